Source: an optimization exercise on an open RTL-to-GDS flow (aim: small area, a short achievable clock period and few clock cycles). Production flows keep margins and buffers that such runs may drop.
RTL that was checked went through simulation tests only; none was proved equivalent to the original.
The runs stand in the order in which they began. Some may have run side by side, so a run need not build on the results above it, and the first need not be the original design.
Not every run is shown, and edits may drop behaviour that the tests do not exercise.
Function not checked in runs 1, 2 and 4 to 8: the RTL went through the layout flow alone.
Power and IR drop assume default switching activity.

==> flow/run.sh <==
#!/bin/bash
# synth_recipe.tcl (not shown) runs the flow's synth.tcl, then flattens the netlist and writes it again
# the make line also repeats each setting of config.mk as NAME=value (left out here)
make -C /OpenROAD-flow-scripts/flow DESIGN_CONFIG=/design/flow/config.mk WORK_HOME=/design/flow/orfs CLKGATE_MAP_FILE= SYNTH_SCRIPT=/design/flow/synth_recipe.tcl finish
==> flow/config.mk <==
export PLATFORM = sky130hd
export DESIGN_NAME = psyn_core
export DESIGN_NICKNAME = psyn_core
export VERILOG_FILES = /design/flow/design.v
export SDC_FILE = /design/flow/constraint.sdc
export NUM_CORES = 4
export LEC_CHECK = 0
export CAP_MARGIN = 20
export CORE_MARGIN = 2
export CORE_UTILIZATION = 40
export SLEW_MARGIN = 20
==> flow/constraint.sdc <==
create_clock -name core_clock -period 90.0 [get_ports {clk}]
set_input_delay 18.0000 -clock core_clock [delete_from_list [all_inputs] [get_ports {clk}]]
set_output_delay 18.0000 -clock core_clock [all_outputs]
set_load 0.01 [all_outputs]
==> flow/design.v <==
module psyn_sine_lut (
    input  wire [8:0] idx,
    output reg  [7:0] val
);
    always @(*) begin
        case (idx)
            9'd0: val = 8'd0;
            9'd1: val = 8'd1;
            9'd2: val = 8'd2;
            9'd3: val = 8'd3;
            9'd4: val = 8'd4;
            9'd5: val = 8'd6;
            9'd6: val = 8'd7;
            9'd7: val = 8'd8;
            9'd8: val = 8'd9;
            9'd9: val = 8'd10;
            9'd10: val = 8'd11;
            9'd11: val = 8'd12;
            9'd12: val = 8'd13;
            9'd13: val = 8'd14;
            9'd14: val = 8'd16;
            9'd15: val = 8'd17;
            9'd16: val = 8'd18;
            9'd17: val = 8'd19;
            9'd18: val = 8'd20;
            9'd19: val = 8'd21;
            9'd20: val = 8'd22;
            9'd21: val = 8'd23;
            9'd22: val = 8'd24;
            9'd23: val = 8'd25;
            9'd24: val = 8'd27;
            9'd25: val = 8'd28;
            9'd26: val = 8'd29;
            9'd27: val = 8'd30;
            9'd28: val = 8'd31;
            9'd29: val = 8'd32;
            9'd30: val = 8'd33;
            9'd31: val = 8'd34;
            9'd32: val = 8'd35;
            9'd33: val = 8'd36;
            9'd34: val = 8'd38;
            9'd35: val = 8'd39;
            9'd36: val = 8'd40;
            9'd37: val = 8'd41;
            9'd38: val = 8'd42;
            9'd39: val = 8'd43;
            9'd40: val = 8'd44;
            9'd41: val = 8'd45;
            9'd42: val = 8'd46;
            9'd43: val = 8'd47;
            9'd44: val = 8'd48;
            9'd45: val = 8'd50;
            9'd46: val = 8'd51;
            9'd47: val = 8'd52;
            9'd48: val = 8'd53;
            9'd49: val = 8'd54;
            9'd50: val = 8'd55;
            9'd51: val = 8'd56;
            9'd52: val = 8'd57;
            9'd53: val = 8'd58;
            9'd54: val = 8'd59;
            9'd55: val = 8'd60;
            9'd56: val = 8'd61;
            9'd57: val = 8'd63;
            9'd58: val = 8'd64;
            9'd59: val = 8'd65;
            9'd60: val = 8'd66;
            9'd61: val = 8'd67;
            9'd62: val = 8'd68;
            9'd63: val = 8'd69;
            9'd64: val = 8'd70;
            9'd65: val = 8'd71;
            9'd66: val = 8'd72;
            9'd67: val = 8'd73;
            9'd68: val = 8'd74;
            9'd69: val = 8'd75;
            9'd70: val = 8'd76;
            9'd71: val = 8'd77;
            9'd72: val = 8'd78;
            9'd73: val = 8'd80;
            9'd74: val = 8'd81;
            9'd75: val = 8'd82;
            9'd76: val = 8'd83;
            9'd77: val = 8'd84;
            9'd78: val = 8'd85;
            9'd79: val = 8'd86;
            9'd80: val = 8'd87;
            9'd81: val = 8'd88;
            9'd82: val = 8'd89;
            9'd83: val = 8'd90;
            9'd84: val = 8'd91;
            9'd85: val = 8'd92;
            9'd86: val = 8'd93;
            9'd87: val = 8'd94;
            9'd88: val = 8'd95;
            9'd89: val = 8'd96;
            9'd90: val = 8'd97;
            9'd91: val = 8'd98;
            9'd92: val = 8'd99;
            9'd93: val = 8'd100;
            9'd94: val = 8'd101;
            9'd95: val = 8'd102;
            9'd96: val = 8'd103;
            9'd97: val = 8'd104;
            9'd98: val = 8'd105;
            9'd99: val = 8'd106;
            9'd100: val = 8'd107;
            9'd101: val = 8'd108;
            9'd102: val = 8'd109;
            9'd103: val = 8'd110;
            9'd104: val = 8'd111;
            9'd105: val = 8'd112;
            9'd106: val = 8'd113;
            9'd107: val = 8'd114;
            9'd108: val = 8'd115;
            9'd109: val = 8'd116;
            9'd110: val = 8'd117;
            9'd111: val = 8'd118;
            9'd112: val = 8'd119;
            9'd113: val = 8'd120;
            9'd114: val = 8'd121;
            9'd115: val = 8'd122;
            9'd116: val = 8'd123;
            9'd117: val = 8'd124;
            9'd118: val = 8'd125;
            9'd119: val = 8'd126;
            9'd120: val = 8'd127;
            9'd121: val = 8'd128;
            9'd122: val = 8'd129;
            9'd123: val = 8'd130;
            9'd124: val = 8'd131;
            9'd125: val = 8'd132;
            9'd126: val = 8'd133;
            9'd127: val = 8'd134;
            9'd128: val = 8'd135;
            9'd129: val = 8'd136;
            9'd130: val = 8'd136;
            9'd131: val = 8'd137;
            9'd132: val = 8'd138;
            9'd133: val = 8'd139;
            9'd134: val = 8'd140;
            9'd135: val = 8'd141;
            9'd136: val = 8'd142;
            9'd137: val = 8'd143;
            9'd138: val = 8'd144;
            9'd139: val = 8'd145;
            9'd140: val = 8'd146;
            9'd141: val = 8'd147;
            9'd142: val = 8'd147;
            9'd143: val = 8'd148;
            9'd144: val = 8'd149;
            9'd145: val = 8'd150;
            9'd146: val = 8'd151;
            9'd147: val = 8'd152;
            9'd148: val = 8'd153;
            9'd149: val = 8'd154;
            9'd150: val = 8'd155;
            9'd151: val = 8'd156;
            9'd152: val = 8'd156;
            9'd153: val = 8'd157;
            9'd154: val = 8'd158;
            9'd155: val = 8'd159;
            9'd156: val = 8'd160;
            9'd157: val = 8'd161;
            9'd158: val = 8'd162;
            9'd159: val = 8'd162;
            9'd160: val = 8'd163;
            9'd161: val = 8'd164;
            9'd162: val = 8'd165;
            9'd163: val = 8'd166;
            9'd164: val = 8'd167;
            9'd165: val = 8'd167;
            9'd166: val = 8'd168;
            9'd167: val = 8'd169;
            9'd168: val = 8'd170;
            9'd169: val = 8'd171;
            9'd170: val = 8'd172;
            9'd171: val = 8'd172;
            9'd172: val = 8'd173;
            9'd173: val = 8'd174;
            9'd174: val = 8'd175;
            9'd175: val = 8'd176;
            9'd176: val = 8'd176;
            9'd177: val = 8'd177;
            9'd178: val = 8'd178;
            9'd179: val = 8'd179;
            9'd180: val = 8'd180;
            9'd181: val = 8'd180;
            9'd182: val = 8'd181;
            9'd183: val = 8'd182;
            9'd184: val = 8'd183;
            9'd185: val = 8'd183;
            9'd186: val = 8'd184;
            9'd187: val = 8'd185;
            9'd188: val = 8'd186;
            9'd189: val = 8'd187;
            9'd190: val = 8'd187;
            9'd191: val = 8'd188;
            9'd192: val = 8'd189;
            9'd193: val = 8'd189;
            9'd194: val = 8'd190;
            9'd195: val = 8'd191;
            9'd196: val = 8'd192;
            9'd197: val = 8'd192;
            9'd198: val = 8'd193;
            9'd199: val = 8'd194;
            9'd200: val = 8'd195;
            9'd201: val = 8'd195;
            9'd202: val = 8'd196;
            9'd203: val = 8'd197;
            9'd204: val = 8'd197;
            9'd205: val = 8'd198;
            9'd206: val = 8'd199;
            9'd207: val = 8'd199;
            9'd208: val = 8'd200;
            9'd209: val = 8'd201;
            9'd210: val = 8'd202;
            9'd211: val = 8'd202;
            9'd212: val = 8'd203;
            9'd213: val = 8'd204;
            9'd214: val = 8'd204;
            9'd215: val = 8'd205;
            9'd216: val = 8'd205;
            9'd217: val = 8'd206;
            9'd218: val = 8'd207;
            9'd219: val = 8'd207;
            9'd220: val = 8'd208;
            9'd221: val = 8'd209;
            9'd222: val = 8'd209;
            9'd223: val = 8'd210;
            9'd224: val = 8'd211;
            9'd225: val = 8'd211;
            9'd226: val = 8'd212;
            9'd227: val = 8'd212;
            9'd228: val = 8'd213;
            9'd229: val = 8'd214;
            9'd230: val = 8'd214;
            9'd231: val = 8'd215;
            9'd232: val = 8'd215;
            9'd233: val = 8'd216;
            9'd234: val = 8'd217;
            9'd235: val = 8'd217;
            9'd236: val = 8'd218;
            9'd237: val = 8'd218;
            9'd238: val = 8'd219;
            9'd239: val = 8'd219;
            9'd240: val = 8'd220;
            9'd241: val = 8'd221;
            9'd242: val = 8'd221;
            9'd243: val = 8'd222;
            9'd244: val = 8'd222;
            9'd245: val = 8'd223;
            9'd246: val = 8'd223;
            9'd247: val = 8'd224;
            9'd248: val = 8'd224;
            9'd249: val = 8'd225;
            9'd250: val = 8'd225;
            9'd251: val = 8'd226;
            9'd252: val = 8'd226;
            9'd253: val = 8'd227;
            9'd254: val = 8'd227;
            9'd255: val = 8'd228;
            9'd256: val = 8'd228;
            9'd257: val = 8'd229;
            9'd258: val = 8'd229;
            9'd259: val = 8'd230;
            9'd260: val = 8'd230;
            9'd261: val = 8'd231;
            9'd262: val = 8'd231;
            9'd263: val = 8'd232;
            9'd264: val = 8'd232;
            9'd265: val = 8'd232;
            9'd266: val = 8'd233;
            9'd267: val = 8'd233;
            9'd268: val = 8'd234;
            9'd269: val = 8'd234;
            9'd270: val = 8'd235;
            9'd271: val = 8'd235;
            9'd272: val = 8'd236;
            9'd273: val = 8'd236;
            9'd274: val = 8'd236;
            9'd275: val = 8'd237;
            9'd276: val = 8'd237;
            9'd277: val = 8'd238;
            9'd278: val = 8'd238;
            9'd279: val = 8'd238;
            9'd280: val = 8'd239;
            9'd281: val = 8'd239;
            9'd282: val = 8'd239;
            9'd283: val = 8'd240;
            9'd284: val = 8'd240;
            9'd285: val = 8'd241;
            9'd286: val = 8'd241;
            9'd287: val = 8'd241;
            9'd288: val = 8'd242;
            9'd289: val = 8'd242;
            9'd290: val = 8'd242;
            9'd291: val = 8'd243;
            9'd292: val = 8'd243;
            9'd293: val = 8'd243;
            9'd294: val = 8'd244;
            9'd295: val = 8'd244;
            9'd296: val = 8'd244;
            9'd297: val = 8'd244;
            9'd298: val = 8'd245;
            9'd299: val = 8'd245;
            9'd300: val = 8'd245;
            9'd301: val = 8'd246;
            9'd302: val = 8'd246;
            9'd303: val = 8'd246;
            9'd304: val = 8'd246;
            9'd305: val = 8'd247;
            9'd306: val = 8'd247;
            9'd307: val = 8'd247;
            9'd308: val = 8'd247;
            9'd309: val = 8'd248;
            9'd310: val = 8'd248;
            9'd311: val = 8'd248;
            9'd312: val = 8'd248;
            9'd313: val = 8'd249;
            9'd314: val = 8'd249;
            9'd315: val = 8'd249;
            9'd316: val = 8'd249;
            9'd317: val = 8'd250;
            9'd318: val = 8'd250;
            9'd319: val = 8'd250;
            9'd320: val = 8'd250;
            9'd321: val = 8'd250;
            9'd322: val = 8'd251;
            9'd323: val = 8'd251;
            9'd324: val = 8'd251;
            9'd325: val = 8'd251;
            9'd326: val = 8'd251;
            9'd327: val = 8'd251;
            9'd328: val = 8'd252;
            9'd329: val = 8'd252;
            9'd330: val = 8'd252;
            9'd331: val = 8'd252;
            9'd332: val = 8'd252;
            9'd333: val = 8'd252;
            9'd334: val = 8'd252;
            9'd335: val = 8'd252;
            9'd336: val = 8'd253;
            9'd337: val = 8'd253;
            9'd338: val = 8'd253;
            9'd339: val = 8'd253;
            9'd340: val = 8'd253;
            9'd341: val = 8'd253;
            9'd342: val = 8'd253;
            9'd343: val = 8'd253;
            9'd344: val = 8'd253;
            9'd345: val = 8'd253;
            9'd346: val = 8'd254;
            9'd347: val = 8'd254;
            9'd348: val = 8'd254;
            9'd349: val = 8'd254;
            9'd350: val = 8'd254;
            9'd351: val = 8'd254;
            9'd352: val = 8'd254;
            9'd353: val = 8'd254;
            9'd354: val = 8'd254;
            9'd355: val = 8'd254;
            9'd356: val = 8'd254;
            9'd357: val = 8'd254;
            9'd358: val = 8'd254;
            9'd359: val = 8'd254;
            default: val = 8'd0;
        endcase
    end
endmodule
module psyn_core #(
    parameter N             = 8,
    parameter SAMPLE_RATE   = 32000,
    parameter MAX_FREQUENCY = 16000
) (
    input  wire        clk,
    input  wire        rst,
    input  wire        op_valid,
    input  wire        op_tick,
    input  wire [31:0] op_word,
    output wire        op_ready,
    output reg         resp_valid,
    output reg  [2:0]  resp_status,
    output reg  [15:0] resp_sample
);
    localparam CW = (N > 1) ? $clog2(N) : 1;
    localparam [2:0] ST_OK        = 3'd0;
    localparam [2:0] ST_INV_EVENT = 3'd1;
    localparam [2:0] ST_RANGE     = 3'd2;
    localparam [2:0] ST_BUSY      = 3'd3;
    localparam [2:0] ST_INV_CHAN  = 3'd4;
    localparam [3:0] K_END    = 4'd0;
    localparam [3:0] K_TIME   = 4'd1;
    localparam [3:0] K_ENABLE = 4'd2;
    localparam [3:0] K_MUTE   = 4'd3;
    localparam [3:0] K_SETF   = 4'd4;
    localparam [3:0] K_FSTEP  = 4'd5;
    localparam [3:0] K_PMSRC  = 4'd6;
    localparam [3:0] K_SETA   = 4'd7;
    localparam [3:0] K_ASTEP  = 4'd8;
    localparam [3:0] K_AMSRC  = 4'd9;
    localparam [3:0] K_ASCALE = 4'd10;
    localparam [3:0] K_SINT   = 4'd11;
    reg [16*N-1:0] last_sample_q;
    reg [16*N-1:0] time_q;
    reg [16*N-1:0] frequency_q;
    reg [16*N-1:0] frequency_step_q;
    reg [16*N-1:0] step_interval_q;
    reg [8*N-1:0]  amplitude_q;
    reg [8*N-1:0]  amplitude_step_q;
    reg [5*N-1:0]  amplitude_scale_q;
    reg [N-1:0]    pm_en_q;
    reg [CW*N-1:0] pm_src_q;
    reg [N-1:0]    am_en_q;
    reg [CW*N-1:0] am_src_q;
    reg [15:0] enabled_mask_q;
    reg [15:0] muted_mask_q;
    reg [15:0] remaining_q;
    reg [15:0] lfsr_q;
    wire [15:0] lfsr_next = {lfsr_q[14:0], lfsr_q[15] ^ lfsr_q[13] ^ lfsr_q[12] ^ lfsr_q[10]};
    reg        busy_q;      
    reg [CW-1:0] ch_q;      
    reg signed [19:0] acc_q;
    assign op_ready = !busy_q;
    wire accept    = op_valid && op_ready;
    wire do_apply  = accept && !op_tick;
    wire tick_req  = accept && op_tick;
    wire [3:0]  ev_kind = op_word[31:28];
    wire [3:0]  ev_chan = op_word[27:24];
    wire [15:0] ev_val  = op_word[15:0];
    wire        running = (remaining_q != 16'd0);
    wire        src_dis = (ev_val == 16'hFFFF);
    reg [2:0] ev_status;
    reg       ev_write;    
    always @(*) begin
        ev_status = ST_OK;
        ev_write  = 1'b1;
        if (ev_kind == K_END || ev_kind == K_TIME) begin
            ev_status = ST_OK;
        end else if (running) begin
            ev_status = ST_BUSY;
            ev_write  = 1'b0;
        end else if (ev_kind >= 4'd12) begin
            ev_status = ST_INV_EVENT;
            ev_write  = 1'b0;
        end else if (ev_kind == K_ENABLE || ev_kind == K_MUTE) begin
            ev_status = ST_OK;
        end else if (ev_chan >= N) begin
            ev_status = ST_INV_CHAN;
            ev_write  = 1'b0;
        end else if ((ev_kind == K_PMSRC || ev_kind == K_AMSRC) && !src_dis && ev_val[3:0] >= N) begin
            ev_status = ST_INV_CHAN;
            ev_write  = 1'b0;
        end else if (ev_kind == K_ASCALE && ev_val > 16'd31) begin
            ev_status = ST_RANGE;
            ev_write  = 1'b0;
        end
    end
    wire [15:0]   v_frequency  = frequency_q[ch_q*16 +: 16];
    wire [15:0]   v_time       = time_q[ch_q*16 +: 16];
    wire [15:0]   v_fstep      = frequency_step_q[ch_q*16 +: 16];
    wire [15:0]   v_interval   = step_interval_q[ch_q*16 +: 16];
    wire [7:0]    v_amplitude  = amplitude_q[ch_q*8 +: 8];
    wire [7:0]    v_astep      = amplitude_step_q[ch_q*8 +: 8];
    wire [4:0]    v_scale      = amplitude_scale_q[ch_q*5 +: 5];
    wire          v_pm_en      = pm_en_q[ch_q];
    wire [CW-1:0] v_pm_src     = pm_src_q[ch_q*CW +: CW];
    wire          v_am_en      = am_en_q[ch_q];
    wire [CW-1:0] v_am_src     = am_src_q[ch_q*CW +: CW];
    wire [15:0]   v_last       = last_sample_q[ch_q*16 +: 16];
    wire          v_enabled    = enabled_mask_q[ch_q];
    wire          v_muted      = muted_mask_q[ch_q];
    wire signed [15:0] am_sample = last_sample_q[v_am_src*16 +: 16];
    wire signed [15:0] pm_sample = last_sample_q[v_pm_src*16 +: 16];
    wire signed [17:0] amp = $signed({10'd0, v_amplitude}) +
                             (v_am_en ? {{2{am_sample[15]}}, am_sample} : 18'sd0);
    wire [43:0] ang_prod = 44'd1440 * v_frequency * v_time;
    wire [43:0] ang_raw  = ang_prod / SAMPLE_RATE;
    wire signed [45:0] ang_pm = $signed({2'b00, ang_raw}) +
                                (v_pm_en ? {{30{pm_sample[15]}}, pm_sample} : 46'sd0);
    wire signed [45:0] ang_rem = ang_pm % 46'sd1440;
    wire signed [45:0] ang_mod = (ang_rem < 0) ? ang_rem + 46'sd1440 : ang_rem;
    wire [10:0] ang = ang_mod[10:0];
    wire        sin_neg  = (ang >= 11'd720);
    wire [10:0] ang_half = sin_neg ? (11'd1439 - ang) : ang;
    wire [10:0] ang_q    = (ang_half >= 11'd360) ? (11'd719 - ang_half) : ang_half;
    wire [7:0]  lut_val;
    psyn_sine_lut u_lut (.idx(ang_q[8:0]), .val(lut_val));
    wire signed [8:0] sine = sin_neg ? -$signed({1'b0, lut_val}) : $signed({1'b0, lut_val});
    wire signed [8:0] noise_r = lfsr_q[8:0];
    wire v_is_dc    = (v_frequency == 16'd0);
    wire v_is_noise = (v_frequency == 16'hFFFF);
    wire amp_nz     = (amp != 18'sd0);
    reg signed [26:0] s_raw;
    always @(*) begin
        if (v_is_dc)
            s_raw = amp;
        else if (v_is_noise)
            s_raw = noise_r * amp;
        else
            s_raw = sine * amp;
    end
    wire signed [26:0] s_shift = amp_nz ? (s_raw >>> v_scale) : 27'sd0;
    wire signed [15:0] s_clip = (s_shift > 27'sd32767)  ? 16'sh7FFF :
                                (s_shift < -27'sd32768) ? 16'sh8000 :
                                s_shift[15:0];
    wire ramp_tick = (v_interval != 16'd0) && ((v_time % v_interval) == 16'd0);
    wire signed [17:0] f_sum = $signed({2'b00, v_frequency}) + {{2{v_fstep[15]}}, v_fstep};
    wire [15:0] f_ramped = (f_sum < 0) ? 16'd0 :
                           (f_sum > MAX_FREQUENCY) ? MAX_FREQUENCY[15:0] : f_sum[15:0];
    wire signed [9:0] a_sum = $signed({2'b00, v_amplitude}) + {{2{v_astep[7]}}, v_astep};
    wire noise_draw = v_is_noise && amp_nz;
    wire signed [15:0] mix_in  = v_enabled ? s_clip : $signed(v_last);
    wire signed [19:0] acc_add = acc_q + (v_muted ? 20'sd0 : {{4{mix_in[15]}}, mix_in});
    wire signed [15:0] acc_sat = (acc_add > 20'sd32767)  ? 16'sh7FFF :
                                 (acc_add < -20'sd32768) ? 16'sh8000 :
                                 acc_add[15:0];
    wire last_ch = (ch_q == N - 1);
    integer i;
    always @(posedge clk) begin
        if (rst) begin
            last_sample_q     <= {16*N{1'b0}};
            time_q            <= {16*N{1'b0}};
            frequency_q       <= {16*N{1'b0}};
            frequency_step_q  <= {16*N{1'b0}};
            step_interval_q   <= {16*N{1'b0}};
            amplitude_q       <= {8*N{1'b0}};
            amplitude_step_q  <= {8*N{1'b0}};
            amplitude_scale_q <= {5*N{1'b0}};
            pm_en_q           <= {N{1'b0}};
            pm_src_q          <= {CW*N{1'b0}};
            am_en_q           <= {N{1'b0}};
            am_src_q          <= {CW*N{1'b0}};
            enabled_mask_q    <= 16'd0;
            muted_mask_q      <= 16'd0;
            remaining_q       <= 16'd0;
            lfsr_q            <= 16'hACE1;
            busy_q            <= 1'b0;
            ch_q              <= {CW{1'b0}};
            acc_q             <= 20'sd0;
            resp_valid        <= 1'b0;
            resp_status       <= 3'd0;
            resp_sample       <= 16'd0;
        end else begin
            resp_valid <= 1'b0;
            if (do_apply) begin
                resp_valid  <= 1'b1;
                resp_status <= ev_status;
                resp_sample <= 16'd0;
                if (ev_write) begin
                    case (ev_kind)
                        K_END: begin
                            last_sample_q     <= {16*N{1'b0}};
                            time_q            <= {16*N{1'b0}};
                            frequency_q       <= {16*N{1'b0}};
                            frequency_step_q  <= {16*N{1'b0}};
                            step_interval_q   <= {16*N{1'b0}};
                            amplitude_q       <= {8*N{1'b0}};
                            amplitude_step_q  <= {8*N{1'b0}};
                            amplitude_scale_q <= {5*N{1'b0}};
                            pm_en_q           <= {N{1'b0}};
                            pm_src_q          <= {CW*N{1'b0}};
                            am_en_q           <= {N{1'b0}};
                            am_src_q          <= {CW*N{1'b0}};
                            enabled_mask_q    <= 16'd0;
                            muted_mask_q      <= 16'd0;
                            remaining_q       <= 16'd0;
                        end
                        K_TIME:   remaining_q    <= ev_val;
                        K_ENABLE: enabled_mask_q <= ev_val;
                        K_MUTE:   muted_mask_q   <= ev_val;
                        K_SETF: begin
                            frequency_q[ev_chan[CW-1:0]*16 +: 16] <= ev_val;
                            time_q[ev_chan[CW-1:0]*16 +: 16]      <= 16'd0;
                        end
                        K_FSTEP:  frequency_step_q[ev_chan[CW-1:0]*16 +: 16] <= ev_val;
                        K_PMSRC: begin
                            pm_en_q[ev_chan[CW-1:0]]             <= !src_dis;
                            pm_src_q[ev_chan[CW-1:0]*CW +: CW]   <= src_dis ? {CW{1'b0}} : ev_val[CW-1:0];
                        end
                        K_SETA:   amplitude_q[ev_chan[CW-1:0]*8 +: 8]      <= ev_val[7:0];
                        K_ASTEP:  amplitude_step_q[ev_chan[CW-1:0]*8 +: 8] <= ev_val[7:0];
                        K_AMSRC: begin
                            am_en_q[ev_chan[CW-1:0]]             <= !src_dis;
                            am_src_q[ev_chan[CW-1:0]*CW +: CW]   <= src_dis ? {CW{1'b0}} : ev_val[CW-1:0];
                        end
                        K_ASCALE: amplitude_scale_q[ev_chan[CW-1:0]*5 +: 5] <= ev_val[4:0];
                        K_SINT:   step_interval_q[ev_chan[CW-1:0]*16 +: 16]  <= ev_val;
                        default: ;
                    endcase
                end
            end
            if (tick_req) begin
                if (running) begin
                    busy_q <= 1'b1;
                    ch_q   <= {CW{1'b0}};
                    acc_q  <= 20'sd0;
                end else begin
                    resp_valid  <= 1'b1;
                    resp_status <= ST_OK;
                    resp_sample <= 16'd0;
                end
            end
            if (busy_q) begin
                if (v_enabled) begin
                    last_sample_q[ch_q*16 +: 16] <= s_clip;
                    time_q[ch_q*16 +: 16]        <= v_time + 16'd1;
                    if (noise_draw)
                        lfsr_q <= lfsr_next;
                    if (ramp_tick) begin
                        if (v_fstep != 16'd0)
                            frequency_q[ch_q*16 +: 16] <= f_ramped;
                        if (v_astep != 8'd0) begin
                            if (a_sum < 0) begin
                                amplitude_q[ch_q*8 +: 8]      <= 8'd0;
                                amplitude_step_q[ch_q*8 +: 8] <= 8'd0;
                            end else if (a_sum > 10'sd255) begin
                                amplitude_q[ch_q*8 +: 8]      <= 8'd255;
                                amplitude_step_q[ch_q*8 +: 8] <= 8'd0;
                            end else begin
                                amplitude_q[ch_q*8 +: 8]      <= a_sum[7:0];
                            end
                        end
                    end
                end
                acc_q <= acc_add;
                ch_q  <= ch_q + 1'b1;
                if (last_ch) begin
                    busy_q      <= 1'b0;
                    remaining_q <= remaining_q - 16'd1;
                    resp_valid  <= 1'b1;
                    resp_status <= ST_OK;
                    resp_sample <= acc_sat;
                end
            end
        end
    end
endmodule
==> summary.txt, run 1 <==
status=no timing/DRC/antenna violations; chip height=between 500 and 600 µm; crit-path max FO=between 50 and 60; vias in the first global route=93800; synth-to-layout area growth=7.53%; routed vias=~100k; Synth Flop Type=dfxtp_1; Slew @ Worst Pin=1260 ps; I/O Buffers=48; Cell Rows=187; Total GRT Usage=0.265; Synth Instances=13100; Cell variety after synth=approximately 180; min setup slack post-route=6870 ps; # setup viols final=0; most common cell after layout, fill and taps aside=nor2_1; fin nets=approximately 14000; Achievable Freq=~12 MHz; die span in x=between 500 and 600 µm; Post-Syn Area=between 0.1 and 0.15 mm²; number of flops mapped to enable cells by yosys=0; Clock Skew=about 53 ps; WP data arrival=roughly 84000 ps; max-cap viol count=0; TritonCTS Sinks=roughly 960; RSZ-0062 raised after global routing=no; initial antenna violation count=10; first-pass GRT wire length=564000 µm; Setup crit start kind=flop; dpl hpwl=roughly 250000 µm; max_slew headroom=0.157; Crit Path Class=flop to flop; initial core utilization=0.403; layout cell share with drive strength beyond 1=0.105; Synth async-reset ratio=0; Die Area=about 0.27 mm²; crit-path max cell delay=between 700 and 800 ps; I/O pin count=57; clock buffer count from CTS=106; commonest cells after routing, fill and taps aside=1789 x nor2_1, 1267 x nand2_1, 961 x dfxtp_1; Yosys top cell area share=0.184; largest net degree at the start of global routing=between 200 and 250; Tmin final=83130 ps; Seq cells post-synth=between 900 and 1000; DR pass1 iterations=8; Synth area leaders=dfxtp_1 18%, fa_1 11%, nor2_1 6.5%, ha_1 6.3%, a22oi_1 5.1%; GP Congestion=about 0.92; core area=between 0.2 and 0.3 mm²; post-synthesis sequential area ratio=0.184; most frequent CP cell=a21oi_1; Yosys top cell by area=dfxtp_1; Mean Syn Cell Area=~8.0 µm²; Remaining DRCs=0; min-delay worst type=flop to flop; Tcrit/Tclk final=0.924; final hold violations=0; H-tree Lvls=3; syn_nets=approximately 14000; Slew Limit Fails=0; CTS tree=built; Clk pin slew, worst setup/hold paths=roughly 60 ps; 1st-iter DRT viols=~12000; total global routing overflow=0; WL/cell=around 22 µm; CTS root buf=clkbuf_16; vias per cell=between 6 and 7; ANT nets after route=0; crit end category=flop; TNS Setup=0 ps; worst skew pair latency=about 780 ps; critical path's slowest cell=ha_1; CTS hold repair buffers=0; WL final=approximately 370000 µm; Place WS=6130 ps; CP Data Required Time=90680 ps; Max Root-Sink Buffers=3; Ys Warns=2
synthesized netlist by cell type, types with 43 or more instances:
cell,count
inv_1,838
a31oi_1,112
mux2i_1,239
a22o_1,94
ha_1,526
or2_2,54
nor3_1,325
nand2_1,1268
nor4_1,74
nand3_1,220
mux2_2,107
a211oi_1,121
xor2_1,123
and3_1,43
o31ai_1,80
o21ai_1,84
nand2b_1,77
or3_1,62
o21bai_1,94
a211o_1,44
a32oi_1,161
o21a_1,153
mux4_2,222
nor2b_1,97
a32o_1,51
a221oi_1,44
a21oi_1,653
nor2_1,1805
fa_1,569
a21o_1,102
o21ai_0,429
dfxtp_1,964
xnor2_1,352
and2_1,219
o211ai_1,133
a22oi_1,718
nand4_1,98
buf_1,55
clkbuf_1,708
registers in the layout, indices dropped and copies added (netlist names), 20 cells and up:
| register | cells |
|---|---|
| acc_q | 20 |
| am_src_q | 24 |
| amplitude_q | 64 |
| amplitude_scale_q | 40 |
| amplitude_step_q | 64 |
| frequency_q | 128 |
| frequency_step_q | 128 |
| last_sample_q | 128 |
| pm_src_q | 24 |
| step_interval_q | 128 |
| time_q | 128 |
per-layer routing:
| layer | share of wire | vias to the layer above | GRT usage |
|---|---|---|---|
| met3 | 0.089 | 738 | 0.0421 |
| met1 | 0.43 | 48500 | 0.365 |
| met2 | 0.44 | 4577 | 0.418 |
| li1 | - | 46400 | - |
| met4 | 0.039 | 6 | 0.0971 |
| met5 | 0.00019 | - | 0 |
critical path: cells and delay by family, from the launching register on:
| kind | cells | cell delay (ps) |
|---|---|---|
| AO/OA/AOI/OAI | 155 | 43770 |
| XOR/XNOR | 13 | 4330 |
| adder cells (fa/ha/maj) | 24 | 10040 |
| buffers and inverters | 27 | 4520 |
| flip-flops | 1 | 710 |
| multiplexers | 14 | 5660 |
| AND/OR/NAND/NOR | 52 | 13780 |
stage by stage:
stage	cells	utilization	hold WS, ps	cell area [µm²]
floorplan	13100	-	429	105000
global placement	16100	0.418	442	109000
detailed placement	16100	0.418	444	109000
CTS	16300	0.432	452	112000
global route	16300	0.433	477	113000
finish	16300	0.433	452	113000
path summary, 6_finish.rpt:
path / startpoint / to / slack [ps] / depth (start not counted)
setup / recovery: ch_q[1] / resp_sample[0] / 6870 / 285
hold / removal: muted_mask_q[5] / muted_mask_q[5] / 450 / 2
setup reg to reg: ch_q[1] / resp_sample[0] / 6870 / 285
hold reg to reg: muted_mask_q[5] / muted_mask_q[5] / 450 / 2
layout make-up:
type	instances	area, µm²
multi-input cells	10400	79000
clock inverters	50	674
flip-flops and latches	964	19300
repair buffers	345	2800
inverters	860	3240
clock buffers	150	3110
fillers	26200	147000
diodes	3	7.51
well taps	3496	4370
kinds of logic (layout without fill, tap and decap cells):
logic type / after synthesis / count (layout) / share of synthesized area
compound gates: 3665 / 3665 / 0.253
xor+xnor: 489 / 489 / 0.0420
fa+ha+maj: 1112 / 1112 / 0.173
buf+inv: 1719 / 1405 / 0.0670
flops: 964 / 964 / 0.184
mux: 578 / 578 / 0.0834
other cells: 0 / 3 / 0
simple gates: 4556 / 4556 / 0.197
repair_timing:
action	in CTS	in global routing
gates resized for setup	0	9
hold endpoints to repair	0	0
setup buffers	0	3
endpoints found under the setup margin	0	20
Power of run 1 is left out: the tool's default activity adds up to more than one toggle a clock period on the data nets, which glitch-free logic cannot reach.
==> run 2: changes to the inputs <==
--- a/flow/design.v
+++ b/flow/design.v
@@ -370,7 +370,661 @@
 endmodule
-module psyn_core #(
-    parameter N             = 8,
-    parameter SAMPLE_RATE   = 32000,
-    parameter MAX_FREQUENCY = 16000
-) (
+module psyn_pm_tab (
+    input  wire [8:0] v,
+    output reg  [5:0] r
+);
+    always @(*) begin
+        case (v)
+            9'd0: r = 6'd0;
+            9'd1: r = 6'd4;
+            9'd2: r = 6'd8;
+            9'd3: r = 6'd12;
+            9'd4: r = 6'd16;
+            9'd5: r = 6'd20;
+            9'd6: r = 6'd24;
+            9'd7: r = 6'd28;
+            9'd8: r = 6'd32;
+            9'd9: r = 6'd36;
+            9'd10: r = 6'd40;
+            9'd11: r = 6'd44;
+            9'd12: r = 6'd3;
+            9'd13: r = 6'd7;
+            9'd14: r = 6'd11;
+            9'd15: r = 6'd15;
+            9'd16: r = 6'd19;
+            9'd17: r = 6'd23;
+            9'd18: r = 6'd27;
+            9'd19: r = 6'd31;
+            9'd20: r = 6'd35;
+            9'd21: r = 6'd39;
+            9'd22: r = 6'd43;
+            9'd23: r = 6'd2;
+            9'd24: r = 6'd6;
+            9'd25: r = 6'd10;
+            9'd26: r = 6'd14;
+            9'd27: r = 6'd18;
+            9'd28: r = 6'd22;
+            9'd29: r = 6'd26;
+            9'd30: r = 6'd30;
+            9'd31: r = 6'd34;
+            9'd32: r = 6'd38;
+            9'd33: r = 6'd42;
+            9'd34: r = 6'd1;
+            9'd35: r = 6'd5;
+            9'd36: r = 6'd9;
+            9'd37: r = 6'd13;
+            9'd38: r = 6'd17;
+            9'd39: r = 6'd21;
+            9'd40: r = 6'd25;
+            9'd41: r = 6'd29;
+            9'd42: r = 6'd33;
+            9'd43: r = 6'd37;
+            9'd44: r = 6'd41;
+            9'd45: r = 6'd0;
+            9'd46: r = 6'd4;
+            9'd47: r = 6'd8;
+            9'd48: r = 6'd12;
+            9'd49: r = 6'd16;
+            9'd50: r = 6'd20;
+            9'd51: r = 6'd24;
+            9'd52: r = 6'd28;
+            9'd53: r = 6'd32;
+            9'd54: r = 6'd36;
+            9'd55: r = 6'd40;
+            9'd56: r = 6'd44;
+            9'd57: r = 6'd3;
+            9'd58: r = 6'd7;
+            9'd59: r = 6'd11;
+            9'd60: r = 6'd15;
+            9'd61: r = 6'd19;
+            9'd62: r = 6'd23;
+            9'd63: r = 6'd27;
+            9'd64: r = 6'd31;
+            9'd65: r = 6'd35;
+            9'd66: r = 6'd39;
+            9'd67: r = 6'd43;
+            9'd68: r = 6'd2;
+            9'd69: r = 6'd6;
+            9'd70: r = 6'd10;
+            9'd71: r = 6'd14;
+            9'd72: r = 6'd18;
+            9'd73: r = 6'd22;
+            9'd74: r = 6'd26;
+            9'd75: r = 6'd30;
+            9'd76: r = 6'd34;
+            9'd77: r = 6'd38;
+            9'd78: r = 6'd42;
+            9'd79: r = 6'd1;
+            9'd80: r = 6'd5;
+            9'd81: r = 6'd9;
+            9'd82: r = 6'd13;
+            9'd83: r = 6'd17;
+            9'd84: r = 6'd21;
+            9'd85: r = 6'd25;
+            9'd86: r = 6'd29;
+            9'd87: r = 6'd33;
+            9'd88: r = 6'd37;
+            9'd89: r = 6'd41;
+            9'd90: r = 6'd0;
+            9'd91: r = 6'd4;
+            9'd92: r = 6'd8;
+            9'd93: r = 6'd12;
+            9'd94: r = 6'd16;
+            9'd95: r = 6'd20;
+            9'd96: r = 6'd24;
+            9'd97: r = 6'd28;
+            9'd98: r = 6'd32;
+            9'd99: r = 6'd36;
+            9'd100: r = 6'd40;
+            9'd101: r = 6'd44;
+            9'd102: r = 6'd3;
+            9'd103: r = 6'd7;
+            9'd104: r = 6'd11;
+            9'd105: r = 6'd15;
+            9'd106: r = 6'd19;
+            9'd107: r = 6'd23;
+            9'd108: r = 6'd27;
+            9'd109: r = 6'd31;
+            9'd110: r = 6'd35;
+            9'd111: r = 6'd39;
+            9'd112: r = 6'd43;
+            9'd113: r = 6'd2;
+            9'd114: r = 6'd6;
+            9'd115: r = 6'd10;
+            9'd116: r = 6'd14;
+            9'd117: r = 6'd18;
+            9'd118: r = 6'd22;
+            9'd119: r = 6'd26;
+            9'd120: r = 6'd30;
+            9'd121: r = 6'd34;
+            9'd122: r = 6'd38;
+            9'd123: r = 6'd42;
+            9'd124: r = 6'd1;
+            9'd125: r = 6'd5;
+            9'd126: r = 6'd9;
+            9'd127: r = 6'd13;
+            9'd128: r = 6'd17;
+            9'd129: r = 6'd21;
+            9'd130: r = 6'd25;
+            9'd131: r = 6'd29;
+            9'd132: r = 6'd33;
+            9'd133: r = 6'd37;
+            9'd134: r = 6'd41;
+            9'd135: r = 6'd0;
+            9'd136: r = 6'd4;
+            9'd137: r = 6'd8;
+            9'd138: r = 6'd12;
+            9'd139: r = 6'd16;
+            9'd140: r = 6'd20;
+            9'd141: r = 6'd24;
+            9'd142: r = 6'd28;
+            9'd143: r = 6'd32;
+            9'd144: r = 6'd36;
+            9'd145: r = 6'd40;
+            9'd146: r = 6'd44;
+            9'd147: r = 6'd3;
+            9'd148: r = 6'd7;
+            9'd149: r = 6'd11;
+            9'd150: r = 6'd15;
+            9'd151: r = 6'd19;
+            9'd152: r = 6'd23;
+            9'd153: r = 6'd27;
+            9'd154: r = 6'd31;
+            9'd155: r = 6'd35;
+            9'd156: r = 6'd39;
+            9'd157: r = 6'd43;
+            9'd158: r = 6'd2;
+            9'd159: r = 6'd6;
+            9'd160: r = 6'd10;
+            9'd161: r = 6'd14;
+            9'd162: r = 6'd18;
+            9'd163: r = 6'd22;
+            9'd164: r = 6'd26;
+            9'd165: r = 6'd30;
+            9'd166: r = 6'd34;
+            9'd167: r = 6'd38;
+            9'd168: r = 6'd42;
+            9'd169: r = 6'd1;
+            9'd170: r = 6'd5;
+            9'd171: r = 6'd9;
+            9'd172: r = 6'd13;
+            9'd173: r = 6'd17;
+            9'd174: r = 6'd21;
+            9'd175: r = 6'd25;
+            9'd176: r = 6'd29;
+            9'd177: r = 6'd33;
+            9'd178: r = 6'd37;
+            9'd179: r = 6'd41;
+            9'd180: r = 6'd0;
+            9'd181: r = 6'd4;
+            9'd182: r = 6'd8;
+            9'd183: r = 6'd12;
+            9'd184: r = 6'd16;
+            9'd185: r = 6'd20;
+            9'd186: r = 6'd24;
+            9'd187: r = 6'd28;
+            9'd188: r = 6'd32;
+            9'd189: r = 6'd36;
+            9'd190: r = 6'd40;
+            9'd191: r = 6'd44;
+            9'd192: r = 6'd3;
+            9'd193: r = 6'd7;
+            9'd194: r = 6'd11;
+            9'd195: r = 6'd15;
+            9'd196: r = 6'd19;
+            9'd197: r = 6'd23;
+            9'd198: r = 6'd27;
+            9'd199: r = 6'd31;
+            9'd200: r = 6'd35;
+            9'd201: r = 6'd39;
+            9'd202: r = 6'd43;
+            9'd203: r = 6'd2;
+            9'd204: r = 6'd6;
+            9'd205: r = 6'd10;
+            9'd206: r = 6'd14;
+            9'd207: r = 6'd18;
+            9'd208: r = 6'd22;
+            9'd209: r = 6'd26;
+            9'd210: r = 6'd30;
+            9'd211: r = 6'd34;
+            9'd212: r = 6'd38;
+            9'd213: r = 6'd42;
+            9'd214: r = 6'd1;
+            9'd215: r = 6'd5;
+            9'd216: r = 6'd9;
+            9'd217: r = 6'd13;
+            9'd218: r = 6'd17;
+            9'd219: r = 6'd21;
+            9'd220: r = 6'd25;
+            9'd221: r = 6'd29;
+            9'd222: r = 6'd33;
+            9'd223: r = 6'd37;
+            9'd224: r = 6'd41;
+            9'd225: r = 6'd0;
+            9'd226: r = 6'd4;
+            9'd227: r = 6'd8;
+            9'd228: r = 6'd12;
+            9'd229: r = 6'd16;
+            9'd230: r = 6'd20;
+            9'd231: r = 6'd24;
+            9'd232: r = 6'd28;
+            9'd233: r = 6'd32;
+            9'd234: r = 6'd36;
+            9'd235: r = 6'd40;
+            9'd236: r = 6'd44;
+            9'd237: r = 6'd3;
+            9'd238: r = 6'd7;
+            9'd239: r = 6'd11;
+            9'd240: r = 6'd15;
+            9'd241: r = 6'd19;
+            9'd242: r = 6'd23;
+            9'd243: r = 6'd27;
+            9'd244: r = 6'd31;
+            9'd245: r = 6'd35;
+            9'd246: r = 6'd39;
+            9'd247: r = 6'd43;
+            9'd248: r = 6'd2;
+            9'd249: r = 6'd6;
+            9'd250: r = 6'd10;
+            9'd251: r = 6'd14;
+            9'd252: r = 6'd18;
+            9'd253: r = 6'd22;
+            9'd254: r = 6'd26;
+            9'd255: r = 6'd30;
+            9'd256: r = 6'd11;
+            9'd257: r = 6'd15;
+            9'd258: r = 6'd19;
+            9'd259: r = 6'd23;
+            9'd260: r = 6'd27;
+            9'd261: r = 6'd31;
+            9'd262: r = 6'd35;
+            9'd263: r = 6'd39;
+            9'd264: r = 6'd43;
+            9'd265: r = 6'd2;
+            9'd266: r = 6'd6;
+            9'd267: r = 6'd10;
+            9'd268: r = 6'd14;
+            9'd269: r = 6'd18;
+            9'd270: r = 6'd22;
+            9'd271: r = 6'd26;
+            9'd272: r = 6'd30;
+            9'd273: r = 6'd34;
+            9'd274: r = 6'd38;
+            9'd275: r = 6'd42;
+            9'd276: r = 6'd1;
+            9'd277: r = 6'd5;
+            9'd278: r = 6'd9;
+            9'd279: r = 6'd13;
+            9'd280: r = 6'd17;
+            9'd281: r = 6'd21;
+            9'd282: r = 6'd25;
+            9'd283: r = 6'd29;
+            9'd284: r = 6'd33;
+            9'd285: r = 6'd37;
+            9'd286: r = 6'd41;
+            9'd287: r = 6'd0;
+            9'd288: r = 6'd4;
+            9'd289: r = 6'd8;
+            9'd290: r = 6'd12;
+            9'd291: r = 6'd16;
+            9'd292: r = 6'd20;
+            9'd293: r = 6'd24;
+            9'd294: r = 6'd28;
+            9'd295: r = 6'd32;
+            9'd296: r = 6'd36;
+            9'd297: r = 6'd40;
+            9'd298: r = 6'd44;
+            9'd299: r = 6'd3;
+            9'd300: r = 6'd7;
+            9'd301: r = 6'd11;
+            9'd302: r = 6'd15;
+            9'd303: r = 6'd19;
+            9'd304: r = 6'd23;
+            9'd305: r = 6'd27;
+            9'd306: r = 6'd31;
+            9'd307: r = 6'd35;
+            9'd308: r = 6'd39;
+            9'd309: r = 6'd43;
+            9'd310: r = 6'd2;
+            9'd311: r = 6'd6;
+            9'd312: r = 6'd10;
+            9'd313: r = 6'd14;
+            9'd314: r = 6'd18;
+            9'd315: r = 6'd22;
+            9'd316: r = 6'd26;
+            9'd317: r = 6'd30;
+            9'd318: r = 6'd34;
+            9'd319: r = 6'd38;
+            9'd320: r = 6'd42;
+            9'd321: r = 6'd1;
+            9'd322: r = 6'd5;
+            9'd323: r = 6'd9;
+            9'd324: r = 6'd13;
+            9'd325: r = 6'd17;
+            9'd326: r = 6'd21;
+            9'd327: r = 6'd25;
+            9'd328: r = 6'd29;
+            9'd329: r = 6'd33;
+            9'd330: r = 6'd37;
+            9'd331: r = 6'd41;
+            9'd332: r = 6'd0;
+            9'd333: r = 6'd4;
+            9'd334: r = 6'd8;
+            9'd335: r = 6'd12;
+            9'd336: r = 6'd16;
+            9'd337: r = 6'd20;
+            9'd338: r = 6'd24;
+            9'd339: r = 6'd28;
+            9'd340: r = 6'd32;
+            9'd341: r = 6'd36;
+            9'd342: r = 6'd40;
+            9'd343: r = 6'd44;
+            9'd344: r = 6'd3;
+            9'd345: r = 6'd7;
+            9'd346: r = 6'd11;
+            9'd347: r = 6'd15;
+            9'd348: r = 6'd19;
+            9'd349: r = 6'd23;
+            9'd350: r = 6'd27;
+            9'd351: r = 6'd31;
+            9'd352: r = 6'd35;
+            9'd353: r = 6'd39;
+            9'd354: r = 6'd43;
+            9'd355: r = 6'd2;
+            9'd356: r = 6'd6;
+            9'd357: r = 6'd10;
+            9'd358: r = 6'd14;
+            9'd359: r = 6'd18;
+            9'd360: r = 6'd22;
+            9'd361: r = 6'd26;
+            9'd362: r = 6'd30;
+            9'd363: r = 6'd34;
+            9'd364: r = 6'd38;
+            9'd365: r = 6'd42;
+            9'd366: r = 6'd1;
+            9'd367: r = 6'd5;
+            9'd368: r = 6'd9;
+            9'd369: r = 6'd13;
+            9'd370: r = 6'd17;
+            9'd371: r = 6'd21;
+            9'd372: r = 6'd25;
+            9'd373: r = 6'd29;
+            9'd374: r = 6'd33;
+            9'd375: r = 6'd37;
+            9'd376: r = 6'd41;
+            9'd377: r = 6'd0;
+            9'd378: r = 6'd4;
+            9'd379: r = 6'd8;
+            9'd380: r = 6'd12;
+            9'd381: r = 6'd16;
+            9'd382: r = 6'd20;
+            9'd383: r = 6'd24;
+            9'd384: r = 6'd28;
+            9'd385: r = 6'd32;
+            9'd386: r = 6'd36;
+            9'd387: r = 6'd40;
+            9'd388: r = 6'd44;
+            9'd389: r = 6'd3;
+            9'd390: r = 6'd7;
+            9'd391: r = 6'd11;
+            9'd392: r = 6'd15;
+            9'd393: r = 6'd19;
+            9'd394: r = 6'd23;
+            9'd395: r = 6'd27;
+            9'd396: r = 6'd31;
+            9'd397: r = 6'd35;
+            9'd398: r = 6'd39;
+            9'd399: r = 6'd43;
+            9'd400: r = 6'd2;
+            9'd401: r = 6'd6;
+            9'd402: r = 6'd10;
+            9'd403: r = 6'd14;
+            9'd404: r = 6'd18;
+            9'd405: r = 6'd22;
+            9'd406: r = 6'd26;
+            9'd407: r = 6'd30;
+            9'd408: r = 6'd34;
+            9'd409: r = 6'd38;
+            9'd410: r = 6'd42;
+            9'd411: r = 6'd1;
+            9'd412: r = 6'd5;
+            9'd413: r = 6'd9;
+            9'd414: r = 6'd13;
+            9'd415: r = 6'd17;
+            9'd416: r = 6'd21;
+            9'd417: r = 6'd25;
+            9'd418: r = 6'd29;
+            9'd419: r = 6'd33;
+            9'd420: r = 6'd37;
+            9'd421: r = 6'd41;
+            9'd422: r = 6'd0;
+            9'd423: r = 6'd4;
+            9'd424: r = 6'd8;
+            9'd425: r = 6'd12;
+            9'd426: r = 6'd16;
+            9'd427: r = 6'd20;
+            9'd428: r = 6'd24;
+            9'd429: r = 6'd28;
+            9'd430: r = 6'd32;
+            9'd431: r = 6'd36;
+            9'd432: r = 6'd40;
+            9'd433: r = 6'd44;
+            9'd434: r = 6'd3;
+            9'd435: r = 6'd7;
+            9'd436: r = 6'd11;
+            9'd437: r = 6'd15;
+            9'd438: r = 6'd19;
+            9'd439: r = 6'd23;
+            9'd440: r = 6'd27;
+            9'd441: r = 6'd31;
+            9'd442: r = 6'd35;
+            9'd443: r = 6'd39;
+            9'd444: r = 6'd43;
+            9'd445: r = 6'd2;
+            9'd446: r = 6'd6;
+            9'd447: r = 6'd10;
+            9'd448: r = 6'd14;
+            9'd449: r = 6'd18;
+            9'd450: r = 6'd22;
+            9'd451: r = 6'd26;
+            9'd452: r = 6'd30;
+            9'd453: r = 6'd34;
+            9'd454: r = 6'd38;
+            9'd455: r = 6'd42;
+            9'd456: r = 6'd1;
+            9'd457: r = 6'd5;
+            9'd458: r = 6'd9;
+            9'd459: r = 6'd13;
+            9'd460: r = 6'd17;
+            9'd461: r = 6'd21;
+            9'd462: r = 6'd25;
+            9'd463: r = 6'd29;
+            9'd464: r = 6'd33;
+            9'd465: r = 6'd37;
+            9'd466: r = 6'd41;
+            9'd467: r = 6'd0;
+            9'd468: r = 6'd4;
+            9'd469: r = 6'd8;
+            9'd470: r = 6'd12;
+            9'd471: r = 6'd16;
+            9'd472: r = 6'd20;
+            9'd473: r = 6'd24;
+            9'd474: r = 6'd28;
+            9'd475: r = 6'd32;
+            9'd476: r = 6'd36;
+            9'd477: r = 6'd40;
+            9'd478: r = 6'd44;
+            9'd479: r = 6'd3;
+            9'd480: r = 6'd7;
+            9'd481: r = 6'd11;
+            9'd482: r = 6'd15;
+            9'd483: r = 6'd19;
+            9'd484: r = 6'd23;
+            9'd485: r = 6'd27;
+            9'd486: r = 6'd31;
+            9'd487: r = 6'd35;
+            9'd488: r = 6'd39;
+            9'd489: r = 6'd43;
+            9'd490: r = 6'd2;
+            9'd491: r = 6'd6;
+            9'd492: r = 6'd10;
+            9'd493: r = 6'd14;
+            9'd494: r = 6'd18;
+            9'd495: r = 6'd22;
+            9'd496: r = 6'd26;
+            9'd497: r = 6'd30;
+            9'd498: r = 6'd34;
+            9'd499: r = 6'd38;
+            9'd500: r = 6'd42;
+            9'd501: r = 6'd1;
+            9'd502: r = 6'd5;
+            9'd503: r = 6'd9;
+            9'd504: r = 6'd13;
+            9'd505: r = 6'd17;
+            9'd506: r = 6'd21;
+            9'd507: r = 6'd25;
+            9'd508: r = 6'd29;
+            9'd509: r = 6'd33;
+            9'd510: r = 6'd37;
+            9'd511: r = 6'd41;
+            default: r = 6'd0;
+        endcase
+    end
+endmodule
+module psyn_u_tab (
+    input  wire [6:0] u,
+    output reg  [10:0] t1,
+    output reg  [4:0] t2
+);
+    always @(*) begin
+        case (u)
+            7'd0: begin t1 = 11'd0; t2 = 5'd0; end
+            7'd1: begin t1 = 11'd11; t2 = 5'd13; end
+            7'd2: begin t1 = 11'd23; t2 = 5'd1; end
+            7'd3: begin t1 = 11'd34; t2 = 5'd14; end
+            7'd4: begin t1 = 11'd46; t2 = 5'd2; end
+            7'd5: begin t1 = 11'd57; t2 = 5'd15; end
+            7'd6: begin t1 = 11'd69; t2 = 5'd3; end
+            7'd7: begin t1 = 11'd80; t2 = 5'd16; end
+            7'd8: begin t1 = 11'd92; t2 = 5'd4; end
+            7'd9: begin t1 = 11'd103; t2 = 5'd17; end
+            7'd10: begin t1 = 11'd115; t2 = 5'd5; end
+            7'd11: begin t1 = 11'd126; t2 = 5'd18; end
+            7'd12: begin t1 = 11'd138; t2 = 5'd6; end
+            7'd13: begin t1 = 11'd149; t2 = 5'd19; end
+            7'd14: begin t1 = 11'd161; t2 = 5'd7; end
+            7'd15: begin t1 = 11'd172; t2 = 5'd20; end
+            7'd16: begin t1 = 11'd184; t2 = 5'd8; end
+            7'd17: begin t1 = 11'd195; t2 = 5'd21; end
+            7'd18: begin t1 = 11'd207; t2 = 5'd9; end
+            7'd19: begin t1 = 11'd218; t2 = 5'd22; end
+            7'd20: begin t1 = 11'd230; t2 = 5'd10; end
+            7'd21: begin t1 = 11'd241; t2 = 5'd23; end
+            7'd22: begin t1 = 11'd253; t2 = 5'd11; end
+            7'd23: begin t1 = 11'd264; t2 = 5'd24; end
+            7'd24: begin t1 = 11'd276; t2 = 5'd12; end
+            7'd25: begin t1 = 11'd288; t2 = 5'd0; end
+            7'd26: begin t1 = 11'd299; t2 = 5'd13; end
+            7'd27: begin t1 = 11'd311; t2 = 5'd1; end
+            7'd28: begin t1 = 11'd322; t2 = 5'd14; end
+            7'd29: begin t1 = 11'd334; t2 = 5'd2; end
+            7'd30: begin t1 = 11'd345; t2 = 5'd15; end
+            7'd31: begin t1 = 11'd357; t2 = 5'd3; end
+            7'd32: begin t1 = 11'd368; t2 = 5'd16; end
+            7'd33: begin t1 = 11'd380; t2 = 5'd4; end
+            7'd34: begin t1 = 11'd391; t2 = 5'd17; end
+            7'd35: begin t1 = 11'd403; t2 = 5'd5; end
+            7'd36: begin t1 = 11'd414; t2 = 5'd18; end
+            7'd37: begin t1 = 11'd426; t2 = 5'd6; end
+            7'd38: begin t1 = 11'd437; t2 = 5'd19; end
+            7'd39: begin t1 = 11'd449; t2 = 5'd7; end
+            7'd40: begin t1 = 11'd460; t2 = 5'd20; end
+            7'd41: begin t1 = 11'd472; t2 = 5'd8; end
+            7'd42: begin t1 = 11'd483; t2 = 5'd21; end
+            7'd43: begin t1 = 11'd495; t2 = 5'd9; end
+            7'd44: begin t1 = 11'd506; t2 = 5'd22; end
+            7'd45: begin t1 = 11'd518; t2 = 5'd10; end
+            7'd46: begin t1 = 11'd529; t2 = 5'd23; end
+            7'd47: begin t1 = 11'd541; t2 = 5'd11; end
+            7'd48: begin t1 = 11'd552; t2 = 5'd24; end
+            7'd49: begin t1 = 11'd564; t2 = 5'd12; end
+            7'd50: begin t1 = 11'd576; t2 = 5'd0; end
+            7'd51: begin t1 = 11'd587; t2 = 5'd13; end
+            7'd52: begin t1 = 11'd599; t2 = 5'd1; end
+            7'd53: begin t1 = 11'd610; t2 = 5'd14; end
+            7'd54: begin t1 = 11'd622; t2 = 5'd2; end
+            7'd55: begin t1 = 11'd633; t2 = 5'd15; end
+            7'd56: begin t1 = 11'd645; t2 = 5'd3; end
+            7'd57: begin t1 = 11'd656; t2 = 5'd16; end
+            7'd58: begin t1 = 11'd668; t2 = 5'd4; end
+            7'd59: begin t1 = 11'd679; t2 = 5'd17; end
+            7'd60: begin t1 = 11'd691; t2 = 5'd5; end
+            7'd61: begin t1 = 11'd702; t2 = 5'd18; end
+            7'd62: begin t1 = 11'd714; t2 = 5'd6; end
+            7'd63: begin t1 = 11'd725; t2 = 5'd19; end
+            7'd64: begin t1 = 11'd737; t2 = 5'd7; end
+            7'd65: begin t1 = 11'd748; t2 = 5'd20; end
+            7'd66: begin t1 = 11'd760; t2 = 5'd8; end
+            7'd67: begin t1 = 11'd771; t2 = 5'd21; end
+            7'd68: begin t1 = 11'd783; t2 = 5'd9; end
+            7'd69: begin t1 = 11'd794; t2 = 5'd22; end
+            7'd70: begin t1 = 11'd806; t2 = 5'd10; end
+            7'd71: begin t1 = 11'd817; t2 = 5'd23; end
+            7'd72: begin t1 = 11'd829; t2 = 5'd11; end
+            7'd73: begin t1 = 11'd840; t2 = 5'd24; end
+            7'd74: begin t1 = 11'd852; t2 = 5'd12; end
+            7'd75: begin t1 = 11'd864; t2 = 5'd0; end
+            7'd76: begin t1 = 11'd875; t2 = 5'd13; end
+            7'd77: begin t1 = 11'd887; t2 = 5'd1; end
+            7'd78: begin t1 = 11'd898; t2 = 5'd14; end
+            7'd79: begin t1 = 11'd910; t2 = 5'd2; end
+            7'd80: begin t1 = 11'd921; t2 = 5'd15; end
+            7'd81: begin t1 = 11'd933; t2 = 5'd3; end
+            7'd82: begin t1 = 11'd944; t2 = 5'd16; end
+            7'd83: begin t1 = 11'd956; t2 = 5'd4; end
+            7'd84: begin t1 = 11'd967; t2 = 5'd17; end
+            7'd85: begin t1 = 11'd979; t2 = 5'd5; end
+            7'd86: begin t1 = 11'd990; t2 = 5'd18; end
+            7'd87: begin t1 = 11'd1002; t2 = 5'd6; end
+            7'd88: begin t1 = 11'd1013; t2 = 5'd19; end
+            7'd89: begin t1 = 11'd1025; t2 = 5'd7; end
+            7'd90: begin t1 = 11'd1036; t2 = 5'd20; end
+            7'd91: begin t1 = 11'd1048; t2 = 5'd8; end
+            7'd92: begin t1 = 11'd1059; t2 = 5'd21; end
+            7'd93: begin t1 = 11'd1071; t2 = 5'd9; end
+            7'd94: begin t1 = 11'd1082; t2 = 5'd22; end
+            7'd95: begin t1 = 11'd1094; t2 = 5'd10; end
+            7'd96: begin t1 = 11'd1105; t2 = 5'd23; end
+            7'd97: begin t1 = 11'd1117; t2 = 5'd11; end
+            7'd98: begin t1 = 11'd1128; t2 = 5'd24; end
+            7'd99: begin t1 = 11'd1140; t2 = 5'd12; end
+            7'd100: begin t1 = 11'd1152; t2 = 5'd0; end
+            7'd101: begin t1 = 11'd1163; t2 = 5'd13; end
+            7'd102: begin t1 = 11'd1175; t2 = 5'd1; end
+            7'd103: begin t1 = 11'd1186; t2 = 5'd14; end
+            7'd104: begin t1 = 11'd1198; t2 = 5'd2; end
+            7'd105: begin t1 = 11'd1209; t2 = 5'd15; end
+            7'd106: begin t1 = 11'd1221; t2 = 5'd3; end
+            7'd107: begin t1 = 11'd1232; t2 = 5'd16; end
+            7'd108: begin t1 = 11'd1244; t2 = 5'd4; end
+            7'd109: begin t1 = 11'd1255; t2 = 5'd17; end
+            7'd110: begin t1 = 11'd1267; t2 = 5'd5; end
+            7'd111: begin t1 = 11'd1278; t2 = 5'd18; end
+            7'd112: begin t1 = 11'd1290; t2 = 5'd6; end
+            7'd113: begin t1 = 11'd1301; t2 = 5'd19; end
+            7'd114: begin t1 = 11'd1313; t2 = 5'd7; end
+            7'd115: begin t1 = 11'd1324; t2 = 5'd20; end
+            7'd116: begin t1 = 11'd1336; t2 = 5'd8; end
+            7'd117: begin t1 = 11'd1347; t2 = 5'd21; end
+            7'd118: begin t1 = 11'd1359; t2 = 5'd9; end
+            7'd119: begin t1 = 11'd1370; t2 = 5'd22; end
+            7'd120: begin t1 = 11'd1382; t2 = 5'd10; end
+            7'd121: begin t1 = 11'd1393; t2 = 5'd23; end
+            7'd122: begin t1 = 11'd1405; t2 = 5'd11; end
+            7'd123: begin t1 = 11'd1416; t2 = 5'd24; end
+            7'd124: begin t1 = 11'd1428; t2 = 5'd12; end
+            default: begin t1 = 11'd0; t2 = 5'd0; end
+        endcase
+    end
+endmodule
+module psyn_core (
     input  wire        clk,
@@ -381,7 +1035,6 @@
     output wire        op_ready,
-    output reg         resp_valid,
-    output reg  [2:0]  resp_status,
-    output reg  [15:0] resp_sample
+    output wire        resp_valid,
+    output wire [2:0]  resp_status,
+    output wire [15:0] resp_sample
 );
-    localparam CW = (N > 1) ? $clog2(N) : 1;
     localparam [2:0] ST_OK        = 3'd0;
@@ -403,82 +1056,169 @@
     localparam [3:0] K_SINT   = 4'd11;
-    reg [16*N-1:0] last_sample_q;
-    reg [16*N-1:0] time_q;
-    reg [16*N-1:0] frequency_q;
-    reg [16*N-1:0] frequency_step_q;
-    reg [16*N-1:0] step_interval_q;
-    reg [8*N-1:0]  amplitude_q;
-    reg [8*N-1:0]  amplitude_step_q;
-    reg [5*N-1:0]  amplitude_scale_q;
-    reg [N-1:0]    pm_en_q;
-    reg [CW*N-1:0] pm_src_q;
-    reg [N-1:0]    am_en_q;
-    reg [CW*N-1:0] am_src_q;
-    reg [15:0] enabled_mask_q;
-    reg [15:0] muted_mask_q;
-    reg [15:0] remaining_q;
-    reg [15:0] lfsr_q;
-    wire [15:0] lfsr_next = {lfsr_q[14:0], lfsr_q[15] ^ lfsr_q[13] ^ lfsr_q[12] ^ lfsr_q[10]};
-    reg        busy_q;      
-    reg [CW-1:0] ch_q;      
-    reg signed [19:0] acc_q;
-    assign op_ready = !busy_q;
-    wire accept    = op_valid && op_ready;
-    wire do_apply  = accept && !op_tick;
-    wire tick_req  = accept && op_tick;
-    wire [3:0]  ev_kind = op_word[31:28];
-    wire [3:0]  ev_chan = op_word[27:24];
-    wire [15:0] ev_val  = op_word[15:0];
-    wire        running = (remaining_q != 16'd0);
-    wire        src_dis = (ev_val == 16'hFFFF);
-    reg [2:0] ev_status;
-    reg       ev_write;    
+    reg [16*8-1:0] rF;     
+    reg [16*8-1:0] rFS;    
+    reg [16*8-1:0] rIV;    
+    reg [16*8-1:0] rC;     
+    reg [8*8-1:0]  rAM;    
+    reg [8*8-1:0]  rAS;    
+    reg [5*8-1:0]  rSC;    
+    reg [8-1:0]    rPE;    
+    reg [3*8-1:0]  rPD;    
+    reg [8-1:0]    rAE;    
+    reg [3*8-1:0]  rAD;    
+    reg [16*8-1:0] rLS;    
+    reg [16*8-1:0] rT;     
+    reg [2:0]  h;          
+    reg [7:0]  en_mask;
+    reg [7:0]  mu_mask;
+    reg [15:0] remaining;
+    reg [15:0] lfsr;
+    wire [15:0] lfsr_next = {lfsr[14:0], lfsr[15] ^ lfsr[13] ^ lfsr[12] ^ lfsr[10]};
+    reg [3:0]  clr_cnt;    
+    wire       clearing = (clr_cnt != 4'd0);
+    reg        run;        
+    reg        mproc;      
+    reg signed [18:0] acc;
+    reg        dv_busy;
+    reg [2:0]  dv_cnt;
+    reg        dv_port;    
+    reg [2:0]  dv_ch;
+    reg [15:0] dv_r;
+    reg [15:0] dv_t;
+    reg [15:0] dv_i;
+    reg [24:0] q0, q1;     
+    reg        q_rd, q_wr;
+    reg [1:0]  q_cnt;
+    reg        q_full;
+    assign op_ready = !q_full;
+    wire accept = op_valid && !q_full;
+    wire [24:0] cur     = q_rd ? q1 : q0;
+    wire        have    = (q_cnt != 2'd0);
+    wire        c_tick  = cur[24];
+    wire [3:0]  c_kind  = cur[23:20];
+    wire [3:0]  c_chan  = cur[19:16];
+    wire [15:0] c_val   = cur[15:0];
+    wire        running = (remaining != 16'd0);
+    wire        src_dis = (c_val == 16'hFFFF);
+    reg [2:0] c_status;
+    reg       c_voice;     
     always @(*) begin
-        ev_status = ST_OK;
-        ev_write  = 1'b1;
-        if (ev_kind == K_END || ev_kind == K_TIME) begin
-            ev_status = ST_OK;
+        c_status = ST_OK;
+        c_voice  = 1'b0;
+        if (c_kind == K_END || c_kind == K_TIME) begin
+            c_status = ST_OK;
         end else if (running) begin
-            ev_status = ST_BUSY;
-            ev_write  = 1'b0;
-        end else if (ev_kind >= 4'd12) begin
-            ev_status = ST_INV_EVENT;
-            ev_write  = 1'b0;
-        end else if (ev_kind == K_ENABLE || ev_kind == K_MUTE) begin
-            ev_status = ST_OK;
-        end else if (ev_chan >= N) begin
-            ev_status = ST_INV_CHAN;
-            ev_write  = 1'b0;
-        end else if ((ev_kind == K_PMSRC || ev_kind == K_AMSRC) && !src_dis && ev_val[3:0] >= N) begin
-            ev_status = ST_INV_CHAN;
-            ev_write  = 1'b0;
-        end else if (ev_kind == K_ASCALE && ev_val > 16'd31) begin
-            ev_status = ST_RANGE;
-            ev_write  = 1'b0;
+            c_status = ST_BUSY;
+        end else if (c_kind >= 4'd12) begin
+            c_status = ST_INV_EVENT;
+        end else if (c_kind == K_ENABLE || c_kind == K_MUTE) begin
+            c_status = ST_OK;
+        end else if (c_chan[3]) begin
+            c_status = ST_INV_CHAN;
+        end else if ((c_kind == K_PMSRC || c_kind == K_AMSRC) && !src_dis && c_val[3]) begin
+            c_status = ST_INV_CHAN;
+        end else if (c_kind == K_ASCALE && c_val[15:5] != 11'd0) begin
+            c_status = ST_RANGE;
+        end else begin
+            c_voice = 1'b1;
         end
     end
-    wire [15:0]   v_frequency  = frequency_q[ch_q*16 +: 16];
-    wire [15:0]   v_time       = time_q[ch_q*16 +: 16];
-    wire [15:0]   v_fstep      = frequency_step_q[ch_q*16 +: 16];
-    wire [15:0]   v_interval   = step_interval_q[ch_q*16 +: 16];
-    wire [7:0]    v_amplitude  = amplitude_q[ch_q*8 +: 8];
-    wire [7:0]    v_astep      = amplitude_step_q[ch_q*8 +: 8];
-    wire [4:0]    v_scale      = amplitude_scale_q[ch_q*5 +: 5];
-    wire          v_pm_en      = pm_en_q[ch_q];
-    wire [CW-1:0] v_pm_src     = pm_src_q[ch_q*CW +: CW];
-    wire          v_am_en      = am_en_q[ch_q];
-    wire [CW-1:0] v_am_src     = am_src_q[ch_q*CW +: CW];
-    wire [15:0]   v_last       = last_sample_q[ch_q*16 +: 16];
-    wire          v_enabled    = enabled_mask_q[ch_q];
-    wire          v_muted      = muted_mask_q[ch_q];
-    wire signed [15:0] am_sample = last_sample_q[v_am_src*16 +: 16];
-    wire signed [15:0] pm_sample = last_sample_q[v_pm_src*16 +: 16];
-    wire signed [17:0] amp = $signed({10'd0, v_amplitude}) +
-                             (v_am_en ? {{2{am_sample[15]}}, am_sample} : 18'sd0);
-    wire [43:0] ang_prod = 44'd1440 * v_frequency * v_time;
-    wire [43:0] ang_raw  = ang_prod / SAMPLE_RATE;
-    wire signed [45:0] ang_pm = $signed({2'b00, ang_raw}) +
-                                (v_pm_en ? {{30{pm_sample[15]}}, pm_sample} : 46'sd0);
-    wire signed [45:0] ang_rem = ang_pm % 46'sd1440;
-    wire signed [45:0] ang_mod = (ang_rem < 0) ? ang_rem + 46'sd1440 : ang_rem;
-    wire [10:0] ang = ang_mod[10:0];
+    wire is_global = (c_kind == K_END) || (!running && (c_kind == K_ENABLE || c_kind == K_MUTE));
+    wire tick_go   = have && c_tick && running && (h == 3'd0) && !clearing && !dv_busy;
+    wire proc      = tick_go || run;            
+    wire busy      = proc || mproc || (dv_busy && c_kind == K_END);
+    wire dv_block = dv_busy && (c_kind == K_SINT || c_chan[2:0] == dv_ch);
+    wire wr_ok   = have && !c_tick && c_voice && !clearing && !dv_block;
+    wire wrA     = wr_ok && !proc && (c_chan[2:0] == h);
+    wire wrB     = wr_ok && (!proc || h[2]) && (c_chan[2:0] == h + 3'd4) && !wrA;
+    wire exec = have && (c_tick ? (!running || tick_go)
+                                : (c_voice ? (wrA || wrB)
+                                           : (is_global ? !busy : 1'b1)));
+    wire selF  = (c_kind == K_SETF);
+    wire selFS = (c_kind == K_FSTEP);
+    wire selP  = (c_kind == K_PMSRC);
+    wire selAM = (c_kind == K_SETA);
+    wire selAS = (c_kind == K_ASTEP);
+    wire selA  = (c_kind == K_AMSRC);
+    wire selSC = (c_kind == K_ASCALE);
+    wire selIV = (c_kind == K_SINT);
+    wire [2:0] w_off = src_dis ? 3'd0 : (c_val[2:0] - c_chan[2:0]);
+    function [15:0] dstep;
+        input [15:0] r;
+        input        b;
+        input [15:0] d;
+        reg   [16:0] x;
+        begin
+            x = {r, b};
+            dstep = (x >= {1'b0, d}) ? (x[15:0] - d) : x[15:0];
+        end
+    endfunction
+    wire [15:0] dv_r1 = dstep(dv_r, dv_t[15], dv_i);
+    wire [15:0] dv_r2 = dstep(dv_r1, dv_t[14], dv_i);
+    wire        dv_wb = dv_busy && (dv_cnt == 3'd7);
+    wire        dv_go = selIV && (c_val != 16'd0) && (wrA || wrB);
+    function [6:0] mod125_16;
+        input [15:0] v;
+        reg [9:0] s1;
+        reg [7:0] s2;
+        begin
+            s1 = 9 * v[15:14] + 3 * v[13:7] + v[6:0];
+            s2 = 3 * s1[9:7] + s1[6:0];
+            mod125_16 = (s2 >= 8'd125) ? s2 - 8'd125 : s2[6:0];
+        end
+    endfunction
+    function [6:0] mod125_14;
+        input [13:0] v;
+        reg [8:0] s1;
+        reg [7:0] s2;
+        begin
+            s1 = 3 * v[13:7] + v[6:0];
+            s2 = 3 * s1[8:7] + s1[6:0];
+            mod125_14 = (s2 >= 8'd125) ? s2 - 8'd125 : s2[6:0];
+        end
+    endfunction
+    wire [15:0] f2 = rF[16*2 +: 16];
+    wire [15:0] t2 = rT[16*2 +: 16];
+    wire [6:0]  fm  = mod125_16(f2);
+    wire [6:0]  tm  = mod125_16(t2);
+    wire [13:0] pr  = fm * tm;
+    wire [6:0]  b125 = mod125_14(pr);
+    wire [15:0] plo = f2[7:0] * t2[7:0];
+    wire [7:0]  a256 = plo[7:0];
+    wire [6:0]  a125 = (a256 >= 8'd250) ? a256 - 8'd250 :
+                       (a256 >= 8'd125) ? a256 - 8'd125 : a256[6:0];
+    wire [6:0]  dd   = (b125 >= a125) ? b125 - a125 : b125 + 7'd125 - a125;
+    wire [11:0] d21  = dd * 5'd21;
+    wire [8:0]  u1   = 3 * d21[11:7] + d21[6:0];
+    wire [6:0]  u125 = (u1 >= 9'd125) ? u1 - 9'd125 : u1[6:0];
+    reg [7:0]  p1_a;     
+    reg [6:0]  p1_u;     
+    wire [10:0] ut1;
+    wire [4:0]  ut2;
+    psyn_u_tab u_utab (.u(p1_u), .t1(ut1), .t2(ut2));
+    wire [8:0]  y25 = {4'd0, ut2} + {1'b0, p1_a} + {4'd0, p1_a[7:3]};
+    wire [14:0] y41 = {y25, 5'd0} + {y25, 3'd0} + {6'd0, y25};
+    wire [10:0] ang_base = ut1 + {7'd0, y41[13:10]};
+    reg [10:0] h_ang;
+    wire [15:0] F0  = rF[15:0];
+    wire [15:0] FS0 = rFS[15:0];
+    wire [15:0] IV0 = rIV[15:0];
+    wire [15:0] C0  = rC[15:0];
+    wire [7:0]  AM0 = rAM[7:0];
+    wire [7:0]  AS0 = rAS[7:0];
+    wire [4:0]  SC0 = rSC[4:0];
+    wire [15:0] LS0 = rLS[15:0];
+    wire [15:0] T0  = rT[15:0];
+    wire [2:0]  PD0 = rPD[2:0];
+    wire [2:0]  AD0 = rAD[2:0];
+    wire [15:0] am_s = rLS[16*AD0 +: 16];
+    wire [15:0] pm_s = rLS[16*PD0 +: 16];
+    wire signed [17:0] amp = $signed({10'd0, AM0}) +
+                             (rAE[0] ? $signed({{2{am_s[15]}}, am_s}) : 18'sd0);
+    wire amp_nz = (amp != 18'sd0);
+    wire [15:0] pmv = rPE[0] ? pm_s : 16'd0;
+    wire [5:0]  pr6;
+    psyn_pm_tab u_pmtab (.v(pmv[15:7]), .r(pr6));
+    wire [11:0] xa  = {1'b0, h_ang} + {1'b0, pr6, 5'd0} + {5'd0, pmv[6:0]};
+    wire [10:0] ang = (xa >= 12'd2880) ? xa - 12'd2880 :
+                      (xa >= 12'd1440) ? xa - 12'd1440 : xa[10:0];
     wire        sin_neg  = (ang >= 11'd720);
@@ -488,150 +1228,222 @@
     psyn_sine_lut u_lut (.idx(ang_q[8:0]), .val(lut_val));
-    wire signed [8:0] sine = sin_neg ? -$signed({1'b0, lut_val}) : $signed({1'b0, lut_val});
-    wire signed [8:0] noise_r = lfsr_q[8:0];
-    wire v_is_dc    = (v_frequency == 16'd0);
-    wire v_is_noise = (v_frequency == 16'hFFFF);
-    wire amp_nz     = (amp != 18'sd0);
-    reg signed [26:0] s_raw;
+    wire is_dc    = (F0 == 16'd0);
+    wire is_noise = (F0 == 16'hFFFF);
+    wire [8:0] nz  = lfsr[8:0];
+    wire [8:0] nzm = nz[8] ? (9'd0 - nz) : nz;    
+    wire [8:0] mag = is_dc ? 9'd1 : is_noise ? nzm : {1'b0, lut_val};
+    wire       sgn = is_dc ? 1'b0 : is_noise ? nz[8] : sin_neg;
+    wire [10:0] bm = {2'b00, mag};
+    reg signed [24:0] prod;
+    reg [24:0] bpp, bcor;
+    reg [2:0]  bg;
+    reg        bs1, bs2, bng;
+    integer    bi;
     always @(*) begin
-        if (v_is_dc)
-            s_raw = amp;
-        else if (v_is_noise)
-            s_raw = noise_r * amp;
-        else
-            s_raw = sine * amp;
+        prod = 25'sd0;
+        bcor = 25'd0;
+        for (bi = 0; bi < 5; bi = bi + 1) begin
+            bg  = (bi == 0) ? {bm[1:0], 1'b0} : bm[2*bi+1 -: 3];
+            bs1 = bg[1] ^ bg[0];
+            bs2 = (bg == 3'b011) || (bg == 3'b100);
+            bng = (bg[2] ^ sgn) && (bg != 3'b000) && (bg != 3'b111);
+            bpp = (bs1 ? {{7{amp[17]}}, amp} : bs2 ? {{6{amp[17]}}, amp, 1'b0} : 25'd0) ^ {25{bng}};
+            prod = prod + $signed(bpp << (2*bi));
+            bcor = bcor | ({24'd0, bng} << (2*bi));
+        end
+        prod = prod + $signed(bcor);
     end
-    wire signed [26:0] s_shift = amp_nz ? (s_raw >>> v_scale) : 27'sd0;
-    wire signed [15:0] s_clip = (s_shift > 27'sd32767)  ? 16'sh7FFF :
-                                (s_shift < -27'sd32768) ? 16'sh8000 :
-                                s_shift[15:0];
-    wire ramp_tick = (v_interval != 16'd0) && ((v_time % v_interval) == 16'd0);
-    wire signed [17:0] f_sum = $signed({2'b00, v_frequency}) + {{2{v_fstep[15]}}, v_fstep};
+    wire signed [24:0] shd = prod >>> SC0;
+    wire signed [15:0] smp = (shd > 25'sd32767)  ? 16'sh7FFF :
+                             (shd < -25'sd32768) ? 16'sh8000 : shd[15:0];
+    wire ramp = (IV0 != 16'd0) && (C0 == 16'd0);
+    wire signed [17:0] f_sum = $signed({2'b00, F0}) + $signed({{2{FS0[15]}}, FS0});
     wire [15:0] f_ramped = (f_sum < 0) ? 16'd0 :
-                           (f_sum > MAX_FREQUENCY) ? MAX_FREQUENCY[15:0] : f_sum[15:0];
-    wire signed [9:0] a_sum = $signed({2'b00, v_amplitude}) + {{2{v_astep[7]}}, v_astep};
-    wire noise_draw = v_is_noise && amp_nz;
-    wire signed [15:0] mix_in  = v_enabled ? s_clip : $signed(v_last);
-    wire signed [19:0] acc_add = acc_q + (v_muted ? 20'sd0 : {{4{mix_in[15]}}, mix_in});
-    wire signed [15:0] acc_sat = (acc_add > 20'sd32767)  ? 16'sh7FFF :
-                                 (acc_add < -20'sd32768) ? 16'sh8000 :
-                                 acc_add[15:0];
-    wire last_ch = (ch_q == N - 1);
-    integer i;
+                           (f_sum > 18'sd16000) ? 16'd16000 : f_sum[15:0];
+    wire signed [9:0] a_sum = $signed({2'b00, AM0}) + $signed({{2{AS0[7]}}, AS0});
+    wire [15:0] c_inc = C0 + 16'd1;
+    wire step = proc && en_mask[h];
+    reg [15:0] nF, nLS, nT, nC;
+    reg [7:0]  nAM, nAS;
+    always @(*) begin
+        nF  = F0;
+        nAM = AM0;
+        nAS = AS0;
+        nLS = LS0;
+        nT  = T0;
+        nC  = C0;
+        if (step) begin
+            nLS = smp;
+            nT  = T0 + 16'd1;
+            nC  = (T0 == 16'hFFFF || c_inc == IV0) ? 16'd0 : c_inc;
+            if (ramp) begin
+                if (FS0 != 16'd0)
+                    nF = f_ramped;
+                if (AS0 != 8'd0) begin
+                    if (a_sum < 0) begin
+                        nAM = 8'd0;
+                        nAS = 8'd0;
+                    end else if (a_sum > 10'sd255) begin
+                        nAM = 8'd255;
+                        nAS = 8'd0;
+                    end else begin
+                        nAM = a_sum[7:0];
+                    end
+                end
+            end
+        end
+    end
+    wire [2:0]  mch = h - 3'd1;                        
+    wire [15:0] LS7 = rLS[16*7 +: 16];
+    wire signed [18:0] contrib = mu_mask[mch] ? 19'sd0 : $signed({{3{LS7[15]}}, LS7});
+    wire signed [18:0] acc_in  = (h == 3'd1) ? 19'sd0 : acc;
+    wire signed [18:0] acc_sum = acc_in + contrib;
+    wire        mfinal  = mproc && (h == 3'd0);
+    wire [15:0] mix_sat = (acc_sum > 19'sd32767)  ? 16'h7FFF :
+                          (acc_sum < -19'sd32768) ? 16'h8000 : acc_sum[15:0];
+    reg [7:0]  dl_v;
+    reg [23:0] dl_st;
+    reg        rv_q;
+    reg [2:0]  rst_q;
+    reg [15:0] rs_q;
+    assign resp_valid  = rv_q;
+    assign resp_status = rst_q;
+    assign resp_sample = rs_q;
+    wire wbA = dv_wb && !dv_port;
+    wire wbB = dv_wb && dv_port;
     always @(posedge clk) begin
+        rF[16*7-1:0]  <= rF[16*8-1:16];
+        rFS[16*7-1:0] <= rFS[16*8-1:16];
+        rIV[16*7-1:0] <= rIV[16*8-1:16];
+        rC[16*7-1:0]  <= rC[16*8-1:16];
+        rAM[8*7-1:0]  <= rAM[8*8-1:8];
+        rAS[8*7-1:0]  <= rAS[8*8-1:8];
+        rSC[5*7-1:0]  <= rSC[5*8-1:5];
+        rPE[6:0]      <= rPE[7:1];
+        rPD[3*7-1:0]  <= rPD[3*8-1:3];
+        rAE[6:0]      <= rAE[7:1];
+        rAD[3*7-1:0]  <= rAD[3*8-1:3];
+        rLS[16*7-1:0] <= rLS[16*8-1:16];
+        rT[16*7-1:0]  <= rT[16*8-1:16];
+        if (wrB) begin
+            if (selF)  rF[16*3 +: 16] <= c_val;
+            if (selF)  rT[16*3 +: 16] <= 16'd0;
+            if (selF || selIV) rC[16*3 +: 16] <= 16'd0;
+            if (selFS) rFS[16*3 +: 16] <= c_val;
+            if (selIV) rIV[16*3 +: 16] <= c_val;
+            if (selAM) rAM[8*3 +: 8] <= c_val[7:0];
+            if (selAS) rAS[8*3 +: 8] <= c_val[7:0];
+            if (selSC) rSC[5*3 +: 5] <= c_val[4:0];
+            if (selP)  begin rPE[3] <= !src_dis; rPD[3*3 +: 3] <= w_off; end
+            if (selA)  begin rAE[3] <= !src_dis; rAD[3*3 +: 3] <= w_off; end
+        end
+        if (wbB)
+            rC[16*3 +: 16] <= dv_r2;
+        if (clearing || rst) begin
+            rF[16*7 +: 16]  <= 16'd0;
+            rFS[16*7 +: 16] <= 16'd0;
+            rIV[16*7 +: 16] <= 16'd0;
+            rC[16*7 +: 16]  <= 16'd0;
+            rAM[8*7 +: 8]   <= 8'd0;
+            rAS[8*7 +: 8]   <= 8'd0;
+            rSC[5*7 +: 5]   <= 5'd0;
+            rPE[7]          <= 1'b0;
+            rPD[3*7 +: 3]   <= 3'd0;
+            rAE[7]          <= 1'b0;
+            rAD[3*7 +: 3]   <= 3'd0;
+            rLS[16*7 +: 16] <= 16'd0;
+            rT[16*7 +: 16]  <= 16'd0;
+        end else begin
+            rF[16*7 +: 16]  <= (wrA && selF)  ? c_val : nF;
+            rT[16*7 +: 16]  <= (wrA && selF)  ? 16'd0 : nT;
+            rC[16*7 +: 16]  <= wbA ? dv_r2 : (wrA && (selF || selIV)) ? 16'd0 : nC;
+            rFS[16*7 +: 16] <= (wrA && selFS) ? c_val : FS0;
+            rIV[16*7 +: 16] <= (wrA && selIV) ? c_val : IV0;
+            rAM[8*7 +: 8]   <= (wrA && selAM) ? c_val[7:0] : nAM;
+            rAS[8*7 +: 8]   <= (wrA && selAS) ? c_val[7:0] : nAS;
+            rSC[5*7 +: 5]   <= (wrA && selSC) ? c_val[4:0] : SC0;
+            rPE[7]          <= (wrA && selP)  ? !src_dis : rPE[0];
+            rPD[3*7 +: 3]   <= (wrA && selP)  ? w_off : PD0;
+            rAE[7]          <= (wrA && selA)  ? !src_dis : rAE[0];
+            rAD[3*7 +: 3]   <= (wrA && selA)  ? w_off : AD0;
+            rLS[16*7 +: 16] <= nLS;
+        end
+        p1_a  <= a256;
+        p1_u  <= u125;
+        h_ang <= ang_base;
+        if (dv_go) begin
+            dv_t <= wrA ? T0 : rT[16*4 +: 16];
+            dv_i <= c_val;
+            dv_r <= 16'd0;
+            dv_port <= wrB;
+            dv_ch <= c_chan[2:0];
+        end else begin
+            dv_t <= {dv_t[13:0], 2'b00};
+            dv_r <= dv_r2;
+        end
+        if (mproc)
+            acc <= acc_sum;
         if (rst) begin
-            last_sample_q     <= {16*N{1'b0}};
-            time_q            <= {16*N{1'b0}};
-            frequency_q       <= {16*N{1'b0}};
-            frequency_step_q  <= {16*N{1'b0}};
-            step_interval_q   <= {16*N{1'b0}};
-            amplitude_q       <= {8*N{1'b0}};
-            amplitude_step_q  <= {8*N{1'b0}};
-            amplitude_scale_q <= {5*N{1'b0}};
-            pm_en_q           <= {N{1'b0}};
-            pm_src_q          <= {CW*N{1'b0}};
-            am_en_q           <= {N{1'b0}};
-            am_src_q          <= {CW*N{1'b0}};
-            enabled_mask_q    <= 16'd0;
-            muted_mask_q      <= 16'd0;
-            remaining_q       <= 16'd0;
-            lfsr_q            <= 16'hACE1;
-            busy_q            <= 1'b0;
-            ch_q              <= {CW{1'b0}};
-            acc_q             <= 20'sd0;
-            resp_valid        <= 1'b0;
-            resp_status       <= 3'd0;
-            resp_sample       <= 16'd0;
+            h         <= 3'd0;
+            en_mask   <= 8'd0;
+            mu_mask   <= 8'd0;
+            remaining <= 16'd0;
+            lfsr      <= 16'hACE1;
+            clr_cnt   <= 4'd8;
+            run       <= 1'b0;
+            mproc     <= 1'b0;
+            dv_busy   <= 1'b0;
+            q_rd      <= 1'b0;
+            q_wr      <= 1'b0;
+            q_cnt     <= 2'd0;
+            q_full    <= 1'b0;
+            dl_v      <= 8'd0;
+            rv_q      <= 1'b0;
+            rs_q      <= 16'd0;
         end else begin
-            resp_valid <= 1'b0;
-            if (do_apply) begin
-                resp_valid  <= 1'b1;
-                resp_status <= ev_status;
-                resp_sample <= 16'd0;
-                if (ev_write) begin
-                    case (ev_kind)
-                        K_END: begin
-                            last_sample_q     <= {16*N{1'b0}};
-                            time_q            <= {16*N{1'b0}};
-                            frequency_q       <= {16*N{1'b0}};
-                            frequency_step_q  <= {16*N{1'b0}};
-                            step_interval_q   <= {16*N{1'b0}};
-                            amplitude_q       <= {8*N{1'b0}};
-                            amplitude_step_q  <= {8*N{1'b0}};
-                            amplitude_scale_q <= {5*N{1'b0}};
-                            pm_en_q           <= {N{1'b0}};
-                            pm_src_q          <= {CW*N{1'b0}};
-                            am_en_q           <= {N{1'b0}};
-                            am_src_q          <= {CW*N{1'b0}};
-                            enabled_mask_q    <= 16'd0;
-                            muted_mask_q      <= 16'd0;
-                            remaining_q       <= 16'd0;
-                        end
-                        K_TIME:   remaining_q    <= ev_val;
-                        K_ENABLE: enabled_mask_q <= ev_val;
-                        K_MUTE:   muted_mask_q   <= ev_val;
-                        K_SETF: begin
-                            frequency_q[ev_chan[CW-1:0]*16 +: 16] <= ev_val;
-                            time_q[ev_chan[CW-1:0]*16 +: 16]      <= 16'd0;
-                        end
-                        K_FSTEP:  frequency_step_q[ev_chan[CW-1:0]*16 +: 16] <= ev_val;
-                        K_PMSRC: begin
-                            pm_en_q[ev_chan[CW-1:0]]             <= !src_dis;
-                            pm_src_q[ev_chan[CW-1:0]*CW +: CW]   <= src_dis ? {CW{1'b0}} : ev_val[CW-1:0];
-                        end
-                        K_SETA:   amplitude_q[ev_chan[CW-1:0]*8 +: 8]      <= ev_val[7:0];
-                        K_ASTEP:  amplitude_step_q[ev_chan[CW-1:0]*8 +: 8] <= ev_val[7:0];
-                        K_AMSRC: begin
-                            am_en_q[ev_chan[CW-1:0]]             <= !src_dis;
-                            am_src_q[ev_chan[CW-1:0]*CW +: CW]   <= src_dis ? {CW{1'b0}} : ev_val[CW-1:0];
-                        end
-                        K_ASCALE: amplitude_scale_q[ev_chan[CW-1:0]*5 +: 5] <= ev_val[4:0];
-                        K_SINT:   step_interval_q[ev_chan[CW-1:0]*16 +: 16]  <= ev_val;
-                        default: ;
-                    endcase
-                end
+            h <= h + 3'd1;
+            if (clearing)
+                clr_cnt <= clr_cnt - 4'd1;
+            if (accept) begin
+                if (q_wr) q1 <= {op_tick, op_word[31:24], op_word[15:0]};
+                else      q0 <= {op_tick, op_word[31:24], op_word[15:0]};
+                q_wr <= !q_wr;
             end
-            if (tick_req) begin
-                if (running) begin
-                    busy_q <= 1'b1;
-                    ch_q   <= {CW{1'b0}};
-                    acc_q  <= 20'sd0;
-                end else begin
-                    resp_valid  <= 1'b1;
-                    resp_status <= ST_OK;
-                    resp_sample <= 16'd0;
+            if (exec)
+                q_rd <= !q_rd;
+            q_cnt  <= q_cnt + {1'b0, accept} - {1'b0, exec};
+            q_full <= (q_cnt + {1'b0, accept} - {1'b0, exec}) == 2'd2;
+            if (exec && !c_tick) begin
+                if (c_kind == K_END) begin
+                    en_mask   <= 8'd0;
+                    mu_mask   <= 8'd0;
+                    remaining <= 16'd0;
+                    clr_cnt   <= 4'd8;
+                end else if (c_kind == K_TIME) begin
+                    remaining <= c_val;
+                end else if (!running && c_kind == K_ENABLE) begin
+                    en_mask <= c_val[7:0];
+                end else if (!running && c_kind == K_MUTE) begin
+                    mu_mask <= c_val[7:0];
                 end
             end
-            if (busy_q) begin
-                if (v_enabled) begin
-                    last_sample_q[ch_q*16 +: 16] <= s_clip;
-                    time_q[ch_q*16 +: 16]        <= v_time + 16'd1;
-                    if (noise_draw)
-                        lfsr_q <= lfsr_next;
-                    if (ramp_tick) begin
-                        if (v_fstep != 16'd0)
-                            frequency_q[ch_q*16 +: 16] <= f_ramped;
-                        if (v_astep != 8'd0) begin
-                            if (a_sum < 0) begin
-                                amplitude_q[ch_q*8 +: 8]      <= 8'd0;
-                                amplitude_step_q[ch_q*8 +: 8] <= 8'd0;
-                            end else if (a_sum > 10'sd255) begin
-                                amplitude_q[ch_q*8 +: 8]      <= 8'd255;
-                                amplitude_step_q[ch_q*8 +: 8] <= 8'd0;
-                            end else begin
-                                amplitude_q[ch_q*8 +: 8]      <= a_sum[7:0];
-                            end
-                        end
-                    end
-                end
-                acc_q <= acc_add;
-                ch_q  <= ch_q + 1'b1;
-                if (last_ch) begin
-                    busy_q      <= 1'b0;
-                    remaining_q <= remaining_q - 16'd1;
-                    resp_valid  <= 1'b1;
-                    resp_status <= ST_OK;
-                    resp_sample <= acc_sat;
-                end
+            if (tick_go)
+                remaining <= remaining - 16'd1;
+            if (dv_go) begin
+                dv_busy <= 1'b1;
+                dv_cnt  <= 3'd0;
+            end else if (dv_busy) begin
+                dv_cnt <= dv_cnt + 3'd1;
+                if (dv_wb)
+                    dv_busy <= 1'b0;
             end
+            run   <= tick_go || (run && h != 3'd7);
+            mproc <= proc;
+            if (step && is_noise && amp_nz)
+                lfsr <= lfsr_next;
+            dl_v  <= {dl_v[6:0], exec};
+            rv_q  <= dl_v[7];
+            rs_q  <= mfinal ? mix_sat : 16'd0;
         end
+        dl_st <= {dl_st[20:0], c_tick ? ST_OK : c_status};
+        rst_q <= dl_st[23:21];
     end
==> run 2 against run 1 <==
Die area is 38% lower. Maximum frequency grew to 3.3 times the previous value. Global-route usage is 6.2 points lower. Core utilization is 1.5 points higher. Worst setup slack better by 58000 ps. Final cell count is 44% lower. Critical path type unchanged. Sequential share of layout area is 20 points higher. Largest cell class unchanged.
==> summary.txt, run 2 <==
# setup viols final=0 (unchanged); Sequential Power Share=0.449; die span in x=407 µm (was 516 µm); Seq cells post-synth=1273 (was 964); WHS=256 ps (was 452 ps); Max Root-Sink Buffers=3 (unchanged); Achievable Freq=40.2 MHz (was 12.0 MHz); clock power share=0.404; Yosys top cell by area=dfxtp_1 (unchanged); Post-Syn Area=0.0649 mm² (was 0.105 mm²); H-tree Lvls=3 (unchanged); CP startpoint=rPD[0] (was ch_q[1]); register area=0.0264 mm² (was 0.0193 mm²); chip height=407 µm (was 516 µm); crit-path max cell delay=840 ps (was 770 ps); fin util=0.448 (was 0.433); TNS Setup=0 ps (unchanged); first-pass GRT wire length=270000 µm (was 564000 µm); HP Start=rT[24] (was muted_mask_q[5]); I/O pin count=57 (unchanged); ANT nets after route=0 (unchanged); Slew Limit Fails=0 (unchanged); Tmin final=24870 ps (was 83130 ps); WP data arrival=25410 ps (was 83800 ps); Net Switching=roughly 370 µW; layout cell share with drive strength beyond 1=0.0840 (was 0.105); TritonCTS Sinks=1273 (was 964); Slew @ Worst Pin=1200 ps (was 1260 ps); min-delay worst type=flop to flop (unchanged); largest net degree at the start of global routing=77 (was 202); synth-to-layout area growth=10.9% (was 7.53%); RSZ-0062 raised after global routing=no (unchanged); fin nets=7398 (was 13800); Setup crit start kind=flop (unchanged); Place WS=65360 ps (was 6130 ps); worst skew pair latency=790 ps (was 780 ps); Yosys top cell area share=0.364 (was 0.184); crit end category=flop (unchanged); internal power=952 µW; Synth Instances=6868 (was 13100); logic gate share of total power=0.147; CTS root buf=clkbuf_16 (unchanged); Synth Flop Type=dfxtp_1 (unchanged); 1st-iter DRT viols=4418 (was 11500); total global routing overflow=0 (unchanged); Crit Path Class=flop to flop (unchanged); Design Power=1.32 mW; WL final=171000 µm (was 366000 µm); DR pass1 iterations=6 (was 8); Multi-input gate area=0.0358 mm² (was 0.0790 mm²); core area=0.161 mm² (was 0.260 mm²); vias in the first global route=48200 (was 93800); worst r2r src=rPD[0] (was ch_q[1]); Cell Rows=147 (was 187); fill cell count=15300 (was 26200); most common cell after layout, fill and taps aside=dfxtp_1 (was nor2_1); max_slew headroom=0.195 (was 0.157); initial antenna violation count=11 (was 10); critical path's slowest cell=o31ai_4 (was ha_1); CP Data Required Time=90540 ps (was 90680 ps); initial core utilization=0.404 (was 0.403); top-count cell post-synth=dfxtp_1 (was nor2_1); Tcrit/Tclk final=0.276 (was 0.924); CTS hold repair buffers=0 (unchanged); vias per cell=5.49 (was 6.16); min setup slack post-route=65130 ps (was 6870 ps); Ys Warns=4 (was 2); Mean Syn Cell Area=9.45 µm² (was 8.00 µm²); Cell variety after synth=116 (was 181); final hold violations=0 (unchanged); status=no timing/DRC/antenna violations (unchanged); post-synthesis sequential area ratio=0.407 (was 0.184); WL/cell=18.9 µm (was 22.5 µm); commonest cells in the netlist=1181 x dfxtp_1, 594 x nand2_1, 579 x nor2_1, 434 x ha_1, 433 x a21oi_1 (was 1805 x nor2_1, 1268 x nand2_1, 964 x dfxtp_1, 838 x inv_1, 718 x a22oi_1); buffers inserted by post-CTS timing repair=0 (unchanged); commonest cells after routing, fill and taps aside=1177 x dfxtp_1, 594 x nand2_1, 577 x nor2_1 (was 1789 x nor2_1, 1267 x nand2_1, 961 x dfxtp_1); Total GRT Usage=0.204 (was 0.265); leakage=29.5 nW; Die Area=0.165 mm² (was 0.266 mm²); routed vias=49700 (was 100000); switch share=0.278; PwrDens=18.3 mW/mm²; Clk pin slew, worst setup/hold paths=60 ps (about the same); I/O Buffers=48 (unchanged); Remaining DRCs=0 (unchanged); number of flops mapped to enable cells by yosys=92 (was 0); clock buffer count from CTS=121 (was 106); max-cap viol count=0 (unchanged); most frequent CP cell=a21oi_1 (unchanged); Synth area leaders=dfxtp_1 36%, ha_1 8.4%, fa_1 4.6%, edfxtp_1 4.3%, xnor2_1 3.9% (was dfxtp_1 18%, fa_1 11%, nor2_1 6.5%, ha_1 6.3%, a22oi_1 5.1%); Clock Skew=95.2 ps (was 52.6 ps); VDD IR max=0.0212 mV; crit-path max FO=58 (was 52); Synth async-reset ratio=0 (unchanged); Resize count post-CTS=0 (unchanged); dpl hpwl=120000 µm (was 253000 µm); CTS tree=built (unchanged); syn_nets=7486 (was 14200); GP Congestion=0.949 (was 0.921)
run 2: cell count changes after synthesis, moves of 128 or more:
cell      before   now
a21oi_1      653   433
fa_1         569   148
o21a_1       153    25
mux4_2       222    84
nand2_1     1268   594
a22oi_1      718    61
clkbuf_1     708   303
nand3_1      220    89
nor3_1       325   128
nor2_1      1805   579
dfxtp_1      964  1181
a32oi_1      161     8
inv_1        838   391
run 2: path summary, 6_finish.rpt:
kind	cells after the start	to	slack, ps
worst max register to register	84	rLS[113]	65130
worst max-delay path	84	rLS[113]	65130
worst min-delay path	0	rT[8]	260
worst min register to register	0	rT[8]	260
run 2: metrics by stage:
stage                     instances  area, µm²
after detailed placement       8817      67700
after global placement         8816      67700
after floorplan                6868      64900
after CTS                      9045      72000
after global routing           9051      72000
final                          9051      72000
run 2: worst max-delay path, delay by kind of cell (launching register included):
| kind | cells | cell delay [ps] |
|---|---|---|
| AOI/OAI and AO/OA | 40 | 10280 |
| xor gates and xnor gates | 8 | 2590 |
| adders and majority gates | 11 | 4430 |
| buffers and inverters | 10 | 2820 |
| DFF | 1 | 310 |
| muxes | 3 | 1320 |
| and+or+nand+nor | 12 | 2810 |
run 2: logic make-up (layout without fill, tap and decap cells):
kind of cell | Yosys count | after routing | share of synthesized area
simple gates | 1871 | 1871 | 0.133
mux | 281 | 281 | 0.0604
other cells | 0 | 6 | 0
compound gates | 1680 | 1680 | 0.169
buf+inv | 771 | 788 | 0.0456
fa+ha+maj | 582 | 582 | 0.129
xor+xnor | 410 | 410 | 0.0556
flops | 1273 | 1273 | 0.407
run 2: layout make-up:
| type | instances | share of cell area |
|---|---|---|
| diodes | 6 | 0.000209 |
| clock buffers | 163 | 0.0480 |
| clock inverters | 65 | 0.0116 |
| inverters | 399 | 0.0208 |
| multi-input cells | 4824 | 0.497 |
| flip-flops and latches | 1273 | 0.367 |
| well taps | 2160 | 0.0375 |
| repair buffers | 161 | 0.0184 |
run 2: power groups by stage:
stage	logic, mW	clock network, mW	registers, mW
finish	0.194	0.532	0.592
global route	0.213	0.565	0.593
CTS	0.193	0.543	0.592
detailed placement	0.192	0	0.605
global placement	0.190	0	0.604
floorplan	0.126	0	0.602
run 2: per-layer routing:
metal	vias up	routed length [µm]	global-route usage
li1	24000	-	-
met1	23800	77600	0.275
met2	1540	79200	0.334
met3	339	8900	0.0256
met4	6	5720	0.0726
met5	-	41	0
==> run 3: changes to the inputs <==
--- a/flow/design.v
+++ b/flow/design.v
@@ -372,3 +372,3 @@
     input  wire [8:0] v,
-    output reg  [5:0] r
+    output reg  [7:0] r
 );
@@ -376,515 +376,515 @@
         case (v)
-            9'd0: r = 6'd0;
-            9'd1: r = 6'd4;
-            9'd2: r = 6'd8;
-            9'd3: r = 6'd12;
-            9'd4: r = 6'd16;
-            9'd5: r = 6'd20;
-            9'd6: r = 6'd24;
-            9'd7: r = 6'd28;
-            9'd8: r = 6'd32;
-            9'd9: r = 6'd36;
-            9'd10: r = 6'd40;
-            9'd11: r = 6'd44;
-            9'd12: r = 6'd3;
-            9'd13: r = 6'd7;
-            9'd14: r = 6'd11;
-            9'd15: r = 6'd15;
-            9'd16: r = 6'd19;
-            9'd17: r = 6'd23;
-            9'd18: r = 6'd27;
-            9'd19: r = 6'd31;
-            9'd20: r = 6'd35;
-            9'd21: r = 6'd39;
-            9'd22: r = 6'd43;
-            9'd23: r = 6'd2;
-            9'd24: r = 6'd6;
-            9'd25: r = 6'd10;
-            9'd26: r = 6'd14;
-            9'd27: r = 6'd18;
-            9'd28: r = 6'd22;
-            9'd29: r = 6'd26;
-            9'd30: r = 6'd30;
-            9'd31: r = 6'd34;
-            9'd32: r = 6'd38;
-            9'd33: r = 6'd42;
-            9'd34: r = 6'd1;
-            9'd35: r = 6'd5;
-            9'd36: r = 6'd9;
-            9'd37: r = 6'd13;
-            9'd38: r = 6'd17;
-            9'd39: r = 6'd21;
-            9'd40: r = 6'd25;
-            9'd41: r = 6'd29;
-            9'd42: r = 6'd33;
-            9'd43: r = 6'd37;
-            9'd44: r = 6'd41;
-            9'd45: r = 6'd0;
-            9'd46: r = 6'd4;
-            9'd47: r = 6'd8;
-            9'd48: r = 6'd12;
-            9'd49: r = 6'd16;
-            9'd50: r = 6'd20;
-            9'd51: r = 6'd24;
-            9'd52: r = 6'd28;
-            9'd53: r = 6'd32;
-            9'd54: r = 6'd36;
-            9'd55: r = 6'd40;
-            9'd56: r = 6'd44;
-            9'd57: r = 6'd3;
-            9'd58: r = 6'd7;
-            9'd59: r = 6'd11;
-            9'd60: r = 6'd15;
-            9'd61: r = 6'd19;
-            9'd62: r = 6'd23;
-            9'd63: r = 6'd27;
-            9'd64: r = 6'd31;
-            9'd65: r = 6'd35;
-            9'd66: r = 6'd39;
-            9'd67: r = 6'd43;
-            9'd68: r = 6'd2;
-            9'd69: r = 6'd6;
-            9'd70: r = 6'd10;
-            9'd71: r = 6'd14;
-            9'd72: r = 6'd18;
-            9'd73: r = 6'd22;
-            9'd74: r = 6'd26;
-            9'd75: r = 6'd30;
-            9'd76: r = 6'd34;
-            9'd77: r = 6'd38;
-            9'd78: r = 6'd42;
-            9'd79: r = 6'd1;
-            9'd80: r = 6'd5;
-            9'd81: r = 6'd9;
-            9'd82: r = 6'd13;
-            9'd83: r = 6'd17;
-            9'd84: r = 6'd21;
-            9'd85: r = 6'd25;
-            9'd86: r = 6'd29;
-            9'd87: r = 6'd33;
-            9'd88: r = 6'd37;
-            9'd89: r = 6'd41;
-            9'd90: r = 6'd0;
-            9'd91: r = 6'd4;
-            9'd92: r = 6'd8;
-            9'd93: r = 6'd12;
-            9'd94: r = 6'd16;
-            9'd95: r = 6'd20;
-            9'd96: r = 6'd24;
-            9'd97: r = 6'd28;
-            9'd98: r = 6'd32;
-            9'd99: r = 6'd36;
-            9'd100: r = 6'd40;
-            9'd101: r = 6'd44;
-            9'd102: r = 6'd3;
-            9'd103: r = 6'd7;
-            9'd104: r = 6'd11;
-            9'd105: r = 6'd15;
-            9'd106: r = 6'd19;
-            9'd107: r = 6'd23;
-            9'd108: r = 6'd27;
-            9'd109: r = 6'd31;
-            9'd110: r = 6'd35;
-            9'd111: r = 6'd39;
-            9'd112: r = 6'd43;
-            9'd113: r = 6'd2;
-            9'd114: r = 6'd6;
-            9'd115: r = 6'd10;
-            9'd116: r = 6'd14;
-            9'd117: r = 6'd18;
-            9'd118: r = 6'd22;
-            9'd119: r = 6'd26;
-            9'd120: r = 6'd30;
-            9'd121: r = 6'd34;
-            9'd122: r = 6'd38;
-            9'd123: r = 6'd42;
-            9'd124: r = 6'd1;
-            9'd125: r = 6'd5;
-            9'd126: r = 6'd9;
-            9'd127: r = 6'd13;
-            9'd128: r = 6'd17;
-            9'd129: r = 6'd21;
-            9'd130: r = 6'd25;
-            9'd131: r = 6'd29;
-            9'd132: r = 6'd33;
-            9'd133: r = 6'd37;
-            9'd134: r = 6'd41;
-            9'd135: r = 6'd0;
-            9'd136: r = 6'd4;
-            9'd137: r = 6'd8;
-            9'd138: r = 6'd12;
-            9'd139: r = 6'd16;
-            9'd140: r = 6'd20;
-            9'd141: r = 6'd24;
-            9'd142: r = 6'd28;
-            9'd143: r = 6'd32;
-            9'd144: r = 6'd36;
-            9'd145: r = 6'd40;
-            9'd146: r = 6'd44;
-            9'd147: r = 6'd3;
-            9'd148: r = 6'd7;
-            9'd149: r = 6'd11;
-            9'd150: r = 6'd15;
-            9'd151: r = 6'd19;
-            9'd152: r = 6'd23;
-            9'd153: r = 6'd27;
-            9'd154: r = 6'd31;
-            9'd155: r = 6'd35;
-            9'd156: r = 6'd39;
-            9'd157: r = 6'd43;
-            9'd158: r = 6'd2;
-            9'd159: r = 6'd6;
-            9'd160: r = 6'd10;
-            9'd161: r = 6'd14;
-            9'd162: r = 6'd18;
-            9'd163: r = 6'd22;
-            9'd164: r = 6'd26;
-            9'd165: r = 6'd30;
-            9'd166: r = 6'd34;
-            9'd167: r = 6'd38;
-            9'd168: r = 6'd42;
-            9'd169: r = 6'd1;
-            9'd170: r = 6'd5;
-            9'd171: r = 6'd9;
-            9'd172: r = 6'd13;
-            9'd173: r = 6'd17;
-            9'd174: r = 6'd21;
-            9'd175: r = 6'd25;
-            9'd176: r = 6'd29;
-            9'd177: r = 6'd33;
-            9'd178: r = 6'd37;
-            9'd179: r = 6'd41;
-            9'd180: r = 6'd0;
-            9'd181: r = 6'd4;
-            9'd182: r = 6'd8;
-            9'd183: r = 6'd12;
-            9'd184: r = 6'd16;
-            9'd185: r = 6'd20;
-            9'd186: r = 6'd24;
-            9'd187: r = 6'd28;
-            9'd188: r = 6'd32;
-            9'd189: r = 6'd36;
-            9'd190: r = 6'd40;
-            9'd191: r = 6'd44;
-            9'd192: r = 6'd3;
-            9'd193: r = 6'd7;
-            9'd194: r = 6'd11;
-            9'd195: r = 6'd15;
-            9'd196: r = 6'd19;
-            9'd197: r = 6'd23;
-            9'd198: r = 6'd27;
-            9'd199: r = 6'd31;
-            9'd200: r = 6'd35;
-            9'd201: r = 6'd39;
-            9'd202: r = 6'd43;
-            9'd203: r = 6'd2;
-            9'd204: r = 6'd6;
-            9'd205: r = 6'd10;
-            9'd206: r = 6'd14;
-            9'd207: r = 6'd18;
-            9'd208: r = 6'd22;
-            9'd209: r = 6'd26;
-            9'd210: r = 6'd30;
-            9'd211: r = 6'd34;
-            9'd212: r = 6'd38;
-            9'd213: r = 6'd42;
-            9'd214: r = 6'd1;
-            9'd215: r = 6'd5;
-            9'd216: r = 6'd9;
-            9'd217: r = 6'd13;
-            9'd218: r = 6'd17;
-            9'd219: r = 6'd21;
-            9'd220: r = 6'd25;
-            9'd221: r = 6'd29;
-            9'd222: r = 6'd33;
-            9'd223: r = 6'd37;
-            9'd224: r = 6'd41;
-            9'd225: r = 6'd0;
-            9'd226: r = 6'd4;
-            9'd227: r = 6'd8;
-            9'd228: r = 6'd12;
-            9'd229: r = 6'd16;
-            9'd230: r = 6'd20;
-            9'd231: r = 6'd24;
-            9'd232: r = 6'd28;
-            9'd233: r = 6'd32;
-            9'd234: r = 6'd36;
-            9'd235: r = 6'd40;
-            9'd236: r = 6'd44;
-            9'd237: r = 6'd3;
-            9'd238: r = 6'd7;
-            9'd239: r = 6'd11;
-            9'd240: r = 6'd15;
-            9'd241: r = 6'd19;
-            9'd242: r = 6'd23;
-            9'd243: r = 6'd27;
-            9'd244: r = 6'd31;
-            9'd245: r = 6'd35;
-            9'd246: r = 6'd39;
-            9'd247: r = 6'd43;
-            9'd248: r = 6'd2;
-            9'd249: r = 6'd6;
-            9'd250: r = 6'd10;
-            9'd251: r = 6'd14;
-            9'd252: r = 6'd18;
-            9'd253: r = 6'd22;
-            9'd254: r = 6'd26;
-            9'd255: r = 6'd30;
-            9'd256: r = 6'd11;
-            9'd257: r = 6'd15;
-            9'd258: r = 6'd19;
-            9'd259: r = 6'd23;
-            9'd260: r = 6'd27;
-            9'd261: r = 6'd31;
-            9'd262: r = 6'd35;
-            9'd263: r = 6'd39;
-            9'd264: r = 6'd43;
-            9'd265: r = 6'd2;
-            9'd266: r = 6'd6;
-            9'd267: r = 6'd10;
-            9'd268: r = 6'd14;
-            9'd269: r = 6'd18;
-            9'd270: r = 6'd22;
-            9'd271: r = 6'd26;
-            9'd272: r = 6'd30;
-            9'd273: r = 6'd34;
-            9'd274: r = 6'd38;
-            9'd275: r = 6'd42;
-            9'd276: r = 6'd1;
-            9'd277: r = 6'd5;
-            9'd278: r = 6'd9;
-            9'd279: r = 6'd13;
-            9'd280: r = 6'd17;
-            9'd281: r = 6'd21;
-            9'd282: r = 6'd25;
-            9'd283: r = 6'd29;
-            9'd284: r = 6'd33;
-            9'd285: r = 6'd37;
-            9'd286: r = 6'd41;
-            9'd287: r = 6'd0;
-            9'd288: r = 6'd4;
-            9'd289: r = 6'd8;
-            9'd290: r = 6'd12;
-            9'd291: r = 6'd16;
-            9'd292: r = 6'd20;
-            9'd293: r = 6'd24;
-            9'd294: r = 6'd28;
-            9'd295: r = 6'd32;
-            9'd296: r = 6'd36;
-            9'd297: r = 6'd40;
-            9'd298: r = 6'd44;
-            9'd299: r = 6'd3;
-            9'd300: r = 6'd7;
-            9'd301: r = 6'd11;
-            9'd302: r = 6'd15;
-            9'd303: r = 6'd19;
-            9'd304: r = 6'd23;
-            9'd305: r = 6'd27;
-            9'd306: r = 6'd31;
-            9'd307: r = 6'd35;
-            9'd308: r = 6'd39;
-            9'd309: r = 6'd43;
-            9'd310: r = 6'd2;
-            9'd311: r = 6'd6;
-            9'd312: r = 6'd10;
-            9'd313: r = 6'd14;
-            9'd314: r = 6'd18;
-            9'd315: r = 6'd22;
-            9'd316: r = 6'd26;
-            9'd317: r = 6'd30;
-            9'd318: r = 6'd34;
-            9'd319: r = 6'd38;
-            9'd320: r = 6'd42;
-            9'd321: r = 6'd1;
-            9'd322: r = 6'd5;
-            9'd323: r = 6'd9;
-            9'd324: r = 6'd13;
-            9'd325: r = 6'd17;
-            9'd326: r = 6'd21;
-            9'd327: r = 6'd25;
-            9'd328: r = 6'd29;
-            9'd329: r = 6'd33;
-            9'd330: r = 6'd37;
-            9'd331: r = 6'd41;
-            9'd332: r = 6'd0;
-            9'd333: r = 6'd4;
-            9'd334: r = 6'd8;
-            9'd335: r = 6'd12;
-            9'd336: r = 6'd16;
-            9'd337: r = 6'd20;
-            9'd338: r = 6'd24;
-            9'd339: r = 6'd28;
-            9'd340: r = 6'd32;
-            9'd341: r = 6'd36;
-            9'd342: r = 6'd40;
-            9'd343: r = 6'd44;
-            9'd344: r = 6'd3;
-            9'd345: r = 6'd7;
-            9'd346: r = 6'd11;
-            9'd347: r = 6'd15;
-            9'd348: r = 6'd19;
-            9'd349: r = 6'd23;
-            9'd350: r = 6'd27;
-            9'd351: r = 6'd31;
-            9'd352: r = 6'd35;
-            9'd353: r = 6'd39;
-            9'd354: r = 6'd43;
-            9'd355: r = 6'd2;
-            9'd356: r = 6'd6;
-            9'd357: r = 6'd10;
-            9'd358: r = 6'd14;
-            9'd359: r = 6'd18;
-            9'd360: r = 6'd22;
-            9'd361: r = 6'd26;
-            9'd362: r = 6'd30;
-            9'd363: r = 6'd34;
-            9'd364: r = 6'd38;
-            9'd365: r = 6'd42;
-            9'd366: r = 6'd1;
-            9'd367: r = 6'd5;
-            9'd368: r = 6'd9;
-            9'd369: r = 6'd13;
-            9'd370: r = 6'd17;
-            9'd371: r = 6'd21;
-            9'd372: r = 6'd25;
-            9'd373: r = 6'd29;
-            9'd374: r = 6'd33;
-            9'd375: r = 6'd37;
-            9'd376: r = 6'd41;
-            9'd377: r = 6'd0;
-            9'd378: r = 6'd4;
-            9'd379: r = 6'd8;
-            9'd380: r = 6'd12;
-            9'd381: r = 6'd16;
-            9'd382: r = 6'd20;
-            9'd383: r = 6'd24;
-            9'd384: r = 6'd28;
-            9'd385: r = 6'd32;
-            9'd386: r = 6'd36;
-            9'd387: r = 6'd40;
-            9'd388: r = 6'd44;
-            9'd389: r = 6'd3;
-            9'd390: r = 6'd7;
-            9'd391: r = 6'd11;
-            9'd392: r = 6'd15;
-            9'd393: r = 6'd19;
-            9'd394: r = 6'd23;
-            9'd395: r = 6'd27;
-            9'd396: r = 6'd31;
-            9'd397: r = 6'd35;
-            9'd398: r = 6'd39;
-            9'd399: r = 6'd43;
-            9'd400: r = 6'd2;
-            9'd401: r = 6'd6;
-            9'd402: r = 6'd10;
-            9'd403: r = 6'd14;
-            9'd404: r = 6'd18;
-            9'd405: r = 6'd22;
-            9'd406: r = 6'd26;
-            9'd407: r = 6'd30;
-            9'd408: r = 6'd34;
-            9'd409: r = 6'd38;
-            9'd410: r = 6'd42;
-            9'd411: r = 6'd1;
-            9'd412: r = 6'd5;
-            9'd413: r = 6'd9;
-            9'd414: r = 6'd13;
-            9'd415: r = 6'd17;
-            9'd416: r = 6'd21;
-            9'd417: r = 6'd25;
-            9'd418: r = 6'd29;
-            9'd419: r = 6'd33;
-            9'd420: r = 6'd37;
-            9'd421: r = 6'd41;
-            9'd422: r = 6'd0;
-            9'd423: r = 6'd4;
-            9'd424: r = 6'd8;
-            9'd425: r = 6'd12;
-            9'd426: r = 6'd16;
-            9'd427: r = 6'd20;
-            9'd428: r = 6'd24;
-            9'd429: r = 6'd28;
-            9'd430: r = 6'd32;
-            9'd431: r = 6'd36;
-            9'd432: r = 6'd40;
-            9'd433: r = 6'd44;
-            9'd434: r = 6'd3;
-            9'd435: r = 6'd7;
-            9'd436: r = 6'd11;
-            9'd437: r = 6'd15;
-            9'd438: r = 6'd19;
-            9'd439: r = 6'd23;
-            9'd440: r = 6'd27;
-            9'd441: r = 6'd31;
-            9'd442: r = 6'd35;
-            9'd443: r = 6'd39;
-            9'd444: r = 6'd43;
-            9'd445: r = 6'd2;
-            9'd446: r = 6'd6;
-            9'd447: r = 6'd10;
-            9'd448: r = 6'd14;
-            9'd449: r = 6'd18;
-            9'd450: r = 6'd22;
-            9'd451: r = 6'd26;
-            9'd452: r = 6'd30;
-            9'd453: r = 6'd34;
-            9'd454: r = 6'd38;
-            9'd455: r = 6'd42;
-            9'd456: r = 6'd1;
-            9'd457: r = 6'd5;
-            9'd458: r = 6'd9;
-            9'd459: r = 6'd13;
-            9'd460: r = 6'd17;
-            9'd461: r = 6'd21;
-            9'd462: r = 6'd25;
-            9'd463: r = 6'd29;
-            9'd464: r = 6'd33;
-            9'd465: r = 6'd37;
-            9'd466: r = 6'd41;
-            9'd467: r = 6'd0;
-            9'd468: r = 6'd4;
-            9'd469: r = 6'd8;
-            9'd470: r = 6'd12;
-            9'd471: r = 6'd16;
-            9'd472: r = 6'd20;
-            9'd473: r = 6'd24;
-            9'd474: r = 6'd28;
-            9'd475: r = 6'd32;
-            9'd476: r = 6'd36;
-            9'd477: r = 6'd40;
-            9'd478: r = 6'd44;
-            9'd479: r = 6'd3;
-            9'd480: r = 6'd7;
-            9'd481: r = 6'd11;
-            9'd482: r = 6'd15;
-            9'd483: r = 6'd19;
-            9'd484: r = 6'd23;
-            9'd485: r = 6'd27;
-            9'd486: r = 6'd31;
-            9'd487: r = 6'd35;
-            9'd488: r = 6'd39;
-            9'd489: r = 6'd43;
-            9'd490: r = 6'd2;
-            9'd491: r = 6'd6;
-            9'd492: r = 6'd10;
-            9'd493: r = 6'd14;
-            9'd494: r = 6'd18;
-            9'd495: r = 6'd22;
-            9'd496: r = 6'd26;
-            9'd497: r = 6'd30;
-            9'd498: r = 6'd34;
-            9'd499: r = 6'd38;
-            9'd500: r = 6'd42;
-            9'd501: r = 6'd1;
-            9'd502: r = 6'd5;
-            9'd503: r = 6'd9;
-            9'd504: r = 6'd13;
-            9'd505: r = 6'd17;
-            9'd506: r = 6'd21;
-            9'd507: r = 6'd25;
-            9'd508: r = 6'd29;
-            9'd509: r = 6'd33;
-            9'd510: r = 6'd37;
-            9'd511: r = 6'd41;
-            default: r = 6'd0;
+            9'd0: r = {2'd0, 6'd0};
+            9'd1: r = {2'd0, 6'd16};
+            9'd2: r = {2'd0, 6'd32};
+            9'd3: r = {2'd1, 6'd3};
+            9'd4: r = {2'd1, 6'd19};
+            9'd5: r = {2'd1, 6'd35};
+            9'd6: r = {2'd2, 6'd6};
+            9'd7: r = {2'd2, 6'd22};
+            9'd8: r = {2'd2, 6'd38};
+            9'd9: r = {2'd3, 6'd9};
+            9'd10: r = {2'd3, 6'd25};
+            9'd11: r = {2'd3, 6'd41};
+            9'd12: r = {2'd0, 6'd12};
+            9'd13: r = {2'd0, 6'd28};
+            9'd14: r = {2'd0, 6'd44};
+            9'd15: r = {2'd1, 6'd15};
+            9'd16: r = {2'd1, 6'd31};
+            9'd17: r = {2'd2, 6'd2};
+            9'd18: r = {2'd2, 6'd18};
+            9'd19: r = {2'd2, 6'd34};
+            9'd20: r = {2'd3, 6'd5};
+            9'd21: r = {2'd3, 6'd21};
+            9'd22: r = {2'd3, 6'd37};
+            9'd23: r = {2'd0, 6'd8};
+            9'd24: r = {2'd0, 6'd24};
+            9'd25: r = {2'd0, 6'd40};
+            9'd26: r = {2'd1, 6'd11};
+            9'd27: r = {2'd1, 6'd27};
+            9'd28: r = {2'd1, 6'd43};
+            9'd29: r = {2'd2, 6'd14};
+            9'd30: r = {2'd2, 6'd30};
+            9'd31: r = {2'd3, 6'd1};
+            9'd32: r = {2'd3, 6'd17};
+            9'd33: r = {2'd3, 6'd33};
+            9'd34: r = {2'd0, 6'd4};
+            9'd35: r = {2'd0, 6'd20};
+            9'd36: r = {2'd0, 6'd36};
+            9'd37: r = {2'd1, 6'd7};
+            9'd38: r = {2'd1, 6'd23};
+            9'd39: r = {2'd1, 6'd39};
+            9'd40: r = {2'd2, 6'd10};
+            9'd41: r = {2'd2, 6'd26};
+            9'd42: r = {2'd2, 6'd42};
+            9'd43: r = {2'd3, 6'd13};
+            9'd44: r = {2'd3, 6'd29};
+            9'd45: r = {2'd0, 6'd0};
+            9'd46: r = {2'd0, 6'd16};
+            9'd47: r = {2'd0, 6'd32};
+            9'd48: r = {2'd1, 6'd3};
+            9'd49: r = {2'd1, 6'd19};
+            9'd50: r = {2'd1, 6'd35};
+            9'd51: r = {2'd2, 6'd6};
+            9'd52: r = {2'd2, 6'd22};
+            9'd53: r = {2'd2, 6'd38};
+            9'd54: r = {2'd3, 6'd9};
+            9'd55: r = {2'd3, 6'd25};
+            9'd56: r = {2'd3, 6'd41};
+            9'd57: r = {2'd0, 6'd12};
+            9'd58: r = {2'd0, 6'd28};
+            9'd59: r = {2'd0, 6'd44};
+            9'd60: r = {2'd1, 6'd15};
+            9'd61: r = {2'd1, 6'd31};
+            9'd62: r = {2'd2, 6'd2};
+            9'd63: r = {2'd2, 6'd18};
+            9'd64: r = {2'd2, 6'd34};
+            9'd65: r = {2'd3, 6'd5};
+            9'd66: r = {2'd3, 6'd21};
+            9'd67: r = {2'd3, 6'd37};
+            9'd68: r = {2'd0, 6'd8};
+            9'd69: r = {2'd0, 6'd24};
+            9'd70: r = {2'd0, 6'd40};
+            9'd71: r = {2'd1, 6'd11};
+            9'd72: r = {2'd1, 6'd27};
+            9'd73: r = {2'd1, 6'd43};
+            9'd74: r = {2'd2, 6'd14};
+            9'd75: r = {2'd2, 6'd30};
+            9'd76: r = {2'd3, 6'd1};
+            9'd77: r = {2'd3, 6'd17};
+            9'd78: r = {2'd3, 6'd33};
+            9'd79: r = {2'd0, 6'd4};
+            9'd80: r = {2'd0, 6'd20};
+            9'd81: r = {2'd0, 6'd36};
+            9'd82: r = {2'd1, 6'd7};
+            9'd83: r = {2'd1, 6'd23};
+            9'd84: r = {2'd1, 6'd39};
+            9'd85: r = {2'd2, 6'd10};
+            9'd86: r = {2'd2, 6'd26};
+            9'd87: r = {2'd2, 6'd42};
+            9'd88: r = {2'd3, 6'd13};
+            9'd89: r = {2'd3, 6'd29};
+            9'd90: r = {2'd0, 6'd0};
+            9'd91: r = {2'd0, 6'd16};
+            9'd92: r = {2'd0, 6'd32};
+            9'd93: r = {2'd1, 6'd3};
+            9'd94: r = {2'd1, 6'd19};
+            9'd95: r = {2'd1, 6'd35};
+            9'd96: r = {2'd2, 6'd6};
+            9'd97: r = {2'd2, 6'd22};
+            9'd98: r = {2'd2, 6'd38};
+            9'd99: r = {2'd3, 6'd9};
+            9'd100: r = {2'd3, 6'd25};
+            9'd101: r = {2'd3, 6'd41};
+            9'd102: r = {2'd0, 6'd12};
+            9'd103: r = {2'd0, 6'd28};
+            9'd104: r = {2'd0, 6'd44};
+            9'd105: r = {2'd1, 6'd15};
+            9'd106: r = {2'd1, 6'd31};
+            9'd107: r = {2'd2, 6'd2};
+            9'd108: r = {2'd2, 6'd18};
+            9'd109: r = {2'd2, 6'd34};
+            9'd110: r = {2'd3, 6'd5};
+            9'd111: r = {2'd3, 6'd21};
+            9'd112: r = {2'd3, 6'd37};
+            9'd113: r = {2'd0, 6'd8};
+            9'd114: r = {2'd0, 6'd24};
+            9'd115: r = {2'd0, 6'd40};
+            9'd116: r = {2'd1, 6'd11};
+            9'd117: r = {2'd1, 6'd27};
+            9'd118: r = {2'd1, 6'd43};
+            9'd119: r = {2'd2, 6'd14};
+            9'd120: r = {2'd2, 6'd30};
+            9'd121: r = {2'd3, 6'd1};
+            9'd122: r = {2'd3, 6'd17};
+            9'd123: r = {2'd3, 6'd33};
+            9'd124: r = {2'd0, 6'd4};
+            9'd125: r = {2'd0, 6'd20};
+            9'd126: r = {2'd0, 6'd36};
+            9'd127: r = {2'd1, 6'd7};
+            9'd128: r = {2'd1, 6'd23};
+            9'd129: r = {2'd1, 6'd39};
+            9'd130: r = {2'd2, 6'd10};
+            9'd131: r = {2'd2, 6'd26};
+            9'd132: r = {2'd2, 6'd42};
+            9'd133: r = {2'd3, 6'd13};
+            9'd134: r = {2'd3, 6'd29};
+            9'd135: r = {2'd0, 6'd0};
+            9'd136: r = {2'd0, 6'd16};
+            9'd137: r = {2'd0, 6'd32};
+            9'd138: r = {2'd1, 6'd3};
+            9'd139: r = {2'd1, 6'd19};
+            9'd140: r = {2'd1, 6'd35};
+            9'd141: r = {2'd2, 6'd6};
+            9'd142: r = {2'd2, 6'd22};
+            9'd143: r = {2'd2, 6'd38};
+            9'd144: r = {2'd3, 6'd9};
+            9'd145: r = {2'd3, 6'd25};
+            9'd146: r = {2'd3, 6'd41};
+            9'd147: r = {2'd0, 6'd12};
+            9'd148: r = {2'd0, 6'd28};
+            9'd149: r = {2'd0, 6'd44};
+            9'd150: r = {2'd1, 6'd15};
+            9'd151: r = {2'd1, 6'd31};
+            9'd152: r = {2'd2, 6'd2};
+            9'd153: r = {2'd2, 6'd18};
+            9'd154: r = {2'd2, 6'd34};
+            9'd155: r = {2'd3, 6'd5};
+            9'd156: r = {2'd3, 6'd21};
+            9'd157: r = {2'd3, 6'd37};
+            9'd158: r = {2'd0, 6'd8};
+            9'd159: r = {2'd0, 6'd24};
+            9'd160: r = {2'd0, 6'd40};
+            9'd161: r = {2'd1, 6'd11};
+            9'd162: r = {2'd1, 6'd27};
+            9'd163: r = {2'd1, 6'd43};
+            9'd164: r = {2'd2, 6'd14};
+            9'd165: r = {2'd2, 6'd30};
+            9'd166: r = {2'd3, 6'd1};
+            9'd167: r = {2'd3, 6'd17};
+            9'd168: r = {2'd3, 6'd33};
+            9'd169: r = {2'd0, 6'd4};
+            9'd170: r = {2'd0, 6'd20};
+            9'd171: r = {2'd0, 6'd36};
+            9'd172: r = {2'd1, 6'd7};
+            9'd173: r = {2'd1, 6'd23};
+            9'd174: r = {2'd1, 6'd39};
+            9'd175: r = {2'd2, 6'd10};
+            9'd176: r = {2'd2, 6'd26};
+            9'd177: r = {2'd2, 6'd42};
+            9'd178: r = {2'd3, 6'd13};
+            9'd179: r = {2'd3, 6'd29};
+            9'd180: r = {2'd0, 6'd0};
+            9'd181: r = {2'd0, 6'd16};
+            9'd182: r = {2'd0, 6'd32};
+            9'd183: r = {2'd1, 6'd3};
+            9'd184: r = {2'd1, 6'd19};
+            9'd185: r = {2'd1, 6'd35};
+            9'd186: r = {2'd2, 6'd6};
+            9'd187: r = {2'd2, 6'd22};
+            9'd188: r = {2'd2, 6'd38};
+            9'd189: r = {2'd3, 6'd9};
+            9'd190: r = {2'd3, 6'd25};
+            9'd191: r = {2'd3, 6'd41};
+            9'd192: r = {2'd0, 6'd12};
+            9'd193: r = {2'd0, 6'd28};
+            9'd194: r = {2'd0, 6'd44};
+            9'd195: r = {2'd1, 6'd15};
+            9'd196: r = {2'd1, 6'd31};
+            9'd197: r = {2'd2, 6'd2};
+            9'd198: r = {2'd2, 6'd18};
+            9'd199: r = {2'd2, 6'd34};
+            9'd200: r = {2'd3, 6'd5};
+            9'd201: r = {2'd3, 6'd21};
+            9'd202: r = {2'd3, 6'd37};
+            9'd203: r = {2'd0, 6'd8};
+            9'd204: r = {2'd0, 6'd24};
+            9'd205: r = {2'd0, 6'd40};
+            9'd206: r = {2'd1, 6'd11};
+            9'd207: r = {2'd1, 6'd27};
+            9'd208: r = {2'd1, 6'd43};
+            9'd209: r = {2'd2, 6'd14};
+            9'd210: r = {2'd2, 6'd30};
+            9'd211: r = {2'd3, 6'd1};
+            9'd212: r = {2'd3, 6'd17};
+            9'd213: r = {2'd3, 6'd33};
+            9'd214: r = {2'd0, 6'd4};
+            9'd215: r = {2'd0, 6'd20};
+            9'd216: r = {2'd0, 6'd36};
+            9'd217: r = {2'd1, 6'd7};
+            9'd218: r = {2'd1, 6'd23};
+            9'd219: r = {2'd1, 6'd39};
+            9'd220: r = {2'd2, 6'd10};
+            9'd221: r = {2'd2, 6'd26};
+            9'd222: r = {2'd2, 6'd42};
+            9'd223: r = {2'd3, 6'd13};
+            9'd224: r = {2'd3, 6'd29};
+            9'd225: r = {2'd0, 6'd0};
+            9'd226: r = {2'd0, 6'd16};
+            9'd227: r = {2'd0, 6'd32};
+            9'd228: r = {2'd1, 6'd3};
+            9'd229: r = {2'd1, 6'd19};
+            9'd230: r = {2'd1, 6'd35};
+            9'd231: r = {2'd2, 6'd6};
+            9'd232: r = {2'd2, 6'd22};
+            9'd233: r = {2'd2, 6'd38};
+            9'd234: r = {2'd3, 6'd9};
+            9'd235: r = {2'd3, 6'd25};
+            9'd236: r = {2'd3, 6'd41};
+            9'd237: r = {2'd0, 6'd12};
+            9'd238: r = {2'd0, 6'd28};
+            9'd239: r = {2'd0, 6'd44};
+            9'd240: r = {2'd1, 6'd15};
+            9'd241: r = {2'd1, 6'd31};
+            9'd242: r = {2'd2, 6'd2};
+            9'd243: r = {2'd2, 6'd18};
+            9'd244: r = {2'd2, 6'd34};
+            9'd245: r = {2'd3, 6'd5};
+            9'd246: r = {2'd3, 6'd21};
+            9'd247: r = {2'd3, 6'd37};
+            9'd248: r = {2'd0, 6'd8};
+            9'd249: r = {2'd0, 6'd24};
+            9'd250: r = {2'd0, 6'd40};
+            9'd251: r = {2'd1, 6'd11};
+            9'd252: r = {2'd1, 6'd27};
+            9'd253: r = {2'd1, 6'd43};
+            9'd254: r = {2'd2, 6'd14};
+            9'd255: r = {2'd2, 6'd30};
+            9'd256: r = {2'd0, 6'd44};
+            9'd257: r = {2'd1, 6'd15};
+            9'd258: r = {2'd1, 6'd31};
+            9'd259: r = {2'd2, 6'd2};
+            9'd260: r = {2'd2, 6'd18};
+            9'd261: r = {2'd2, 6'd34};
+            9'd262: r = {2'd3, 6'd5};
+            9'd263: r = {2'd3, 6'd21};
+            9'd264: r = {2'd3, 6'd37};
+            9'd265: r = {2'd0, 6'd8};
+            9'd266: r = {2'd0, 6'd24};
+            9'd267: r = {2'd0, 6'd40};
+            9'd268: r = {2'd1, 6'd11};
+            9'd269: r = {2'd1, 6'd27};
+            9'd270: r = {2'd1, 6'd43};
+            9'd271: r = {2'd2, 6'd14};
+            9'd272: r = {2'd2, 6'd30};
+            9'd273: r = {2'd3, 6'd1};
+            9'd274: r = {2'd3, 6'd17};
+            9'd275: r = {2'd3, 6'd33};
+            9'd276: r = {2'd0, 6'd4};
+            9'd277: r = {2'd0, 6'd20};
+            9'd278: r = {2'd0, 6'd36};
+            9'd279: r = {2'd1, 6'd7};
+            9'd280: r = {2'd1, 6'd23};
+            9'd281: r = {2'd1, 6'd39};
+            9'd282: r = {2'd2, 6'd10};
+            9'd283: r = {2'd2, 6'd26};
+            9'd284: r = {2'd2, 6'd42};
+            9'd285: r = {2'd3, 6'd13};
+            9'd286: r = {2'd3, 6'd29};
+            9'd287: r = {2'd0, 6'd0};
+            9'd288: r = {2'd0, 6'd16};
+            9'd289: r = {2'd0, 6'd32};
+            9'd290: r = {2'd1, 6'd3};
+            9'd291: r = {2'd1, 6'd19};
+            9'd292: r = {2'd1, 6'd35};
+            9'd293: r = {2'd2, 6'd6};
+            9'd294: r = {2'd2, 6'd22};
+            9'd295: r = {2'd2, 6'd38};
+            9'd296: r = {2'd3, 6'd9};
+            9'd297: r = {2'd3, 6'd25};
+            9'd298: r = {2'd3, 6'd41};
+            9'd299: r = {2'd0, 6'd12};
+            9'd300: r = {2'd0, 6'd28};
+            9'd301: r = {2'd0, 6'd44};
+            9'd302: r = {2'd1, 6'd15};
+            9'd303: r = {2'd1, 6'd31};
+            9'd304: r = {2'd2, 6'd2};
+            9'd305: r = {2'd2, 6'd18};
+            9'd306: r = {2'd2, 6'd34};
+            9'd307: r = {2'd3, 6'd5};
+            9'd308: r = {2'd3, 6'd21};
+            9'd309: r = {2'd3, 6'd37};
+            9'd310: r = {2'd0, 6'd8};
+            9'd311: r = {2'd0, 6'd24};
+            9'd312: r = {2'd0, 6'd40};
+            9'd313: r = {2'd1, 6'd11};
+            9'd314: r = {2'd1, 6'd27};
+            9'd315: r = {2'd1, 6'd43};
+            9'd316: r = {2'd2, 6'd14};
+            9'd317: r = {2'd2, 6'd30};
+            9'd318: r = {2'd3, 6'd1};
+            9'd319: r = {2'd3, 6'd17};
+            9'd320: r = {2'd3, 6'd33};
+            9'd321: r = {2'd0, 6'd4};
+            9'd322: r = {2'd0, 6'd20};
+            9'd323: r = {2'd0, 6'd36};
+            9'd324: r = {2'd1, 6'd7};
+            9'd325: r = {2'd1, 6'd23};
+            9'd326: r = {2'd1, 6'd39};
+            9'd327: r = {2'd2, 6'd10};
+            9'd328: r = {2'd2, 6'd26};
+            9'd329: r = {2'd2, 6'd42};
+            9'd330: r = {2'd3, 6'd13};
+            9'd331: r = {2'd3, 6'd29};
+            9'd332: r = {2'd0, 6'd0};
+            9'd333: r = {2'd0, 6'd16};
+            9'd334: r = {2'd0, 6'd32};
+            9'd335: r = {2'd1, 6'd3};
+            9'd336: r = {2'd1, 6'd19};
+            9'd337: r = {2'd1, 6'd35};
+            9'd338: r = {2'd2, 6'd6};
+            9'd339: r = {2'd2, 6'd22};
+            9'd340: r = {2'd2, 6'd38};
+            9'd341: r = {2'd3, 6'd9};
+            9'd342: r = {2'd3, 6'd25};
+            9'd343: r = {2'd3, 6'd41};
+            9'd344: r = {2'd0, 6'd12};
+            9'd345: r = {2'd0, 6'd28};
+            9'd346: r = {2'd0, 6'd44};
+            9'd347: r = {2'd1, 6'd15};
+            9'd348: r = {2'd1, 6'd31};
+            9'd349: r = {2'd2, 6'd2};
+            9'd350: r = {2'd2, 6'd18};
+            9'd351: r = {2'd2, 6'd34};
+            9'd352: r = {2'd3, 6'd5};
+            9'd353: r = {2'd3, 6'd21};
+            9'd354: r = {2'd3, 6'd37};
+            9'd355: r = {2'd0, 6'd8};
+            9'd356: r = {2'd0, 6'd24};
+            9'd357: r = {2'd0, 6'd40};
+            9'd358: r = {2'd1, 6'd11};
+            9'd359: r = {2'd1, 6'd27};
+            9'd360: r = {2'd1, 6'd43};
+            9'd361: r = {2'd2, 6'd14};
+            9'd362: r = {2'd2, 6'd30};
+            9'd363: r = {2'd3, 6'd1};
+            9'd364: r = {2'd3, 6'd17};
+            9'd365: r = {2'd3, 6'd33};
+            9'd366: r = {2'd0, 6'd4};
+            9'd367: r = {2'd0, 6'd20};
+            9'd368: r = {2'd0, 6'd36};
+            9'd369: r = {2'd1, 6'd7};
+            9'd370: r = {2'd1, 6'd23};
+            9'd371: r = {2'd1, 6'd39};
+            9'd372: r = {2'd2, 6'd10};
+            9'd373: r = {2'd2, 6'd26};
+            9'd374: r = {2'd2, 6'd42};
+            9'd375: r = {2'd3, 6'd13};
+            9'd376: r = {2'd3, 6'd29};
+            9'd377: r = {2'd0, 6'd0};
+            9'd378: r = {2'd0, 6'd16};
+            9'd379: r = {2'd0, 6'd32};
+            9'd380: r = {2'd1, 6'd3};
+            9'd381: r = {2'd1, 6'd19};
+            9'd382: r = {2'd1, 6'd35};
+            9'd383: r = {2'd2, 6'd6};
+            9'd384: r = {2'd2, 6'd22};
+            9'd385: r = {2'd2, 6'd38};
+            9'd386: r = {2'd3, 6'd9};
+            9'd387: r = {2'd3, 6'd25};
+            9'd388: r = {2'd3, 6'd41};
+            9'd389: r = {2'd0, 6'd12};
+            9'd390: r = {2'd0, 6'd28};
+            9'd391: r = {2'd0, 6'd44};
+            9'd392: r = {2'd1, 6'd15};
+            9'd393: r = {2'd1, 6'd31};
+            9'd394: r = {2'd2, 6'd2};
+            9'd395: r = {2'd2, 6'd18};
+            9'd396: r = {2'd2, 6'd34};
+            9'd397: r = {2'd3, 6'd5};
+            9'd398: r = {2'd3, 6'd21};
+            9'd399: r = {2'd3, 6'd37};
+            9'd400: r = {2'd0, 6'd8};
+            9'd401: r = {2'd0, 6'd24};
+            9'd402: r = {2'd0, 6'd40};
+            9'd403: r = {2'd1, 6'd11};
+            9'd404: r = {2'd1, 6'd27};
+            9'd405: r = {2'd1, 6'd43};
+            9'd406: r = {2'd2, 6'd14};
+            9'd407: r = {2'd2, 6'd30};
+            9'd408: r = {2'd3, 6'd1};
+            9'd409: r = {2'd3, 6'd17};
+            9'd410: r = {2'd3, 6'd33};
+            9'd411: r = {2'd0, 6'd4};
+            9'd412: r = {2'd0, 6'd20};
+            9'd413: r = {2'd0, 6'd36};
+            9'd414: r = {2'd1, 6'd7};
+            9'd415: r = {2'd1, 6'd23};
+            9'd416: r = {2'd1, 6'd39};
+            9'd417: r = {2'd2, 6'd10};
+            9'd418: r = {2'd2, 6'd26};
+            9'd419: r = {2'd2, 6'd42};
+            9'd420: r = {2'd3, 6'd13};
+            9'd421: r = {2'd3, 6'd29};
+            9'd422: r = {2'd0, 6'd0};
+            9'd423: r = {2'd0, 6'd16};
+            9'd424: r = {2'd0, 6'd32};
+            9'd425: r = {2'd1, 6'd3};
+            9'd426: r = {2'd1, 6'd19};
+            9'd427: r = {2'd1, 6'd35};
+            9'd428: r = {2'd2, 6'd6};
+            9'd429: r = {2'd2, 6'd22};
+            9'd430: r = {2'd2, 6'd38};
+            9'd431: r = {2'd3, 6'd9};
+            9'd432: r = {2'd3, 6'd25};
+            9'd433: r = {2'd3, 6'd41};
+            9'd434: r = {2'd0, 6'd12};
+            9'd435: r = {2'd0, 6'd28};
+            9'd436: r = {2'd0, 6'd44};
+            9'd437: r = {2'd1, 6'd15};
+            9'd438: r = {2'd1, 6'd31};
+            9'd439: r = {2'd2, 6'd2};
+            9'd440: r = {2'd2, 6'd18};
+            9'd441: r = {2'd2, 6'd34};
+            9'd442: r = {2'd3, 6'd5};
+            9'd443: r = {2'd3, 6'd21};
+            9'd444: r = {2'd3, 6'd37};
+            9'd445: r = {2'd0, 6'd8};
+            9'd446: r = {2'd0, 6'd24};
+            9'd447: r = {2'd0, 6'd40};
+            9'd448: r = {2'd1, 6'd11};
+            9'd449: r = {2'd1, 6'd27};
+            9'd450: r = {2'd1, 6'd43};
+            9'd451: r = {2'd2, 6'd14};
+            9'd452: r = {2'd2, 6'd30};
+            9'd453: r = {2'd3, 6'd1};
+            9'd454: r = {2'd3, 6'd17};
+            9'd455: r = {2'd3, 6'd33};
+            9'd456: r = {2'd0, 6'd4};
+            9'd457: r = {2'd0, 6'd20};
+            9'd458: r = {2'd0, 6'd36};
+            9'd459: r = {2'd1, 6'd7};
+            9'd460: r = {2'd1, 6'd23};
+            9'd461: r = {2'd1, 6'd39};
+            9'd462: r = {2'd2, 6'd10};
+            9'd463: r = {2'd2, 6'd26};
+            9'd464: r = {2'd2, 6'd42};
+            9'd465: r = {2'd3, 6'd13};
+            9'd466: r = {2'd3, 6'd29};
+            9'd467: r = {2'd0, 6'd0};
+            9'd468: r = {2'd0, 6'd16};
+            9'd469: r = {2'd0, 6'd32};
+            9'd470: r = {2'd1, 6'd3};
+            9'd471: r = {2'd1, 6'd19};
+            9'd472: r = {2'd1, 6'd35};
+            9'd473: r = {2'd2, 6'd6};
+            9'd474: r = {2'd2, 6'd22};
+            9'd475: r = {2'd2, 6'd38};
+            9'd476: r = {2'd3, 6'd9};
+            9'd477: r = {2'd3, 6'd25};
+            9'd478: r = {2'd3, 6'd41};
+            9'd479: r = {2'd0, 6'd12};
+            9'd480: r = {2'd0, 6'd28};
+            9'd481: r = {2'd0, 6'd44};
+            9'd482: r = {2'd1, 6'd15};
+            9'd483: r = {2'd1, 6'd31};
+            9'd484: r = {2'd2, 6'd2};
+            9'd485: r = {2'd2, 6'd18};
+            9'd486: r = {2'd2, 6'd34};
+            9'd487: r = {2'd3, 6'd5};
+            9'd488: r = {2'd3, 6'd21};
+            9'd489: r = {2'd3, 6'd37};
+            9'd490: r = {2'd0, 6'd8};
+            9'd491: r = {2'd0, 6'd24};
+            9'd492: r = {2'd0, 6'd40};
+            9'd493: r = {2'd1, 6'd11};
+            9'd494: r = {2'd1, 6'd27};
+            9'd495: r = {2'd1, 6'd43};
+            9'd496: r = {2'd2, 6'd14};
+            9'd497: r = {2'd2, 6'd30};
+            9'd498: r = {2'd3, 6'd1};
+            9'd499: r = {2'd3, 6'd17};
+            9'd500: r = {2'd3, 6'd33};
+            9'd501: r = {2'd0, 6'd4};
+            9'd502: r = {2'd0, 6'd20};
+            9'd503: r = {2'd0, 6'd36};
+            9'd504: r = {2'd1, 6'd7};
+            9'd505: r = {2'd1, 6'd23};
+            9'd506: r = {2'd1, 6'd39};
+            9'd507: r = {2'd2, 6'd10};
+            9'd508: r = {2'd2, 6'd26};
+            9'd509: r = {2'd2, 6'd42};
+            9'd510: r = {2'd3, 6'd13};
+            9'd511: r = {2'd3, 6'd29};
+            default: r = 8'd0;
         endcase
@@ -1178,12 +1178,11 @@
     endfunction
-    wire [15:0] f2 = rF[16*2 +: 16];
-    wire [15:0] t2 = rT[16*2 +: 16];
-    wire [6:0]  fm  = mod125_16(f2);
-    wire [6:0]  tm  = mod125_16(t2);
-    wire [13:0] pr  = fm * tm;
+    wire [15:0] f3 = rF[16*3 +: 16];
+    wire [15:0] t3 = rT[16*3 +: 16];
+    wire [15:0] plo = f3[7:0] * t3[7:0];
+    reg [6:0]  p2_fm, p2_tm;
+    reg [7:0]  p2_a;     
+    wire [13:0] pr   = p2_fm * p2_tm;
     wire [6:0]  b125 = mod125_14(pr);
-    wire [15:0] plo = f2[7:0] * t2[7:0];
-    wire [7:0]  a256 = plo[7:0];
-    wire [6:0]  a125 = (a256 >= 8'd250) ? a256 - 8'd250 :
-                       (a256 >= 8'd125) ? a256 - 8'd125 : a256[6:0];
+    wire [6:0]  a125 = (p2_a >= 8'd250) ? p2_a - 8'd250 :
+                       (p2_a >= 8'd125) ? p2_a - 8'd125 : p2_a[6:0];
     wire [6:0]  dd   = (b125 >= a125) ? b125 - a125 : b125 + 7'd125 - a125;
@@ -1192,11 +1191,21 @@
     wire [6:0]  u125 = (u1 >= 9'd125) ? u1 - 9'd125 : u1[6:0];
-    reg [7:0]  p1_a;     
-    reg [6:0]  p1_u;     
     wire [10:0] ut1;
     wire [4:0]  ut2;
-    psyn_u_tab u_utab (.u(p1_u), .t1(ut1), .t2(ut2));
-    wire [8:0]  y25 = {4'd0, ut2} + {1'b0, p1_a} + {4'd0, p1_a[7:3]};
+    psyn_u_tab u_utab (.u(u125), .t1(ut1), .t2(ut2));
+    reg [7:0]  p1_a;
+    reg [10:0] p1_t1;
+    reg [4:0]  p1_t2;
+    wire [8:0]  y25 = {4'd0, p1_t2} + {1'b0, p1_a} + {4'd0, p1_a[7:3]};
     wire [14:0] y41 = {y25, 5'd0} + {y25, 3'd0} + {6'd0, y25};
-    wire [10:0] ang_base = ut1 + {7'd0, y41[13:10]};
-    reg [10:0] h_ang;
+    wire [10:0] ang_base = p1_t1 + {7'd0, y41[13:10]};
+    wire [1:0]  ab_k = (ang_base >= 11'd1080) ? 2'd3 : (ang_base >= 11'd720) ? 2'd2 :
+                       (ang_base >= 11'd360) ? 2'd1 : 2'd0;
+    wire [10:0] ab_b = ang_base - ((ang_base >= 11'd1080) ? 11'd1080 : (ang_base >= 11'd720) ? 11'd720 :
+                                   (ang_base >= 11'd360) ? 11'd360 : 11'd0);
+    wire [2:0]  PD1 = rPD[3*1 +: 3];
+    wire [15:0] pre_ls = rLS[16*(PD1 + 3'd1) +: 16];
+    reg [1:0]  h_k;
+    reg [8:0]  h_b;
+    reg        h_pm7;
+    reg [15:0] h_pm;
     wire [15:0] F0  = rF[15:0];
@@ -1213,3 +1222,2 @@
     wire [15:0] am_s = rLS[16*AD0 +: 16];
-    wire [15:0] pm_s = rLS[16*PD0 +: 16];
     wire signed [17:0] amp = $signed({10'd0, AM0}) +
@@ -1217,13 +1225,13 @@
     wire amp_nz = (amp != 18'sd0);
-    wire [15:0] pmv = rPE[0] ? pm_s : 16'd0;
-    wire [5:0]  pr6;
-    psyn_pm_tab u_pmtab (.v(pmv[15:7]), .r(pr6));
-    wire [11:0] xa  = {1'b0, h_ang} + {1'b0, pr6, 5'd0} + {5'd0, pmv[6:0]};
-    wire [10:0] ang = (xa >= 12'd2880) ? xa - 12'd2880 :
-                      (xa >= 12'd1440) ? xa - 12'd1440 : xa[10:0];
-    wire        sin_neg  = (ang >= 11'd720);
-    wire [10:0] ang_half = sin_neg ? (11'd1439 - ang) : ang;
-    wire [10:0] ang_q    = (ang_half >= 11'd360) ? (11'd719 - ang_half) : ang_half;
+    wire [15:0] pmv = h_pm7 ? rLS[16*7 +: 16] : h_pm;
+    wire [7:0]  ptab;
+    psyn_pm_tab u_pmtab (.v(pmv[15:7]), .r(ptab));
+    wire [9:0]  xs  = {1'b0, h_b} + {1'b0, ptab[5:0], 3'b000} + {3'd0, pmv[6:0]};
+    wire [1:0]  xq  = (xs >= 10'd720) ? 2'd2 : (xs >= 10'd360) ? 2'd1 : 2'd0;
+    wire [8:0]  xb  = xs[8:0] - ((xs >= 10'd720) ? 9'd208 : (xs >= 10'd360) ? 9'd360 : 9'd0);
+    wire [1:0]  xk  = h_k + ptab[7:6] + xq;
+    wire        sin_neg = xk[1];
+    wire [8:0]  ang_q   = xk[0] ? (9'd359 - xb) : xb;
     wire [7:0]  lut_val;
-    psyn_sine_lut u_lut (.idx(ang_q[8:0]), .val(lut_val));
+    psyn_sine_lut u_lut (.idx(ang_q), .val(lut_val));
     wire is_dc    = (F0 == 16'd0);
@@ -1307,2 +1315,3 @@
     reg [15:0] rs_q;
+    reg        rst_d;      
     assign resp_valid  = rv_q;
@@ -1340,3 +1349,3 @@
             rC[16*3 +: 16] <= dv_r2;
-        if (clearing || rst) begin
+        if (clearing || rst_d) begin
             rF[16*7 +: 16]  <= 16'd0;
@@ -1369,5 +1378,12 @@
         end
-        p1_a  <= a256;
-        p1_u  <= u125;
-        h_ang <= ang_base;
+        p2_fm <= mod125_16(f3);
+        p2_tm <= mod125_16(t3);
+        p2_a  <= plo[7:0];
+        p1_a  <= p2_a;
+        p1_t1 <= ut1;
+        p1_t2 <= ut2;
+        h_k   <= ab_k;
+        h_b   <= ab_b[8:0];
+        h_pm7 <= rPE[1] && (PD1 == 3'd7);
+        h_pm  <= (rPE[1] && PD1 != 3'd7) ? pre_ls : 16'd0;
         if (dv_go) begin
@@ -1384,3 +1400,26 @@
             acc <= acc_sum;
+        if (!q_full) begin
+            if (q_wr) q1 <= {op_tick, op_word[31:24], op_word[15:0]};
+            else      q0 <= {op_tick, op_word[31:24], op_word[15:0]};
+        end
         if (rst) begin
+            q_rd   <= 1'b0;
+            q_wr   <= 1'b0;
+            q_cnt  <= 2'd0;
+            q_full <= 1'b0;
+            dl_v   <= 8'd0;
+            rv_q   <= 1'b0;
+        end else begin
+            if (accept)
+                q_wr <= !q_wr;
+            if (exec)
+                q_rd <= !q_rd;
+            q_cnt  <= q_cnt + {1'b0, accept} - {1'b0, exec};
+            q_full <= (q_cnt + {1'b0, accept} - {1'b0, exec}) == 2'd2;
+            dl_v   <= {dl_v[6:0], exec};
+            rv_q   <= dl_v[7];
+        end
+        rs_q <= mfinal ? mix_sat : 16'd0;
+        rst_d <= rst;
+        if (rst_d) begin
             h         <= 3'd0;
@@ -1394,9 +1433,2 @@
             dv_busy   <= 1'b0;
-            q_rd      <= 1'b0;
-            q_wr      <= 1'b0;
-            q_cnt     <= 2'd0;
-            q_full    <= 1'b0;
-            dl_v      <= 8'd0;
-            rv_q      <= 1'b0;
-            rs_q      <= 16'd0;
         end else begin
@@ -1405,11 +1437,2 @@
                 clr_cnt <= clr_cnt - 4'd1;
-            if (accept) begin
-                if (q_wr) q1 <= {op_tick, op_word[31:24], op_word[15:0]};
-                else      q0 <= {op_tick, op_word[31:24], op_word[15:0]};
-                q_wr <= !q_wr;
-            end
-            if (exec)
-                q_rd <= !q_rd;
-            q_cnt  <= q_cnt + {1'b0, accept} - {1'b0, exec};
-            q_full <= (q_cnt + {1'b0, accept} - {1'b0, exec}) == 2'd2;
             if (exec && !c_tick) begin
@@ -1442,5 +1465,2 @@
                 lfsr <= lfsr_next;
-            dl_v  <= {dl_v[6:0], exec};
-            rv_q  <= dl_v[7];
-            rs_q  <= mfinal ? mix_sat : 16'd0;
         end
==> run 3 against run 2 <==
Largest cell class unchanged. Maximum frequency increased by 26%. Non-clock buffer count fell by 5. Flip-flop and latch count up 40. Critical path depth down 82. Wire length fell by 0.28%.
==> summary.txt, run 3 <==
Clk pin slew, worst setup/hold paths=60 ps (about the same); Top Family by Delay on Critical Path=buffers and inverters (was compound AO/OA/AOI/OAI gates); Remaining DRCs=0 (unchanged); WL/cell=18.9 µm (about the same); Ys Warns=4 (unchanged); crit-path max FO=3 (was 58); CTS hold repair buffers=0 (unchanged); Synth Flop Type=dfxtp_1 (unchanged); DR pass1 iterations=8 (was 6); chip height=407 µm (about the same); I/O pin count=57 (unchanged); Max Root-Sink Buffers=3 (unchanged); Tmin final=19700 ps (was 24870 ps); layout cell share with drive strength beyond 1=0.0806 (was 0.0840); min-delay worst type=flop to flop (unchanged); Cell Rows=147 (unchanged); status=no timing/DRC/antenna violations (unchanged); total global routing overflow=0 (unchanged); initial antenna violation count=4 (was 11); Yosys top cell by area=dfxtp_1 (unchanged); Seq cells post-synth=1313 (was 1273); number of flops mapped to enable cells by yosys=92 (unchanged); RSZ-0062 raised after global routing=no (unchanged); worst skew pair latency=780 ps (was 790 ps); syn_nets=7436 (was 7486); fin nets=7362 (was 7398); vias in the first global route=47200 (was 48200); ANT nets after route=0 (unchanged); core area=0.161 mm² (about the same); # setup viols final=0 (unchanged); Yosys top cell area share=0.377 (was 0.364); Cell variety after synth=107 (was 116); VDD IR max=0.0233 mV (was 0.0212 mV); Tcrit/Tclk final=0.219 (was 0.276); TNS Setup=0 ps (unchanged); commonest cells after routing, fill and taps aside=1214 x dfxtp_1, 553 x nand2_1, 533 x nor2_1 (was 1177 x dfxtp_1, 594 x nand2_1, 577 x nor2_1); largest net degree at the start of global routing=73 (was 77); cell area after layout=0.0721 mm² (was 0.0720 mm²); critical path's slowest cell=clkdlybuf4s50_1 (was o31ai_4); GP Congestion=0.918 (was 0.949); WP data arrival=1700 ps (was 25410 ps); 1st-iter DRT viols=4414 (was 4418); crit path cell chain=inv_1, clkdlybuf4s50_1; Synth async-reset ratio=0 (unchanged); CTS root buf=clkbuf_16 (unchanged); Clock Skew=59.4 ps (was 95.2 ps); Mean Syn Cell Area=9.50 µm² (was 9.45 µm²); Slew Limit Fails=0 (unchanged); max_slew headroom=0.209 (was 0.195); WL final=171000 µm (about the same); CP Data Required Time=72000 ps (was 90540 ps); H-tree Lvls=3 (unchanged); TritonCTS Sinks=1313 (was 1273); PwrDens=18.8 mW/mm² (was 18.3 mW/mm²); vias per cell=5.48 (was 5.49); Total GRT Usage=0.201 (was 0.204); synth-to-layout area growth=11.1% (was 10.9%); commonest cells in the netlist=1221 x dfxtp_1, 554 x nand2_1, 537 x nor2_1, 510 x a21oi_1, 419 x inv_1 (was 1181 x dfxtp_1, 594 x nand2_1, 579 x nor2_1, 434 x ha_1, 433 x a21oi_1); initial core utilization=0.403 (was 0.404); crit-path max cell delay=530 ps (was 840 ps); Crit Path Class=flop to primary output (was flop to flop); I/O Buffers=48 (unchanged); Synth Instances=6830 (was 6868); crit end category=primary output (was flop); max-cap viol count=0 (unchanged); final hold violations=0 (unchanged); top-count cell post-synth=dfxtp_1 (unchanged); leakage=29.3 nW (was 29.5 nW); clock buffer count from CTS=121 (unchanged); dpl hpwl=120000 µm (about the same); Post-Syn Area=0.0649 mm² (about the same); post-synthesis sequential area ratio=0.419 (was 0.407); die span in x=407 µm (about the same); worst path bufs/invs=2 (was 10); Slew @ Worst Pin=1180 ps (was 1200 ps); fill cell count=15300 (about the same); Resize count post-CTS=0 (unchanged); buffers inserted by post-CTS timing repair=0 (unchanged); Die Area=0.166 mm² (was 0.165 mm²); routed vias=49400 (was 49700); Placed Area=0.0678 mm² (was 0.0677 mm²); Setup crit start kind=flop (unchanged); Synth area leaders=dfxtp_1 38%, ha_1 8.0%, fa_1 4.8%, edfxtp_1 4.3%, a21oi_1 3.9% (was dfxtp_1 36%, ha_1 8.4%, fa_1 4.6%, edfxtp_1 4.3%, xnor2_1 3.9%); most common cell after layout, fill and taps aside=dfxtp_1 (unchanged); CTS tree=built (unchanged); first-pass GRT wire length=266000 µm (was 270000 µm); Achievable Freq=50.8 MHz (was 40.2 MHz)
run 3: cell types whose count changed in the layout (fill, tap and decap cells not counted), moves of 24 or more:
cell and change:
inv_1 +29, dfxtp_1 +37, and2_1 +37, nand2_1 -41, o21ai_0 -30, xor2_1 +24
nor2_1 -44, a21oi_1 +77
run 3: area by class of cell:
class / count / area, µm² / area share
antenna: 1 / 2.50 / 0.0000347
clock buffer: 169 / 3510 / 0.0487
clock inverter: 59 / 754 / 0.0105
inverter: 433 / 1630 / 0.0225
multi-input combinational: 4731 / 35000 / 0.485
sequential: 1313 / 27200 / 0.378
tap: 2160 / 2700 / 0.0375
timing repair buffer: 156 / 1300 / 0.0180
run 3: report_power, final:
part	total (mW)	switching [mW]	internal, mW
logic	0.202	0.130	0.0721
clock network	0.535	0.229	0.307
registers	0.615	0.00917	0.606
run 3: cells by family (layout without fill, tap and decap cells):
family | count (synthesis) | count (layout) | synth area share
multiplexers | 287 | 287 | 0.0591
AND/OR/NAND/NOR | 1792 | 1792 | 0.128
AO/OA/AOI/OAI | 1650 | 1650 | 0.161
adder cells (fa/ha/maj) | 578 | 578 | 0.129
flip-flops | 1313 | 1313 | 0.419
other | 0 | 1 | 0
buffers and inverters | 786 | 817 | 0.0463
XOR/XNOR | 424 | 424 | 0.0577
run 3: layer usage:
layer	vias up	wire [µm]	global-route usage
li1	23700	-	-
met1	23800	78000	0.280
met2	1625	77100	0.324
met3	335	10700	0.0293
met4	0	5070	0.0584
met5	-	0	0
run 3: path summary, 6_finish.rpt:
check	cells past startpoint	slack, ps	end	startpoint
hold / removal	0	290	rAM[0]	rAM[8]
setup reg to reg	62	70480	rLS[113]	h_pm7
setup / recovery	2	70300	op_ready	q_full
hold reg to reg	0	290	rAM[0]	rAM[8]
run 3: worst reg2reg max path, delay by kind of cell (launching register included):
kind,cells,cell delay (ps)
xor+xnor,4,950
mux,2,830
fa+ha+maj,11,5710
simple gates,15,3030
buf+inv,8,1740
flops,1,310
compound gates,22,6780
run 3: per-stage QoR:
stage | util | power [mW] | std cells | setup WS (ps) | hold WS [ps]
2_1_floorplan | - | 0.758 | 6830 | 70980 | 310
3_3_place_gp | 0.421 | 0.823 | 8791 | 70390 | 310
3_5_place_dp | 0.421 | 0.827 | 8791 | 70380 | 312
4_1_cts | 0.448 | 1.36 | 9019 | 70230 | 294
5_1_grt | 0.448 | 1.41 | 9021 | 69240 | 294
6_report | 0.448 | 1.35 | 9022 | 70300 | 293
Testbench counts for the RTL of run 3, summed over its fixed seeds: cycles 24,032.
==> run 4: changes to the inputs <==
--- a/flow/design.v
+++ b/flow/design.v
@@ -1091,3 +1091,4 @@
     reg        q_full;
-    assign op_ready = !q_full;
+    reg        q_rdy;      
+    assign op_ready = q_rdy;
     wire accept = op_valid && !q_full;
@@ -1243,10 +1244,10 @@
     wire [10:0] bm = {2'b00, mag};
-    reg signed [24:0] prod;
-    reg [24:0] bpp, bcor;
-    reg [2:0]  bg;
-    reg        bs1, bs2, bng;
-    integer    bi;
+    reg  [24:0] brow0, brow1, brow2, brow3, brow4, bcor;
+    reg  [24:0] bpp;
+    reg  [2:0]  bg;
+    reg         bs1, bs2, bng;
+    integer     bi;
     always @(*) begin
-        prod = 25'sd0;
         bcor = 25'd0;
+        brow0 = 25'd0; brow1 = 25'd0; brow2 = 25'd0; brow3 = 25'd0; brow4 = 25'd0;
         for (bi = 0; bi < 5; bi = bi + 1) begin
@@ -1257,7 +1258,24 @@
             bpp = (bs1 ? {{7{amp[17]}}, amp} : bs2 ? {{6{amp[17]}}, amp, 1'b0} : 25'd0) ^ {25{bng}};
-            prod = prod + $signed(bpp << (2*bi));
-            bcor = bcor | ({24'd0, bng} << (2*bi));
+            case (bi)
+                0: brow0 = bpp;
+                1: brow1 = bpp << 2;
+                2: brow2 = bpp << 4;
+                3: brow3 = bpp << 6;
+                default: brow4 = bpp << 8;
+            endcase
+            bcor[2*bi] = bng;
         end
-        prod = prod + $signed(bcor);
     end
+    function [49:0] csa;
+        input [24:0] x, y, z;
+        begin
+            csa[24:0]  = x ^ y ^ z;
+            csa[49:25] = {((x & y) | (x & z) | (y & z)), 1'b0};
+        end
+    endfunction
+    wire [49:0] bl1a = csa(brow0, brow1, brow2);
+    wire [49:0] bl1b = csa(brow3, brow4, bcor);
+    wire [49:0] bl2  = csa(bl1a[24:0], bl1a[49:25], bl1b[24:0]);
+    wire [49:0] bl3  = csa(bl2[24:0], bl2[49:25], bl1b[49:25]);
+    wire signed [24:0] prod = bl3[24:0] + bl3[49:25];
     wire signed [24:0] shd = prod >>> SC0;
@@ -1409,2 +1427,3 @@
             q_full <= 1'b0;
+            q_rdy  <= 1'b1;
             dl_v   <= 8'd0;
@@ -1418,2 +1437,3 @@
             q_full <= (q_cnt + {1'b0, accept} - {1'b0, exec}) == 2'd2;
+            q_rdy  <= (q_cnt + {1'b0, accept} - {1'b0, exec}) != 2'd2;
             dl_v   <= {dl_v[6:0], exec};
--- a/flow/config.mk
+++ b/flow/config.mk
@@ -7,5 +7,6 @@
 export LEC_CHECK = 0
+export ABC_AREA = 1
 export CAP_MARGIN = 20
 export CORE_MARGIN = 2
-export CORE_UTILIZATION = 40
+export CORE_UTILIZATION = 65
 export SLEW_MARGIN = 20
==> run 4 against run 3 <==
Sequential power hardly changed. First-iteration DRC count is 28% higher. Still clean on timing, DRC and antenna. Non-clock buffer count is 50 lower. Sequential share of layout area is 0.96 points higher. Clock-buffer cell count stayed put. Clock skew is 41 ps higher. Critical path type unchanged.
==> summary.txt, run 4 <==
status=no timing/DRC/antenna violations (unchanged); WHS Endpoint=rIV[100] (was rAM[0]); HP Start=rIV[116] (was rAM[8]); Achievable Freq=51.2 MHz (was 50.8 MHz); WL final=171000 µm (about the same); # setup viols final=0 (unchanged); crit end category=primary output (unchanged); worst r2r src=p2_fm[0] (was h_pm7); layout cell share with drive strength beyond 1=0.0526 (was 0.0806); min-delay worst type=flop to flop (unchanged); PwrDens=19.5 mW/mm² (was 18.8 mW/mm²); chip height=319 µm (was 407 µm); vias per cell=5.77 (was 5.48); Simple-Gate Fraction of Synth Area=0.162 (was 0.128); main combinational cell family by area after synthesis=simple AND/OR/NAND/NOR gates (was compound AO/OA/AOI/OAI gates); logic gate share of total power=0.159 (was 0.150); Mean Syn Cell Area=8.17 µm² (was 9.50 µm²); syn_nets=8503 (was 7436); I/O Buffers=48 (unchanged); GP Congestion=0.962 (was 0.918); Seq cells post-synth=1314 (was 1313); post-synthesis compound-gate area fraction=0.152 (was 0.161); synth-to-layout area growth=9.05% (was 11.1%); Layout Cells excl Fill=9235 (was 9022); number of instances on the worst hold path=0 (unchanged); Top Family by Delay on Critical Path=buffers and inverters (unchanged); largest net degree at the start of global routing=90 (was 73); Die Area=0.102 mm² (was 0.166 mm²); WP data arrival=1550 ps (was 1700 ps); adder-cell share of the synthesized area=0.130 (was 0.129); RSZ-0062 raised after global routing=no (unchanged); final hold violations=0 (unchanged); crit path cell chain=clkdlybuf4s50_1 (was inv_1, clkdlybuf4s50_1); 1st-iter DRT viols=5636 (was 4414); CP Data Required Time=72000 ps (about the same); Yosys top cell by area=dfxtp_1 (unchanged); Cell Rows=115 (was 147); vias in the first global route=50800 (was 47200); TritonCTS Sinks=1314 (was 1313); routed vias=53200 (was 49400); Setup crit start kind=flop (unchanged); dpl hpwl=120000 µm (about the same); post-synthesis sequential area ratio=0.422 (was 0.419); TNS Setup=0 ps (unchanged); buffers inserted by post-CTS timing repair=0 (unchanged); post-synthesis mux area share=0.000951 (was 0.0591); Sequential Power Share=0.446 (was 0.455); ANT nets after route=0 (unchanged); fin util=0.715 (was 0.448); DR pass1 iterations=10 (was 8); H-tree Lvls=3 (unchanged); Slew Limit Fails=0 (unchanged); max-cap viol count=0 (unchanged); crit-path max cell delay=530 ps (about the same); Cell variety after synth=70 (was 107); Slew @ Worst Pin=1240 ps (was 1180 ps); leakage=32.6 nW (was 29.3 nW); first-pass GRT wire length=270000 µm (was 266000 µm); crit-path max FO=1 (was 3); Max Root-Sink Buffers=3 (unchanged); WHS=289 ps (was 293 ps); Tcrit/Tclk final=0.217 (was 0.219); CTS hold repair buffers=0 (unchanged); Yosys top cell area share=0.379 (was 0.377); core area=0.0984 mm² (was 0.161 mm²); die span in x=319 µm (was 407 µm); Remaining DRCs=0 (unchanged); most common cell after layout, fill and taps aside=nand2_1 (was dfxtp_1); CTS tree=built (unchanged); min setup slack post-route=70450 ps (was 70300 ps); max_slew headroom=0.169 (was 0.209); Total GRT Usage=0.329 (was 0.201); Net Switching=386 µW (was 368 µW); clock buffer count from CTS=118 (was 121); Synth async-reset ratio=0 (unchanged); Crit Path Class=flop to primary output (unchanged); initial core utilization=0.655 (was 0.403); Clk pin slew, worst setup/hold paths=70 ps (was 60 ps); Placed Area=0.0659 mm² (was 0.0678 mm²); Reg2Reg Setup Slack=71690 ps (was 70480 ps); top-count cell post-synth=nand2_1 (was dfxtp_1); placed cell count=9010 (was 8791); initial antenna violation count=1 (was 4); internal power=989 µW (was 985 µW); XOR/XNOR share of the synthesized area=0.0460 (was 0.0577); total global routing overflow=0 (unchanged); Design Power=1.37 mW (was 1.35 mW); Synth area leaders=dfxtp_1 38%, ha_1 8.1%, nand2_1 7.4%, inv_1 6.8%, o21ai_0 5.7% (was dfxtp_1 38%, ha_1 8.0%, fa_1 4.8%, edfxtp_1 4.3%, a21oi_1 3.9%); number of flops mapped to enable cells by yosys=92 (unchanged); commonest cells after routing, fill and taps aside=1277 x nand2_1, 1221 x dfxtp_1, 1170 x inv_1 (was 1214 x dfxtp_1, 553 x nand2_1, 533 x nor2_1); commonest cells in the netlist=1278 x nand2_1, 1222 x dfxtp_1, 1171 x inv_1, 732 x o21ai_0, 538 x a21oi_1 (was 1221 x dfxtp_1, 554 x nand2_1, 537 x nor2_1, 510 x a21oi_1, 419 x inv_1); WL/cell=18.5 µm (was 18.9 µm); clock power share=0.396 (about the same); depth of the most critical reg-to-reg path=84 (was 62); worst path bufs/invs=1 (was 2); Synth Flop Type=dfxtp_1 (unchanged); Diodes inserted=0 (was 1); Clock Skew=100 ps (was 59.4 ps); Tmin final=19550 ps (was 19700 ps); switch share=0.281 (was 0.272); VDD IR max=0.0309 mV (was 0.0233 mV); Resize count post-CTS=0 (unchanged); Synth Instances=7892 (was 6830); fin nets=8455 (was 7362); I/O pin count=57 (unchanged); Reg-to-Reg End=p1_t1[2] (was rLS[113]); Post-Syn Area=0.0645 mm² (was 0.0649 mm²); Place WS=70480 ps (was 70380 ps); worst skew pair latency=750 ps (was 780 ps); Ys Warns=4 (unchanged); critical path's slowest cell=clkdlybuf4s50_1 (unchanged); CTS root buf=clkbuf_16 (unchanged); cell area after layout=0.0703 mm² (was 0.0721 mm²)
[run 4: cell types whose count changed after synthesis, sizes merged, moves of 85 or more]
cell / before / now
nand3: 98 / 416
o21ai: 391 / 747
inv: 425 / 1183
xnor2: 281 / 110
and2: 142 / 7
xor2: 142 / 227
nand2: 554 / 1313
mux2i: 165 / 5
[run 4: layout make-up]
| cell class | instances | area, µm² |
|---|---|---|
| fillers | 7734 | 28100 |
| well taps | 1287 | 1610 |
| clock buffers | 169 | 3600 |
| repair buffers | 106 | 913 |
| clock inverters | 55 | 782 |
| multi-input cells | 5106 | 31700 |
| inverters | 1198 | 4500 |
| flip-flops and latches | 1314 | 27200 |
[run 4: cells by family after synthesis]
logic type,after synthesis
fa+ha+maj,575
simple gates,2445
flops,1314
compound gates,1743
buf+inv,1472
xor+xnor,337
mux,6
[run 4: how the worst max path moves through the flow]
stage	depth (start not counted)	endpoint	slack (ps)	from
CTS	1	op_ready	70420	q_rdy
floorplan	8	q_full	71040	op_valid
detailed placement	9	q_full	70480	op_valid
finish	1	op_ready	70450	q_rdy
global route	87	p1_t1[2]	70260	p2_fm[3]
global placement	9	q_full	70490	op_valid
[run 4: metal layers]
metal  wire (µm)  track usage
met1       71100        0.423
met2       80900        0.562
met3       11100       0.0380
met4        7970        0.142
met5           0            0
[run 4: power by group through the flow]
stage / Clock [mW] / Combinational (mW) / Sequential [mW]
3_5_place_dp: 0 / 0.209 / 0.625
2_1_floorplan: 0 / 0.148 / 0.624
4_1_cts: 0.548 / 0.214 / 0.612
6_report: 0.544 / 0.218 / 0.613
3_3_place_gp: 0 / 0.204 / 0.625
5_1_grt: 0.572 / 0.240 / 0.614
==> run 5: changes to the inputs <==
--- a/flow/design.v
+++ b/flow/design.v
@@ -1280,5 +1280,13 @@
     wire signed [24:0] prod = bl3[24:0] + bl3[49:25];
-    wire signed [24:0] shd = prod >>> SC0;
-    wire signed [15:0] smp = (shd > 25'sd32767)  ? 16'sh7FFF :
-                             (shd < -25'sd32768) ? 16'sh8000 : shd[15:0];
+    wire [40:0] pext = {{16{prod[24]}}, prod};
+    wire [15:0] shw  = pext >> SC0;
+    reg  [9:0]  psame;     
+    integer     pj;
+    always @(*) begin
+        psame[9] = 1'b1;
+        for (pj = 8; pj >= 0; pj = pj - 1)
+            psame[pj] = psame[pj+1] && (prod[15+pj] == prod[24]);
+    end
+    wire        povf = (SC0 <= 5'd9) && !psame[SC0];
+    wire [15:0] smp  = povf ? {prod[24], {15{!prod[24]}}} : shw;
     wire ramp = (IV0 != 16'd0) && (C0 == 16'd0);
@@ -1436,4 +1444,4 @@
             q_cnt  <= q_cnt + {1'b0, accept} - {1'b0, exec};
-            q_full <= (q_cnt + {1'b0, accept} - {1'b0, exec}) == 2'd2;
-            q_rdy  <= (q_cnt + {1'b0, accept} - {1'b0, exec}) != 2'd2;
+            q_full <= (q_cnt == 2'd2 && !exec) || (q_cnt == 2'd1 && accept && !exec);
+            q_rdy  <= !((q_cnt == 2'd2 && !exec) || (q_cnt == 2'd1 && accept && !exec));
             dl_v   <= {dl_v[6:0], exec};
--- a/flow/config.mk
+++ b/flow/config.mk
@@ -11,2 +11,4 @@
 export CORE_UTILIZATION = 65
+export CTS_BUF_LIST = sky130_fd_sc_hd__clkbuf_8
+export CTS_CLUSTER_SIZE = 30
 export SLEW_MARGIN = 20
==> run 5 against run 4 <==
Still clean on timing, DRC and antenna. Global-route usage increased by 0.79 points. Via count decreased by 0.60%. Register-to-register slack improved by 200 ps. Sequential power about the same. Critical path depth unchanged. Total power decreased by 1.8%. Worst setup slack got worse by 210 ps. Non-clock buffer count increased by 17. Flip-flop and latch count unchanged. Critical path type unchanged. Largest cell class unchanged. Highest routed layer is now met5.
==> summary.txt, run 5 <==
Total GRT Usage=0.337 (was 0.329); critical path's slowest cell=clkdlybuf4s50_1 (unchanged); worst path bufs/invs=1 (unchanged); Top Family by Delay on Critical Path=buffers and inverters (unchanged); Synth Instances=7776 (was 7892); Design Power=1.35 mW (was 1.37 mW); layout cell share with drive strength beyond 1=0.0660 (was 0.0526); Setup crit start kind=flop (unchanged); routed vias=52900 (was 53200); die span in x=318 µm (was 319 µm); Clock Skew=44.4 ps (was 100 ps); WL/cell=18.6 µm (was 18.5 µm); Crit Path Class=flop to primary output (unchanged); PwrDens=19.3 mW/mm² (was 19.5 mW/mm²); Max Root-Sink Buffers=3 (unchanged); # setup viols final=0 (unchanged); I/O pin count=57 (unchanged); RSZ-0062 raised after global routing=no (unchanged); Slew Limit Fails=0 (unchanged); status=no timing/DRC/antenna violations (unchanged); buffers inserted by post-CTS timing repair=0 (unchanged); DR pass1 iterations=6 (was 10); commonest cells after routing, fill and taps aside=1313 x nand2_1, 1220 x dfxtp_1, 1131 x inv_1 (was 1277 x nand2_1, 1221 x dfxtp_1, 1170 x inv_1); Achievable Freq=50.6 MHz (was 51.2 MHz); min-delay worst type=flop to flop (unchanged); VDD IR max=0.0286 mV (was 0.0309 mV); initial antenna violation count=5 (was 1); Yosys top cell area share=0.382 (was 0.379); number of flops mapped to enable cells by yosys=92 (unchanged); Ys Warns=4 (unchanged); CTS tree=built (unchanged); crit path cell chain=clkdlybuf4s50_1 (unchanged); syn_nets=8386 (was 8503); first-pass GRT wire length=272000 µm (was 270000 µm); Mean Syn Cell Area=8.23 µm² (was 8.17 µm²); top-count cell post-synth=nand2_1 (unchanged); final hold violations=0 (unchanged); H-tree Lvls=4 (was 3); CTS hold repair buffers=0 (unchanged); Synth area leaders=dfxtp_1 38%, ha_1 8.2%, nand2_1 7.7%, inv_1 6.3%, o21ai_0 5.5% (was dfxtp_1 38%, ha_1 8.1%, nand2_1 7.4%, inv_1 6.8%, o21ai_0 5.7%); largest net degree at the start of global routing=91 (was 90); vias per cell=5.70 (was 5.77); leakage=32.1 nW (was 32.6 nW); Yosys top cell by area=dfxtp_1 (unchanged); core area=0.0980 mm² (was 0.0984 mm²); CP Data Required Time=72000 ps (about the same); Tcrit/Tclk final=0.220 (was 0.217); Cell Rows=115 (unchanged); crit end category=primary output (unchanged); WL final=173000 µm (was 171000 µm); Slew @ Worst Pin=1160 ps (was 1240 ps); Remaining DRCs=0 (unchanged); synth-to-layout area growth=9.00% (was 9.05%); post-synthesis sequential area ratio=0.425 (was 0.422); commonest cells in the netlist=1313 x nand2_1, 1222 x dfxtp_1, 1080 x inv_1, 706 x o21ai_0, 518 x a21oi_1 (was 1278 x nand2_1, 1222 x dfxtp_1, 1171 x inv_1, 732 x o21ai_0, 538 x a21oi_1); crit-path max FO=1 (unchanged); Clk pin slew, worst setup/hold paths=70 ps (about the same); WP data arrival=1760 ps (was 1550 ps); worst skew pair latency=880 ps (was 750 ps); chip height=318 µm (was 319 µm); most common cell after layout, fill and taps aside=nand2_1 (unchanged); TritonCTS Sinks=1314 (unchanged); crit-path max cell delay=540 ps (was 530 ps); max-cap viol count=0 (unchanged); Cell variety after synth=76 (was 70); total global routing overflow=0 (unchanged); Die Area=0.101 mm² (was 0.102 mm²); clock buffer count from CTS=194 (was 118); max_slew headroom=0.222 (was 0.169); initial core utilization=0.653 (was 0.655); Synth async-reset ratio=0 (unchanged); CTS root buf=clkbuf_8 (was clkbuf_16); ANT nets after route=0 (unchanged); Seq cells post-synth=1314 (unchanged); TNS Setup=0 ps (unchanged); I/O Buffers=48 (unchanged); vias in the first global route=50900 (was 50800); Synth Flop Type=dfxtp_1 (unchanged); GP Congestion=0.980 (was 0.962); Resize count post-CTS=0 (unchanged); dpl hpwl=123000 µm (was 120000 µm); fin nets=8438 (was 8455); Tmin final=19760 ps (was 19550 ps); 1st-iter DRT viols=5345 (was 5636); Post-Syn Area=0.0640 mm² (was 0.0645 mm²)
-- run 5: cell types whose count changed in the layout (fill, tap and decap cells not counted), moves of 11 or more --
cell	delta
a21oi_1	-20
a31oi_1	+15
buf_4	+18
clkbuf_1	-12
clkbuf_16	-124
clkbuf_8	+211
clkinv_2	+14
inv_1	-39
nand2_1	+36
nand3_1	-18
nor2_1	-15
o2111ai_1	+11
o21ai_0	-22
o22ai_1	-24
-- run 5: metrics by stage --
stage	worst slack [ps]	instances	instance area, µm²	hold WS, ps	util
CTS	70170	9274	69800	304	0.712
floorplan	70880	7776	64000	310	-
global route	70160	9276	69800	312	0.712
global placement	70320	8919	65600	309	0.670
detailed placement	70230	8919	65600	312	0.670
finish	70240	9277	69800	315	0.712
-- run 5: metal layers --
metal | GRT usage | up-vias | wire length (µm)
met5 | 0 | - | 26
met4 | 0.182 | 4 | 9470
met3 | 0.0564 | 487 | 12500
met2 | 0.542 | 2141 | 78100
met1 | 0.436 | 24600 | 72500
li1 | - | 25700 | -
-- run 5: layout make-up --
cell class                 instances  area (µm²)
multi-input combinational       5076       31600
fill                            7684       28200
sequential                      1314       27200
inverter                        1119        4210
clock buffer                     244        3360
tap                             1287        1610
timing repair buffer             123        1040
clock inverter                   111         768
antenna                            3        7.51
-- run 5: cell families (layout without fill, tap and decap cells) --
logic type / Yosys count / in the layout / synth area share
AO/OA/AOI/OAI: 1707 / 1707 / 0.151
adder cells (fa/ha/maj): 574 / 574 / 0.130
buffers and inverters: 1386 / 1597 / 0.0829
flip-flops: 1314 / 1314 / 0.425
other: 0 / 3 / 0
XOR/XNOR: 335 / 335 / 0.0459
AND/OR/NAND/NOR: 2450 / 2450 / 0.163
multiplexers: 10 / 10 / 0.00162
-- run 5: path summary, 6_finish.rpt --
check	from	to	slack [ps]	cells past startpoint
worst min register to register	rC[117]	rC[101]	310	0
worst max register to register	p2_fm[1]	p1_t1[3]	71890	90
worst max-delay path	rv_q	resp_valid	70240	1
worst min-delay path	rC[117]	rC[101]	310	0
-- run 5: power breakdown --
group | switching (mW) | total, mW | internal (mW)
Sequential | 0.00709 | 0.616 | 0.609
Clock | 0.235 | 0.495 | 0.260
Combinational | 0.167 | 0.239 | 0.0725
==> run 6: changes to the inputs <==
--- a/flow/config.mk
+++ b/flow/config.mk
@@ -11,4 +11,5 @@
 export CORE_UTILIZATION = 65
-export CTS_BUF_LIST = sky130_fd_sc_hd__clkbuf_8
-export CTS_CLUSTER_SIZE = 30
+export CTS_BUF_LIST = sky130_fd_sc_hd__clkbuf_4 sky130_fd_sc_hd__clkbuf_8
+export CTS_CLUSTER_DIAMETER = 50
+export CTS_CLUSTER_SIZE = 20
 export SLEW_MARGIN = 20
==> run 6 against run 5 <==
Clock skew is 4.2 ps higher. Wire length is 1.6% lower. Die area stayed put. Combinational power hardly changed. Final cell count is 1.8% lower. Global-route usage is 0.72 points lower. Synthesized cell count stayed put. Register-to-register slack worse by 20 ps. Critical path depth stayed put.
==> summary.txt, run 6 <==
CTS hold repair buffers=0 (unchanged); clock power share=0.308 (was 0.367); Slew @ Worst Pin=1120 ps (was 1160 ps); largest net degree at the start of global routing=91 (unchanged); min setup slack post-route=70280 ps (was 70240 ps); Max Root-Sink Buffers=3 (unchanged); Tmin final=19720 ps (was 19760 ps); commonest cells in the netlist=1313 x nand2_1, 1222 x dfxtp_1, 1080 x inv_1, 706 x o21ai_0, 518 x a21oi_1 (unchanged); Yosys top cell area share=0.382 (unchanged); I/O Buffers=48 (unchanged); first-pass GRT wire length=267000 µm (was 272000 µm); WL final=170000 µm (was 173000 µm); Mean Syn Cell Area=8.23 µm² (unchanged); status=no timing/DRC/antenna violations (unchanged); most common cell after layout, fill and taps aside=nand2_1 (unchanged); top-count cell post-synth=nand2_1 (unchanged); clock buffer count from CTS=106 (was 194); GP Congestion=0.980 (unchanged); Remaining DRCs=0 (unchanged); TritonCTS Sinks=1314 (unchanged); H-tree Lvls=3 (was 4); routed vias=52200 (was 52900); max-cap viol count=0 (unchanged); internal power=838 µW (was 941 µW); critical path's slowest cell=clkdlybuf4s50_1 (unchanged); leakage=31.0 nW (was 32.1 nW); PwrDens=18.1 mW/mm² (was 19.3 mW/mm²); buffers inserted by post-CTS timing repair=0 (unchanged); Total GRT Usage=0.330 (was 0.337); total global routing overflow=0 (unchanged); Sequential Power Share=0.499 (was 0.456); min-delay worst type=flop to flop (unchanged); final hold violations=0 (unchanged); vias in the first global route=49500 (was 50900); crit-path max cell delay=540 ps (about the same); worst skew pair latency=830 ps (was 880 ps); Cell Rows=115 (unchanged); Synth Flop Type=dfxtp_1 (unchanged); core area=0.0980 mm² (unchanged); VDD IR max=0.0207 mV (was 0.0286 mV); Top Family by Delay on Critical Path=buffers and inverters (unchanged); I/O pin count=57 (unchanged); Die Area=0.101 mm² (unchanged); Crit Path Class=flop to primary output (unchanged); Net Switching=394 µW (was 409 µW); number of flops mapped to enable cells by yosys=92 (unchanged); Synth area leaders=dfxtp_1 38%, ha_1 8.2%, nand2_1 7.7%, inv_1 6.3%, o21ai_0 5.5% (unchanged); chip height=318 µm (unchanged); crit path cell chain=clkdlybuf4s50_1 (unchanged); dpl hpwl=123000 µm (unchanged); post-synthesis sequential area ratio=0.425 (unchanged); DR pass1 iterations=8 (was 6); Tcrit/Tclk final=0.219 (was 0.220); synth-to-layout area growth=6.60% (was 9.00%); fill cell count=7882 (was 7684); fin util=0.697 (was 0.712); RSZ-0062 raised after global routing=no (unchanged); initial core utilization=0.653 (unchanged); Setup crit start kind=flop (unchanged); Yosys top cell by area=dfxtp_1 (unchanged); ANT nets after route=0 (unchanged); Synth Instances=7776 (unchanged); Clk pin slew, worst setup/hold paths=110 ps (was 70 ps); syn_nets=8386 (unchanged); crit-path max FO=1 (unchanged); die span in x=318 µm (unchanged); Post-Syn Area=0.0640 mm² (unchanged); TNS Setup=0 ps (unchanged); CP Data Required Time=72000 ps (about the same); WL/cell=18.6 µm (about the same); cell area after layout=0.0682 mm² (was 0.0698 mm²); CTS root buf=clkbuf_8 (unchanged); # setup viols final=0 (unchanged); 1st-iter DRT viols=5159 (was 5345); Place WS=70230 ps (unchanged); placed cell count=8919 (unchanged); Synth async-reset ratio=0 (unchanged); CTS tree=built (unchanged); Resize count post-CTS=0 (unchanged); Cell variety after synth=76 (unchanged); crit end category=primary output (unchanged); switch share=0.320 (was 0.303); Seq cells post-synth=1314 (unchanged); WP data arrival=1720 ps (was 1760 ps); vias per cell=5.74 (was 5.70); Layout Cells excl Fill=9107 (was 9277); layout cell share with drive strength beyond 1=0.0526 (was 0.0660); Placed Area=0.0656 mm² (unchanged); initial antenna violation count=4 (was 5); worst path bufs/invs=1 (unchanged); Slew Limit Fails=0 (unchanged); Achievable Freq=50.7 MHz (was 50.6 MHz); fin nets=8351 (was 8438); commonest cells after routing, fill and taps aside=1313 x nand2_1, 1220 x dfxtp_1, 1078 x inv_1 (was 1313 x nand2_1, 1220 x dfxtp_1, 1131 x inv_1); max_slew headroom=0.250 (was 0.222); Ys Warns=4 (unchanged); logic gate share of total power=0.194 (was 0.177); Clock Skew=48.6 ps (was 44.4 ps)
-- run 6: cell counts after synthesis --
No cell type changed its count.
-- run 6: kinds of logic (layout without fill, tap and decap cells) --
family	count (synthesis)	count (layout)	share of synthesized area
buffers and inverters	1386	1428	0.0829
DFF	1314	1314	0.425
muxes	10	10	0.00162
AOI/OAI and AO/OA	1707	1707	0.151
other	0	2	0
xor gates and xnor gates	335	335	0.0459
adders and majority gates	574	574	0.130
and+or+nand+nor	2450	2450	0.163
-- run 6: power groups by stage --
stage,clock network [mW],logic [mW],registers [mW]
global route,0.406,0.261,0.617
detailed placement,0,0.232,0.628
floorplan,0,0.153,0.626
CTS,0.384,0.234,0.615
global placement,0,0.228,0.627
finish,0.379,0.239,0.615
-- run 6: per-layer routing --
layer	routed length (µm)	up-vias	GRT usage
li1	-	25500	-
met1	72000	24200	0.434
met4	8900	4	0.164
met5	26	-	0
met3	12300	456	0.0462
met2	76500	2066	0.535
-- run 6: worst paths after layout --
path	start	end	slack [ps]	cells after the start
worst max-delay path	rv_q	resp_valid	70280	1
worst min-delay path	rAS[47]	rAS[39]	300	0
worst max register to register	p2_fm[0]	p1_t1[1]	71870	87
worst min register to register	rAS[47]	rAS[39]	300	0
-- run 6: final cells by class --
cell class	count	area, µm²	share of cell area
Multi-Input combinational cell	5076	31600	0.462
Tap cell	1287	1610	0.0236
Sequential cell	1314	27200	0.399
Clock inverter	63	976	0.0143
Inverter	1119	4210	0.0616
Clock buffer	122	1600	0.0235
Antenna cell	2	5.00	0.0000733
Timing Repair Buffer	124	1060	0.0155
-- run 6: stage by stage --
step	power [mW]	hold slack [ps]
detailed placement	0.860	312
floorplan	0.780	310
CTS	1.23	315
finish	1.23	304
global route	1.28	294
global placement	0.855	309
==> run 7: changes to the inputs <==
--- a/flow/design.v
+++ b/flow/design.v
@@ -894,3 +894,3 @@
     input  wire [6:0] u,
-    output reg  [10:0] t1,
+    output reg  [8:0] t1,
     output reg  [4:0] t2
@@ -899,128 +899,128 @@
         case (u)
-            7'd0: begin t1 = 11'd0; t2 = 5'd0; end
-            7'd1: begin t1 = 11'd11; t2 = 5'd13; end
-            7'd2: begin t1 = 11'd23; t2 = 5'd1; end
-            7'd3: begin t1 = 11'd34; t2 = 5'd14; end
-            7'd4: begin t1 = 11'd46; t2 = 5'd2; end
-            7'd5: begin t1 = 11'd57; t2 = 5'd15; end
-            7'd6: begin t1 = 11'd69; t2 = 5'd3; end
-            7'd7: begin t1 = 11'd80; t2 = 5'd16; end
-            7'd8: begin t1 = 11'd92; t2 = 5'd4; end
-            7'd9: begin t1 = 11'd103; t2 = 5'd17; end
-            7'd10: begin t1 = 11'd115; t2 = 5'd5; end
-            7'd11: begin t1 = 11'd126; t2 = 5'd18; end
-            7'd12: begin t1 = 11'd138; t2 = 5'd6; end
-            7'd13: begin t1 = 11'd149; t2 = 5'd19; end
-            7'd14: begin t1 = 11'd161; t2 = 5'd7; end
-            7'd15: begin t1 = 11'd172; t2 = 5'd20; end
-            7'd16: begin t1 = 11'd184; t2 = 5'd8; end
-            7'd17: begin t1 = 11'd195; t2 = 5'd21; end
-            7'd18: begin t1 = 11'd207; t2 = 5'd9; end
-            7'd19: begin t1 = 11'd218; t2 = 5'd22; end
-            7'd20: begin t1 = 11'd230; t2 = 5'd10; end
-            7'd21: begin t1 = 11'd241; t2 = 5'd23; end
-            7'd22: begin t1 = 11'd253; t2 = 5'd11; end
-            7'd23: begin t1 = 11'd264; t2 = 5'd24; end
-            7'd24: begin t1 = 11'd276; t2 = 5'd12; end
-            7'd25: begin t1 = 11'd288; t2 = 5'd0; end
-            7'd26: begin t1 = 11'd299; t2 = 5'd13; end
-            7'd27: begin t1 = 11'd311; t2 = 5'd1; end
-            7'd28: begin t1 = 11'd322; t2 = 5'd14; end
-            7'd29: begin t1 = 11'd334; t2 = 5'd2; end
-            7'd30: begin t1 = 11'd345; t2 = 5'd15; end
-            7'd31: begin t1 = 11'd357; t2 = 5'd3; end
-            7'd32: begin t1 = 11'd368; t2 = 5'd16; end
-            7'd33: begin t1 = 11'd380; t2 = 5'd4; end
-            7'd34: begin t1 = 11'd391; t2 = 5'd17; end
-            7'd35: begin t1 = 11'd403; t2 = 5'd5; end
-            7'd36: begin t1 = 11'd414; t2 = 5'd18; end
-            7'd37: begin t1 = 11'd426; t2 = 5'd6; end
-            7'd38: begin t1 = 11'd437; t2 = 5'd19; end
-            7'd39: begin t1 = 11'd449; t2 = 5'd7; end
-            7'd40: begin t1 = 11'd460; t2 = 5'd20; end
-            7'd41: begin t1 = 11'd472; t2 = 5'd8; end
-            7'd42: begin t1 = 11'd483; t2 = 5'd21; end
-            7'd43: begin t1 = 11'd495; t2 = 5'd9; end
-            7'd44: begin t1 = 11'd506; t2 = 5'd22; end
-            7'd45: begin t1 = 11'd518; t2 = 5'd10; end
-            7'd46: begin t1 = 11'd529; t2 = 5'd23; end
-            7'd47: begin t1 = 11'd541; t2 = 5'd11; end
-            7'd48: begin t1 = 11'd552; t2 = 5'd24; end
-            7'd49: begin t1 = 11'd564; t2 = 5'd12; end
-            7'd50: begin t1 = 11'd576; t2 = 5'd0; end
-            7'd51: begin t1 = 11'd587; t2 = 5'd13; end
-            7'd52: begin t1 = 11'd599; t2 = 5'd1; end
-            7'd53: begin t1 = 11'd610; t2 = 5'd14; end
-            7'd54: begin t1 = 11'd622; t2 = 5'd2; end
-            7'd55: begin t1 = 11'd633; t2 = 5'd15; end
-            7'd56: begin t1 = 11'd645; t2 = 5'd3; end
-            7'd57: begin t1 = 11'd656; t2 = 5'd16; end
-            7'd58: begin t1 = 11'd668; t2 = 5'd4; end
-            7'd59: begin t1 = 11'd679; t2 = 5'd17; end
-            7'd60: begin t1 = 11'd691; t2 = 5'd5; end
-            7'd61: begin t1 = 11'd702; t2 = 5'd18; end
-            7'd62: begin t1 = 11'd714; t2 = 5'd6; end
-            7'd63: begin t1 = 11'd725; t2 = 5'd19; end
-            7'd64: begin t1 = 11'd737; t2 = 5'd7; end
-            7'd65: begin t1 = 11'd748; t2 = 5'd20; end
-            7'd66: begin t1 = 11'd760; t2 = 5'd8; end
-            7'd67: begin t1 = 11'd771; t2 = 5'd21; end
-            7'd68: begin t1 = 11'd783; t2 = 5'd9; end
-            7'd69: begin t1 = 11'd794; t2 = 5'd22; end
-            7'd70: begin t1 = 11'd806; t2 = 5'd10; end
-            7'd71: begin t1 = 11'd817; t2 = 5'd23; end
-            7'd72: begin t1 = 11'd829; t2 = 5'd11; end
-            7'd73: begin t1 = 11'd840; t2 = 5'd24; end
-            7'd74: begin t1 = 11'd852; t2 = 5'd12; end
-            7'd75: begin t1 = 11'd864; t2 = 5'd0; end
-            7'd76: begin t1 = 11'd875; t2 = 5'd13; end
-            7'd77: begin t1 = 11'd887; t2 = 5'd1; end
-            7'd78: begin t1 = 11'd898; t2 = 5'd14; end
-            7'd79: begin t1 = 11'd910; t2 = 5'd2; end
-            7'd80: begin t1 = 11'd921; t2 = 5'd15; end
-            7'd81: begin t1 = 11'd933; t2 = 5'd3; end
-            7'd82: begin t1 = 11'd944; t2 = 5'd16; end
-            7'd83: begin t1 = 11'd956; t2 = 5'd4; end
-            7'd84: begin t1 = 11'd967; t2 = 5'd17; end
-            7'd85: begin t1 = 11'd979; t2 = 5'd5; end
-            7'd86: begin t1 = 11'd990; t2 = 5'd18; end
-            7'd87: begin t1 = 11'd1002; t2 = 5'd6; end
-            7'd88: begin t1 = 11'd1013; t2 = 5'd19; end
-            7'd89: begin t1 = 11'd1025; t2 = 5'd7; end
-            7'd90: begin t1 = 11'd1036; t2 = 5'd20; end
-            7'd91: begin t1 = 11'd1048; t2 = 5'd8; end
-            7'd92: begin t1 = 11'd1059; t2 = 5'd21; end
-            7'd93: begin t1 = 11'd1071; t2 = 5'd9; end
-            7'd94: begin t1 = 11'd1082; t2 = 5'd22; end
-            7'd95: begin t1 = 11'd1094; t2 = 5'd10; end
-            7'd96: begin t1 = 11'd1105; t2 = 5'd23; end
-            7'd97: begin t1 = 11'd1117; t2 = 5'd11; end
-            7'd98: begin t1 = 11'd1128; t2 = 5'd24; end
-            7'd99: begin t1 = 11'd1140; t2 = 5'd12; end
-            7'd100: begin t1 = 11'd1152; t2 = 5'd0; end
-            7'd101: begin t1 = 11'd1163; t2 = 5'd13; end
-            7'd102: begin t1 = 11'd1175; t2 = 5'd1; end
-            7'd103: begin t1 = 11'd1186; t2 = 5'd14; end
-            7'd104: begin t1 = 11'd1198; t2 = 5'd2; end
-            7'd105: begin t1 = 11'd1209; t2 = 5'd15; end
-            7'd106: begin t1 = 11'd1221; t2 = 5'd3; end
-            7'd107: begin t1 = 11'd1232; t2 = 5'd16; end
-            7'd108: begin t1 = 11'd1244; t2 = 5'd4; end
-            7'd109: begin t1 = 11'd1255; t2 = 5'd17; end
-            7'd110: begin t1 = 11'd1267; t2 = 5'd5; end
-            7'd111: begin t1 = 11'd1278; t2 = 5'd18; end
-            7'd112: begin t1 = 11'd1290; t2 = 5'd6; end
-            7'd113: begin t1 = 11'd1301; t2 = 5'd19; end
-            7'd114: begin t1 = 11'd1313; t2 = 5'd7; end
-            7'd115: begin t1 = 11'd1324; t2 = 5'd20; end
-            7'd116: begin t1 = 11'd1336; t2 = 5'd8; end
-            7'd117: begin t1 = 11'd1347; t2 = 5'd21; end
-            7'd118: begin t1 = 11'd1359; t2 = 5'd9; end
-            7'd119: begin t1 = 11'd1370; t2 = 5'd22; end
-            7'd120: begin t1 = 11'd1382; t2 = 5'd10; end
-            7'd121: begin t1 = 11'd1393; t2 = 5'd23; end
-            7'd122: begin t1 = 11'd1405; t2 = 5'd11; end
-            7'd123: begin t1 = 11'd1416; t2 = 5'd24; end
-            7'd124: begin t1 = 11'd1428; t2 = 5'd12; end
-            default: begin t1 = 11'd0; t2 = 5'd0; end
+            7'd0: begin t1 = 9'd0; t2 = 5'd0; end
+            7'd1: begin t1 = 9'd2; t2 = 5'd22; end
+            7'd2: begin t1 = 9'd5; t2 = 5'd19; end
+            7'd3: begin t1 = 9'd8; t2 = 5'd16; end
+            7'd4: begin t1 = 9'd11; t2 = 5'd13; end
+            7'd5: begin t1 = 9'd14; t2 = 5'd10; end
+            7'd6: begin t1 = 9'd17; t2 = 5'd7; end
+            7'd7: begin t1 = 9'd20; t2 = 5'd4; end
+            7'd8: begin t1 = 9'd23; t2 = 5'd1; end
+            7'd9: begin t1 = 9'd25; t2 = 5'd23; end
+            7'd10: begin t1 = 9'd28; t2 = 5'd20; end
+            7'd11: begin t1 = 9'd31; t2 = 5'd17; end
+            7'd12: begin t1 = 9'd34; t2 = 5'd14; end
+            7'd13: begin t1 = 9'd37; t2 = 5'd11; end
+            7'd14: begin t1 = 9'd40; t2 = 5'd8; end
+            7'd15: begin t1 = 9'd43; t2 = 5'd5; end
+            7'd16: begin t1 = 9'd46; t2 = 5'd2; end
+            7'd17: begin t1 = 9'd48; t2 = 5'd24; end
+            7'd18: begin t1 = 9'd51; t2 = 5'd21; end
+            7'd19: begin t1 = 9'd54; t2 = 5'd18; end
+            7'd20: begin t1 = 9'd57; t2 = 5'd15; end
+            7'd21: begin t1 = 9'd60; t2 = 5'd12; end
+            7'd22: begin t1 = 9'd63; t2 = 5'd9; end
+            7'd23: begin t1 = 9'd66; t2 = 5'd6; end
+            7'd24: begin t1 = 9'd69; t2 = 5'd3; end
+            7'd25: begin t1 = 9'd72; t2 = 5'd0; end
+            7'd26: begin t1 = 9'd74; t2 = 5'd22; end
+            7'd27: begin t1 = 9'd77; t2 = 5'd19; end
+            7'd28: begin t1 = 9'd80; t2 = 5'd16; end
+            7'd29: begin t1 = 9'd83; t2 = 5'd13; end
+            7'd30: begin t1 = 9'd86; t2 = 5'd10; end
+            7'd31: begin t1 = 9'd89; t2 = 5'd7; end
+            7'd32: begin t1 = 9'd92; t2 = 5'd4; end
+            7'd33: begin t1 = 9'd95; t2 = 5'd1; end
+            7'd34: begin t1 = 9'd97; t2 = 5'd23; end
+            7'd35: begin t1 = 9'd100; t2 = 5'd20; end
+            7'd36: begin t1 = 9'd103; t2 = 5'd17; end
+            7'd37: begin t1 = 9'd106; t2 = 5'd14; end
+            7'd38: begin t1 = 9'd109; t2 = 5'd11; end
+            7'd39: begin t1 = 9'd112; t2 = 5'd8; end
+            7'd40: begin t1 = 9'd115; t2 = 5'd5; end
+            7'd41: begin t1 = 9'd118; t2 = 5'd2; end
+            7'd42: begin t1 = 9'd120; t2 = 5'd24; end
+            7'd43: begin t1 = 9'd123; t2 = 5'd21; end
+            7'd44: begin t1 = 9'd126; t2 = 5'd18; end
+            7'd45: begin t1 = 9'd129; t2 = 5'd15; end
+            7'd46: begin t1 = 9'd132; t2 = 5'd12; end
+            7'd47: begin t1 = 9'd135; t2 = 5'd9; end
+            7'd48: begin t1 = 9'd138; t2 = 5'd6; end
+            7'd49: begin t1 = 9'd141; t2 = 5'd3; end
+            7'd50: begin t1 = 9'd144; t2 = 5'd0; end
+            7'd51: begin t1 = 9'd146; t2 = 5'd22; end
+            7'd52: begin t1 = 9'd149; t2 = 5'd19; end
+            7'd53: begin t1 = 9'd152; t2 = 5'd16; end
+            7'd54: begin t1 = 9'd155; t2 = 5'd13; end
+            7'd55: begin t1 = 9'd158; t2 = 5'd10; end
+            7'd56: begin t1 = 9'd161; t2 = 5'd7; end
+            7'd57: begin t1 = 9'd164; t2 = 5'd4; end
+            7'd58: begin t1 = 9'd167; t2 = 5'd1; end
+            7'd59: begin t1 = 9'd169; t2 = 5'd23; end
+            7'd60: begin t1 = 9'd172; t2 = 5'd20; end
+            7'd61: begin t1 = 9'd175; t2 = 5'd17; end
+            7'd62: begin t1 = 9'd178; t2 = 5'd14; end
+            7'd63: begin t1 = 9'd181; t2 = 5'd11; end
+            7'd64: begin t1 = 9'd184; t2 = 5'd8; end
+            7'd65: begin t1 = 9'd187; t2 = 5'd5; end
+            7'd66: begin t1 = 9'd190; t2 = 5'd2; end
+            7'd67: begin t1 = 9'd192; t2 = 5'd24; end
+            7'd68: begin t1 = 9'd195; t2 = 5'd21; end
+            7'd69: begin t1 = 9'd198; t2 = 5'd18; end
+            7'd70: begin t1 = 9'd201; t2 = 5'd15; end
+            7'd71: begin t1 = 9'd204; t2 = 5'd12; end
+            7'd72: begin t1 = 9'd207; t2 = 5'd9; end
+            7'd73: begin t1 = 9'd210; t2 = 5'd6; end
+            7'd74: begin t1 = 9'd213; t2 = 5'd3; end
+            7'd75: begin t1 = 9'd216; t2 = 5'd0; end
+            7'd76: begin t1 = 9'd218; t2 = 5'd22; end
+            7'd77: begin t1 = 9'd221; t2 = 5'd19; end
+            7'd78: begin t1 = 9'd224; t2 = 5'd16; end
+            7'd79: begin t1 = 9'd227; t2 = 5'd13; end
+            7'd80: begin t1 = 9'd230; t2 = 5'd10; end
+            7'd81: begin t1 = 9'd233; t2 = 5'd7; end
+            7'd82: begin t1 = 9'd236; t2 = 5'd4; end
+            7'd83: begin t1 = 9'd239; t2 = 5'd1; end
+            7'd84: begin t1 = 9'd241; t2 = 5'd23; end
+            7'd85: begin t1 = 9'd244; t2 = 5'd20; end
+            7'd86: begin t1 = 9'd247; t2 = 5'd17; end
+            7'd87: begin t1 = 9'd250; t2 = 5'd14; end
+            7'd88: begin t1 = 9'd253; t2 = 5'd11; end
+            7'd89: begin t1 = 9'd256; t2 = 5'd8; end
+            7'd90: begin t1 = 9'd259; t2 = 5'd5; end
+            7'd91: begin t1 = 9'd262; t2 = 5'd2; end
+            7'd92: begin t1 = 9'd264; t2 = 5'd24; end
+            7'd93: begin t1 = 9'd267; t2 = 5'd21; end
+            7'd94: begin t1 = 9'd270; t2 = 5'd18; end
+            7'd95: begin t1 = 9'd273; t2 = 5'd15; end
+            7'd96: begin t1 = 9'd276; t2 = 5'd12; end
+            7'd97: begin t1 = 9'd279; t2 = 5'd9; end
+            7'd98: begin t1 = 9'd282; t2 = 5'd6; end
+            7'd99: begin t1 = 9'd285; t2 = 5'd3; end
+            7'd100: begin t1 = 9'd288; t2 = 5'd0; end
+            7'd101: begin t1 = 9'd290; t2 = 5'd22; end
+            7'd102: begin t1 = 9'd293; t2 = 5'd19; end
+            7'd103: begin t1 = 9'd296; t2 = 5'd16; end
+            7'd104: begin t1 = 9'd299; t2 = 5'd13; end
+            7'd105: begin t1 = 9'd302; t2 = 5'd10; end
+            7'd106: begin t1 = 9'd305; t2 = 5'd7; end
+            7'd107: begin t1 = 9'd308; t2 = 5'd4; end
+            7'd108: begin t1 = 9'd311; t2 = 5'd1; end
+            7'd109: begin t1 = 9'd313; t2 = 5'd23; end
+            7'd110: begin t1 = 9'd316; t2 = 5'd20; end
+            7'd111: begin t1 = 9'd319; t2 = 5'd17; end
+            7'd112: begin t1 = 9'd322; t2 = 5'd14; end
+            7'd113: begin t1 = 9'd325; t2 = 5'd11; end
+            7'd114: begin t1 = 9'd328; t2 = 5'd8; end
+            7'd115: begin t1 = 9'd331; t2 = 5'd5; end
+            7'd116: begin t1 = 9'd334; t2 = 5'd2; end
+            7'd117: begin t1 = 9'd336; t2 = 5'd24; end
+            7'd118: begin t1 = 9'd339; t2 = 5'd21; end
+            7'd119: begin t1 = 9'd342; t2 = 5'd18; end
+            7'd120: begin t1 = 9'd345; t2 = 5'd15; end
+            7'd121: begin t1 = 9'd348; t2 = 5'd12; end
+            7'd122: begin t1 = 9'd351; t2 = 5'd9; end
+            7'd123: begin t1 = 9'd354; t2 = 5'd6; end
+            7'd124: begin t1 = 9'd357; t2 = 5'd3; end
+            default: begin t1 = 9'd0; t2 = 5'd0; end
         endcase
@@ -1186,21 +1186,17 @@
     wire [6:0]  b125 = mod125_14(pr);
-    wire [6:0]  a125 = (p2_a >= 8'd250) ? p2_a - 8'd250 :
-                       (p2_a >= 8'd125) ? p2_a - 8'd125 : p2_a[6:0];
-    wire [6:0]  dd   = (b125 >= a125) ? b125 - a125 : b125 + 7'd125 - a125;
-    wire [11:0] d21  = dd * 5'd21;
-    wire [8:0]  u1   = 3 * d21[11:7] + d21[6:0];
-    wire [6:0]  u125 = (u1 >= 9'd125) ? u1 - 9'd125 : u1[6:0];
-    wire [10:0] ut1;
+    wire [5:0]  a64  = p2_a[5:0];
+    wire [6:0]  dd   = (b125 >= {1'b0, a64}) ? b125 - {1'b0, a64} : b125 + 7'd125 - {1'b0, a64};
+    reg [7:0]  p1_a;     
+    reg [6:0]  p1_d;
+    wire [13:0] d84  = p1_d * 7'd84;
+    wire [8:0]  u1   = 3 * d84[13:7] + d84[6:0];
+    wire [7:0]  u2   = 3 * u1[8:7] + u1[6:0];
+    wire [6:0]  u125 = (u2 >= 8'd125) ? u2 - 8'd125 : u2[6:0];
+    wire [8:0]  ut1;
     wire [4:0]  ut2;
     psyn_u_tab u_utab (.u(u125), .t1(ut1), .t2(ut2));
-    reg [7:0]  p1_a;
-    reg [10:0] p1_t1;
-    reg [4:0]  p1_t2;
-    wire [8:0]  y25 = {4'd0, p1_t2} + {1'b0, p1_a} + {4'd0, p1_a[7:3]};
-    wire [14:0] y41 = {y25, 5'd0} + {y25, 3'd0} + {6'd0, y25};
-    wire [10:0] ang_base = p1_t1 + {7'd0, y41[13:10]};
-    wire [1:0]  ab_k = (ang_base >= 11'd1080) ? 2'd3 : (ang_base >= 11'd720) ? 2'd2 :
-                       (ang_base >= 11'd360) ? 2'd1 : 2'd0;
-    wire [10:0] ab_b = ang_base - ((ang_base >= 11'd1080) ? 11'd1080 : (ang_base >= 11'd720) ? 11'd720 :
-                                   (ang_base >= 11'd360) ? 11'd360 : 11'd0);
+    wire [6:0]  yb   = {2'd0, ut2} + {1'b0, p1_a[5:0]} + {4'd0, p1_a[5:3]};
+    wire [1:0]  yq   = (yb >= 7'd75) ? 2'd3 : (yb >= 7'd50) ? 2'd2 : (yb >= 7'd25) ? 2'd1 : 2'd0;
+    wire [8:0]  ab_b = ut1 + {7'd0, yq};
+    wire [1:0]  ab_k = p1_a[7:6] - u125[1:0];
     wire [2:0]  PD1 = rPD[3*1 +: 3];
@@ -1246,2 +1242,3 @@
     reg  [24:0] bpp;
+    reg  [18:0] bpp19;
     reg  [2:0]  bg;
@@ -1257,3 +1254,4 @@
             bng = (bg[2] ^ sgn) && (bg != 3'b000) && (bg != 3'b111);
-            bpp = (bs1 ? {{7{amp[17]}}, amp} : bs2 ? {{6{amp[17]}}, amp, 1'b0} : 25'd0) ^ {25{bng}};
+            bpp19 = (bs1 ? {amp[17], amp} : bs2 ? {amp, 1'b0} : 19'd0) ^ {19{bng}};
+            bpp = {6'd0, !bpp19[18], bpp19[17:0]};
             case (bi)
@@ -1267,2 +1265,3 @@
         end
+        bcor = bcor | 25'hAC0000;    
     end
@@ -1408,6 +1407,5 @@
         p1_a  <= p2_a;
-        p1_t1 <= ut1;
-        p1_t2 <= ut2;
+        p1_d  <= dd;
         h_k   <= ab_k;
-        h_b   <= ab_b[8:0];
+        h_b   <= ab_b;
         h_pm7 <= rPE[1] && (PD1 == 3'd7);
--- a/flow/config.mk
+++ b/flow/config.mk
@@ -11,3 +11,2 @@
 export CORE_UTILIZATION = 65
-export CTS_BUF_LIST = sky130_fd_sc_hd__clkbuf_4 sky130_fd_sc_hd__clkbuf_8
 export CTS_CLUSTER_DIAMETER = 50
==> run 7 against run 6 <==
Still clean. Core utilization rose by 1.3 points. Critical path depth unchanged. Sequential share of layout area increased by 0.12 points. Register-to-register slack improved by 340 ps. Die area is 1.9% lower. Clock-buffer cell count decreased by 5. Wire length down 5.4%. Hold slack got worse by 16 ps. Critical endpoint is now resp_status[0].
==> summary.txt, run 7 <==
status=no timing/DRC/antenna violations (unchanged); PwrDens=19.3 mW/mm² (was 18.1 mW/mm²); vias in the first global route=48100 (was 49500); initial core utilization=0.659 (was 0.653); Die Area=0.0991 mm² (was 0.101 mm²); core area=0.0953 mm² (was 0.0980 mm²); CTS tree=built (unchanged); Cell variety after synth=77 (was 76); crit-path max FO=1 (unchanged); Slew @ Worst Pin=1090 ps (was 1120 ps); worst r2r src=h_pm7 (was p2_fm[0]); buffers inserted by post-CTS timing repair=0 (unchanged); RSZ-0062 raised after global routing=no (unchanged); leakage=30.3 nW (was 31.0 nW); Post-Syn Area=0.0628 mm² (was 0.0640 mm²); CTS hold repair buffers=0 (unchanged); Achievable Freq=51.1 MHz (was 50.7 MHz); Remaining DRCs=0 (unchanged); Mean Syn Cell Area=8.31 µm² (was 8.23 µm²); final hold violations=0 (unchanged); CP Data Required Time=72000 ps (about the same); layout cell share with drive strength beyond 1=0.0534 (was 0.0526); number of flops mapped to enable cells by yosys=92 (unchanged); clock buffer count from CTS=97 (was 106); vias per cell=5.75 (was 5.74); routed vias=50800 (was 52200); I/O pin count=57 (unchanged); cell area after layout=0.0676 mm² (was 0.0682 mm²); Top Family by Delay on Critical Path=buffers and inverters (unchanged); Tcrit/Tclk final=0.217 (was 0.219); min-delay worst type=flop to flop (unchanged); commonest cells after routing, fill and taps aside=1213 x dfxtp_1, 1205 x nand2_1, 992 x inv_1 (was 1313 x nand2_1, 1220 x dfxtp_1, 1078 x inv_1); max_slew headroom=0.266 (was 0.250); post-synthesis compound-gate area fraction=0.154 (was 0.151); top-count cell post-synth=dfxtp_1 (was nand2_1); die span in x=315 µm (was 318 µm); # setup viols final=0 (unchanged); adder-cell share of the synthesized area=0.127 (was 0.130); Total GRT Usage=0.319 (was 0.330); Slew Limit Fails=0 (unchanged); Simple-Gate Fraction of Synth Area=0.161 (was 0.163); Synth Flop Type=dfxtp_1 (unchanged); I/O Buffers=48 (unchanged); Clock Skew=51.6 ps (was 48.6 ps); Placed Area=0.0643 mm² (was 0.0656 mm²); 1st-iter DRT viols=4998 (was 5159); WP data arrival=1570 ps (was 1720 ps); Resize count post-CTS=0 (unchanged); Seq cells post-synth=1306 (was 1314); max-cap viol count=0 (unchanged); initial antenna violation count=0 (was 4); Synth Instances=7554 (was 7776); Yosys top cell area share=0.387 (was 0.382); DR pass1 iterations=6 (was 8); crit path cell chain=clkdlybuf4s50_1 (unchanged); first-pass GRT wire length=253000 µm (was 267000 µm); number of instances on the worst hold path=0 (unchanged); critical path's slowest cell=clkdlybuf4s50_1 (unchanged); Yosys top cell by area=dfxtp_1 (unchanged); Cell Rows=113 (was 115); chip height=315 µm (was 318 µm); Ys Warns=4 (unchanged); most common cell after layout, fill and taps aside=dfxtp_1 (was nand2_1); crit end category=primary output (unchanged); XOR/XNOR share of the synthesized area=0.0444 (was 0.0459); main combinational cell family by area after synthesis=simple AND/OR/NAND/NOR gates (unchanged); GP Congestion=0.942 (was 0.980); Synth area leaders=dfxtp_1 39%, ha_1 7.9%, nand2_1 7.2%, o21ai_0 6.3%, inv_1 6.0% (was dfxtp_1 38%, ha_1 8.2%, nand2_1 7.7%, inv_1 6.3%, o21ai_0 5.5%); CP startpoint=rst_q[0] (was rv_q); Max Root-Sink Buffers=3 (unchanged); H-tree Lvls=3 (unchanged); crit-path max cell delay=550 ps (was 540 ps); fin nets=8082 (was 8351); CTS root buf=clkbuf_16 (was clkbuf_8); Clk pin slew, worst setup/hold paths=70 ps (was 110 ps); WL final=161000 µm (was 170000 µm); WL/cell=18.2 µm (was 18.6 µm); worst skew pair latency=700 ps (was 830 ps); HP Start=rT[110] (was rAS[47]); Worst path depth=1 (unchanged); synth-to-layout area growth=7.75% (was 6.60%); Tmin final=19570 ps (was 19720 ps); TNS Setup=0 ps (unchanged); TritonCTS Sinks=1306 (was 1314); total global routing overflow=0 (unchanged); fin util=0.710 (was 0.697); dpl hpwl=115000 µm (was 123000 µm); VDD IR max=0.0232 mV (was 0.0207 mV); commonest cells in the netlist=1214 x dfxtp_1, 1205 x nand2_1, 996 x inv_1, 787 x o21ai_0, 500 x a21oi_1 (was 1313 x nand2_1, 1222 x dfxtp_1, 1080 x inv_1, 706 x o21ai_0, 518 x a21oi_1); Setup crit start kind=flop (unchanged); largest net degree at the start of global routing=83 (was 91); depth of the most critical reg-to-reg path=83 (was 87); syn_nets=8138 (was 8386); post-synthesis sequential area ratio=0.431 (was 0.425); post-synthesis mux area share=0.00201 (was 0.00162); Diodes inserted=0 (was 2); ANT nets after route=0 (unchanged); worst path bufs/invs=1 (unchanged); Crit Path Class=flop to primary output (unchanged); Synth async-reset ratio=0 (unchanged)
-- run 7: changes by cell type in the layout (fill, tap and decap cells not counted), sizes merged, moves of 13 or more --
cell,before,now
ha,418,398
o21ai,728,809
a31oi,89,70
nand2,1338,1244
inv,1135,1042
nand3,389,371
xnor2,115,93
a21oi,529,512
or2,49,62
-- run 7: through the flow --
step | hold slack [ps] | power (mW) | setup WS [ps] | std cells
after global placement | 309 | 0.858 | 70320 | 8664
after global routing | 296 | 1.36 | 70390 | 8834
after floorplan | 310 | 0.787 | 70880 | 7554
after detailed placement | 312 | 0.863 | 70300 | 8664
after CTS | 274 | 1.31 | 70390 | 8834
final | 288 | 1.31 | 70430 | 8834
-- run 7: final cells by class --
class / instances / area [µm²]
clock inverter: 53 / 707
inverter: 1030 / 3870
tap: 1265 / 1580
multi-input combinational: 4945 / 30800
fill: 7545 / 27700
clock buffer: 117 / 2630
timing repair buffer: 118 / 1010
sequential: 1306 / 27100
-- run 7: routing by layer --
layer | GRT usage | vias to the layer above | part of all wire
met3 | 0.0407 | 368 | 0.066
met1 | 0.433 | 23700 | 0.44
li1 | - | 24800 | -
met5 | 0 | - | 0
met2 | 0.520 | 1913 | 0.46
met4 | 0.127 | 0 | 0.039
-- run 7: cell families (layout without fill, tap and decap cells) --
group / after synthesis / count (layout)
mux: 12 / 12
compound gates: 1726 / 1726
flops: 1306 / 1306
buf+inv: 1303 / 1318
fa+ha+maj: 548 / 548
simple gates: 2341 / 2341
xor+xnor: 318 / 318
-- run 7: power breakdown --
group | switching (mW) | internal, mW
Clock | 0.222 | 0.228
Combinational | 0.168 | 0.0768
Sequential | 0.00750 | 0.604
-- run 7: path summary, 6_finish.rpt --
check,end,slack (ps)
max,resp_status[0],70430
min,rT[94],290
max reg2reg,rLS[118],72210
min reg2reg,rT[94],290
==> run 8: changes to the inputs <==
--- a/flow/config.mk
+++ b/flow/config.mk
@@ -11,4 +11,5 @@
 export CORE_UTILIZATION = 65
-export CTS_CLUSTER_DIAMETER = 50
-export CTS_CLUSTER_SIZE = 20
+export CTS_BUF_LIST = sky130_fd_sc_hd__clkbuf_8
+export CTS_CLUSTER_DIAMETER = 45
+export CTS_CLUSTER_SIZE = 16
 export SLEW_MARGIN = 20
==> run 8 against run 7 <==
Sequential power barely moved. Worst setup slack got worse by 100 ps. Via count fell by 0.32%. Wire length fell by 0.95%.
==> summary.txt, run 8 <==
status=no timing/DRC/antenna violations (unchanged); initial core utilization=0.659 (unchanged); Synth async-reset ratio=0 (unchanged); fin nets=8103 (was 8082); worst skew pair latency=820 ps (was 700 ps); commonest cells in the netlist=1214 x dfxtp_1, 1205 x nand2_1, 996 x inv_1, 787 x o21ai_0, 500 x a21oi_1 (unchanged); max_slew headroom=0.254 (was 0.266); vias per cell=5.71 (was 5.75); Remaining DRCs=0 (unchanged); Slew @ Worst Pin=1110 ps (was 1090 ps); most common cell after layout, fill and taps aside=dfxtp_1 (unchanged); crit path cell chain=clkdlybuf4s50_1 (unchanged); ANT nets after route=0 (unchanged); layout cell share with drive strength beyond 1=0.0571 (was 0.0534); chip height=315 µm (unchanged); synth-to-layout area growth=6.46% (was 7.75%); worst path bufs/invs=1 (unchanged); CTS tree=built (unchanged); Clk pin slew, worst setup/hold paths=90 ps (was 70 ps); CTS root buf=clkbuf_8 (was clkbuf_16); total global routing overflow=0 (unchanged); H-tree Lvls=3 (unchanged); placed cell count=8664 (unchanged); crit end category=primary output (unchanged); initial antenna violation count=2 (was 0); dpl hpwl=115000 µm (unchanged); Top Family by Delay on Critical Path=buffers and inverters (unchanged); vias in the first global route=47700 (was 48100); Seq cells post-synth=1306 (unchanged); min-delay worst type=flop to flop (unchanged); Ys Warns=4 (unchanged); core area=0.0953 mm² (unchanged); Layout Cells excl Fill=8863 (was 8834); WL/cell=17.9 µm (was 18.2 µm); DR pass1 iterations=8 (was 6); Clock Skew=70.6 ps (was 51.6 ps); CP Data Required Time=72000 ps (about the same); DR WL met3=11700 µm (was 10500 µm); clock buffer count from CTS=117 (was 97); Cell Rows=113 (unchanged); met1 wire length=69300 µm (was 70400 µm); buffers inserted by post-CTS timing repair=0 (unchanged); top-count cell post-synth=dfxtp_1 (unchanged); TritonCTS Sinks=1306 (unchanged); largest net degree at the start of global routing=83 (unchanged); GP Congestion=0.942 (unchanged); die span in x=315 µm (unchanged); Achievable Freq=50.8 MHz (was 51.1 MHz); Synth Instances=7554 (unchanged); Max Root-Sink Buffers=3 (unchanged); final hold violations=0 (unchanged); I/O pin count=57 (unchanged); VDD IR max=0.0277 mV (was 0.0232 mV); Resize count post-CTS=0 (unchanged); syn_nets=8138 (unchanged); # setup viols final=0 (unchanged); Mean Syn Cell Area=8.31 µm² (unchanged); Slew Limit Fails=0 (unchanged); WL met2=72400 µm (was 73400 µm); crit-path max cell delay=550 ps (about the same); PwrDens=18.3 mW/mm² (was 19.3 mW/mm²); post-synthesis sequential area ratio=0.431 (unchanged); commonest cells after routing, fill and taps aside=1213 x dfxtp_1, 1205 x nand2_1, 1000 x inv_1 (was 1213 x dfxtp_1, 1205 x nand2_1, 992 x inv_1); uppermost layer routed=met4 (unchanged); Die Area=0.0991 mm² (unchanged); Total GRT Usage=0.316 (was 0.319); Cell variety after synth=77 (unchanged); WP data arrival=1670 ps (was 1570 ps); critical path's slowest cell=clkdlybuf4s50_1 (unchanged); RSZ-0062 raised after global routing=no (unchanged); Tcrit/Tclk final=0.219 (was 0.217); Yosys top cell by area=dfxtp_1 (unchanged); number of flops mapped to enable cells by yosys=92 (unchanged); Tmin final=19670 ps (was 19570 ps); crit-path max FO=1 (unchanged); Post-Syn Area=0.0628 mm² (unchanged); CTS hold repair buffers=0 (unchanged); TNS Setup=0 ps (unchanged); first-pass GRT wire length=251000 µm (was 253000 µm); Synth Flop Type=dfxtp_1 (unchanged); leakage=29.9 nW (was 30.3 nW); Yosys top cell area share=0.387 (unchanged); Crit Path Class=flop to primary output (unchanged); WL final=159000 µm (was 161000 µm); max-cap viol count=0 (unchanged); routed vias=50600 (was 50800); Setup crit start kind=flop (unchanged); 1st-iter DRT viols=4895 (was 4998); I/O Buffers=48 (unchanged); Synth area leaders=dfxtp_1 39%, ha_1 7.9%, nand2_1 7.2%, o21ai_0 6.3%, inv_1 6.0% (unchanged)
## run 8: cell counts after synthesis
Identical to the previous run, type by type.
## run 8: power by group
group / switching, mW / internal, mW
Clock: 0.208 / 0.155
Sequential: 0.00740 / 0.604
Combinational: 0.168 / 0.0768
## run 8: cell type report
| class | instances | area [µm²] |
|---|---|---|
| Clock buffer | 122 | 1680 |
| Multi-Input combinational cell | 4945 | 30800 |
| Timing Repair Buffer | 119 | 1020 |
| Sequential cell | 1306 | 27100 |
| Clock inverter | 75 | 827 |
| Fill cell | 7751 | 28500 |
| Antenna cell | 1 | 2.50 |
| Tap cell | 1265 | 1580 |
| Inverter | 1030 | 3870 |
## run 8: final timing paths
| check | startpoint | endpoint | slack, ps | cells after the start |
|---|---|---|---|---|
| max | rst_q[0] | resp_status[0] | 70330 | 1 |
| min | rSC[8] | rSC[3] | 290 | 0 |
| max reg2reg | h_pm7 | rLS[118] | 72300 | 83 |
| min reg2reg | rSC[8] | rSC[3] | 290 | 0 |
## run 8: per-stage QoR
step                hold WS (ps)  worst slack, ps  area, µm²   util  total power [mW]
finish                       286            70330      66800  0.701              1.22
CTS                          281            70250      66800  0.701              1.22
detailed placement           312            70300      64300  0.675             0.863
global placement             309            70320      64300  0.675             0.858
floorplan                    310            70880      62800      -             0.787
global route                 295            70270      66800  0.701              1.28
## run 8: kinds of logic after synthesis
| group | after synthesis | synth area share |
|---|---|---|
| buffers and inverters | 1303 | 0.0798 |
| adder cells (fa/ha/maj) | 548 | 0.127 |
| AND/OR/NAND/NOR | 2341 | 0.161 |
| multiplexers | 12 | 0.00201 |
| XOR/XNOR | 318 | 0.0444 |
| flip-flops | 1306 | 0.431 |
| AO/OA/AOI/OAI | 1726 | 0.154 |
## run 8: worst reg2reg max path: cells and delay by family (launching register included)
| family | cells | cell delay, ps |
|---|---|---|
| adder cells (fa/ha/maj) | 11 | 4440 |
| AO/OA/AOI/OAI | 20 | 4580 |
| XOR/XNOR | 3 | 730 |
| flip-flops | 1 | 310 |
| AND/OR/NAND/NOR | 30 | 4180 |
| buffers and inverters | 19 | 3370 |
## run 8: layer usage
metal,GRT usage,up-vias
met3,0.0403,357
met5,0,-
met2,0.512,1884
met1,0.433,23600
li1,-,24800
met4,0.119,0
==> run 9: changes to the inputs <==
--- a/flow/design.v
+++ b/flow/design.v
@@ -1077,2 +1077,3 @@
     wire       clearing = (clr_cnt != 4'd0);
+    reg        rst_d;      
     reg        run;        
@@ -1145,2 +1146,6 @@
     wire [2:0] w_off = src_dis ? 3'd0 : (c_val[2:0] - c_chan[2:0]);
+    wire       clrA   = clearing || rst_d;
+    wire [15:0] wdat  = clrA ? 16'd0 : c_val;
+    wire       w_en   = !clrA && !src_dis;
+    wire [2:0] w_offc = clrA ? 3'd0 : w_off;
     function [15:0] dstep;
@@ -1279,3 +1284,3 @@
     wire signed [24:0] prod = bl3[24:0] + bl3[49:25];
-    wire [40:0] pext = {{16{prod[24]}}, prod};
+    wire [55:0] pext = {{31{prod[24]}}, prod};
     wire [15:0] shw  = pext >> SC0;
@@ -1340,3 +1345,2 @@
     reg [15:0] rs_q;
-    reg        rst_d;      
     assign resp_valid  = rv_q;
@@ -1374,31 +1378,15 @@
             rC[16*3 +: 16] <= dv_r2;
-        if (clearing || rst_d) begin
-            rF[16*7 +: 16]  <= 16'd0;
-            rFS[16*7 +: 16] <= 16'd0;
-            rIV[16*7 +: 16] <= 16'd0;
-            rC[16*7 +: 16]  <= 16'd0;
-            rAM[8*7 +: 8]   <= 8'd0;
-            rAS[8*7 +: 8]   <= 8'd0;
-            rSC[5*7 +: 5]   <= 5'd0;
-            rPE[7]          <= 1'b0;
-            rPD[3*7 +: 3]   <= 3'd0;
-            rAE[7]          <= 1'b0;
-            rAD[3*7 +: 3]   <= 3'd0;
-            rLS[16*7 +: 16] <= 16'd0;
-            rT[16*7 +: 16]  <= 16'd0;
-        end else begin
-            rF[16*7 +: 16]  <= (wrA && selF)  ? c_val : nF;
-            rT[16*7 +: 16]  <= (wrA && selF)  ? 16'd0 : nT;
-            rC[16*7 +: 16]  <= wbA ? dv_r2 : (wrA && (selF || selIV)) ? 16'd0 : nC;
-            rFS[16*7 +: 16] <= (wrA && selFS) ? c_val : FS0;
-            rIV[16*7 +: 16] <= (wrA && selIV) ? c_val : IV0;
-            rAM[8*7 +: 8]   <= (wrA && selAM) ? c_val[7:0] : nAM;
-            rAS[8*7 +: 8]   <= (wrA && selAS) ? c_val[7:0] : nAS;
-            rSC[5*7 +: 5]   <= (wrA && selSC) ? c_val[4:0] : SC0;
-            rPE[7]          <= (wrA && selP)  ? !src_dis : rPE[0];
-            rPD[3*7 +: 3]   <= (wrA && selP)  ? w_off : PD0;
-            rAE[7]          <= (wrA && selA)  ? !src_dis : rAE[0];
-            rAD[3*7 +: 3]   <= (wrA && selA)  ? w_off : AD0;
-            rLS[16*7 +: 16] <= nLS;
-        end
+        rF[16*7 +: 16]  <= (clrA || (wrA && selF))  ? wdat : nF;
+        rT[16*7 +: 16]  <= (clrA || (wrA && selF))  ? 16'd0 : nT;
+        rC[16*7 +: 16]  <= wbA ? dv_r2 : (clrA || (wrA && (selF || selIV))) ? 16'd0 : nC;
+        rFS[16*7 +: 16] <= (clrA || (wrA && selFS)) ? wdat : FS0;
+        rIV[16*7 +: 16] <= (clrA || (wrA && selIV)) ? wdat : IV0;
+        rAM[8*7 +: 8]   <= (clrA || (wrA && selAM)) ? wdat[7:0] : nAM;
+        rAS[8*7 +: 8]   <= (clrA || (wrA && selAS)) ? wdat[7:0] : nAS;
+        rSC[5*7 +: 5]   <= (clrA || (wrA && selSC)) ? wdat[4:0] : SC0;
+        rPE[7]          <= (clrA || (wrA && selP))  ? w_en : rPE[0];
+        rPD[3*7 +: 3]   <= (clrA || (wrA && selP))  ? w_offc : PD0;
+        rAE[7]          <= (clrA || (wrA && selA))  ? w_en : rAE[0];
+        rAD[3*7 +: 3]   <= (clrA || (wrA && selA))  ? w_offc : AD0;
+        rLS[16*7 +: 16] <= clrA ? 16'd0 : nLS;
         p2_fm <= mod125_16(f3);
==> run 9 against run 8 <==
Die area down 0.40%. Highest routed layer is now met5. Via count is 0.78% lower. Still clean on timing, DRC and antenna. Synthesized area fell by 0.40%. Non-clock buffer count shrank 3. Global-route usage up 0.32 points. First-iteration DRC count decreased by 1.4%. Worst setup slack worse by 28 ps. Largest power group unchanged.
==> summary.txt, run 9 <==
Setup crit start kind=flop (unchanged); Remaining DRCs=0 (unchanged); Synth Instances=7545 (was 7554); DR pass1 iterations=7 (was 8); initial antenna violation count=3 (was 2); TritonCTS Sinks=1306 (unchanged); Clock Skew=86.5 ps (was 70.6 ps); # setup viols final=0 (unchanged); vias per cell=5.66 (was 5.71); Die Area=0.0987 mm² (was 0.0991 mm²); most common cell after layout, fill and taps aside=nand2_1 (was dfxtp_1); CP Data Required Time=72000 ps (about the same); Slew @ Worst Pin=1070 ps (was 1110 ps); Worst Setup EP=resp_valid (was resp_status[0]); Sequential Power Share=0.471 (was 0.501); Max Root-Sink Buffers=3 (unchanged); H-tree Lvls=3 (unchanged); Synth async-reset ratio=0 (unchanged); syn_nets=8128 (was 8138); max-cap viol count=0 (unchanged); number of flops mapped to enable cells by yosys=92 (unchanged); CP startpoint=rv_q (was rst_q[0]); 1st-iter DRT viols=4827 (was 4895); Tcrit/Tclk final=0.219 (about the same); Slew Limit Fails=0 (unchanged); Achievable Freq=50.8 MHz (about the same); Top Family by Delay on Critical Path=buffers and inverters (unchanged); Seq cells post-synth=1306 (unchanged); layout cell share with drive strength beyond 1=0.0572 (was 0.0571); min-delay worst type=flop to flop (unchanged); Net Switching=494 µW (was 384 µW); crit-path max cell delay=540 ps (was 550 ps); Resize count post-CTS=0 (unchanged); Cell variety after synth=74 (was 77); CTS hold repair buffers=0 (unchanged); core area=0.0952 mm² (was 0.0953 mm²); Design Power=1.41 mW (was 1.22 mW); dpl hpwl=117000 µm (was 115000 µm); total global routing overflow=0 (unchanged); leakage=30.1 nW (was 29.9 nW); largest net degree at the start of global routing=82 (was 83); Worst path depth=1 (unchanged); max_slew headroom=0.283 (was 0.254); VDD IR max=0.0226 mV (was 0.0277 mV); chip height=314 µm (was 315 µm); die span in x=314 µm (was 315 µm); logic gate share of total power=0.271 (was 0.201); I/O pin count=57 (unchanged); RSZ-0062 raised after global routing=no (unchanged); initial core utilization=0.657 (was 0.659); Synth Flop Type=dfxtp_1 (unchanged); CTS tree=built (unchanged); Clk pin slew, worst setup/hold paths=100 ps (was 90 ps); synth-to-layout area growth=6.44% (was 6.46%); I/O Buffers=48 (unchanged); final hold violations=0 (unchanged); Post-Syn Area=0.0625 mm² (was 0.0628 mm²); Reg-to-Reg End=rLS[112] (was rLS[118]); first-pass GRT wire length=252000 µm (was 251000 µm); WHS=299 ps (was 286 ps); switch share=0.351 (was 0.314); GP Congestion=0.959 (was 0.942); fin nets=8105 (was 8103); TNS Setup=0 ps (unchanged); vias in the first global route=47800 (was 47700); ANT nets after route=0 (unchanged); Crit Path Class=flop to primary output (unchanged); top-count cell post-synth=nand2_1 (was dfxtp_1); worst r2r src=h_pm7 (unchanged); fill cell count=7778 (was 7751); internal power=913 µW (was 836 µW); WP data arrival=1700 ps (was 1670 ps); Mean Syn Cell Area=8.29 µm² (was 8.31 µm²); Yosys top cell by area=dfxtp_1 (unchanged); commonest cells in the netlist=1331 x nand2_1, 1214 x dfxtp_1, 1015 x inv_1, 761 x o21ai_0, 461 x nor2_1 (was 1214 x dfxtp_1, 1205 x nand2_1, 996 x inv_1, 787 x o21ai_0, 500 x a21oi_1); worst path bufs/invs=1 (unchanged); clock buffer count from CTS=117 (unchanged); CTS root buf=clkbuf_8 (unchanged); depth of the most critical reg-to-reg path=85 (was 83); Cell Rows=113 (unchanged); crit path cell chain=clkdlybuf4s50_1 (unchanged); commonest cells after routing, fill and taps aside=1331 x nand2_1, 1213 x dfxtp_1, 1028 x inv_1 (was 1213 x dfxtp_1, 1205 x nand2_1, 1000 x inv_1); Reg2Reg Setup Slack=72520 ps (was 72300 ps); buffers inserted by post-CTS timing repair=0 (unchanged); Total GRT Usage=0.319 (was 0.316); routed vias=50200 (was 50600); worst skew pair latency=840 ps (was 820 ps); WL final=160000 µm (was 159000 µm); clock power share=0.258 (was 0.298); WL/cell=18.0 µm (was 17.9 µm); Ys Warns=4 (unchanged); crit end category=primary output (unchanged); Synth area leaders=dfxtp_1 39%, nand2_1 8.0%, ha_1 7.9%, inv_1 6.1%, o21ai_0 6.1% (was dfxtp_1 39%, ha_1 7.9%, nand2_1 7.2%, o21ai_0 6.3%, inv_1 6.0%); PwrDens=21.1 mW/mm² (was 18.3 mW/mm²); Yosys top cell area share=0.389 (was 0.387); status=no timing/DRC/antenna violations (unchanged); post-synthesis sequential area ratio=0.433 (was 0.431); fin util=0.699 (was 0.701); crit-path max FO=1 (unchanged); critical path's slowest cell=clkdlybuf4s50_1 (unchanged); Tmin final=19700 ps (was 19670 ps)
## run 9: power groups by stage
| stage | clock network, mW | registers (mW) | logic [mW] |
|---|---|---|---|
| after floorplan | 0 | 0.666 | 0.272 |
| final | 0.363 | 0.662 | 0.381 |
| after detailed placement | 0 | 0.675 | 0.374 |
| after global routing | 0.391 | 0.667 | 0.425 |
| after CTS | 0.368 | 0.662 | 0.377 |
| after global placement | 0 | 0.673 | 0.365 |
## run 9: through the flow
step / cells / instance area (µm²) / worst slack (ps)
2_1_floorplan: 7545 / 62500 / 70940
3_3_place_gp: 8667 / 64000 / 70390
3_5_place_dp: 8667 / 64000 / 70330
4_1_cts: 8863 / 66500 / 70230
5_1_grt: 8869 / 66500 / 70230
6_report: 8870 / 66600 / 70300
## run 9: worst reg2reg max path: cells and delay by family (launching register included)
kind	cells	cell delay (ps)
and+or+nand+nor	46	6800
adders and majority gates	8	3830
buffers and inverters	18	2870
AOI/OAI and AO/OA	12	2580
DFF	1	1010
xor gates and xnor gates	1	200
## run 9: cell type report
type / count / area [µm²] / area share
diodes: 6 / 15.0 / 0.000226
clock buffers: 124 / 1710 / 0.0256
clock inverters: 72 / 787 / 0.0118
inverters: 1043 / 3920 / 0.0589
multi-input cells: 4938 / 30500 / 0.458
flip-flops and latches: 1306 / 27100 / 0.407
well taps: 1265 / 1580 / 0.0238
repair buffers: 116 / 998 / 0.0150
## run 9: kinds of logic (layout without fill, tap and decap cells)
group | count (synthesis) | after routing | synth area share
xor+xnor | 313 | 313 | 0.0443
fa+ha+maj | 547 | 547 | 0.127
compound gates | 1613 | 1613 | 0.145
mux | 1 | 1 | 0.000180
buf+inv | 1301 | 1355 | 0.0806
simple gates | 2464 | 2464 | 0.169
other cells | 0 | 6 | 0
flops | 1306 | 1306 | 0.433
## run 9: worst min-delay path by stage
stage	start	to	cells after the start
global route	rF[85]	rF[69]	0
floorplan	dl_st[7]	dl_st[10]	0
finish	rAM[53]	rAM[45]	0
global placement	rF[32]	rF[16]	0
CTS	rF[85]	rF[69]	0
detailed placement	dl_st[20]	dl_st[23]	0
## run 9: layer usage
layer,track usage,share of wire,vias up
met4,0.133,0.040,2
li1,-,-,24700
met2,0.530,0.47,1772
met5,0,0.000081,-
met3,0.0422,0.061,365
met1,0.421,0.43,23400
Testbench counts for the RTL of run 9, summed over its fixed seeds: cycles 24,032.
==> run 10: changes to the inputs <==
--- a/flow/config.mk
+++ b/flow/config.mk
@@ -10,3 +10,3 @@
 export CORE_MARGIN = 2
-export CORE_UTILIZATION = 65
+export CORE_UTILIZATION = 75
 export CTS_BUF_LIST = sky130_fd_sc_hd__clkbuf_8
@@ -14,2 +14,3 @@
 export CTS_CLUSTER_SIZE = 16
+export PLACE_DENSITY = 0.75
 export SLEW_MARGIN = 20
==> run 10 against run 9 <==
Hold slack lost 1.4 ps. Final cell count shrank 2.4%. Flip-flop and latch count is the same. Sequential power is essentially flat. Die area shrank 13%. Sequential share of layout area grew 0.25 points. Clock power shrank 1%. Global-route usage grew 7.8 points. Total power grew 0.45%. Core utilization grew 10 points. Maximum frequency grew 0.18%. Clock skew shrank 28 ps.
==> summary.txt, run 10 <==
core area=0.0824 mm² (was 0.0952 mm²); Max Root-Sink Buffers=3 (unchanged); routed vias=52700 (was 50200); most common cell after layout, fill and taps aside=nand2_1 (unchanged); Layout Cells excl Fill=8654 (was 8870); max_slew headroom=0.287 (was 0.283); Remaining DRCs=0 (unchanged); Total GRT Usage=0.397 (was 0.319); Yosys top cell area share=0.389 (unchanged); HP Start=rPD[9] (was rAM[53]); leakage=30.0 nW (was 30.1 nW); DR WL met3=14600 µm (was 9740 µm); status=no timing/DRC/antenna violations (unchanged); Cell Rows=105 (was 113); commonest cells in the netlist=1331 x nand2_1, 1214 x dfxtp_1, 1015 x inv_1, 761 x o21ai_0, 461 x nor2_1 (unchanged); Synth Flop Type=dfxtp_1 (unchanged); Seq cells post-synth=1306 (unchanged); Post-Syn Area=0.0625 mm² (unchanged); uppermost layer routed=met5 (unchanged); depth of the most critical reg-to-reg path=89 (was 85); PwrDens=21.4 mW/mm² (was 21.1 mW/mm²); CP Data Required Time=72000 ps (about the same); fin nets=8098 (was 8105); Die Area=0.0857 mm² (was 0.0987 mm²); initial antenna violation count=4 (was 3); Slew Limit Fails=0 (unchanged); min setup slack post-route=70340 ps (was 70300 ps); vias per cell=6.09 (was 5.66); min-delay worst type=flop to flop (unchanged); CTS tree=built (unchanged); WP data arrival=1660 ps (was 1700 ps); RSZ-0062 raised after global routing=no (unchanged); 1st-iter DRT viols=5388 (was 4827); number of instances on the worst hold path=0 (unchanged); GP Congestion=0.971 (was 0.959); WL final=172000 µm (was 160000 µm); Slew @ Worst Pin=1070 ps (about the same); Mean Syn Cell Area=8.29 µm² (unchanged); # setup viols final=0 (unchanged); worst r2r src=h_pm7 (unchanged); worst skew pair latency=800 ps (was 840 ps); critical path's slowest cell=clkdlybuf4s50_1 (unchanged); die span in x=293 µm (was 314 µm); Crit Path Class=flop to primary output (unchanged); Clk pin slew, worst setup/hold paths=90 ps (was 100 ps); placed cell count=8469 (was 8667); Tcrit/Tclk final=0.218 (was 0.219); Yosys top cell by area=dfxtp_1 (unchanged); Place WS=70360 ps (was 70330 ps); chip height=293 µm (was 314 µm); post-synthesis sequential area ratio=0.433 (unchanged); DR pass1 iterations=6 (was 7); Cell variety after synth=74 (unchanged); Design Power=1.41 mW (about the same); layout cell share with drive strength beyond 1=0.0551 (was 0.0572); Resize count post-CTS=0 (unchanged); Tmin final=19660 ps (was 19700 ps); synth-to-layout area growth=5.80% (was 6.44%); Ys Warns=4 (unchanged); commonest cells after routing, fill and taps aside=1331 x nand2_1, 1213 x dfxtp_1, 1025 x inv_1 (was 1331 x nand2_1, 1213 x dfxtp_1, 1028 x inv_1); Synth async-reset ratio=0 (unchanged); dpl hpwl=122000 µm (was 117000 µm); top-count cell post-synth=nand2_1 (unchanged); Synth Instances=7545 (unchanged); CP startpoint=rv_q (unchanged); vias in the first global route=51700 (was 47800); WL/cell=19.9 µm (was 18.0 µm); number of flops mapped to enable cells by yosys=92 (unchanged); crit-path max FO=1 (unchanged); CTS hold repair buffers=0 (unchanged); TritonCTS Sinks=1306 (unchanged); TNS Setup=0 ps (unchanged); cell area after layout=0.0662 mm² (was 0.0666 mm²); syn_nets=8128 (unchanged); H-tree Lvls=3 (unchanged); WHS Endpoint=rPD[6] (was rAM[45]); final hold violations=0 (unchanged); Placed Area=0.0638 mm² (was 0.0640 mm²); largest net degree at the start of global routing=82 (unchanged); VDD IR max=0.0350 mV (was 0.0226 mV); crit-path max cell delay=550 ps (was 540 ps); crit end category=primary output (unchanged); Clock Skew=58.9 ps (was 86.5 ps); clock buffer count from CTS=114 (was 117); I/O pin count=57 (unchanged); ANT nets after route=0 (unchanged); first-pass GRT wire length=271000 µm (was 252000 µm); I/O Buffers=48 (unchanged); WL met2=80900 µm (was 74600 µm); Reg2Reg Setup Slack=73110 ps (was 72520 ps); initial core utilization=0.759 (was 0.657); total global routing overflow=0 (unchanged); Synth area leaders=dfxtp_1 39%, nand2_1 8.0%, ha_1 7.9%, inv_1 6.1%, o21ai_0 6.1% (unchanged); Setup crit start kind=flop (unchanged); max-cap viol count=0 (unchanged); CTS root buf=clkbuf_8 (unchanged); crit path cell chain=clkdlybuf4s50_1 (unchanged); buffers inserted by post-CTS timing repair=0 (unchanged); met1 wire length=66300 µm (was 69000 µm); worst path bufs/invs=1 (unchanged); Reg-to-Reg End=rLS[115] (was rLS[112]); Achievable Freq=50.9 MHz (was 50.8 MHz); Top Family by Delay on Critical Path=buffers and inverters (unchanged)
[run 10: changes by cell type in the layout (fill, tap and decap cells not counted), sizes merged]
| cell | change |
|---|---|
| inv | -8 |
| clkinv | -3 |
| bufinv | +1 |
| clkbuf | -6 |
| clkinvlp | +1 |
| diode | -2 |
| buf | -4 |
[run 10: metal layers]
| metal | GRT usage | vias to the layer above |
|---|---|---|
| met2 | 0.658 | 2816 |
| met3 | 0.0640 | 676 |
| met4 | 0.233 | 4 |
| li1 | - | 24600 |
| met5 | 0 | - |
| met1 | 0.491 | 24500 |
[run 10: cell families after synthesis]
logic type,synth area share
xor gates and xnor gates,0.0443
muxes,0.000180
adders and majority gates,0.127
and+or+nand+nor,0.169
AOI/OAI and AO/OA,0.145
DFF,0.433
buffers and inverters,0.0806
[run 10: layout make-up]
type | count | area (µm²)
clock buffer | 118 | 1620
timing repair buffer | 112 | 968
clock inverter | 63 | 753
tap | 1070 | 1340
fill | 5233 | 16200
multi-input combinational | 4938 | 30500
antenna | 4 | 10.0
inverter | 1043 | 3920
sequential | 1306 | 27100
[run 10: worst max-delay path by stage]
stage	slack, ps	cells past startpoint	to
floorplan	70940	9	q_cnt[1]
global placement	70410	10	q_cnt[1]
detailed placement	70360	10	q_cnt[1]
CTS	70280	1	resp_valid
global route	70280	1	resp_status[0]
finish	70340	1	resp_valid
[run 10: where the power goes]
group	switching, mW	internal, mW
clock network	0.209	0.150
registers	0.0258	0.639
logic	0.269	0.121
[run 10: stage by stage]
| step | hold WS, ps | utilization |
|---|---|---|
| floorplan | 310 | - |
| global placement | 309 | 0.774 |
| detailed placement | 312 | 0.774 |
| CTS | 306 | 0.803 |
| global route | 312 | 0.803 |
| finish | 297 | 0.803 |
==> run 11: changes to the inputs <==
--- a/flow/config.mk
+++ b/flow/config.mk
@@ -8,3 +8,3 @@
 export ABC_AREA = 1
-export CAP_MARGIN = 20
+export CAP_MARGIN = 10
 export CORE_MARGIN = 2
@@ -15,2 +15,2 @@
 export PLACE_DENSITY = 0.75
-export SLEW_MARGIN = 20
+export SLEW_MARGIN = 10
==> run 11 against run 10 <==
Global-route usage shrank 0.55 points. Clock skew grew 28 ps. Register-to-register slack lost 150 ps. Highest routed layer is now met4. Sequential share of layout area grew 0.078 points. Worst setup slack lost 31 ps. Hold slack lost 45 ps. Wire length shrank 1.3%. Clock power shrank 4%. Largest cell class unchanged.
==> summary.txt, run 11 <==
CP startpoint=rv_q (unchanged); initial core utilization=0.759 (unchanged); placed cell count=8468 (was 8469); vias in the first global route=51300 (was 51700); Post-Syn Area=0.0625 mm² (unchanged); largest net degree at the start of global routing=82 (unchanged); Crit Path Class=flop to primary output (unchanged); clock buffer count from CTS=114 (unchanged); first-pass GRT wire length=268000 µm (was 271000 µm); H-tree Lvls=3 (unchanged); final hold violations=0 (unchanged); synth-to-layout area growth=5.60% (was 5.80%); Top Family by Delay on Critical Path=buffers and inverters (unchanged); crit-path max FO=1 (unchanged); worst skew pair latency=830 ps (was 800 ps); VDD IR max=0.0359 mV (was 0.0350 mV); Synth area leaders=dfxtp_1 39%, nand2_1 8.0%, ha_1 7.9%, inv_1 6.1%, o21ai_0 6.1% (unchanged); I/O pin count=57 (unchanged); Slew @ Worst Pin=1390 ps (was 1070 ps); fin util=0.802 (was 0.803); commonest cells after routing, fill and taps aside=1331 x nand2_1, 1213 x dfxtp_1, 1025 x inv_1 (unchanged); HP Start=rPD[6] (was rPD[9]); Resize count post-CTS=0 (unchanged); fill cell count=5316 (was 5233); number of instances on the worst hold path=0 (unchanged); fin nets=8097 (was 8098); Remaining DRCs=0 (unchanged); Layout Cells excl Fill=8653 (was 8654); total global routing overflow=0 (unchanged); I/O Buffers=48 (unchanged); Total GRT Usage=0.391 (was 0.397); vias per cell=6.09 (about the same); Reg2Reg Setup Slack=72960 ps (was 73110 ps); CP Data Required Time=72000 ps (about the same); Multi-input gate area=0.0305 mm² (about the same); status=no timing/DRC/antenna violations (unchanged); Tmin final=19690 ps (was 19660 ps); GR Layer Usage met2=0.650 (was 0.658); routing usage on met1=0.487 (was 0.491); Synth async-reset ratio=0 (unchanged); 1st-iter DRT viols=5256 (was 5388); TNS Setup=0 ps (unchanged); layer with the highest usage=met2 (unchanged); min setup slack post-route=70310 ps (was 70340 ps); commonest cells in the netlist=1331 x nand2_1, 1214 x dfxtp_1, 1015 x inv_1, 761 x o21ai_0, 461 x nor2_1 (unchanged); most common cell after layout, fill and taps aside=nand2_1 (unchanged); post-synthesis sequential area ratio=0.433 (unchanged); worst path bufs/invs=1 (unchanged); min-delay worst type=flop to flop (unchanged); DR pass1 iterations=10 (was 6); critical path's slowest cell=clkdlybuf4s50_1 (unchanged); initial antenna violation count=3 (was 4); RSZ-0062 raised after global routing=no (unchanged); Slew Limit Fails=0 (unchanged); CTS root buf=clkbuf_8 (unchanged); chip height=293 µm (unchanged); crit path cell chain=clkdlybuf4s50_1 (unchanged); dpl hpwl=122000 µm (about the same); WHS Endpoint=rPD[3] (was rPD[6]); Synth Flop Type=dfxtp_1 (unchanged); Seq cells post-synth=1306 (unchanged); ANT nets after route=0 (unchanged); Yosys top cell area share=0.389 (unchanged); depth of the most critical reg-to-reg path=90 (was 89); number of flops mapped to enable cells by yosys=92 (unchanged); Synth Instances=7545 (unchanged); Setup crit start kind=flop (unchanged); GP Congestion=0.971 (unchanged); syn_nets=8128 (unchanged); Die Area=0.0857 mm² (unchanged); max_slew headroom=0.0646 (was 0.287); core area=0.0824 mm² (unchanged); met3 GRT Util=0.0593 (was 0.0640); PwrDens=21.2 mW/mm² (was 21.4 mW/mm²); Ys Warns=4 (unchanged); crit-path max cell delay=560 ps (was 550 ps); register area=0.0271 mm² (unchanged); # setup viols final=0 (unchanged); Tcrit/Tclk final=0.219 (was 0.218); Yosys top cell by area=dfxtp_1 (unchanged); Clock Skew=87.3 ps (was 58.9 ps); worst r2r src=h_pm7 (unchanged); Reg-to-Reg End=rLS[115] (unchanged); Cell variety after synth=74 (unchanged); layout cell share with drive strength beyond 1=0.0549 (was 0.0551); Achievable Freq=50.8 MHz (was 50.9 MHz); Mean Syn Cell Area=8.29 µm² (unchanged); Place WS=70350 ps (was 70360 ps); buffers inserted by post-CTS timing repair=0 (unchanged); TritonCTS Sinks=1306 (unchanged); Cell Rows=105 (unchanged); WL/cell=19.7 µm (was 19.9 µm); WP data arrival=1690 ps (was 1660 ps); top-count cell post-synth=nand2_1 (unchanged); WL final=170000 µm (was 172000 µm); leakage=29.9 nW (was 30.0 nW); Max Root-Sink Buffers=3 (unchanged); max-cap viol count=0 (unchanged); CTS hold repair buffers=0 (unchanged); Clk pin slew, worst setup/hold paths=90 ps (about the same); crit end category=primary output (unchanged); die span in x=293 µm (unchanged); CTS tree=built (unchanged); routed vias=52700 (about the same)
[run 11: final cells by class]
cell class,count,share of cell area
Timing Repair Buffer,111,0.0144
Inverter,1043,0.0594
Tap cell,1070,0.0203
Clock inverter,63,0.00972
Clock buffer,118,0.0246
Antenna cell,4,0.000152
Sequential cell,1306,0.410
Multi-Input combinational cell,4938,0.461
[run 11: cells by family after synthesis]
group,count (synthesis),synth area share
buf+inv,1301,0.0806
simple gates,2464,0.169
compound gates,1613,0.145
fa+ha+maj,547,0.127
xor+xnor,313,0.0443
mux,1,0.000180
flops,1306,0.433
[run 11: worst max path at each step]
stage / to / slack, ps / depth (start not counted)
after floorplan: q_cnt[1] / 70940 / 9
after global placement: q_cnt[1] / 70410 / 10
after detailed placement: q_cnt[1] / 70350 / 10
after CTS: resp_valid / 70260 / 1
after global routing: resp_status[0] / 70260 / 1
final: resp_valid / 70310 / 1
[run 11: report_power, final]
group | internal [mW] | total, mW | leakage [nW] | switching [mW]
Sequential | 0.639 | 0.664 | 10.7 | 0.0255
Combinational | 0.120 | 0.388 | 18.1 | 0.268
Clock | 0.139 | 0.345 | 1.19 | 0.207
Total | 0.898 | 1.40 | 29.9 | 0.500
[run 11: through the flow]
stage               hold WS [ps]  total power [mW]  instance area [µm²]
finish                       252              1.40                66000
global route                 275              1.46                66000
CTS                          269              1.39                66000
detailed placement           312              1.05                63700
global placement             309              1.03                63700
floorplan                    310             0.938                62500
[run 11: routing by layer]
| layer | part of all wire | vias up |
|---|---|---|
| li1 | - | 24600 |
| met1 | 0.39 | 24700 |
| met2 | 0.47 | 2756 |
| met3 | 0.082 | 617 |
| met4 | 0.060 | 0 |
| met5 | 0 | - |

[separate check: timing with driven ports]
Ports are ideal in the flow. The routed layouts listed here were re-timed in OpenROAD. Step 1 sets driving cells, clkbuf_16 on the clock port and buf_2 on the other inputs (assumed; they add their load-dependent delay and slew). Step 2, shift: input delay + t, output delay - t, t = (earliest + latest rising clock arrival at the registers) / 2. This alone moves slack from input paths to output paths. Slacks: no drivers / after step 1 / after step 2; pairs: no drivers / after step 1.
| run | t, ns | setup WS [ns] | clock arrival spread, ns | worst register clock-pin slew, ns | pins driven straight from the clock port |
|---|---|---|---|---|---|
| run 1 | 0.835 | 6.875 / 6.875 / 6.875 | 0.055 / 0.055 | 0.07 / 0.07 | 1 |
| run 2 | 0.821 | 65.132 / 65.132 / 65.132 | 0.098 / 0.098 | 0.08 / 0.08 | 1 |
| run 3 | 0.823 | 70.300 / 70.226 / 70.391 | 0.061 / 0.061 | 0.07 / 0.07 | 1 |
| run 4 | 0.770 | 70.450 / 70.375 / 70.485 | 0.104 / 0.104 | 0.07 / 0.07 | 1 |
| run 5 | 0.932 | 70.240 / 70.171 / 70.230 | 0.049 / 0.049 | 0.07 / 0.07 | 1 |
| run 6 | 0.883 | 70.284 / 70.212 / 70.291 | 0.050 / 0.049 | 0.12 / 0.12 | 1 |
| run 7 | 0.749 | 70.433 / 70.361 / 70.300 | 0.054 / 0.054 | 0.08 / 0.08 | 1 |
| run 8 | 0.853 | 70.332 / 70.266 / 70.310 | 0.074 / 0.074 | 0.10 / 0.10 | 1 |
| run 9 | 0.871 | 70.303 / 70.229 / 70.365 | 0.089 / 0.089 | 0.10 / 0.10 | 1 |
| run 10 | 0.845 | 70.339 / 70.268 / 70.379 | 0.063 / 0.063 | 0.10 / 0.10 | 1 |
| run 11 | 0.857 | 70.307 / 70.237 / 70.329 | 0.093 / 0.094 | 0.10 / 0.10 | 1 |
After both steps setup and hold are still met in every run listed. For run 7, which loses most, drivers alone change the setup slack by -0.072 ns; drivers and shift together by -0.133 ns.
